From an optimization exercise on the open Yosys and OpenROAD flow, aimed at small area, a short achievable clock period and few clock cycles; shortcuts taken in it are not production practice. Function was checked by simulation only, so behaviour that the tests miss may differ from the original. Runs are listed by start time; runs that overlapped did not see each other's results, and the first one shown may already differ from the original design. Not every run is shown, and edits may drop behaviour that the tests do not exercise. Power and IR drop assume default switching activity.

**flow/design.v**
```verilog
module dict_compress (
    input  wire       clk,
    input  wire       rst,         
    input  wire       start,       
    output wire [1:0] status,      
    output wire [2:0] err,         
    input  wire       in_valid,
    input  wire       in_end,      
    input  wire [7:0] in_data,
    output wire       in_ready,
    output wire       out_valid,
    output wire [7:0] out_data,
    input  wire       out_ready
);
    localparam MSG_CAP = 64;
    localparam [1:0] ST_IDLE = 2'd0, ST_BUSY = 2'd1, ST_DONE = 2'd2, ST_ERROR = 2'd3;
    localparam [2:0] E_NONE = 3'd0, E_CAPACITY = 3'd4;
    localparam [3:0] S_IDLE  = 4'd0,
                     S_LOAD  = 4'd1,
                     S_CALC  = 4'd2,
                     S_HDR   = 4'd3,
                     S_DICT  = 4'd4,
                     S_CODE  = 4'd5,
                     S_CLOSE = 4'd6,
                     S_DONE  = 4'd7,
                     S_ERROR = 4'd8;
    reg [3:0] state;
    reg [2:0] err_r;
    reg [7:0] msg  [0:MSG_CAP-1];
    reg [7:0] dict [0:MSG_CAP-1];
    reg [5:0] idx  [0:255];
    reg [255:0] seen;
    reg [6:0] length;              
    reg [6:0] n_unique;            
    reg [3:0] cw;                  
    reg [6:0] j;
    reg [18:0] acc;
    reg [4:0]  acc_n;
    function [3:0] code_width;
        input [6:0] u;
        begin
            if      (u <= 7'd2)  code_width = 4'd1;
            else if (u <= 7'd4)  code_width = 4'd2;
            else if (u <= 7'd8)  code_width = 4'd3;
            else if (u <= 7'd16) code_width = 4'd4;
            else if (u <= 7'd32) code_width = 4'd5;
            else                 code_width = 4'd6;
        end
    endfunction
    wire [5:0]  cur_code = idx[msg[j[5:0]]];
    wire [2:0]  rem_calc = 3'd3 + cw[2:0] * length[2:0];    
    reg  [10:0] put_val;
    reg  [3:0]  put_len;
    always @(*) begin
        put_val = 11'd0;
        put_len = 4'd0;
        case (state)
            S_HDR:   begin put_val = {rem_calc, 1'b0, n_unique}; put_len = 4'd11; end
            S_DICT:  begin put_val = {3'd0, dict[j[5:0]]};   put_len = 4'd8; end
            S_CODE:  begin put_val = {5'd0, cur_code};       put_len = cw; end
            S_CLOSE: begin put_val = 11'd0;                  put_len = 4'd8 - {1'b0, acc_n[2:0]}; end
            default: ;
        endcase
    end
    wire        room    = (acc_n < 5'd8);
    wire [4:0]  top     = acc_n - 5'd1;
    wire [18:0] acc_top = acc >> (top - 5'd7);
    assign in_ready  = (state == S_LOAD);
    assign out_valid = (acc_n >= 5'd8);
    assign out_data  = acc_top[7:0];
    assign err       = err_r;
    assign status    = (state == S_IDLE)  ? ST_IDLE  :
                       (state == S_DONE)  ? ST_DONE  :
                       (state == S_ERROR) ? ST_ERROR : ST_BUSY;
    always @(posedge clk) begin
        if (rst) begin
            state <= S_IDLE;
            err_r <= E_NONE;
            acc_n <= 5'd0;
        end else begin
            if (out_valid && out_ready)
                acc_n <= acc_n - 5'd8;
            case (state)
                S_LOAD: begin
                    if (in_valid) begin
                        if (in_end) begin
                            state <= S_CALC;
                        end else if (length == MSG_CAP) begin
                            err_r <= E_CAPACITY;
                            state <= S_ERROR;
                        end else begin
                            msg[length[5:0]] <= in_data;
                            length <= length + 7'd1;
                            if (!seen[in_data]) begin
                                seen[in_data]          <= 1'b1;
                                dict[n_unique[5:0]]    <= in_data;
                                idx[in_data]           <= n_unique[5:0];
                                n_unique               <= n_unique + 7'd1;
                            end
                        end
                    end
                end
                S_CALC: begin
                    cw    <= code_width(n_unique);
                    state <= S_HDR;
                end
                default: ;
            endcase
            if (room && (state == S_HDR || state == S_DICT || state == S_CODE ||
                         (state == S_CLOSE && acc_n != 5'd0))) begin
                acc   <= (acc << put_len) | {8'd0, put_val};
                acc_n <= acc_n + {1'b0, put_len};
                case (state)
                    S_HDR: begin
                        j <= 7'd0;
                        state <= (n_unique == 7'd0) ? S_CLOSE : S_DICT;
                    end
                    S_DICT: begin
                        if (j + 7'd1 >= n_unique) begin
                            j <= 7'd0;
                            state <= S_CODE;
                        end else begin
                            j <= j + 7'd1;
                        end
                    end
                    S_CODE: begin
                        if (j + 7'd1 >= length)
                            state <= S_CLOSE;
                        else
                            j <= j + 7'd1;
                    end
                    default: ;                                
                endcase
            end
            if (state == S_CLOSE && acc_n == 5'd0)
                state <= S_DONE;
            if (state == S_IDLE || state == S_DONE || state == S_ERROR) begin
                if (start) begin
                    err_r    <= E_NONE;
                    length   <= 7'd0;
                    n_unique <= 7'd0;
                    seen     <= 256'd0;
                    acc_n    <= 5'd0;
                    state    <= S_LOAD;
                end
            end
        end
    end
endmodule
```
**flow/constraint.sdc**
```tcl
create_clock -name core_clock -period 12.5 [get_ports {clk}]
set_input_delay 2.5000 -clock core_clock [delete_from_list [all_inputs] [get_ports {clk}]]
set_output_delay 2.5000 -clock core_clock [all_outputs]
set_load 0.01 [all_outputs]
```
**flow/run.sh**
```bash
#!/bin/bash
# synth_recipe.tcl (not shown) runs the flow's synth.tcl, then flattens the netlist and writes it again
# the make line also repeats each setting of config.mk as NAME=value (left out here)
make -C /OpenROAD-flow-scripts/flow DESIGN_CONFIG=/design/flow/config.mk WORK_HOME=/design/flow/orfs CLKGATE_MAP_FILE= SYNTH_SCRIPT=/design/flow/synth_recipe.tcl finish
```
**flow/config.mk**
```make
export PLATFORM = sky130hd
export DESIGN_NAME = dict_compress
export DESIGN_NICKNAME = dict_compress
export VERILOG_FILES = /design/flow/design.v
export SDC_FILE = /design/flow/constraint.sdc
export NUM_CORES = 4
export LEC_CHECK = 0
export CAP_MARGIN = 20
export CORE_MARGIN = 2
export CORE_UTILIZATION = 40
export PLACE_DENSITY = 0.6
export SLEW_MARGIN = 20
```
==> flow_summary_export.csv, run 1 <==
group,metric,value,unit
yosys,synth_cell_type_count,85,
power_and_ir_drop,swShare,21.6,%
yosys,yosys-top-cells-area,"edfxtp_1, mux4_2, nand2_1, nor2_1, mux2i_1",
setup_path,start_kind,"input pin",
routing,viasPerCell,5.84,
yosys,synth_top_cells_by_count,"edfxtp_1, nand2_1, nor2_1",
setup_path,crit_arrival,8.54,ns
power_and_ir_drop,p_clk_share,42.3,%
floorplanning,floorplan.rows,199,
setup_path,crit_slowest_cell,"nor2_1",
global_route,grt_pass1_vias,66600,
sta,max_freq,124,MHz
power_and_ir_drop,p_seq_share,52.8,%
sta,hold_viol,0,
power_and_ir_drop,p_int,16.0,mW
routing,num_vias,67900,
setup_path,cp_max_fo,87,
setup_path,worst-path-buf-inv,3,
layout,layout.nets,7543,
layout,syn_to_final_growth,11.7,%
yosys,ys_async_sr_fraction,0,%
yosys,ys_ff_latch,2877,
yosys,avgSynthCellArea,15.8,um2
status,status,"complete, no violations",
floorplanning,core,294000,um2
clock_network,clockBufferDepth,4,
power_and_ir_drop,combinationalPowerShare,4.8,%
global_route,grt_first_pass_wirelength,469000,um
floorplanning,die_area,300000,um2
clock_network,ctsHoldBuffers,0,
floorplanning,die_h,548,um
worst_hold_path,worst_hold_path_type,"reg -> reg",
routing,postRouteAntennaNets,0,
clock_network,ctsResizeCount,0,
sta,setup_viol,0,
routing,drc_errors,0,
sta,tightest_slew,1.17,ns
power_and_ir_drop,p_leak,42.7,nW
yosys,synth_top_area_share,72.5,%
clock_network,cts_sinks,2877,
setup_path,critPathLaunch,"in_data[0]",
clock_network,insertion_delay,0.87,ns
sta,drv_slew,0,
setup_path,crit_family,"simple AND/OR/NAND/NOR gates",
sta,worst_slack,4.43,ns
placement,dp_slack,3.58,ns
global_route,grtUsageTotal,21.1,%
job,cap_viol_max_count,0,
yosys,yosysWarnings,1,
sta,final.min_clock_period,8.07,ns
setup_path,cp-end-kind,"flip-flop",
floorplanning,io_pins,29,
setup_path,critPathMaxStageDelay,0.68,ns
layout,layout-drive-gt1-share,14.5,%
placement,placed_cells,11100,
clock_network,cts_setup_buffers,0,
routing,dr.pass1.iters,9,
placement,port_buffers,28,
floorplanning,die_x,548,um
yosys,syn_inst,7481,
power_and_ir_drop,power.switching,4.43,mW
sta,hold_ws,0.450,ns
routing,wl_per_cell,27.9,um
power_and_ir_drop,finalPower,20.5,mW
setup_path,crit_type,"in -> reg",
sta,rsz0062_at_grt,"no",
setup_path,cp.required,12.97,ns
yosys,synth_top_area_cell,"edfxtp_1",
global_route,antenna_found_initial,9,
global_route,grt-ovfl-total,0,
yosys,synth_most_common_cell,"edfxtp_1",
yosys,syn_area,118000,um2
sta,maxSlewHeadroom,21.7,%
placement,placed_cell_area,123000,um2
power_and_ir_drop,p_per_area,155,nW/um2
sta,finClkSkew,0.0541,ns
power_and_ir_drop,peakVddDrop,0.121,mV
placement,place.gp.congestion,0.899,
clock_network,path_clk_slew,0.06,ns
placement,hpwl,196000,um
yosys,ys.flop_type,"edfxtp_1",
layout,final_util,45.0,%
clock_network,cts-root-buf,"clkbuf_16",
layout,fin_cells,11600,
clock_network,numCtsBuffers,292,
clock_network,tritoncts,"built",
floorplanning,start_util,40.2,%
global_route,grt_max_degree,215,
setup_path,crit_top_cell,"mux4_2",
setup_path,crit_chain,"buf_8, buf_4, mux4_2, mux4_2, mux4_2, mux4_2, nand2b_2, buf_4, nand2b_1, nor2_1, nand2_2, nor2_1",
sta,post-route-period-util,64.5,%
clock_network,htreeDepth,5,
yosys,synth_edf_count,2859,
yosys,ys_seq_area_share,72.8,%
layout,stdcell_area,132000,um2
layout,fillers,25500,
worst_hold_path,min_from,"err_r[2]",
routing,drt_iter0_markers,8686,
routing,finalWirelength,324000,um
sta,setup-tns-final,0,ns
tightest hold or removal path: stages, from the launching register on:
cell     delay, ns
dfxtp_1       0.31
inv_1         0.05
a21oi_1       0.05
worst paths after layout:
path,to,slack (ns),cells after the start
worst max-delay path,idx[94][1],4.43,12
worst min-delay path,err_r[2],0.45,2
worst max register to register,acc[5],5.02,13
worst min register to register,err_r[2],0.45,2
cell families (layout without fill, tap and decap cells):
family                     Yosys count  count (layout)  share of synthesized area, %
buffers and inverters              499             724                          1.92
muxes                              757             757                          11.3
other                                0               2                             0
AOI/OAI and AO/OA                  780             780                          4.38
xor gates and xnor gates            29              29                         0.215
DFF                               2877            2877                          72.8
adders and majority gates           34              34                         0.366
and+or+nand+nor                   2505            2505                          8.97
routing by layer:
metal  track usage, %  routed length [um]  up-vias  share of wire, %
li1                 -                   -    29100                 -
met1             29.7              132000    34900                41
met2             33.0              150000     3365                46
met3             3.94               29600      572               9.1
met4             7.42               12000        6               3.7
met5                0                  42        -             0.013
sequential cells by signal, indices dropped and copies added (netlist names), named ones only:
register / count
n_unique: 7
state: 4
msg: 512
j: 7
seen: 256
err_r: 3
cw: 3
length: 7
idx: 1536
acc: 19
acc_n: 5
dict: 512
power by group through the flow:
| stage | Clock (mW) | Combinational, mW | Sequential [mW] |
|---|---|---|---|
| final | 8.66 | 0.990 | 10.8 |
| after global routing | 9.14 | 1.05 | 10.8 |
| after global placement | 0 | 0.975 | 11.0 |
| after detailed placement | 0 | 0.991 | 11.0 |
| after CTS | 8.78 | 0.990 | 10.8 |
| after floorplan | 0 | 0.490 | 11.1 |
cell type report:
type / instances / area (um2) / share of cell area [%]
sequential: 2877 / 86200 / 65.2
multi-input combinational: 4105 / 30100 / 22.8
clock buffer: 348 / 7750 / 5.86
tap: 3919 / 4900 / 3.71
timing repair buffer: 183 / 1610 / 1.22
clock inverter: 157 / 1570 / 1.18
inverter: 36 / 143 / 0.108
antenna: 2 / 5.00 / 0.00378
placed cells by master, fill, tap and decap left out, types with 13 or more instances in the layout:
cell and instances:
edfxtp_1 2859, nand2_1 1014, nor2_1 782, mux4_2 465, nand3_1 406, a21oi_1 330
clkbuf_16 303, mux2i_1 271, buf_4 138, a22oi_1 98, a31oi_1 63, clkinv_1 58
nand4_1 55, nor3_1 49, and3_1 47, clkbuf_1 45, clkinv_2 44, o21ai_0 35
ha_1 33, inv_1 29, bufinv_16 28, a32o_1 26, xnor2_1 25, o211ai_1 25
a32oi_1 25, or3_1 24, nand2b_1 19, mux2_2 19, clkdlybuf4s50_1 19, nor2b_1 18
a311oi_1 18, a2111oi_0 17, a221oi_1 16, nor2_2 15, and2_1 15, dfxtp_1 14
a211oi_1 13, clkinvlp_4 13, buf_12 13
Testbench counts, summed over its fixed seeds: cycles 25,671.
==> run 2, diff against run 1 <==
==> flow/design.v (replaced) <==
module dict_compress (
    input  wire       clk,
    input  wire       rst,         
    input  wire       start,       
    output wire [1:0] status,      
    output wire [2:0] err,         
    input  wire       in_valid,
    input  wire       in_end,      
    input  wire [7:0] in_data,
    output wire       in_ready,
    output wire       out_valid,
    output wire [7:0] out_data,
    input  wire       out_ready
);
    localparam [1:0] ST_IDLE = 2'd0, ST_BUSY = 2'd1, ST_DONE = 2'd2, ST_ERROR = 2'd3;
    reg [1:0] status_r;
    reg       err_r;
    reg       in_ready_r;
    reg       out_valid_r;
    reg [7:0] out_data_r;
    assign status    = status_r;
    assign err       = {err_r, 2'b00};
    assign in_ready  = in_ready_r;
    assign out_valid = out_valid_r;
    assign out_data  = out_data_r;
    wire busy     = (status_r == ST_BUSY);
    wire go       = start && !busy;
    wire take_in  = in_valid && in_ready_r;
    wire take_out = out_valid_r && out_ready;
    integer i, w, mm, t, pos;
    reg [6:0] cnt_in;              
    reg       s1_valid;
    reg [7:0] s1_data;
    reg [7:0] dict [0:63];
    reg [5:0] code [0:63];
    reg [6:0] n;                   
    reg [6:0] len;                 
    reg [2:0] cw;                  
    reg [5:0] hit_idx;
    reg       hit;
    always @(*) begin
        hit_idx = 6'd0;
        hit     = 1'b0;
        for (i = 0; i < 64; i = i + 1)
            if (dict[i] == s1_data && i < n) begin
                hit_idx = hit_idx | i[5:0];
                hit     = 1'b1;
            end
    end
    wire       miss     = s1_valid && !hit;
    wire [5:0] code_new = hit ? hit_idx : n[5:0];
    wire cw_step = (n == 7'd2) || (n == 7'd4) || (n == 7'd8) ||
                   (n == 7'd16) || (n == 7'd32);
    always @(posedge clk) begin
        if (s1_valid) begin
            dict[n[5:0]]   <= s1_data;
            code[len[5:0]] <= code_new;
        end
    end
    wire [6:0] len_f = len + {6'd0, s1_valid};
    wire [2:0] cw_b  = cw + {2'd0, cw_step};
    wire [2:0] rem_a = 3'd3 + cw   * len_f[2:0];
    wire [2:0] rem_b = 3'd3 + cw_b * len_f[2:0];
    wire [6:0] n_b   = n + 7'd1;
    wire [7:0] hdr_a = {rem_a, 1'b0, n[6:3]};
    wire [7:0] hdr_b = {rem_b, 1'b0, n_b[6:3]};
    reg       ph_code;             
    reg [5:0] dj;                  
    reg [3:0] r;                   
    reg [2:0] m;                   
    reg [2:0] carry;               
    reg       is_last;             
    reg [5:0] p_r;                 
    reg [47:0] row;
    always @(*) begin
        for (i = 0; i < 8; i = i + 1)
            row[i*6 +: 6] = ((r < len[6:3]) || (r == len[6:3] && i < len[2:0]))
                            ? code[{r[2:0], i[2:0]}] : 6'd0;
    end
    reg [7:0] cbyte;
    always @(*) begin
        cbyte = 8'd0;
        for (w = 1; w <= 6; w = w + 1)
            for (mm = 0; mm < w; mm = mm + 1)
                if (cw == w && m == mm)
                    for (t = 0; t < 8; t = t + 1) begin
                        pos = 8 * mm + t;
                        cbyte[7 - t] = row[(pos / w) * 6 + (w - 1 - pos % w)];
                    end
    end
    wire [7:0] dbyte     = dict[dj];
    wire [5:0] m8p5      = {m, 3'b101};
    wire       last_code = (r > len[6:3]) || ((r == len[6:3]) && (m8p5 >= p_r));
    wire       row_end   = (m == cw - 3'd1);
    always @(posedge clk) begin
        p_r <= cw * len[2:0];
    end
    always @(posedge clk) begin
        s1_data <= in_data;
        if (rst) begin
            status_r    <= ST_IDLE;
            err_r       <= 1'b0;
            in_ready_r  <= 1'b0;
            out_valid_r <= 1'b0;
            s1_valid    <= 1'b0;
        end else begin
            s1_valid <= 1'b0;
            if (take_in) begin
                if (in_end) begin
                    in_ready_r  <= 1'b0;
                    out_valid_r <= 1'b1;
                    out_data_r  <= miss ? hdr_b : hdr_a;
                    carry       <= miss ? n_b[2:0] : n[2:0];
                    is_last     <= 1'b0;
                    ph_code     <= (n == 7'd0) && !miss;
                    dj          <= 6'd0;
                    r           <= 4'd0;
                    m           <= 3'd0;
                end else if (cnt_in[6]) begin
                    in_ready_r <= 1'b0;
                    err_r      <= 1'b1;
                    status_r   <= ST_ERROR;
                end else begin
                    s1_valid <= 1'b1;
                    cnt_in   <= cnt_in + 7'd1;
                end
            end
            if (s1_valid) begin
                len <= len + 7'd1;
                if (miss) begin
                    n  <= n + 7'd1;
                    cw <= cw_b;
                end
            end
            if (take_out) begin
                if (is_last) begin
                    out_valid_r <= 1'b0;
                    status_r    <= ST_DONE;
                end else if (!ph_code) begin
                    out_data_r <= {carry, dbyte[7:3]};
                    carry      <= dbyte[2:0];
                    if ({1'b0, dj} == n - 7'd1)
                        ph_code <= 1'b1;
                    dj <= dj + 6'd1;
                end else begin
                    out_data_r <= {carry, cbyte[7:3]};
                    carry      <= cbyte[2:0];
                    is_last    <= last_code;
                    if (row_end) begin
                        m <= 3'd0;
                        r <= r + 4'd1;
                    end else begin
                        m <= m + 3'd1;
                    end
                end
            end
            if (go) begin
                status_r   <= ST_BUSY;
                err_r      <= 1'b0;
                in_ready_r <= 1'b1;
                cnt_in     <= 7'd0;
                n          <= 7'd0;
                len        <= 7'd0;
                cw         <= 3'd1;
            end
        end
    end
endmodule
==> run 2 against run 1 <==
Routed wire length decreased by 56%; sequential cell count shrank 1903; area after synthesis is 59% lower; clock skew fell by 0.016 ns; clock power is 66% lower; critical endpoint is now cw[2]; largest cell class unchanged; largest power group unchanged.
==> flow_summary_export.csv, run 2 <==
group,metric,value,unit
setup_path,critPathLaunch,"s1_data[7]",
layout,layout-drive-gt1-share,15.7,%
setup_path,worst-path-buf-inv,2,
global_route,grt-ovfl-total,0,
setup_path,crit_type,"reg -> reg",
global_route,grtUsageTotal,23.0,%
routing,dr.pass1.iters,5,
placement,place.gp.congestion,0.978,
placement,dp_slack,6.78,ns
power_and_ir_drop,p_int,5.65,mW
status,status,"complete, no violations",
clock_network,numCtsBuffers,101,
yosys,syn_inst,3209,
yosys,yosysWarnings,1,
power_and_ir_drop,p_seq_share,49.4,%
yosys,avgSynthCellArea,15.0,um2
placement,port_buffers,26,
routing,viasPerCell,5.93,
yosys,synth_top_area_cell,"edfxtp_1",
power_and_ir_drop,finalPower,7.52,mW
setup_path,cp-end-kind,"flip-flop",
layout,final_cell_mix,"edfxtp_1, xor2_1, nor2_1, mux4_2, xnor2_1",
setup_path,crit_arrival,6.10,ns
global_route,antenna_found_initial,3,
clock_network,cts_sinks,974,
yosys,synth_edf_count,946,
layout,layout_commonest_cell,"edfxtp_1",
power_and_ir_drop,p_clk_share,39.6,%
global_route,gr-max-usage-layer,"met2",
sta,tightest_slew,1.08,ns
sta,maxSlewHeadroom,28.0,%
yosys,ys_seq_area_share,60.4,%
power_and_ir_drop,p_per_area,142,nW/um2
sta,max_freq,173,MHz
power_and_ir_drop,combinationalPowerShare,11.0,%
global_route,grt_max_degree,96,
floorplanning,floorplan.rows,127,
setup_path,reg2reg_depth,12,
setup_path,crit_family,"simple AND/OR/NAND/NOR gates",
global_route,grt_first_pass_wirelength,206000,um
clock_network,cts_setup_buffers,0,
sta,setup_viol,0,
floorplanning,die_area,123000,um2
clock_network,path_clk_slew,0.06,ns
layout,final_util,44.4,%
setup_path,r2r-start,"s1_data[7]",
clock_network,ctsHoldBuffers,0,
worst_hold_path,worst_hold_path_type,"reg -> reg",
layout,stdcell_area,53100,um2
sta,rsz0062_at_grt,"no",
sta,hold_ws,0.503,ns
floorplanning,io_pins,29,
yosys,synth_most_common_cell,"edfxtp_1",
clock_network,insertion_delay,0.70,ns
power_and_ir_drop,peakVddDrop,0.109,mV
global_route,grt_pass1_vias,28700,
job,cap_viol_max_count,0,
clock_network,ctsResizeCount,0,
sta,final.min_clock_period,5.77,ns
layout,fillers,10600,
sta,setup-tns-final,0,ns
sta,worst_slack,6.73,ns
placement,placed_cell_area,49900,um2
yosys,ys.flop_type,"edfxtp_1",
layout,fin_cells,4895,
floorplanning,start_util,40.2,%
global_route,grtUsageMet1,32.4,%
setup_path,crit_slowest_cell,"buf_4",
setup_path,rr_endpoint,"cw[2]",
floorplanning,die_x,350,um
placement,hpwl,96000,um
setup_path,start_kind,"flip-flop",
clock_network,clockBufferDepth,3,
yosys,syn_area,48000,um2
setup_path,crit_chain,"buf_4, buf_4, xor2_1, nor4_1, and3_1, or4_1, or3_4, nor4_4, nand4_4, nor2_4, nor2_1, nor2_1",
routing,finalWirelength,142000,um
setup_path,critPathMaxStageDelay,0.77,ns
clock_network,cts-root-buf,"clkbuf_16",
power_and_ir_drop,swShare,24.9,%
layout,largest_register_ffs,512,
sta,drv_slew,0,
sta,finClkSkew,0.0381,ns
setup_path,r2r_slack,6.73,ns
global_route,grt_use_met2,35.6,%
yosys,ys_async_sr_fraction,0,%
layout,syn_to_final_growth,10.6,%
routing,postRouteAntennaNets,0,
setup_path,cp-endpoint,"cw[2]",
sta,post-route-period-util,46.2,%
yosys,synth_cell_type_count,84,
routing,wl_per_cell,29.1,um
yosys,ys_ff_latch,974,
sta,hold_viol,0,
floorplanning,core,119000,um2
setup_path,cp.required,12.82,ns
floorplanning,die_h,350,um
clock_network,tritoncts,"built",
setup_path,cp_max_fo,60,
clock_network,htreeDepth,3,
power_and_ir_drop,power.switching,1.87,mW
power_and_ir_drop,p_leak,16.8,nW
routing,drt_iter0_markers,3567,
layout,layout.nets,3254,
setup_path,cp.depth,12,
yosys,synth_top_cells_by_count,"edfxtp_1, xor2_1, nor2_1",
routing,num_vias,29000,
yosys,yosys-top-cells-area,"edfxtp_1, mux4_2, xor2_1, xnor2_1, nor2_1",
global_route,grt.met3_usage,3.72,%
routing,drc_errors,0,
yosys,synth_top_area_share,59.2,%
placement,placed_cells,4708,
-- run 2: changes by cell type in the layout (fill, tap and decap cells not counted), moves of 227 or more --
cell      before  now
xor2_1         4  309
nor2_1       782  272
a21oi_1      330   52
edfxtp_1    2859  946
nand2_1     1014  111
nand3_1      406   85
mux2i_1      271   44
-- run 2: area by class of cell --
cell class,count,area (um2),share of cell area (%)
flip-flops and latches,974,29000,54.7
multi-input cells,2012,18000,34.0
clock buffers,129,2720,5.12
well taps,1612,2020,3.80
repair buffers,81,689,1.30
clock inverters,57,499,0.941
inverters,29,109,0.205
diodes,1,2.50,0.00471
-- run 2: worst min-delay path by stage --
| stage | start | end | slack, ns | depth (start not counted) |
|---|---|---|---|---|
| after floorplan | err_r | err_r | 0.47 | 2 |
| after global placement | err_r | err_r | 0.48 | 2 |
| after detailed placement | err_r | err_r | 0.49 | 2 |
| after CTS | err_r | err_r | 0.50 | 2 |
| after global routing | err_r | err_r | 0.51 | 2 |
| final | err_r | err_r | 0.50 | 2 |
-- run 2: layer usage --
metal,up-vias,wire [um]
met5,-,0
met4,0,6420
met3,308,10100
met2,1293,65800
met1,15000,60000
li1,12500,-
-- run 2: kinds of logic after synthesis --
| kind of cell | share of synthesized area (%) |
|---|---|
| multiplexers | 13.5 |
| AO/OA/AOI/OAI | 4.22 |
| AND/OR/NAND/NOR | 8.40 |
| adder cells (fa/ha/maj) | 1.10 |
| flip-flops | 60.4 |
| other | 0.00781 |
| buffers and inverters | 2.23 |
| XOR/XNOR | 10.1 |
-- run 2: power groups by stage --
stage               clock network, mW  logic, mW  registers (mW)
detailed placement                  0      0.828            3.78
global route                     3.14      0.873            3.72
global placement                    0      0.829            3.78
floorplan                           0      0.550            3.75
CTS                              3.02      0.831            3.72
finish                           2.97      0.831            3.71
-- run 2: tightest hold or removal path: cells and delay by family, from the launching register on --
| family | cells | cell delay (ns) |
|---|---|---|
| DFF | 1 | 0.32 |
| and+or+nand+nor | 2 | 0.14 |
Testbench counts for the RTL of run 2, summed over its fixed seeds: cycles 14,320.
==> run 3, diff against run 2 <==
--- a/flow/design.v
+++ b/flow/design.v
@@ -34,3 +34,3 @@
     reg [7:0] dict [0:63];
-    reg [5:0] code [0:63];
+    wire [5:0] code [0:63];        
     reg [6:0] n;                   
@@ -54,7 +54,22 @@
     always @(posedge clk) begin
-        if (s1_valid) begin
-            dict[n[5:0]]   <= s1_data;
-            code[len[5:0]] <= code_new;
+        if (s1_valid)
+            dict[n[5:0]] <= s1_data;
+    end
+    assign code[0] = 6'd0;
+    genvar gk;
+    generate
+        for (gk = 1; gk < 64; gk = gk + 1) begin : g_code
+            localparam integer W = (gk < 2) ? 1 : (gk < 4) ? 2 : (gk < 8) ? 3 :
+                                  (gk < 16) ? 4 : (gk < 32) ? 5 : 6;
+            reg [W-1:0] c;
+            always @(posedge clk)
+                if (s1_valid && len[5:0] == gk)
+                    c <= code_new[W-1:0];
+            if (W < 6) begin : g_pad
+                assign code[gk] = {{(6-W){1'b0}}, c};
+            end else begin : g_full
+                assign code[gk] = c;
+            end
         end
-    end
+    endgenerate
     wire [6:0] len_f = len + {6'd0, s1_valid};
@@ -90,3 +105,8 @@
     end
-    wire [7:0] dbyte     = dict[dj];
+    reg [7:0] dbyte;
+    always @(*) begin
+        dbyte = 8'd0;
+        for (i = 0; i < 64; i = i + 1)
+            dbyte = dbyte | (dict[i] & {8{dj == i}});
+    end
     wire [5:0] m8p5      = {m, 3'b101};
==> flow/flow/run.sh (new file) <==
#!/bin/bash
set -euo pipefail
bash standard.sh SETUP_SLACK_MARGIN=8.7 finish > standard_flow.log 2>&1
==> flow/standard.sh (new file) <==
#!/bin/bash
# synth_recipe.tcl (not shown) runs the flow's synth.tcl, then flattens the netlist and writes it again
# the make line also repeats each setting of config.mk as NAME=value (left out here)
make -C /OpenROAD-flow-scripts/flow DESIGN_CONFIG=/design/flow/config.mk WORK_HOME=/design/flow/orfs CLKGATE_MAP_FILE= SYNTH_SCRIPT=/design/flow/synth_recipe.tcl "${@:-finish}"
removed: flow/run.sh
==> run 3 against run 2 <==
Worst hold slack got worse by 0.0036 ns; area after synthesis down 7.0%; clock power shrank 6%; final cell count rose by 10%; non-clock buffer count up 259; die area is 6.9% lower; maximum frequency up 33%; critical path type unchanged; still clean.
==> flow_summary_export.csv, run 3 <==
group,metric,value,unit
status,status,"complete, no violations",
power_and_ir_drop,peakVddDrop,0.0968,mV
placement,hpwl,161000,um
layout,largest_register_ffs,512,
floorplanning,io_pins,29,
power_and_ir_drop,p_leak,17.6,nW
sta,setup-tns-final,0,ns
layout,layout.nets,3888,
setup_path,cp.required,12.96,ns
yosys,syn_area,44600,um2
yosys,ys_ff_latch,902,
sta,post-route-period-util,34.7,%
setup_path,critPathMaxStageDelay,0.53,ns
yosys,avgSynthCellArea,12.5,um2
global_route,grtUsageTotal,41.1,%
layout,syn_to_final_growth,21.0,%
global_route,grt_max_degree,64,
floorplanning,die_x,338,um
yosys,synth_edf_count,883,
layout,fin_cells,5400,
yosys,yosys-top-cells-area,"edfxtp_1, xnor2_1, a22oi_1, xor2_1, nor2_1",
routing,postRouteAntennaNets,0,
routing,num_vias,37200,
clock_network,tritoncts,"built",
sta,drv_slew,0,
sta,tightest_slew,1.25,ns
floorplanning,floorplan.rows,122,
placement,place.gp.congestion,1.09,
floorplanning,start_util,40.3,%
floorplanning,die_area,114000,um2
setup_path,cp_max_fo,21,
placement,placed_cells,5036,
routing,wl_per_cell,44.2,um
yosys,synth_cell_type_count,88,
yosys,syn_inst,3578,
yosys,synth_top_area_cell,"edfxtp_1",
sta,rsz0062_at_grt,"yes",
sta,final.min_clock_period,4.33,ns
setup_path,worst-path-buf-inv,3,
clock_network,insertion_delay,0.73,ns
setup_path,crit_family,"simple AND/OR/NAND/NOR gates",
worst_hold_path,worst_hold_path_type,"reg -> reg",
sta,hold_viol,0,
clock_network,cts_sinks,902,
setup_path,cp-end-kind,"flip-flop",
job,cap_viol_max_count,0,
layout,layout-drive-gt1-share,19.2,%
setup_path,start_kind,"flip-flop",
yosys,synth_top_cells_by_count,"edfxtp_1, xnor2_1, nor2_1",
yosys,ys_async_sr_fraction,0,%
setup_path,crit_chain,"buf_4, buf_8, nand3b_1, nor2_1, buf_4, a22oi_1, nand4_1, nor4_4, a31oi_1, a31oi_1, nor2_1, or4_1",
clock_network,numCtsBuffers,97,
global_route,antenna_found_initial,25,
clock_network,path_clk_slew,0.06,ns
yosys,synth_most_common_cell,"edfxtp_1",
setup_path,crit_type,"reg -> reg",
floorplanning,die_h,338,um
clock_network,htreeDepth,3,
layout,final_cell_mix,"edfxtp_1, xnor2_1, nor2_1, buf_4, a22oi_1",
floorplanning,core,111000,um2
setup_path,crit_arrival,4.79,ns
routing,drc_errors,0,
sta,max_freq,231,MHz
routing,dr.pass1.iters,6,
sta,finClkSkew,0.0380,ns
yosys,ys_seq_area_share,60.2,%
yosys,yosysWarnings,1,
sta,maxSlewHeadroom,16.7,%
global_route,grt_pass1_vias,34000,
yosys,ys.flop_type,"edfxtp_1",
clock_network,cts-root-buf,"clkbuf_16",
yosys,synth_top_area_share,59.4,%
routing,finalWirelength,239000,um
routing,drt_iter0_markers,7099,
global_route,grt-ovfl-total,0,
setup_path,crit_slowest_cell,"nor4_4",
clock_network,clockBufferDepth,3,
global_route,grt_first_pass_wirelength,313000,um
sta,setup_viol,0,
layout,layout_commonest_cell,"edfxtp_1",
routing,viasPerCell,6.88,
placement,port_buffers,26,
power_and_ir_drop,p_per_area,133,nW/um2
==> run 3: cell types whose count changed after synthesis, sizes merged, moves of 23 or more <==
cell    before  now
mux4       263    0
a22oi        6  230
xor2       309  152
xnor2      247  397
nand2      111  198
edfxtp     946  883
nor2       274  333
a222oi       1   55
nand4       78  126
mux2i       44    9
and3        25   56
a221oi      10   34
a21oi       52   75
==> run 3: cell families after synthesis <==
kind of cell | share of synthesized area (%)
AND/OR/NAND/NOR | 12.2
flip-flops | 60.2
AO/OA/AOI/OAI | 12.0
XOR/XNOR | 10.8
buffers and inverters | 2.52
adder cells (fa/ha/maj) | 1.49
multiplexers | 0.807
other | 0.00840
==> run 3: metal layers <==
metal	track usage, %	vias up	share of wire [%]
li1	-	14300	-
met1	57.9	18900	40
met2	54.8	3359	39
met3	18.5	567	16
met4	15.3	10	4.6
met5	0	-	0.023
==> run 3: tightest hold or removal path, stage by stage, from the launching register on <==
cell and delay [ns]:
dfxtp_1 0.31, nor2_1 0.10, nor3_1 0.05
==> run 3: area by class of cell <==
cell class,count,area [um2]
Fill cell,9774,56600
Inverter,36,149
Antenna cell,11,27.5
Multi-Input combinational cell,2444,18200
Timing Repair Buffer,340,3890
Clock inverter,58,462
Timing Repair inverter,1,7.51
Clock buffer,120,2520
Sequential cell,902,26900
Tap cell,1488,1860
==> run 3: worst paths after layout <==
check | endpoint | cells after the start | slack, ns | startpoint
max | carry[2] | 12 | 8.17 | dj[5]
max reg2reg | carry[2] | 12 | 8.17 | dj[5]
min | err_r | 2 | 0.50 | err_r
min reg2reg | err_r | 2 | 0.50 | err_r
==> run 3: power breakdown <==
group	switching (mW)	internal (mW)	total [mW]
logic	0.655	0.317	0.973
registers	0.0226	3.38	3.40
clock network	1.31	1.49	2.79
==> run 3: per-stage QoR <==
stage / cell area (um2) / setup slack (ns) / hold WS, ns / util, % / power, mW
finish: 54000 / 8.17 / 0.499 / 48.8 / 7.16
global route: 54000 / 8.32 / 0.507 / 48.8 / 7.28
CTS: 53300 / 8.55 / 0.499 / 48.1 / 7.08
detailed placement: 47100 / 6.65 / 0.486 / 42.6 / 4.18
global placement: 47100 / 6.82 / 0.478 / 42.5 / 4.19
floorplan: 44800 / 8.34 / 0.469 / - / 3.85
==> run 3: repair_timing <==
| item | CTS | global route |
|---|---|---|
| pin swaps | 61 | 57 |
| setup buffers | 127 | 28 |
| setup endpoints to repair | 408 | 353 |
| hold buffers | 0 | 0 |
| cloned | 17 | 2 |
| gates resized for setup | 364 | 99 |
Testbench counts for the RTL of run 3, summed over its fixed seeds: cycles 14,320.
==> run 4, diff against run 3 <==
==> flow/design.v (replaced) <==
module dict_compress (
    input  wire       clk,
    input  wire       rst,         
    input  wire       start,       
    output wire [1:0] status,      
    output wire [2:0] err,         
    input  wire       in_valid,
    input  wire       in_end,      
    input  wire [7:0] in_data,
    output wire       in_ready,
    output wire       out_valid,
    output wire [7:0] out_data,
    input  wire       out_ready
);
    localparam [1:0] ST_IDLE = 2'd0, ST_BUSY = 2'd1, ST_DONE = 2'd2, ST_ERROR = 2'd3;
    reg [1:0] status_r;
    reg       err_r;
    reg       in_ready_r;
    reg       out_valid_r;
    reg [7:0] out_data_r;
    assign status    = status_r;
    assign err       = {err_r, 2'b00};
    assign in_ready  = in_ready_r;
    assign out_valid = out_valid_r;
    assign out_data  = out_data_r;
    wire busy     = (status_r == ST_BUSY);
    wire go       = start && !busy;
    wire take_in  = in_valid && in_ready_r;
    wire take_out = out_valid_r && out_ready;
    reg        full_r;             
    reg  [7:0] buf_r;
    reg        prod;               
    wire       push = prod && !full_r;
    reg        ph_code;            
    reg  [5:0] dj;                 
    reg  [5:0] dpos;               
    wire       dict_push = push && !ph_code;
    integer i, j, w, mm, t, pos;
    reg [6:0] cnt_in;              
    reg       s1_valid;
    reg [7:0] s1_data;
    reg  [7:0] slot [0:63];        
    reg [63:1] flag_r;
    wire [63:0] flag = {flag_r, 1'b1};    
    reg  [5:0] cum [1:7];
    reg [6:0] len3;                
    reg [6:0] n;                   
    reg [2:0] cw;                  
    reg       v3;
    reg [7:0] d3;
    reg       miss3;
    reg       fwd3;
    reg [7:0] rh3;                 
    reg [2:0] pre3;                
    reg [6:0] n3;                  
    reg [63:0] mv;                 
    reg [7:0]  rowhit;             
    reg [2:0]  pref [0:63];        
    reg [2:0]  pre2;               
    always @(*) begin
        for (i = 0; i < 64; i = i + 1)
            mv[i] = slot[i] == s1_data && flag[i] && (i != 0 || len3 != 7'd0);
        for (i = 0; i < 8; i = i + 1)
            rowhit[i] = |mv[8*i +: 8];
        for (i = 0; i < 64; i = i + 8) begin
            pref[i]     = 3'd0;
            pref[i + 1] = {2'd0, flag[i]};
            pref[i + 2] = {2'd0, flag[i]} + {2'd0, flag[i + 1]};
            pref[i + 3] = pref[i + 2] + {2'd0, flag[i + 2]};
            pref[i + 4] = pref[i + 2] + ({2'd0, flag[i + 2]} + {2'd0, flag[i + 3]});
            pref[i + 5] = pref[i + 4] + {2'd0, flag[i + 4]};
            pref[i + 6] = pref[i + 4] + ({2'd0, flag[i + 4]} + {2'd0, flag[i + 5]});
            pref[i + 7] = pref[i + 6] + {2'd0, flag[i + 6]};
        end
        pre2 = 3'd0;
        for (i = 0; i < 64; i = i + 1)
            pre2 = pre2 | (pref[i] & {3{mv[i]}});
    end
    wire hit_slot = |rowhit;
    wire fwd  = v3 && miss3 && (d3 == s1_data);
    wire hit  = hit_slot || fwd;
    wire miss = s1_valid && !hit;
    wire cw_step = (n == 7'd2) || (n == 7'd4) || (n == 7'd8) ||
                   (n == 7'd16) || (n == 7'd32);
    wire [2:0] cw_b = cw + {2'd0, cw_step};
    reg [5:0] pcum;                
    always @(*) begin
        pcum = 6'd0;
        for (i = 1; i < 8; i = i + 1)
            pcum = pcum | (cum[i] & {6{rh3[i]}});
    end
    wire [5:0] n3m1    = n3[5:0] - 6'd1;
    wire [5:0] rank    = fwd3 ? n3m1 : pcum + {3'd0, pre3};
    wire [7:0] wr_data = {d3[7:6], miss3 ? d3[5:0] : rank};
    wire [5:0] w_addr = v3 ? len3[5:0] : dpos;
    wire [7:0] w_data = v3 ? wr_data : {d3[7:6], dj};
    always @(posedge clk) begin
        if (s1_valid && cnt_in == 7'd1)
            slot[0] <= s1_data;
        for (i = 1; i < 64; i = i + 1)
            if ((v3 || dict_push) && w_addr == i)
                slot[i] <= w_data;
        for (i = 1; i < 64; i = i + 1)
            if (go || ((v3 || dict_push) && w_addr == i))
                flag_r[i] <= v3 && miss3 && !go;
        for (i = 1; i < 8; i = i + 1)
            if (v3 && len3[5:0] == 8 * i)
                cum[i] <= n3[5:0];
    end
    wire [6:0] len_f = cnt_in;     
    wire [2:0] rem_a = 3'd3 + cw   * len_f[2:0];
    wire [2:0] rem_b = 3'd3 + cw_b * len_f[2:0];
    wire [6:0] n_b   = n + 7'd1;
    wire [7:0] hdr_a = {rem_a, 1'b0, n[6:3]};
    wire [7:0] hdr_b = {rem_b, 1'b0, n_b[6:3]};
    reg [3:0] r;                   
    reg [2:0] m;                   
    reg [2:0] carry;               
    reg [5:0] p_r;                 
    reg [63:0] dx;                 
    reg [7:0]  dxg;                
    reg [2:0]  dng, dnc;
    reg [7:0]  dxr;
    always @(*) begin
        for (i = 0; i < 64; i = i + 1)
            dx[i] = i != 0 && dpos != i &&
                    (flag[i] || (v3 && miss3 && len3[5:0] == i));
        for (i = 0; i < 8; i = i + 1)
            dxg[i] = |dx[8*i +: 8];
        dng = 3'd0;
        for (i = 7; i >= 0; i = i - 1)
            if (dxg[i]) dng = i[2:0];
        dxr = dx[{dng, 3'd0} +: 8];
        dnc = 3'd0;
        for (i = 7; i >= 0; i = i - 1)
            if (dxr[i]) dnc = i[2:0];
    end
    wire [5:0] dnext = {dng, dnc};
    wire [2:0] rd_row = ph_code ? r[2:0] : dpos[5:3];
    reg [63:0] rrow;
    reg [47:0] row;
    always @(*) begin
        for (i = 0; i < 8; i = i + 1) begin
            rrow[i*8 +: 8] = slot[{rd_row, i[2:0]}];
            row[i*6 +: 6] = (((r < cnt_in[6:3]) || (r == cnt_in[6:3] && i < cnt_in[2:0])) &&
                             (r != 4'd0 || i != 0))
                            ? rrow[i*8 +: 6] : 6'd0;
        end
    end
    wire [7:0] dbyte = rrow[{dpos[2:0], 3'd0} +: 8];
    reg [7:0] cbyte;
    always @(*) begin
        cbyte = 8'd0;
        pos   = 0;
        for (w = 1; w <= 6; w = w + 1)
            for (mm = 0; mm < w; mm = mm + 1)
                if (cw == w && m == mm)
                    for (t = 0; t < 8; t = t + 1) begin
                        pos = 8 * mm + t;
                        cbyte[7 - t] = row[(pos / w) * 6 + (w - 1 - pos % w)];
                    end
    end
    wire [5:0] m8p5      = {m, 3'b101};
    wire       last_code = (r > cnt_in[6:3]) || ((r == cnt_in[6:3]) && (m8p5 >= p_r));
    wire       row_end   = (m == cw - 3'd1);
    always @(posedge clk) begin
        p_r <= cw * cnt_in[2:0];
    end
    wire [7:0] pb_src   = ph_code ? cbyte : dbyte;
    wire [7:0] pbyte    = {carry, pb_src[7:3]};
    always @(posedge clk) begin
        s1_data <= in_data;
        d3      <= s1_data;
        miss3   <= !hit;
        fwd3    <= fwd;
        rh3     <= rowhit;
        pre3    <= pre2;
        n3      <= n;
        if (rst) begin
            status_r    <= ST_IDLE;
            err_r       <= 1'b0;
            in_ready_r  <= 1'b0;
            out_valid_r <= 1'b0;
            full_r      <= 1'b0;
            prod        <= 1'b0;
            s1_valid    <= 1'b0;
            v3          <= 1'b0;
        end else begin
            if (in_ready_r) begin
                carry   <= miss ? n_b[2:0] : n[2:0];
                ph_code <= (n == 7'd0) && !miss;
            end
            s1_valid <= 1'b0;
            if (take_in) begin
                if (in_end) begin
                    in_ready_r  <= 1'b0;
                    out_valid_r <= 1'b1;
                    out_data_r  <= miss ? hdr_b : hdr_a;
                    prod        <= 1'b1;
                end else if (cnt_in[6]) begin
                    in_ready_r <= 1'b0;
                    err_r      <= 1'b1;
                    status_r   <= ST_ERROR;
                end else begin
                    s1_valid <= 1'b1;
                    cnt_in   <= cnt_in + 7'd1;
                end
            end
            v3 <= s1_valid;
            if (s1_valid) begin
                if (miss) begin
                    n  <= n + 7'd1;
                    cw <= cw_b;
                end
            end
            if (v3)
                len3 <= len3 + 7'd1;
            if (push) begin
                carry <= pb_src[2:0];
                if (!ph_code) begin
                    if ({1'b0, dj} == n - 7'd1)
                        ph_code <= 1'b1;
                    dj   <= dj + 6'd1;
                    dpos <= dnext;
                end else begin
                    if (last_code)
                        prod <= 1'b0;
                    if (row_end) begin
                        m <= 3'd0;
                        r <= r + 4'd1;
                    end else begin
                        m <= m + 3'd1;
                    end
                end
            end
            if (!out_valid_r) begin
                if (push) begin
                    out_data_r  <= pbyte;
                    out_valid_r <= 1'b1;
                end
            end else if (!full_r) begin
                if (take_out && push)
                    out_data_r <= pbyte;
                else if (take_out) begin
                    out_valid_r <= 1'b0;
                    if (!prod)
                        status_r <= ST_DONE;
                end else if (push) begin
                    buf_r  <= pbyte;
                    full_r <= 1'b1;
                end
            end else if (take_out) begin
                out_data_r <= buf_r;
                full_r     <= 1'b0;
            end
            if (go) begin
                status_r   <= ST_BUSY;
                err_r      <= 1'b0;
                in_ready_r <= 1'b1;
                cnt_in     <= 7'd0;
                n          <= 7'd0;
                len3       <= 7'd0;
                cw         <= 3'd1;
                dj         <= 6'd0;
                dpos       <= 6'd0;
                r          <= 4'd0;
                m          <= 3'd0;
            end
        end
    end
endmodule
--- a/flow/config.mk
+++ b/flow/config.mk
@@ -10,2 +10,4 @@
 export CORE_UTILIZATION = 40
+export CTS_CLUSTER_DIAMETER = 100
+export CTS_CLUSTER_SIZE = 20
 export PLACE_DENSITY = 0.6
==> run 4 against run 3 <==
Sequential cell count is 174 lower; count of clock-buffer cells in the layout is 57 lower; final cell count is 6.4% higher.
==> flow_summary_export.csv, run 4 <==
group,metric,value,unit
status,status,"complete, no violations",
yosys,synth_top_area_cell,"edfxtp_1",
power_and_ir_drop,p_per_area,108,nW/um2
yosys,yosys-top-cells-area,"edfxtp_1, xnor2_1, nor2_1, ha_1, o21ai_0",
clock_network,cts_sinks,728,
layout,fillers,9709,
yosys,avgSynthCellArea,10.7,um2
sta,final.min_clock_period,4.16,ns
global_route,grt_pass1_vias,36400,
routing,wl_per_cell,40.5,um
power_and_ir_drop,combinationalPowerShare,23.1,%
yosys,ys_seq_area_share,49.3,%
routing,num_vias,39600,
layout,final_util,49.7,%
power_and_ir_drop,finalPower,5.74,mW
yosys,synth_top_area_share,47.1,%
yosys,synth_top_cells_by_count,"edfxtp_1, xnor2_1, nor2_1",
setup_path,start_kind,"flip-flop",
yosys,ys_ff_latch,728,
yosys,synth_edf_count,680,
sta,drv_slew,0,
clock_network,htreeDepth,2,
layout,multiInputGateArea,23000,um2
routing,viasPerCell,6.89,
routing,drc_errors,0,
power_and_ir_drop,p_int,3.92,mW
floorplanning,die_h,333,um
placement,dp_slack,6.95,ns
clock_network,ctsHoldBuffers,0,
global_route,grtUsageTotal,40.3,%
setup_path,crit_type,"reg -> reg",
layout,layout-drive-gt1-share,23.3,%
worst_hold_path,worst_hold_path_type,"reg -> reg",
routing,drt_iter0_markers,7319,
floorplanning,floorplan.rows,120,
sta,maxSlewHeadroom,12.4,%
sta,worst_slack,8.34,ns
yosys,ys.flop_type,"edfxtp_1",
sta,finClkSkew,0.0280,ns
yosys,synth_most_common_cell,"edfxtp_1",
placement,place.gp.congestion,1.11,
power_and_ir_drop,p_seq_share,48.2,%
global_route,grt_max_degree,78,
sta,tightest_slew,1.30,ns
sta,hold_ws,0.470,ns
clock_network,insertion_delay,0.70,ns
floorplanning,die_area,111000,um2
global_route,grt_first_pass_wirelength,309000,um
placement,hpwl,157000,um
yosys,ys_async_sr_fraction,0,%
setup_path,cp_max_fo,12,
layout,final_cell_mix,"edfxtp_1, xnor2_1, buf_4, nor2_1, nand2_1",
sta,hold_viol,0,
routing,dr.pass1.iters,10,
routing,finalWirelength,233000,um
power_and_ir_drop,peakVddDrop,0.126,mV
floorplanning,io_pins,29,
job,cap_viol_max_count,0,
sta,rsz0062_at_grt,"yes",
layout,layout.nets,4466,
floorplanning,die_x,333,um
power_and_ir_drop,p_clk_share,28.7,%
clock_network,path_clk_slew,0.09,ns
layout,regArea,21400,um2
layout,layout_commonest_cell,"edfxtp_1",
routing,postRouteAntennaNets,0,
power_and_ir_drop,power.switching,1.82,mW
placement,port_buffers,26,
layout,syn_to_final_growth,22.9,%
global_route,grt-ovfl-total,0,
yosys,syn_inst,4039,
power_and_ir_drop,swShare,31.8,%
sta,setup-tns-final,0,ns
clock_network,tritoncts,"built",
setup_path,crit_arrival,4.61,ns
global_route,antenna_found_initial,13,
sta,post-route-period-util,33.3,%
layout,largest_register_ffs,512,
yosys,syn_area,43300,um2
floorplanning,core,107000,um2
sta,setup_viol,0,
floorplanning,start_util,40.4,%
clock_network,numCtsBuffers,45,
yosys,yosysWarnings,4,
power_and_ir_drop,p_leak,18.1,nW
clock_network,clockBufferDepth,3,
yosys,synth_cell_type_count,94,
clock_network,cts-root-buf,"clkbuf_16",
setup_path,cp-end-kind,"flip-flop",
sta,max_freq,240,MHz
setup_path,cp.required,12.94,ns
run 4: cell types whose count changed in the layout (fill, tap and decap cells not counted), sizes merged, moves of 52 or more:
cell / before / now
buf: 309 / 426
o21ai: 73 / 198
o22ai: 12 / 64
xnor2: 397 / 477
a22oi: 230 / 70
inv: 36 / 136
edfxtp: 883 / 680
a21oi: 75 / 176
run 4: logic make-up after synthesis:
logic type | after synthesis | share of synthesized area, %
and+or+nand+nor | 1210 | 13.7
muxes | 80 | 2.30
other | 1 | 0.00865
adders and majority gates | 142 | 4.83
DFF | 728 | 49.3
buffers and inverters | 389 | 3.85
xor gates and xnor gates | 579 | 11.7
AOI/OAI and AO/OA | 910 | 14.3
run 4: cell type report:
| cell class | instances | share of cell area [%] |
|---|---|---|
| multi-input combinational | 2928 | 43.1 |
| sequential | 728 | 40.2 |
| timing repair buffer | 466 | 9.62 |
| tap | 1403 | 3.30 |
| clock buffer | 63 | 2.32 |
| inverter | 141 | 1.06 |
| clock inverter | 11 | 0.270 |
| antenna | 6 | 0.0282 |
run 4: power groups by stage:
| stage | Clock [mW] | Combinational (mW) | Sequential (mW) |
|---|---|---|---|
| floorplan | 0 | 0.547 | 2.78 |
| global placement | 0 | 0.907 | 2.85 |
| detailed placement | 0 | 0.904 | 2.85 |
| CTS | 1.64 | 1.17 | 2.76 |
| global route | 1.72 | 1.34 | 2.77 |
| finish | 1.65 | 1.32 | 2.77 |
run 4: routing by layer:
layer	wire length (um)	track usage, %
met5	311	0
met4	21100	27.0
met3	34400	16.2
met2	92500	56.5
met1	84400	50.8
run 4: path summary, 6_finish.rpt:
check	startpoint	to	slack, ns	cells after the start
setup / recovery	dpos[4]	out_data_r[3]	8.34	15
hold / removal	carry[2]	buf_r[7]	0.47	0
setup reg to reg	dpos[4]	out_data_r[3]	8.34	15
hold reg to reg	carry[2]	buf_r[7]	0.47	0
run 4: worst max-delay path: stages (launching register included):
cell	delay, ns
edfxtp_1	0.45
buf_6	0.17
buf_6	0.12
mux2i_4	0.32
buf_12	0.20
buf_4	0.12
nand2_2	0.30
o221ai_1	0.33
o21ai_1	0.22
o21ai_1	0.23
nor2_2	0.15
o221ai_1	0.21
o21ai_1	0.12
a221oi_2	0.41
o211ai_1	0.20
a221o_1	0.31
run 4: stage by stage:
stage                     area [um2]  cells
final                          53200   5746
after global routing           53200   5741
after CTS                      51200   5626
after detailed placement       45500   5335
after global placement         45400   5335
after floorplan                43400   4040
run 4: repair_timing:
action,CTS,global route
gates resized for setup,489,229
pin swaps,117,88
endpoints found under the setup margin,757,557
cloned,24,6
setup buffers,193,107
Testbench counts for the RTL of run 4, summed over its fixed seeds: cycles 14,320.
==> run 5, diff against run 4 <==
--- a/flow/design.v
+++ b/flow/design.v
@@ -26,3 +26,3 @@
     wire busy     = (status_r == ST_BUSY);
-    wire go       = start && !busy;
+    wire go       = start && !busy && !rst;
     wire take_in  = in_valid && in_ready_r;
@@ -45,2 +45,3 @@
     reg  [5:0] cum [1:7];
+    reg [6:0] len2;                
     reg [6:0] len3;                
@@ -64,11 +65,6 @@
             rowhit[i] = |mv[8*i +: 8];
-        for (i = 0; i < 64; i = i + 8) begin
-            pref[i]     = 3'd0;
-            pref[i + 1] = {2'd0, flag[i]};
-            pref[i + 2] = {2'd0, flag[i]} + {2'd0, flag[i + 1]};
-            pref[i + 3] = pref[i + 2] + {2'd0, flag[i + 2]};
-            pref[i + 4] = pref[i + 2] + ({2'd0, flag[i + 2]} + {2'd0, flag[i + 3]});
-            pref[i + 5] = pref[i + 4] + {2'd0, flag[i + 4]};
-            pref[i + 6] = pref[i + 4] + ({2'd0, flag[i + 4]} + {2'd0, flag[i + 5]});
-            pref[i + 7] = pref[i + 6] + {2'd0, flag[i + 6]};
+        for (i = 0; i < 64; i = i + 1) begin
+            pref[i] = 3'd0;
+            for (j = 0; j < i % 8; j = j + 1)
+                pref[i] = pref[i] + {2'd0, flag[i - i % 8 + j]};
         end
@@ -97,3 +93,3 @@
     always @(posedge clk) begin
-        if (s1_valid && cnt_in == 7'd1)
+        if (s1_valid && len2 == 7'd0)
             slot[0] <= s1_data;
@@ -103,4 +99,4 @@
         for (i = 1; i < 64; i = i + 1)
-            if (go || ((v3 || dict_push) && w_addr == i))
-                flag_r[i] <= v3 && miss3 && !go;
+            if (go || (v3 && len3[5:0] == i))
+                flag_r[i] <= miss3 && !go;
         for (i = 1; i < 8; i = i + 1)
@@ -109,3 +105,3 @@
     end
-    wire [6:0] len_f = cnt_in;     
+    wire [6:0] len_f = len2 + {6'd0, s1_valid};
     wire [2:0] rem_a = 3'd3 + cw   * len_f[2:0];
@@ -125,4 +121,4 @@
         for (i = 0; i < 64; i = i + 1)
-            dx[i] = i != 0 && dpos != i &&
-                    (flag[i] || (v3 && miss3 && len3[5:0] == i));
+            dx[i] = (flag[i] || (v3 && miss3 && len3[5:0] == i)) &&
+                    ((i / 8 > dpos[5:3]) || (i / 8 == dpos[5:3] && i % 8 > dpos[2:0]));
         for (i = 0; i < 8; i = i + 1)
@@ -144,3 +140,3 @@
             rrow[i*8 +: 8] = slot[{rd_row, i[2:0]}];
-            row[i*6 +: 6] = (((r < cnt_in[6:3]) || (r == cnt_in[6:3] && i < cnt_in[2:0])) &&
+            row[i*6 +: 6] = (((r < len2[6:3]) || (r == len2[6:3] && i < len2[2:0])) &&
                              (r != 4'd0 || i != 0))
@@ -163,6 +159,6 @@
     wire [5:0] m8p5      = {m, 3'b101};
-    wire       last_code = (r > cnt_in[6:3]) || ((r == cnt_in[6:3]) && (m8p5 >= p_r));
+    wire       last_code = (r > len2[6:3]) || ((r == len2[6:3]) && (m8p5 >= p_r));
     wire       row_end   = (m == cw - 3'd1);
     always @(posedge clk) begin
-        p_r <= cw * cnt_in[2:0];
+        p_r <= cw * len2[2:0];
     end
@@ -210,2 +206,3 @@
             if (s1_valid) begin
+                len2 <= len2 + 7'd1;
                 if (miss) begin
@@ -261,2 +258,3 @@
                 n          <= 7'd0;
+                len2       <= 7'd0;
                 len3       <= 7'd0;
==> run 5 against run 4 <==
Count of clock-buffer cells in the layout up 3; combinational power increased by about 20%; critical path type unchanged; total power up 4.2%; die area is 1.1% higher; sequential cell count up 7; non-clock buffer count fell by 58; sequential share of layout area increased by 0.81 points; final cell count down 0.63%; critical path depth is 1 higher; sequential power increased by 1%.
==> flow_summary_export.csv, run 5 <==
group,metric,value,unit
yosys,ys.flop_type,"edfxtp_1",
power_and_ir_drop,combinationalPowerShare,26.5,%
clock_network,htreeDepth,2,
sta,worst_slack,8.45,ns
layout,layout_commonest_cell,"edfxtp_1",
yosys,yosys-top-cells-area,"edfxtp_1, xnor2_1, ha_1, o21ai_0, nor2_1",
routing,drt_iter0_markers,6494,
clock_network,tritoncts,"built",
sta,tightest_slew,1.26,ns
floorplanning,core,109000,um2
status,status,"complete, no violations",
power_and_ir_drop,p_clk_share,26.4,%
setup_path,crit_arrival,4.47,ns
layout,fillers,9838,
setup_path,crit_slowest_cell,"a222oi_1",
sta,setup-tns-final,0,ns
yosys,synth_cell_type_count,105,
sta,drv_slew,0,
floorplanning,floorplan.rows,121,
sta,final.min_clock_period,4.05,ns
yosys,ys_ff_latch,735,
placement,place.gp.congestion,1.07,
yosys,ys_seq_area_share,49.3,%
clock_network,path_clk_slew,0.09,ns
layout,syn_to_final_growth,20.3,%
sta,maxSlewHeadroom,15.6,%
yosys,synth_top_area_cell,"edfxtp_1",
floorplanning,die_h,335,um
floorplanning,io_pins,29,
placement,hpwl,144000,um
layout,multiInputGateArea,23600,um2
yosys,synth_most_common_cell,"edfxtp_1",
yosys,avgSynthCellArea,10.8,um2
clock_network,cts-root-buf,"clkbuf_16",
global_route,antenna_found_initial,10,
global_route,grt-ovfl-total,0,
clock_network,ctsHoldBuffers,0,
placement,placed_cells,5370,
layout,regArea,21600,um2
power_and_ir_drop,p_leak,17.3,nW
yosys,ys_async_sr_fraction,0,%
setup_path,cp-end-kind,"flip-flop",
sta,hold_viol,0,
sta,hold_ws,0.433,ns
routing,finalWirelength,211000,um
setup_path,cp_max_fo,13,
yosys,syn_inst,4052,
clock_network,cts_sinks,735,
placement,dp_slack,6.67,ns
placement,port_buffers,26,
layout,layout.nets,4416,
routing,viasPerCell,6.87,
job,cap_viol_max_count,0,
layout,largest_register_ffs,512,
floorplanning,start_util,40.3,%
global_route,grt_first_pass_wirelength,288000,um
power_and_ir_drop,finalPower,5.98,mW
worst_hold_path,worst_hold_path_type,"reg -> reg",
yosys,yosysWarnings,4,
routing,dr.pass1.iters,9,
clock_network,numCtsBuffers,45,
global_route,grtUsageTotal,36.3,%
power_and_ir_drop,p_per_area,113,nW/um2
yosys,synth_edf_count,687,
global_route,grt_pass1_vias,36300,
setup_path,crit_type,"reg -> reg",
routing,wl_per_cell,36.9,um
power_and_ir_drop,swShare,32.3,%
power_and_ir_drop,p_int,4.04,mW
setup_path,critPathMaxStageDelay,0.45,ns
layout,fin_cells,5710,
clock_network,insertion_delay,0.66,ns
power_and_ir_drop,power.switching,1.93,mW
routing,postRouteAntennaNets,0,
yosys,synth_top_area_share,47.1,%
power_and_ir_drop,p_seq_share,47.1,%
sta,post-route-period-util,32.4,%
floorplanning,die_area,112000,um2
power_and_ir_drop,peakVddDrop,0.111,mV
clock_network,clockBufferDepth,3,
yosys,syn_area,43800,um2
setup_path,crit_top_cell,"buf_4",
setup_path,crit_chain,"buf_12, buf_4, nor3b_4, buf_6, nor2_4, o22a_1, o21ai_4, nor2_4, buf_4, buf_4, a222oi_1, a21oi_1, o211ai_1, a21oi_2, nand3_1, a21oi_1",
layout,layout-drive-gt1-share,21.8,%
setup_path,cp.required,12.92,ns
floorplanning,die_x,335,um
sta,finClkSkew,0.0299,ns
sta,max_freq,247,MHz
sta,rsz0062_at_grt,"yes",
yosys,synth_top_cells_by_count,"edfxtp_1, xnor2_1, nor2_1",
setup_path,start_kind,"flip-flop",
routing,num_vias,39300,
global_route,grt_max_degree,65,
sta,setup_viol,0,
layout,final_cell_mix,"edfxtp_1, xnor2_1, nor2_1, buf_4, nand2_1",
routing,drc_errors,0,
run 5: power groups by stage:
stage / sequential (mW) / combinational, mW / clock, mW
floorplan: 2.83 / 0.694 / 0
global placement: 2.89 / 1.15 / 0
detailed placement: 2.89 / 1.14 / 0
CTS: 2.81 / 1.41 / 1.58
global route: 2.82 / 1.61 / 1.66
finish: 2.81 / 1.58 / 1.58
run 5: logic make-up (layout without fill, tap and decap cells):
kind of cell	after synthesis	count (layout)	synth area share [%]
AOI/OAI and AO/OA	1007	1007	15.4
xor gates and xnor gates	606	606	12.1
adders and majority gates	145	145	4.43
buffers and inverters	309	538	3.39
DFF	735	735	49.3
muxes	76	78	2.28
other	1	14	0.00856
and+or+nand+nor	1173	1173	13.1
run 5: critical path: cells and delay by family, from the launching register on:
kind / cells / cell delay [ns]
AOI/OAI and AO/OA: 7 / 1.80
buffers and inverters: 5 / 0.83
and+or+nand+nor: 4 / 0.71
DFF: 1 / 0.44
run 5: area by class of cell:
| type | instances | share of cell area, % |
|---|---|---|
| Inverter | 56 | 0.449 |
| Tap cell | 1414 | 3.36 |
| Clock buffer | 66 | 2.35 |
| Antenna cell | 12 | 0.0570 |
| Clock inverter | 8 | 0.180 |
| Timing Repair Buffer | 408 | 7.73 |
| Sequential cell | 735 | 41.1 |
| Multi-Input combinational cell | 3011 | 44.8 |
run 5: stage by stage:
step	util, %	instance area, um2
finish	48.5	52700
detailed placement	42.3	46000
global route	48.4	52700
global placement	42.3	46000
CTS	47.0	51100
floorplan	-	43900
run 5: repair_timing:
action / 4_1_cts / 5_1_grt
setup buffers: 179 / 61
setup endpoints to repair: 538 / 301
pin swaps: 81 / 111
resized for setup: 469 / 204
gates cloned: 10 / 3
run 5: final timing paths:
kind,from,endpoint,slack (ns),depth (start not counted)
worst max-delay path,ph_code,out_data_r[0],8.45,16
worst min-delay path,s1_data[0],d3[0],0.43,0
worst max register to register,ph_code,out_data_r[0],8.45,16
worst min register to register,s1_data[0],d3[0],0.43,0
run 5: routing by layer:
| metal | part of all wire (%) | GRT usage [%] |
|---|---|---|
| met5 | 0.13 | 0 |
| met4 | 7.9 | 23.7 |
| met3 | 14 | 13.1 |
| met2 | 41 | 51.1 |
| met1 | 37 | 46.9 |
Testbench counts for the RTL of run 5, summed over its fixed seeds: cycles 14,320.
==> run 6, diff against run 5 <==
--- a/flow/design.v
+++ b/flow/design.v
@@ -26,3 +26,3 @@
     wire busy     = (status_r == ST_BUSY);
-    wire go       = start && !busy && !rst;
+    wire go       = start && !busy;
     wire take_in  = in_valid && in_ready_r;
@@ -45,3 +45,2 @@
     reg  [5:0] cum [1:7];
-    reg [6:0] len2;                
     reg [6:0] len3;                
@@ -65,6 +64,11 @@
             rowhit[i] = |mv[8*i +: 8];
-        for (i = 0; i < 64; i = i + 1) begin
-            pref[i] = 3'd0;
-            for (j = 0; j < i % 8; j = j + 1)
-                pref[i] = pref[i] + {2'd0, flag[i - i % 8 + j]};
+        for (i = 0; i < 64; i = i + 8) begin
+            pref[i]     = 3'd0;
+            pref[i + 1] = {2'd0, flag[i]};
+            pref[i + 2] = {2'd0, flag[i]} + {2'd0, flag[i + 1]};
+            pref[i + 3] = pref[i + 2] + {2'd0, flag[i + 2]};
+            pref[i + 4] = pref[i + 2] + ({2'd0, flag[i + 2]} + {2'd0, flag[i + 3]});
+            pref[i + 5] = pref[i + 4] + {2'd0, flag[i + 4]};
+            pref[i + 6] = pref[i + 4] + ({2'd0, flag[i + 4]} + {2'd0, flag[i + 5]});
+            pref[i + 7] = pref[i + 6] + {2'd0, flag[i + 6]};
         end
@@ -93,3 +97,3 @@
     always @(posedge clk) begin
-        if (s1_valid && len2 == 7'd0)
+        if (s1_valid && cnt_in == 7'd1)
             slot[0] <= s1_data;
@@ -99,4 +103,4 @@
         for (i = 1; i < 64; i = i + 1)
-            if (go || (v3 && len3[5:0] == i))
-                flag_r[i] <= miss3 && !go;
+            if (go || ((v3 || dict_push) && w_addr == i))
+                flag_r[i] <= v3 && miss3 && !go;
         for (i = 1; i < 8; i = i + 1)
@@ -105,3 +109,3 @@
     end
-    wire [6:0] len_f = len2 + {6'd0, s1_valid};
+    wire [6:0] len_f = cnt_in;     
     wire [2:0] rem_a = 3'd3 + cw   * len_f[2:0];
@@ -121,4 +125,4 @@
         for (i = 0; i < 64; i = i + 1)
-            dx[i] = (flag[i] || (v3 && miss3 && len3[5:0] == i)) &&
-                    ((i / 8 > dpos[5:3]) || (i / 8 == dpos[5:3] && i % 8 > dpos[2:0]));
+            dx[i] = i != 0 && dpos != i &&
+                    (flag[i] || (v3 && miss3 && len3[5:0] == i));
         for (i = 0; i < 8; i = i + 1)
@@ -134,3 +138,3 @@
     wire [5:0] dnext = {dng, dnc};
-    wire [2:0] rd_row = ph_code ? r[2:0] : dpos[5:3];
+    reg  [2:0] rd_row;             
     reg [63:0] rrow;
@@ -140,3 +144,3 @@
             rrow[i*8 +: 8] = slot[{rd_row, i[2:0]}];
-            row[i*6 +: 6] = (((r < len2[6:3]) || (r == len2[6:3] && i < len2[2:0])) &&
+            row[i*6 +: 6] = (((r < cnt_in[6:3]) || (r == cnt_in[6:3] && i < cnt_in[2:0])) &&
                              (r != 4'd0 || i != 0))
@@ -159,6 +163,6 @@
     wire [5:0] m8p5      = {m, 3'b101};
-    wire       last_code = (r > len2[6:3]) || ((r == len2[6:3]) && (m8p5 >= p_r));
+    wire       last_code = (r > cnt_in[6:3]) || ((r == cnt_in[6:3]) && (m8p5 >= p_r));
     wire       row_end   = (m == cw - 3'd1);
     always @(posedge clk) begin
-        p_r <= cw * len2[2:0];
+        p_r <= cw * cnt_in[2:0];
     end
@@ -206,3 +210,2 @@
             if (s1_valid) begin
-                len2 <= len2 + 7'd1;
                 if (miss) begin
@@ -217,4 +220,7 @@
                 if (!ph_code) begin
-                    if ({1'b0, dj} == n - 7'd1)
+                    if ({1'b0, dj} == n - 7'd1) begin
                         ph_code <= 1'b1;
+                        rd_row  <= 3'd0;
+                    end else
+                        rd_row  <= dnext[5:3];
                     dj   <= dj + 6'd1;
@@ -225,4 +231,5 @@
                     if (row_end) begin
-                        m <= 3'd0;
-                        r <= r + 4'd1;
+                        m      <= 3'd0;
+                        r      <= r + 4'd1;
+                        rd_row <= r[2:0] + 3'd1;
                     end else begin
@@ -258,3 +265,2 @@
                 n          <= 7'd0;
-                len2       <= 7'd0;
                 len3       <= 7'd0;
@@ -263,2 +269,3 @@
                 dpos       <= 6'd0;
+                rd_row     <= 3'd0;
                 r          <= 4'd0;
==> run 6 against run 5 <==
Still clean on timing, DRC and antenna; core utilization fell by 0.44 points; setup slack improved by 0.056 ns; sequential power barely moved; sequential cell count fell by 4; maximum frequency rose by 1.4%; clock skew rose by 0.040 ns; first-iteration DRC count fell by 8.4%; sequential share of layout area rose by 0.62 points; combinational power fell by about 30%; global-route usage fell by 0.52 points; final cell count fell by 3.1%; critical path type unchanged; critical endpoint is now out_data_r[1]; largest cell class unchanged; highest routed layer unchanged.
==> flow_summary_export.csv, run 6 <==
group,metric,value,unit
status,status,"complete, no violations",
sta,tightest_slew,1.33,ns
routing,dr.pass1.iters,8,
yosys,synth_top_area_cell,"edfxtp_1",
yosys,syn_area,43500,um2
yosys,ys_ff_latch,731,
routing,postRouteAntennaNets,0,
worst_hold_path,holdPathStages,0,
power_and_ir_drop,p_per_area,106,nW/um2
yosys,synth_edf_count,683,
global_route,antenna_found_initial,14,
global_route,grt_max_degree,80,
sta,setup_viol,0,
routing,finalWirelength,206000,um
setup_path,crit_arrival,4.54,ns
setup_path,r2r-start,"rd_row[0]",
global_route,grt_pass1_vias,34600,
sta,drv_slew,0,
yosys,synth_most_common_cell,"edfxtp_1",
clock_network,tritoncts,"built",
yosys,avgSynthCellArea,11.0,um2
global_route,grtUsageTotal,35.8,%
yosys,ys_seq_area_share,49.4,%
yosys,yosys-top-cells-area,"edfxtp_1, xnor2_1, nor2_1, ha_1, dfxtp_1",
setup_path,crit_type,"reg -> reg",
layout,final_cell_mix,"edfxtp_1, xnor2_1, nor2_1, buf_4, nand2_1",
setup_path,cp.required,13.05,ns
yosys,ys_async_sr_fraction,0,%
global_route,grt-ovfl-total,0,
clock_network,path_clk_slew,0.09,ns
job,cap_viol_max_count,0,
clock_network,ctsHoldBuffers,0,
layout,layout_commonest_cell,"edfxtp_1",
yosys,yosysWarnings,4,
routing,num_vias,37200,
routing,wl_per_cell,37.3,um
floorplanning,floorplan.rows,120,
floorplanning,start_util,40.4,%
worst_hold_path,worst_hold_path_type,"reg -> reg",
layout,layout.nets,4253,
sta,max_freq,250,MHz
layout,largest_register_ffs,512,
sta,final.min_clock_period,3.99,ns
clock_network,cts-root-buf,"clkbuf_16",
power_and_ir_drop,peakVddDrop,0.122,mV
placement,place.gp.congestion,1.01,
worst_hold_path,min_from,"carry[1]",
placement,port_buffers,26,
floorplanning,io_pins,29,
routing,drt_iter0_markers,5949,
yosys,synth_cell_type_count,97,
routing,drc_errors,0,
sta,rsz0062_at_grt,"yes",
setup_path,cp_max_fo,23,
yosys,synth_top_cells_by_count,"edfxtp_1, xnor2_1, nor2_1",
clock_network,cts_sinks,731,
sta,post-route-period-util,32.0,%
floorplanning,core,108000,um2
floorplanning,die_h,334,um
power_and_ir_drop,p_leak,17.3,nW
floorplanning,die_area,111000,um2
sta,hold_viol,0,
clock_network,htreeDepth,2,
placement,hpwl,136000,um
layout,final_util,48.0,%
yosys,syn_inst,3944,
sta,maxSlewHeadroom,10.2,%
sta,finClkSkew,0.0696,ns
floorplanning,die_x,334,um
sta,setup-tns-final,0,ns
setup_path,cp-end-kind,"flip-flop",
clock_network,numCtsBuffers,44,
clock_network,insertion_delay,0.72,ns
yosys,ys.flop_type,"edfxtp_1",
clock_network,clockBufferDepth,3,
setup_path,start_kind,"flip-flop",
setup_path,critPathLaunch,"rd_row[0]",
routing,viasPerCell,6.73,
setup_path,reg2reg_depth,13,
layout,fillers,9750,
layout,layout-drive-gt1-share,20.5,%
yosys,synth_top_area_share,47.2,%
layout,syn_to_final_growth,18.8,%
global_route,grt_first_pass_wirelength,281000,um
run 6: logic make-up after synthesis:
kind of cell,share of synthesized area (%)
simple gates,13.4
flops,49.4
mux,4.29
buf+inv,3.73
fa+ha+maj,4.78
xor+xnor,11.6
compound gates,12.8
other cells,0.00862
run 6: final timing paths:
path                        end  slack [ns]
setup reg to reg  out_data_r[1]        8.51
hold / removal         buf_r[6]        0.50
setup / recovery  out_data_r[1]        8.51
hold reg to reg        buf_r[6]        0.50
run 6: report_power, final:
part / internal, mW / switching (mW)
combinational: 0.403 / 0.708
sequential: 2.71 / 0.0663
clock: 0.707 / 0.891
run 6: metal layers:
| metal | global-route usage [%] | up-vias | part of all wire (%) |
|---|---|---|---|
| met2 | 52.2 | 2912 | 41 |
| met1 | 47.6 | 18600 | 38 |
| met5 | 0.782 | - | 0.095 |
| met3 | 11.2 | 725 | 14 |
| li1 | - | 15000 | - |
| met4 | 18.8 | 16 | 6.9 |
run 6: what timing repair did:
action | CTS | global route
setup buffers | 137 | 65
endpoints found under the setup margin | 450 | 365
resized for setup | 390 | 156
endpoints found under the hold margin | 0 | 0
pin swaps | 71 | 58
cloned | 21 | 6
run 6: critical path, cell delays in order, from the launching register on:
cell,delay (ns)
edfxtp_1,0.45
buf_4,0.18
buf_12,0.17
buf_16,0.19
nor2b_1,0.26
buf_6,0.29
a22oi_1,0.15
o221ai_2,0.44
o21ai_2,0.22
mux4_2,0.49
o21ai_1,0.28
o22ai_1,0.22
o21ai_0,0.30
o221a_2,0.22
run 6: through the flow:
step | power, mW | instances | instance area, um2 | worst slack, ns | hold WS (ns)
after floorplan | 3.30 | 3945 | 43500 | 8.59 | 0.346
after global placement | 3.68 | 5221 | 45400 | 6.76 | 0.454
after detailed placement | 3.68 | 5226 | 45500 | 6.71 | 0.462
after CTS | 5.37 | 5456 | 50300 | 8.55 | 0.481
after global routing | 5.59 | 5528 | 51600 | 8.43 | 0.510
final | 5.49 | 5533 | 51600 | 8.51 | 0.497
run 6: cell type report:
| cell class | instances | area, um2 | share of cell area (%) |
|---|---|---|---|
| Multi-Input combinational cell | 2827 | 22400 | 43.5 |
| Timing Repair Buffer | 348 | 3970 | 7.68 |
| Clock inverter | 10 | 156 | 0.303 |
| Tap cell | 1403 | 1760 | 3.40 |
| Sequential cell | 731 | 21500 | 41.7 |
| Clock buffer | 62 | 1170 | 2.26 |
| Antenna cell | 6 | 15.0 | 0.0291 |
| Inverter | 146 | 606 | 1.17 |
Testbench counts for the RTL of run 6, summed over its fixed seeds: cycles 14,320.
==> run 7, diff against run 6 <==
==> flow/design.v: back to that of run 5 <==
==> flow/flow/run.sh (replaced) <==
#!/bin/bash
set -euo pipefail
bash standard.sh SETUP_SLACK_MARGIN=8.5 finish > standard_flow.log 2>&1
==> run 7 against run 6 <==
Still clean; routed wire length up 6.9%; sequential power up 1%; sequential share of layout area about the same; die area rose by 0.77%; total power is 8.5% higher; worst hold slack improved by 0.0039 ns; non-clock buffer count rose by 31; final area increased by 0.58%; count of clock-buffer cells in the layout is 1 higher; maximum frequency decreased by 7.2%; largest cell class unchanged; largest power group unchanged.
==> flow_summary_export.csv, run 7 <==
group,metric,value,unit
status,status,"complete, no violations",
routing,postRouteAntennaNets,0,
floorplanning,die_h,335,um
clock_network,ctsHoldBuffers,0,
layout,layout.nets,4389,
worst_hold_path,hold_path_end,"err_r",
clock_network,cts-root-buf,"clkbuf_16",
setup_path,start_kind,"flip-flop",
global_route,grt_pass1_vias,36000,
setup_path,crit_top_cell,"buf_12",
setup_path,reg2reg_depth,17,
routing,num_vias,39800,
global_route,grt-ovfl-total,0,
placement,place.gp.congestion,1.07,
power_and_ir_drop,peakVddDrop,0.118,mV
sta,setup_viol,0,
job,cap_viol_max_count,0,
placement,hpwl,148000,um
layout,fillers,9893,
routing,wl_per_cell,38.9,um
yosys,synth_top_area_share,47.1,%
clock_network,insertion_delay,0.70,ns
setup_path,cp-end-kind,"flip-flop",
floorplanning,start_util,40.3,%
setup_path,rr_endpoint,"out_data_r[1]",
yosys,ys_seq_area_share,49.3,%
clock_network,htreeDepth,2,
setup_path,crit_family,"compound AO/OA/AOI/OAI gates",
clock_network,numCtsBuffers,46,
yosys,avgSynthCellArea,10.8,um2
worst_hold_path,worst_hold_path_type,"reg -> reg",
setup_path,r2r_slack,8.20,ns
floorplanning,io_pins,29,
clock_network,path_clk_slew,0.09,ns
yosys,synth_edf_count,687,
yosys,synth_most_common_cell,"edfxtp_1",
sta,tightest_slew,1.34,ns
yosys,synth_top_area_cell,"edfxtp_1",
setup_path,crit_slowest_cell,"edfxtp_1",
floorplanning,core,109000,um2
sta,rsz0062_at_grt,"yes",
clock_network,clockBufferDepth,3,
floorplanning,die_x,335,um
routing,viasPerCell,7.00,
setup_path,crit_type,"reg -> reg",
setup_path,critPathMaxStageDelay,0.48,ns
global_route,grt_max_degree,70,
power_and_ir_drop,p_leak,17.2,nW
sta,max_freq,232,MHz
yosys,syn_inst,4052,
worst_hold_path,holdPathStages,2,
yosys,ys_ff_latch,735,
routing,finalWirelength,221000,um
sta,post-route-period-util,34.4,%
clock_network,cts_sinks,735,
layout,largest_register_ffs,512,
routing,drt_iter0_markers,7459,
sta,finClkSkew,0.0456,ns
yosys,synth_top_cells_by_count,"edfxtp_1, xnor2_1, nor2_1",
routing,dr.pass1.iters,7,
yosys,syn_area,43800,um2
power_and_ir_drop,p_per_area,115,nW/um2
setup_path,r2r-start,"ph_code",
sta,setup-tns-final,0,ns
sta,drv_slew,0,
placement,port_buffers,26,
layout,layout_commonest_cell,"edfxtp_1",
setup_path,crit_arrival,4.81,ns
global_route,antenna_found_initial,15,
sta,maxSlewHeadroom,9.91,%
routing,drc_errors,0,
yosys,yosys-top-cells-area,"edfxtp_1, xnor2_1, ha_1, o21ai_0, nor2_1",
yosys,yosysWarnings,4,
sta,final.min_clock_period,4.30,ns
yosys,synth_cell_type_count,105,
setup_path,cp_max_fo,24,
setup_path,cp.required,13.00,ns
layout,syn_to_final_growth,18.5,%
yosys,ys.flop_type,"edfxtp_1",
sta,hold_viol,0,
global_route,grt_first_pass_wirelength,293000,um
global_route,grtUsageTotal,37.3,%
power_and_ir_drop,finalPower,5.96,mW
floorplanning,die_area,112000,um2
worst_hold_path,min_from,"err_r",
clock_network,tritoncts,"built",
yosys,ys_async_sr_fraction,0,%
layout,final_cell_mix,"edfxtp_1, xnor2_1, nor2_1, buf_4, nand2_1",
setup_path,crit_chain,"buf_6, buf_6, clkbuf_16, mux2i_4, buf_12, buf_12, nor2_4, buf_12, a22oi_1, nor2_2, o22ai_1, mux4_2, a221oi_1, o21ai_1, a21oi_2, o21ai_1, o221ai_1",
layout,layout-drive-gt1-share,19.5,%
floorplanning,floorplan.rows,121,
setup_path,worst-path-buf-inv,6,
==> run 7: where the power goes <==
group / switching [mW] / internal [mW] / total [mW]
sequential: 0.0776 / 2.74 / 2.82
combinational: 0.975 / 0.547 / 1.52
clock: 0.907 / 0.709 / 1.62
==> run 7: per-layer routing <==
| layer | global-route usage, % | up-vias | share of wire, % |
|---|---|---|---|
| met4 | 23.2 | 12 | 8.4 |
| met1 | 48.0 | 19500 | 37 |
| met2 | 52.6 | 3612 | 40 |
| met5 | 0.912 | - | 0.11 |
| met3 | 14.0 | 916 | 15 |
| li1 | - | 15700 | - |
==> run 7: cell type report <==
class | count | area, um2 | share of cell area (%)
Clock buffer | 63 | 1240 | 2.38
Timing Repair Buffer | 379 | 3960 | 7.62
Clock inverter | 10 | 111 | 0.214
Multi-Input combinational cell | 3012 | 23000 | 44.3
Tap cell | 1414 | 1770 | 3.41
Inverter | 56 | 229 | 0.441
Sequential cell | 735 | 21600 | 41.7
Antenna cell | 7 | 17.5 | 0.0337
==> run 7: worst max path at each step <==
stage                     slack [ns]        from            end  cells after the start
final                           8.20     ph_code  out_data_r[1]                     17
after global routing            8.18        n[0]  out_data_r[7]                     18
after CTS                       8.37        n[0]  out_data_r[7]                     18
after detailed placement        6.61  s1_data[0]  out_data_r[2]                     14
after global placement          6.76  s1_data[3]  out_data_r[2]                     14
after floorplan                 8.51   out_ready       buf_r[0]                      2
==> run 7: tightest hold or removal path: stages (launching register included) <==
cell,delay [ns]
dfxtp_1,0.32
nor2_1,0.10
nor3_1,0.05
==> run 7: cell families after synthesis <==
group           count (synthesis)  share of synthesized area, %
simple gates                 1173                          13.1
compound gates               1007                          15.4
flops                         735                          49.3
xor+xnor                      606                          12.1
buf+inv                       309                          3.39
fa+ha+maj                     145                          4.43
mux                            76                          2.28
other cells                     1                       0.00856
==> run 7: stage by stage <==
stage / cells / instance area (um2) / hold WS (ns) / utilization, % / worst slack [ns]
floorplan: 4053 / 43900 / 0.346 / - / 8.51
global placement: 5369 / 45900 / 0.485 / 42.2 / 6.76
detailed placement: 5370 / 45900 / 0.492 / 42.2 / 6.61
CTS: 5559 / 49600 / 0.507 / 45.6 / 8.37
global route: 5670 / 51900 / 0.527 / 47.8 / 8.18
finish: 5676 / 51900 / 0.501 / 47.8 / 8.20
==> run 7: timing repair <==
item,CTS,global route
setup buffers,113,96
setup endpoints to repair,279,135
resized for setup,273,260
cloned,3,14
pin swaps,46,93
Testbench counts for the RTL of run 7, summed over its fixed seeds: cycles 14,320.
==> run 8, diff against run 7 <==
--- a/flow/design.v
+++ b/flow/design.v
@@ -26,3 +26,3 @@
     wire busy     = (status_r == ST_BUSY);
-    wire go       = start && !busy && !rst;
+    wire go       = start && !busy;
     wire take_in  = in_valid && in_ready_r;
@@ -45,3 +45,2 @@
     reg  [5:0] cum [1:7];
-    reg [6:0] len2;                
     reg [6:0] len3;                
@@ -65,6 +64,11 @@
             rowhit[i] = |mv[8*i +: 8];
-        for (i = 0; i < 64; i = i + 1) begin
-            pref[i] = 3'd0;
-            for (j = 0; j < i % 8; j = j + 1)
-                pref[i] = pref[i] + {2'd0, flag[i - i % 8 + j]};
+        for (i = 0; i < 64; i = i + 8) begin
+            pref[i]     = 3'd0;
+            pref[i + 1] = {2'd0, flag[i]};
+            pref[i + 2] = {2'd0, flag[i]} + {2'd0, flag[i + 1]};
+            pref[i + 3] = pref[i + 2] + {2'd0, flag[i + 2]};
+            pref[i + 4] = pref[i + 2] + ({2'd0, flag[i + 2]} + {2'd0, flag[i + 3]});
+            pref[i + 5] = pref[i + 4] + {2'd0, flag[i + 4]};
+            pref[i + 6] = pref[i + 4] + ({2'd0, flag[i + 4]} + {2'd0, flag[i + 5]});
+            pref[i + 7] = pref[i + 6] + {2'd0, flag[i + 6]};
         end
@@ -93,3 +97,3 @@
     always @(posedge clk) begin
-        if (s1_valid && len2 == 7'd0)
+        if (s1_valid && cnt_in == 7'd1)
             slot[0] <= s1_data;
@@ -99,4 +103,4 @@
         for (i = 1; i < 64; i = i + 1)
-            if (go || (v3 && len3[5:0] == i))
-                flag_r[i] <= miss3 && !go;
+            if (go || ((v3 || dict_push) && w_addr == i))
+                flag_r[i] <= v3 && miss3 && !go;
         for (i = 1; i < 8; i = i + 1)
@@ -105,3 +109,3 @@
     end
-    wire [6:0] len_f = len2 + {6'd0, s1_valid};
+    wire [6:0] len_f = cnt_in;     
     wire [2:0] rem_a = 3'd3 + cw   * len_f[2:0];
@@ -121,4 +125,4 @@
         for (i = 0; i < 64; i = i + 1)
-            dx[i] = (flag[i] || (v3 && miss3 && len3[5:0] == i)) &&
-                    ((i / 8 > dpos[5:3]) || (i / 8 == dpos[5:3] && i % 8 > dpos[2:0]));
+            dx[i] = i != 0 && dpos != i &&
+                    (flag[i] || (v3 && miss3 && len3[5:0] == i));
         for (i = 0; i < 8; i = i + 1)
@@ -134,3 +138,3 @@
     wire [5:0] dnext = {dng, dnc};
-    wire [2:0] rd_row = ph_code ? r[2:0] : dpos[5:3];
+    reg  [7:0] rd_row;             
     reg [63:0] rrow;
@@ -138,5 +142,8 @@
     always @(*) begin
+        rrow = 64'd0;
+        for (j = 0; j < 8; j = j + 1)
+            for (i = 0; i < 8; i = i + 1)
+                rrow[i*8 +: 8] = rrow[i*8 +: 8] | (slot[8*j + i] & {8{rd_row[j]}});
         for (i = 0; i < 8; i = i + 1) begin
-            rrow[i*8 +: 8] = slot[{rd_row, i[2:0]}];
-            row[i*6 +: 6] = (((r < len2[6:3]) || (r == len2[6:3] && i < len2[2:0])) &&
+            row[i*6 +: 6] = (((r < cnt_in[6:3]) || (r == cnt_in[6:3] && i < cnt_in[2:0])) &&
                              (r != 4'd0 || i != 0))
@@ -159,6 +166,6 @@
     wire [5:0] m8p5      = {m, 3'b101};
-    wire       last_code = (r > len2[6:3]) || ((r == len2[6:3]) && (m8p5 >= p_r));
+    wire       last_code = (r > cnt_in[6:3]) || ((r == cnt_in[6:3]) && (m8p5 >= p_r));
     wire       row_end   = (m == cw - 3'd1);
     always @(posedge clk) begin
-        p_r <= cw * len2[2:0];
+        p_r <= cw * cnt_in[2:0];
     end
@@ -206,3 +213,2 @@
             if (s1_valid) begin
-                len2 <= len2 + 7'd1;
                 if (miss) begin
@@ -217,4 +223,7 @@
                 if (!ph_code) begin
-                    if ({1'b0, dj} == n - 7'd1)
+                    if ({1'b0, dj} == n - 7'd1) begin
                         ph_code <= 1'b1;
+                        rd_row  <= 8'd1;
+                    end else
+                        rd_row  <= 8'd1 << dnext[5:3];
                     dj   <= dj + 6'd1;
@@ -225,4 +234,5 @@
                     if (row_end) begin
-                        m <= 3'd0;
-                        r <= r + 4'd1;
+                        m      <= 3'd0;
+                        r      <= r + 4'd1;
+                        rd_row <= {rd_row[6:0], rd_row[7]};
                     end else begin
@@ -258,3 +268,2 @@
                 n          <= 7'd0;
-                len2       <= 7'd0;
                 len3       <= 7'd0;
@@ -263,2 +272,3 @@
                 dpos       <= 6'd0;
+                rd_row     <= 8'd1;
                 r          <= 4'd0;
==> flow/flow/run.sh (replaced) <==
#!/bin/bash
set -euo pipefail
bash standard.sh SETUP_SLACK_MARGIN=8.7 finish > standard_flow.log 2>&1
==> run 8 against run 7 <==
Via count down 14%; sequential share of layout area up 3.1 points; first-iteration DRC count down 25%; area after synthesis down 4.2%; clock power about the same; final cell count down 6.7%; still clean on timing, DRC and antenna; global-route usage down 4.2 points; register-to-register slack better by 0.08 ns; critical path type unchanged; final area down 6.7%; sequential cell count up 1; maximum frequency up 2.0%.
==> flow_summary_export.csv, run 8 <==
group,metric,value,unit
power_and_ir_drop,peakVddDrop,0.103,mV
routing,dr.pass1.iters,17,
yosys,synth_top_cells_by_count,"edfxtp_1, xnor2_1, a22oi_1",
clock_network,htreeDepth,2,
yosys,synth_most_common_cell,"edfxtp_1",
routing,num_vias,34400,
setup_path,rr_endpoint,"dpos[1]",
yosys,yosysWarnings,4,
global_route,grt_first_pass_wirelength,253000,um
yosys,synth_cell_type_count,91,
clock_network,clockBufferDepth,3,
setup_path,crit_chain,"inv_2, ha_4, nor3b_4, a21oi_1, o22ai_1, nor4_4, buf_4, o211ai_4, o21a_4, mux2i_2, o221ai_2, a311o_1, or4_4, o21a_1",
setup_path,crit_family,"compound AO/OA/AOI/OAI gates",
yosys,avgSynthCellArea,11.1,um2
layout,syn_to_final_growth,15.4,%
sta,drv_slew,0,
floorplanning,die_area,108000,um2
status,status,"complete, no violations",
placement,place.gp.congestion,1.06,
layout,layout-drive-gt1-share,15.6,%
setup_path,start_kind,"flip-flop",
yosys,yosys-top-cells-area,"edfxtp_1, xnor2_1, a22oi_1, ha_1, nor2_1",
power_and_ir_drop,swShare,29.2,%
power_and_ir_drop,p_seq_share,52.4,%
yosys,syn_inst,3767,
sta,rsz0062_at_grt,"yes",
yosys,synth_top_area_share,49.2,%
layout,stdcell_area,48500,um2
floorplanning,die_h,328,um
setup_path,critPathMaxStageDelay,0.55,ns
setup_path,reg2reg_depth,14,
yosys,synth_top_area_cell,"edfxtp_1",
sta,finClkSkew,0.0301,ns
routing,finalWirelength,182000,um
global_route,antenna_found_initial,8,
placement,placed_cell_area,43900,um2
sta,max_freq,237,MHz
floorplanning,start_util,40.5,%
clock_network,cts-root-buf,"clkbuf_16",
yosys,ys_ff_latch,736,
yosys,ys_seq_area_share,51.5,%
clock_network,insertion_delay,0.68,ns
global_route,grt_max_degree,81,
job,cap_viol_max_count,0,
routing,wl_per_cell,34.5,um
clock_network,tritoncts,"built",
sta,setup_viol,0,
floorplanning,floorplan.rows,118,
routing,postRouteAntennaNets,0,
power_and_ir_drop,p_int,3.78,mW
floorplanning,die_x,328,um
layout,final_cell_mix,"edfxtp_1, xnor2_1, a22oi_1, nor2_1, buf_4",
setup_path,cp.required,12.93,ns
routing,drt_iter0_markers,5593,
setup_path,cp-end-kind,"flip-flop",
sta,tightest_slew,1.15,ns
routing,drc_errors,0,
yosys,syn_area,42000,um2
worst_hold_path,hold_path_end,"err_r",
yosys,synth_edf_count,688,
sta,hold_viol,0,
global_route,grtUsageTotal,33.1,%
yosys,ys.flop_type,"edfxtp_1",
global_route,grt_pass1_vias,32300,
floorplanning,io_pins,29,
power_and_ir_drop,power.switching,1.56,mW
floorplanning,core,104000,um2
layout,layout_commonest_cell,"edfxtp_1",
worst_hold_path,worst_hold_path_type,"reg -> reg",
power_and_ir_drop,p_per_area,110,nW/um2
setup_path,cp_max_fo,5,
worst_hold_path,min_from,"err_r",
layout,layout.nets,4026,
global_route,grt-ovfl-total,0,
setup_path,r2r-start,"len3[0]",
clock_network,path_clk_slew,0.09,ns
layout,largest_register_ffs,512,
clock_network,cts_sinks,736,
worst_hold_path,holdPathStages,2,
setup_path,crit_type,"reg -> reg",
clock_network,numCtsBuffers,46,
sta,setup-tns-final,0,ns
layout,final_util,46.7,%
placement,placed_cells,5026,
power_and_ir_drop,p_clk_share,30.4,%
layout,fin_cells,5293,
setup_path,worst-path-buf-inv,2,
placement,hpwl,126000,um
placement,port_buffers,26,
power_and_ir_drop,combinationalPowerShare,17.3,%
yosys,ys_async_sr_fraction,0,%
setup_path,r2r_slack,8.28,ns
clock_network,ctsHoldBuffers,0,
sta,maxSlewHeadroom,22.4,%
setup_path,crit_arrival,4.65,ns
power_and_ir_drop,p_leak,15.9,nW
sta,post-route-period-util,33.8,%
sta,final.min_clock_period,4.22,ns
setup_path,crit_slowest_cell,"edfxtp_1",
routing,viasPerCell,6.49,
==> run 8: area by class of cell <==
class,count,area [um2]
multi-input combinational,2659,20200
sequential,736,21700
antenna,4,10.0
inverter,134,514
timing repair buffer,294,2880
clock inverter,11,134
tap,1380,1730
fill,9504,55300
clock buffer,75,1280
==> run 8: per-layer routing <==
metal  wire length [um]  vias to the layer above  global-route usage [%]  share of wire, %
li1                   -                    14400                       -                 -
met5                 51                        -                       0             0.028
met2              78900                     2233                    49.8                43
met4              12200                        8                    18.7               6.7
met1              71200                    17300                    43.7                39
met3              20100                      463                    8.09                11
==> run 8: timing repair <==
item | CTS | global route
setup buffers | 128 | 43
cloned | 4 | 2
resized for setup | 307 | 67
endpoints found under the setup margin | 547 | 156
pin swaps | 68 | 37
==> run 8: worst max path at each step <==
| stage | from | endpoint | slack, ns | cells after the start |
|---|---|---|---|---|
| after floorplan | rst | buf_r[0] | 8.59 | 3 |
| after global placement | s1_data[4] | out_data_r[3] | 7.09 | 13 |
| after detailed placement | s1_data[4] | n[0] | 7.00 | 10 |
| after CTS | flag_r[56] | pre3[1] | 8.42 | 11 |
| after global routing | len3[0] | dpos[0] | 8.26 | 15 |
| final | len3[0] | dpos[1] | 8.28 | 14 |
==> run 8: power groups by stage <==
stage,clock network (mW),registers (mW),logic (mW)
6_report,1.62,2.79,0.922
5_1_grt,1.72,2.80,0.959
4_1_cts,1.63,2.79,0.866
3_5_place_dp,0,2.88,0.715
3_3_place_gp,0,2.88,0.720
2_1_floorplan,0,2.82,0.457
==> run 8: cells by family after synthesis <==
logic type               synth area share, %
AO/OA/AOI/OAI                           14.0
XOR/XNOR                                12.1
buffers and inverters                   3.58
AND/OR/NAND/NOR                         12.8
multiplexers                            1.17
flip-flops                              51.5
adder cells (fa/ha/maj)                 4.95
other                                0.00893
==> run 8: stage by stage <==
| step | power, mW | setup WS (ns) | hold WS (ns) |
|---|---|---|---|
| global placement | 3.60 | 7.09 | 0.496 |
| global route | 5.47 | 8.26 | 0.556 |
| CTS | 5.29 | 8.42 | 0.510 |
| floorplan | 3.27 | 8.59 | 0.346 |
| detailed placement | 3.60 | 7.00 | 0.493 |
| finish | 5.34 | 8.28 | 0.511 |
==> run 8: tightest hold or removal path, cell delays in order, from the launching register on <==
cell and delay [ns]:
dfxtp_1 0.33, nor2_1 0.10, nor3_1 0.05
Testbench counts for the RTL of run 8, summed over its fixed seeds: cycles 14,320.
==> run 9, diff against run 8 <==
--- a/flow/design.v
+++ b/flow/design.v
@@ -159,7 +159,7 @@
             for (mm = 0; mm < w; mm = mm + 1)
-                if (cw == w && m == mm)
-                    for (t = 0; t < 8; t = t + 1) begin
-                        pos = 8 * mm + t;
-                        cbyte[7 - t] = row[(pos / w) * 6 + (w - 1 - pos % w)];
-                    end
+                for (t = 0; t < 8; t = t + 1) begin
+                    pos = 8 * mm + t;
+                    cbyte[7 - t] = cbyte[7 - t] |
+                        (cw == w && m == mm && row[(pos / w) * 6 + (w - 1 - pos % w)]);
+                end
     end
==> run 9 against run 8 <==
Still clean on timing, DRC and antenna; critical path depth shrank 3; core utilization shrank 0.76 points; total power shrank 1.5%; final cell count shrank 4.2%.
==> flow_summary_export.csv, run 9 <==
group,metric,value,unit
global_route,grt_pass1_vias,30900,
power_and_ir_drop,power.switching,1.50,mW
layout,regArea,21700,um2
placement,hpwl,119000,um
yosys,synth_edf_count,688,
setup_path,crit_chain,"ha_1, and3b_1, a21oi_1, o22ai_1, or4_4, a211oi_4, o21a_4, mux4_2, a2111oi_4, o311ai_1, nor3_1",
setup_path,cp-end-kind,"flip-flop",
yosys,synth_top_cells_by_count,"edfxtp_1, xnor2_1, a22oi_1",
power_and_ir_drop,p_int,3.75,mW
yosys,yosysWarnings,4,
layout,multiInputGateArea,19000,um2
sta,setup_viol,0,
clock_network,htreeDepth,2,
yosys,ys_async_sr_fraction,0,%
job,cap_viol_max_count,0,
floorplanning,io_pins,29,
setup_path,crit_arrival,4.61,ns
setup_path,critPathLaunch,"len3[1]",
yosys,syn_area,41100,um2
routing,num_vias,32900,
setup_path,reg2reg_depth,11,
clock_network,ctsHoldBuffers,0,
layout,layout-drive-gt1-share,14.5,%
global_route,grt_first_pass_wirelength,240000,um
yosys,yosys-top-cells-area,"edfxtp_1, xnor2_1, a22oi_1, ha_1, nor2_1",
sta,tightest_slew,1.08,ns
setup_path,r2r-start,"len3[1]",
clock_network,clockBufferDepth,3,
setup_path,crit_slowest_cell,"or4_4",
routing,drt_iter0_markers,4915,
layout,layout.nets,3824,
routing,wl_per_cell,33.9,um
yosys,ys.flop_type,"edfxtp_1",
clock_network,path_clk_slew,0.09,ns
yosys,synth_cell_type_count,97,
power_and_ir_drop,combinationalPowerShare,16.2,%
routing,viasPerCell,6.49,
placement,port_buffers,26,
sta,post-route-period-util,32.8,%
sta,hold_viol,0,
worst_hold_path,min_from,"carry[1]",
routing,postRouteAntennaNets,0,
setup_path,cp.required,13.01,ns
setup_path,r2r_slack,8.40,ns
floorplanning,die_h,325,um
floorplanning,core,102000,um2
sta,max_freq,244,MHz
routing,finalWirelength,172000,um
clock_network,cts_sinks,736,
yosys,avgSynthCellArea,11.5,um2
clock_network,cts-root-buf,"clkbuf_16",
placement,place.gp.congestion,1.05,
layout,largest_register_ffs,512,
floorplanning,floorplan.rows,117,
layout,final_cell_mix,"edfxtp_1, xnor2_1, a22oi_1, nor2_1, buf_4",
power_and_ir_drop,swShare,28.6,%
clock_network,tritoncts,"built",
power_and_ir_drop,p_per_area,112,nW/um2
global_route,antenna_found_initial,7,
sta,setup-tns-final,0,ns
yosys,ys_ff_latch,736,
global_route,grtUsageTotal,31.6,%
setup_path,cp-endpoint,"dpos[2]",
setup_path,cp_max_fo,5,
clock_network,numCtsBuffers,45,
sta,finClkSkew,0.0477,ns
status,status,"complete, no violations",
worst_hold_path,worst_hold_path_type,"reg -> reg",
setup_path,critPathMaxStageDelay,0.54,ns
sta,hold_ws,0.500,ns
layout,layout_commonest_cell,"edfxtp_1",
setup_path,rr_endpoint,"dpos[2]",
power_and_ir_drop,p_clk_share,30.7,%
power_and_ir_drop,peakVddDrop,0.114,mV
layout,syn_to_final_growth,13.8,%
sta,rsz0062_at_grt,"yes",
clock_network,insertion_delay,0.69,ns
yosys,ys_seq_area_share,52.6,%
setup_path,crit_type,"reg -> reg",
yosys,synth_top_area_share,50.2,%
sta,drv_slew,0,
sta,maxSlewHeadroom,27.4,%
yosys,synth_most_common_cell,"edfxtp_1",
power_and_ir_drop,p_seq_share,53.1,%
global_route,grt-ovfl-total,0,
layout,fillers,9482,
routing,dr.pass1.iters,6,
floorplanning,start_util,40.4,%
floorplanning,die_area,105000,um2
power_and_ir_drop,p_leak,15.3,nW
routing,drc_errors,0,
setup_path,start_kind,"flip-flop",
yosys,synth_top_area_cell,"edfxtp_1",
sta,final.min_clock_period,4.10,ns
floorplanning,die_x,325,um
global_route,grt_max_degree,78,
yosys,syn_inst,3577,
-- run 9: cell types whose count changed in the layout (fill, tap and decap cells not counted), sizes merged, moves of 13 or more --
cell	delta
o211ai	-14
a21oi	-23
or3	-13
o21ai	-30
buf	-31
nor3	-13
nand2	-19
nand4	-15
nor2	-14
-- run 9: timing repair --
action                                 in CTS  in global routing
endpoints found under the hold margin       0                  0
pin swaps                                  41                 46
setup buffers                             104                 56
gates resized for setup                   195                 87
gates cloned                                2                  1
setup endpoints to repair                 323                337
-- run 9: logic make-up after synthesis --
family / share of synthesized area [%]
muxes: 1.32
xor gates and xnor gates: 12.3
AOI/OAI and AO/OA: 13.2
other: 0.00912
DFF: 52.6
buffers and inverters: 3.56
adders and majority gates: 5.09
and+or+nand+nor: 12.0
-- run 9: worst min path at each step --
stage,slack (ns),endpoint,depth (start not counted)
2_1_floorplan,0.35,n3[4],0
3_3_place_gp,0.48,err_r,2
3_5_place_dp,0.47,buf_r[6],0
4_1_cts,0.49,buf_r[6],0
5_1_grt,0.52,buf_r[6],0
6_report,0.50,buf_r[6],0
-- run 9: layout make-up --
class	count	area share (%)
diodes	3	0.0160
multi-input cells	2490	40.5
clock buffers	68	2.59
well taps	1368	3.66
inverters	133	1.08
clock inverters	9	0.361
flip-flops and latches	736	46.3
repair buffers	262	5.44
-- run 9: routing by layer --
layer,vias to the layer above,global-route usage [%],share of wire [%]
li1,13600,-,-
met1,16500,44.8,40
met2,2385,46.0,42
met3,413,6.63,12
met4,4,15.2,5.8
met5,-,0,0.015
-- run 9: stage by stage --
step	instances	instance area (um2)	setup slack, ns	utilization, %	total power, mW
after floorplan	3578	41200	8.59	-	3.26
after global placement	4826	42900	6.96	42.1	3.55
after detailed placement	4826	43000	6.91	42.2	3.55
after CTS	5009	46000	8.43	45.1	5.20
after global routing	5066	46800	8.28	45.9	5.39
final	5069	46800	8.40	45.9	5.26
-- run 9: critical path, delay by kind of cell (launching register included) --
family          cells  cell delay, ns
compound gates      6            1.62
fa+ha+maj           1            0.31
flops               1            0.48
mux                 1            0.54
simple gates        3            0.99
-- run 9: power groups by stage --
stage	combinational [mW]	sequential (mW)	clock, mW
after global placement	0.674	2.88	0
after CTS	0.780	2.80	1.63
final	0.851	2.79	1.61
after global routing	0.889	2.80	1.70
after floorplan	0.443	2.82	0
after detailed placement	0.671	2.88	0
Testbench counts for the RTL of run 9, summed over its fixed seeds: cycles 14,320.
==> run 10, diff against run 9 <==
==> flow/flow/run.sh (replaced) <==
#!/bin/bash
set -euo pipefail
bash standard.sh SETUP_SLACK_MARGIN=9.0 finish > standard_flow.log 2>&1
==> run 10 against run 9 <==
Count of clock-buffer cells in the layout rose by 4; combinational power rose by 8.5%; final cell count rose by 1.7%; global-route usage rose by 2.0 points; clock skew rose by 0.034 ns; via count rose by 3.3%.
==> flow_summary_export.csv, run 10 <==
group,metric,value,unit
layout,largest_register_ffs,512,
routing,dr.pass1.iters,6,
yosys,ys.flop_type,"edfxtp_1",
yosys,yosys-top-cells-area,"edfxtp_1, xnor2_1, a22oi_1, ha_1, nor2_1",
yosys,synth_cell_type_count,97,
sta,hold_viol,0,
routing,drt_iter0_markers,5457,
setup_path,critPathLaunch,"flag_r[17]",
layout,layout-drive-gt1-share,19.5,%
clock_network,tritoncts,"built",
layout,multiInputGateArea,19700,um2
yosys,synth_top_area_share,50.2,%
worst_hold_path,min_from,"carry[1]",
yosys,syn_area,41100,um2
setup_path,crit_family,"adder cells",
floorplanning,io_pins,29,
clock_network,ctsHoldBuffers,0,
layout,regArea,21700,um2
yosys,avgSynthCellArea,11.5,um2
floorplanning,die_area,105000,um2
sta,final.min_clock_period,4.18,ns
power_and_ir_drop,peakVddDrop,0.103,mV
yosys,synth_most_common_cell,"edfxtp_1",
global_route,gr-max-usage-layer,"met2",
floorplanning,die_h,325,um
yosys,yosysWarnings,4,
yosys,synth_top_area_cell,"edfxtp_1",
global_route,grt_max_degree,66,
routing,drc_errors,0,
global_route,grt-ovfl-total,0,
global_route,antenna_found_initial,9,
sta,finClkSkew,0.0813,ns
routing,postRouteAntennaNets,0,
floorplanning,core,102000,um2
layout,fillers,9296,
global_route,grt.met3_usage,8.54,%
global_route,grt_first_pass_wirelength,252000,um
clock_network,numCtsBuffers,45,
power_and_ir_drop,combinationalPowerShare,17.3,%
sta,post-route-period-util,33.5,%
yosys,ys_async_sr_fraction,0,%
power_and_ir_drop,power.switching,1.53,mW
placement,placed_cells,4826,
setup_path,crit_chain,"ha_4, inv_1, fa_2, fa_2, inv_1, fa_1, ha_2, xor2_2, a21oi_2, nand2_2, a221oi_4, nand4_1, or4_4",
status,status,"complete, no violations",
yosys,ys_seq_area_share,52.6,%
setup_path,start_kind,"flip-flop",
worst_hold_path,worst_hold_path_type,"reg -> reg",
routing,wl_per_cell,35.7,um
setup_path,cp-end-kind,"flip-flop",
power_and_ir_drop,p_leak,16.2,nW
sta,setup-tns-final,0,ns
sta,setup_viol,0,
sta,drv_slew,0,
power_and_ir_drop,swShare,28.7,%
yosys,synth_edf_count,688,
setup_path,cp.required,13.05,ns
clock_network,cts-root-buf,"clkbuf_16",
setup_path,reg2reg_depth,13,
yosys,synth_top_cells_by_count,"edfxtp_1, xnor2_1, a22oi_1",
power_and_ir_drop,p_int,3.81,mW
sta,maxSlewHeadroom,20.0,%
yosys,ys_ff_latch,736,
placement,port_buffers,26,
setup_path,crit_type,"reg -> reg",
setup_path,r2r_slack,8.32,ns
routing,finalWirelength,184000,um
sta,rsz0062_at_grt,"yes",
floorplanning,start_util,40.4,%
setup_path,worst-path-buf-inv,2,
setup_path,crit_slowest_cell,"or4_4",
setup_path,crit_arrival,4.74,ns
setup_path,cp_max_fo,2,
sta,tightest_slew,1.19,ns
placement,placed_cell_area,43100,um2
power_and_ir_drop,p_clk_share,30.3,%
layout,syn_to_final_growth,18.6,%
setup_path,critPathMaxStageDelay,0.58,ns
yosys,syn_inst,3577,
worst_hold_path,holdPathStages,0,
placement,hpwl,124000,um
setup_path,rr_endpoint,"pre3[2]",
layout,layout.nets,3904,
routing,viasPerCell,6.59,
worst_hold_path,hold_path_end,"buf_r[6]",
sta,max_freq,239,MHz
layout,stdcell_area,48800,um2
clock_network,path_clk_slew,0.11,ns
clock_network,clockBufferDepth,3,
routing,num_vias,34000,
clock_network,htreeDepth,2,
floorplanning,floorplan.rows,117,
floorplanning,die_x,325,um
layout,fin_cells,5157,
job,cap_viol_max_count,0,
global_route,grtUsageTotal,33.6,%
power_and_ir_drop,p_seq_share,52.4,%
clock_network,cts_sinks,736,
power_and_ir_drop,p_per_area,110,nW/um2
global_route,grtUsageMet1,46.1,%
clock_network,insertion_delay,0.71,ns
global_route,grt_use_met2,48.9,%
layout,layout_commonest_cell,"edfxtp_1",
placement,place.gp.congestion,1.08,
global_route,grt_pass1_vias,31500,
setup_path,r2r-start,"flag_r[17]",
layout,final_cell_mix,"edfxtp_1, xnor2_1, a22oi_1, buf_4, nor2_1",
-- run 10: cell counts after synthesis --
No cell type changed its count.
-- run 10: how the worst max path moves through the flow --
stage | endpoint | slack (ns) | cells past startpoint
global placement | n[6] | 6.79 | 10
floorplan | cw[0] | 8.70 | 3
detailed placement | n[6] | 6.86 | 10
finish | pre3[2] | 8.32 | 13
CTS | dpos[2] | 8.32 | 11
global route | dpos[2] | 8.22 | 13
-- run 10: metrics by stage --
stage / util, % / hold WS, ns / power [mW] / setup slack, ns
floorplan: - / 0.346 / 3.27 / 8.70
global placement: 42.3 / 0.471 / 3.57 / 6.79
detailed placement: 42.3 / 0.467 / 3.57 / 6.86
CTS: 46.5 / 0.485 / 5.27 / 8.32
global route: 47.9 / 0.489 / 5.48 / 8.22
finish: 47.9 / 0.478 / 5.35 / 8.32
-- run 10: per-layer routing --
metal | wire length (um) | part of all wire, %
met1 | 72000 | 39
met2 | 77000 | 42
met3 | 22500 | 12
met4 | 12300 | 6.7
met5 | 26 | 0.014
-- run 10: power by group through the flow --
stage	combinational, mW	clock, mW	sequential [mW]
3_5_place_dp	0.683	0	2.88
2_1_floorplan	0.450	0	2.82
4_1_cts	0.837	1.63	2.80
6_report	0.923	1.62	2.80
5_1_grt	0.962	1.71	2.80
3_3_place_gp	0.689	0	2.88
-- run 10: final cells by class --
cell class | instances | share of cell area, %
Tap cell | 1368 | 3.51
Multi-Input combinational cell | 2490 | 40.5
Clock buffer | 72 | 2.52
Clock inverter | 9 | 0.372
Sequential cell | 736 | 44.4
Timing Repair Buffer | 342 | 7.63
Inverter | 133 | 1.05
Antenna cell | 7 | 0.0359
-- run 10: kinds of logic (layout without fill, tap and decap cells) --
group                    count (synthesis)  after routing  synth area share [%]
multiplexers                            37             37                  1.32
AO/OA/AOI/OAI                          769            769                  13.2
adder cells (fa/ha/maj)                142            142                  5.09
other                                    1              9               0.00912
AND/OR/NAND/NOR                        962            962                  12.0
flip-flops                             736            736                  52.6
buffers and inverters                  352            556                  3.56
XOR/XNOR                               578            578                  12.3
-- run 10: what timing repair did --
item	in CTS	in global routing
setup buffers	155	70
setup endpoints to repair	795	748
pin swaps	80	76
cloned	10	8
resized for setup	302	181
==> run 11, diff against run 10 <==
--- a/flow/design.v
+++ b/flow/design.v
@@ -48,2 +48,3 @@
     reg [2:0] cw;                  
+    reg [5:0] pos2;                
     reg       v3;
@@ -53,3 +54,4 @@
     reg [7:0] rh3;                 
-    reg [2:0] pre3;                
+    reg [2:0] pre3a;               
+    reg [1:0] pre3b;               
     reg [6:0] n3;                  
@@ -57,4 +59,6 @@
     reg [7:0]  rowhit;             
-    reg [2:0]  pref [0:63];        
-    reg [2:0]  pre2;               
+    reg [2:0]  prefa [0:63];       
+    reg [1:0]  prefb [0:63];       
+    reg [2:0]  pre2a;              
+    reg [1:0]  pre2b;
     always @(*) begin
@@ -65,14 +69,25 @@
         for (i = 0; i < 64; i = i + 8) begin
-            pref[i]     = 3'd0;
-            pref[i + 1] = {2'd0, flag[i]};
-            pref[i + 2] = {2'd0, flag[i]} + {2'd0, flag[i + 1]};
-            pref[i + 3] = pref[i + 2] + {2'd0, flag[i + 2]};
-            pref[i + 4] = pref[i + 2] + ({2'd0, flag[i + 2]} + {2'd0, flag[i + 3]});
-            pref[i + 5] = pref[i + 4] + {2'd0, flag[i + 4]};
-            pref[i + 6] = pref[i + 4] + ({2'd0, flag[i + 4]} + {2'd0, flag[i + 5]});
-            pref[i + 7] = pref[i + 6] + {2'd0, flag[i + 6]};
+            prefa[i]     = 3'd0;
+            prefa[i + 1] = {2'd0, flag[i]};
+            prefa[i + 2] = {2'd0, flag[i]} + {2'd0, flag[i + 1]};
+            prefa[i + 3] = prefa[i + 2] + {2'd0, flag[i + 2]};
+            prefa[i + 4] = prefa[i + 2] + ({2'd0, flag[i + 2]} + {2'd0, flag[i + 3]});
+            prefa[i + 5] = prefa[i + 4];
+            prefa[i + 6] = prefa[i + 4];
+            prefa[i + 7] = prefa[i + 4];
+            prefb[i]     = 2'd0;
+            prefb[i + 1] = 2'd0;
+            prefb[i + 2] = 2'd0;
+            prefb[i + 3] = 2'd0;
+            prefb[i + 4] = 2'd0;
+            prefb[i + 5] = {1'b0, flag[i + 4]};
+            prefb[i + 6] = {1'b0, flag[i + 4]} + {1'b0, flag[i + 5]};
+            prefb[i + 7] = {1'b0, flag[i + 4]} + {1'b0, flag[i + 5]} + {1'b0, flag[i + 6]};
         end
-        pre2 = 3'd0;
-        for (i = 0; i < 64; i = i + 1)
-            pre2 = pre2 | (pref[i] & {3{mv[i]}});
+        pre2a = 3'd0;
+        pre2b = 2'd0;
+        for (i = 0; i < 64; i = i + 1) begin
+            pre2a = pre2a | (prefa[i] & {3{mv[i]}});
+            pre2b = pre2b | (prefb[i] & {2{mv[i]}});
+        end
     end
@@ -92,3 +107,3 @@
     wire [5:0] n3m1    = n3[5:0] - 6'd1;
-    wire [5:0] rank    = fwd3 ? n3m1 : pcum + {3'd0, pre3};
+    wire [5:0] rank    = fwd3 ? n3m1 : pcum + {3'd0, pre3a} + {4'd0, pre3b};
     wire [7:0] wr_data = {d3[7:6], miss3 ? d3[5:0] : rank};
@@ -119,2 +134,4 @@
     reg [5:0] p_r;                 
+    reg  [7:0] rd_row;             
+    reg  [7:0] dcol;               
     reg [63:0] dx;                 
@@ -125,4 +142,3 @@
         for (i = 0; i < 64; i = i + 1)
-            dx[i] = i != 0 && dpos != i &&
-                    (flag[i] || (v3 && miss3 && len3[5:0] == i));
+            dx[i] = i != 0 && !(rd_row[i / 8] && dcol[i % 8]) && flag[i];
         for (i = 0; i < 8; i = i + 1)
@@ -137,4 +153,3 @@
     end
-    wire [5:0] dnext = {dng, dnc};
-    reg  [7:0] rd_row;             
+    wire [5:0] dnext = (dj == 6'd0) ? pos2 : {dng, dnc};
     reg [63:0] rrow;
@@ -152,3 +167,8 @@
     end
-    wire [7:0] dbyte = rrow[{dpos[2:0], 3'd0} +: 8];
+    reg  [7:0] dbyte;
+    always @(*) begin
+        dbyte = 8'd0;
+        for (i = 0; i < 8; i = i + 1)
+            dbyte = dbyte | (rrow[i*8 +: 8] & {8{dcol[i]}});
+    end
     reg [7:0] cbyte;
@@ -179,3 +199,4 @@
         rh3     <= rowhit;
-        pre3    <= pre2;
+        pre3a   <= pre2a;
+        pre3b   <= pre2b;
         n3      <= n;
@@ -213,2 +234,4 @@
             if (s1_valid) begin
+                if (miss && n == 7'd1)
+                    pos2 <= cnt_in[5:0] - 6'd1;
                 if (miss) begin
@@ -230,2 +253,3 @@
                     dpos <= dnext;
+                    dcol <= 8'd1 << dnext[2:0];
                 end else begin
@@ -273,2 +297,3 @@
                 rd_row     <= 8'd1;
+                dcol       <= 8'd1;
                 r          <= 4'd0;
==> flow/flow/run.sh (replaced) <==
#!/bin/bash
set -euo pipefail
bash standard.sh SETUP_SLACK_MARGIN=8.7 finish > standard_flow.log 2>&1
==> run 11 against run 10 <==
Still clean on timing, DRC and antenna; core utilization is 1.5 points lower; die area shrank 1.4%; critical path depth down 1; routed wire length fell by 12%; critical endpoint is now out_data_r[0].
==> flow_summary_export.csv, run 11 <==
group,metric,value,unit
clock_network,path_clk_slew,0.09,ns
setup_path,crit_type,"reg -> reg",
routing,drt_iter0_markers,5007,
setup_path,crit_top_cell,"nand3_1",
placement,port_buffers,26,
sta,maxSlewHeadroom,13.4,%
global_route,grt-ovfl-total,0,
clock_network,numCtsBuffers,44,
setup_path,cp_max_fo,20,
yosys,avgSynthCellArea,11.8,um2
sta,setup-tns-final,0,ns
sta,final.min_clock_period,3.92,ns
routing,finalWirelength,163000,um
routing,wl_per_cell,32.7,um
sta,setup_viol,0,
clock_network,htreeDepth,2,
clock_network,cts_sinks,752,
placement,dp_slack,7.10,ns
power_and_ir_drop,p_per_area,112,nW/um2
setup_path,crit_chain,"buf_12, buf_4, bufbuf_16, a22oi_1, nand4_1, nand3_1, nand3_1, a31oi_1, o21ai_0, nor4_1, a22o_1, o211ai_1",
placement,placed_cells,4691,
sta,worst_slack,8.58,ns
floorplanning,die_x,322,um
worst_hold_path,hold_path_end,"buf_r[6]",
setup_path,r2r_slack,8.58,ns
layout,layout.nets,3710,
floorplanning,die_h,322,um
layout,layout_commonest_cell,"edfxtp_1",
yosys,ys_async_sr_fraction,0,%
layout,largest_register_ffs,512,
global_route,grt_pass1_vias,30400,
sta,hold_viol,0,
power_and_ir_drop,p_leak,15.4,nW
power_and_ir_drop,p_int,3.78,mW
clock_network,clockBufferDepth,3,
worst_hold_path,worst_hold_path_type,"reg -> reg",
setup_path,r2r-start,"rd_row[7]",
sta,hold_ws,0.490,ns
floorplanning,start_util,40.4,%
routing,viasPerCell,6.54,
layout,final_util,46.4,%
setup_path,critPathMaxStageDelay,0.59,ns
setup_path,cp.required,12.87,ns
yosys,ys_seq_area_share,54.5,%
layout,fin_cells,4974,
setup_path,crit_family,"simple AND/OR/NAND/NOR gates",
yosys,yosysWarnings,5,
sta,finClkSkew,0.0439,ns
sta,post-route-period-util,31.4,%
routing,drc_errors,0,
power_and_ir_drop,p_seq_share,55.0,%
job,cap_viol_max_count,0,
layout,layout-drive-gt1-share,13.9,%
yosys,synth_top_cells_by_count,"edfxtp_1, xnor2_1, a22oi_1",
sta,max_freq,255,MHz
setup_path,crit_slowest_cell,"nand4_1",
setup_path,cp-end-kind,"flip-flop",
power_and_ir_drop,finalPower,5.19,mW
floorplanning,die_area,104000,um2
placement,placed_cell_area,42200,um2
yosys,synth_most_common_cell,"edfxtp_1",
setup_path,start_kind,"flip-flop",
placement,hpwl,106000,um
setup_path,rr_endpoint,"out_data_r[0]",
setup_path,reg2reg_depth,12,
clock_network,insertion_delay,0.65,ns
routing,postRouteAntennaNets,0,
yosys,synth_top_area_cell,"edfxtp_1",
setup_path,crit_arrival,4.30,ns
sta,tightest_slew,1.29,ns
setup_path,worst-path-buf-inv,3,
yosys,synth_cell_type_count,91,
floorplanning,core,100000,um2
layout,fillers,9078,
yosys,syn_area,40500,um2
global_route,antenna_found_initial,11,
yosys,synth_top_area_share,52.0,%
global_route,grt_first_pass_wirelength,225000,um
routing,dr.pass1.iters,9,
status,status,"complete, no violations",
sta,rsz0062_at_grt,"yes",
routing,num_vias,32500,
power_and_ir_drop,power.switching,1.41,mW
global_route,grt_max_degree,82,
placement,place.gp.congestion,1.04,
layout,syn_to_final_growth,14.8,%
floorplanning,floorplan.rows,116,
yosys,synth_edf_count,702,
layout,final_cell_mix,"edfxtp_1, xnor2_1, a22oi_1, buf_4, nand2_1",
power_and_ir_drop,combinationalPowerShare,14.6,%
power_and_ir_drop,swShare,27.2,%
yosys,ys.flop_type,"edfxtp_1",
worst_hold_path,holdPathStages,0,
clock_network,cts-root-buf,"clkbuf_16",
sta,drv_slew,0,
worst_hold_path,min_from,"carry[1]",
power_and_ir_drop,p_clk_share,30.4,%
layout,stdcell_area,46500,um2
global_route,grtUsageTotal,30.1,%
power_and_ir_drop,peakVddDrop,0.0919,mV
yosys,yosys-top-cells-area,"edfxtp_1, xnor2_1, a22oi_1, ha_1, dfxtp_1",
yosys,syn_inst,3445,
clock_network,tritoncts,"built",
floorplanning,io_pins,29,
yosys,ys_ff_latch,752,
-- run 11: final cells by class --
cell class	instances	area [um2]	share of cell area, %
antenna	3	7.51	0.0161
sequential	752	22100	47.6
multi-input combinational	2377	17800	38.2
clock inverter	7	75.1	0.161
tap	1357	1700	3.65
inverter	112	437	0.939
timing repair buffer	295	3140	6.75
clock buffer	71	1240	2.68
-- run 11: cells by family after synthesis --
family          count (synthesis)  share of synthesized area [%]
flops                         752                           54.5
mux                            20                          0.519
other cells                     1                        0.00925
simple gates                  891                           11.3
buf+inv                       318                           3.53
xor+xnor                      573                           12.4
compound gates                776                           13.7
fa+ha+maj                     114                           4.04
-- run 11: how the worst max path moves through the flow --
| stage | from | end | slack, ns | cells past startpoint |
|---|---|---|---|---|
| final | rd_row[7] | out_data_r[0] | 8.58 | 12 |
| after global routing | dcol[1] | dcol[2] | 8.65 | 13 |
| after CTS | s1_data[3] | out_data_r[0] | 8.69 | 13 |
| after detailed placement | s1_data[4] | out_data_r[0] | 7.10 | 12 |
| after global placement | s1_data[4] | out_data_r[0] | 7.18 | 12 |
| after floorplan | start | flag_r[10] | 8.62 | 3 |
-- run 11: power groups by stage --
stage               logic (mW)  registers, mW  clock network [mW]
CTS                      0.678           2.86                1.58
global placement         0.581           2.94                   0
global route             0.792           2.86                1.67
floorplan                0.400           2.88                   0
detailed placement       0.581           2.94                   0
finish                   0.758           2.86                1.58
-- run 11: timing repair --
action                                  CTS  global route
resized for setup                       178           131
setup buffers                            99            90
cloned                                    6             7
hold buffers                              0             0
pin swaps                                27            62
endpoints found under the setup margin  445           279
-- run 11: routing by layer --
layer | track usage [%] | up-vias | part of all wire [%]
met5 | 0 | - | 0.043
met4 | 16.3 | 10 | 6.8
met3 | 7.17 | 518 | 12
met2 | 45.6 | 2447 | 43
met1 | 39.7 | 16200 | 38
li1 | - | 13400 | -
Testbench counts for the RTL of run 11, summed over its fixed seeds: cycles 14,320.
==> run 12, diff against run 11 <==
--- a/flow/config.mk
+++ b/flow/config.mk
@@ -14 +14,2 @@
 export SLEW_MARGIN = 20
+export TNS_END_PERCENT = 20
==> run 12 against run 11 <==
Still clean on timing, DRC and antenna; final area rose by 1.2%; clock power barely moved; first-iteration DRC count rose by 6.5%; routed wire length rose by 4.6%; non-clock buffer count rose by 6; count of clock-buffer cells in the layout fell by 3; core utilization rose by 0.55 points; sequential cell count did not move; synthesized cell count did not move; combinational power rose by 4.9%; sequential share of layout area fell by 0.58 points; largest power group unchanged.
==> flow_summary_export.csv, run 12 <==
group,metric,value,unit
routing,dr.pass1.iters,6,
setup_path,crit_type,"in -> reg",
power_and_ir_drop,p_per_area,111,nW/um2
floorplanning,die_area,104000,um2
setup_path,r2r_slack,8.64,ns
clock_network,insertion_delay,0.68,ns
layout,layout-drive-gt1-share,13.6,%
placement,port_buffers,26,
placement,place.gp.congestion,1.03,
placement,dp_slack,6.77,ns
setup_path,reg2reg_depth,9,
setup_path,critPathMaxStageDelay,0.54,ns
power_and_ir_drop,p_leak,15.7,nW
layout,fillers,9118,
sta,max_freq,255,MHz
setup_path,crit_slowest_cell,"nor2_1",
global_route,grtUsageTotal,31.5,%
yosys,ys_seq_area_share,54.5,%
floorplanning,die_x,322,um
setup_path,crit_arrival,4.21,ns
clock_network,numCtsBuffers,45,
setup_path,start_kind,"input pin",
yosys,yosys-top-cells-area,"edfxtp_1, xnor2_1, a22oi_1, ha_1, dfxtp_1",
power_and_ir_drop,swShare,27.8,%
worst_hold_path,min_from,"err_r",
setup_path,r2r-start,"rd_row[2]",
power_and_ir_drop,p_clk_share,30.3,%
layout,final_cell_mix,"edfxtp_1, xnor2_1, a22oi_1, buf_4, nand2_1",
power_and_ir_drop,combinationalPowerShare,15.2,%
floorplanning,io_pins,29,
clock_network,ctsHoldBuffers,0,
global_route,grt_max_degree,84,
setup_path,cp-end-kind,"flip-flop",
layout,multiInputGateArea,17900,um2
yosys,ys.flop_type,"edfxtp_1",
yosys,ys_async_sr_fraction,0,%
yosys,yosysWarnings,5,
sta,setup-tns-final,0,ns
yosys,syn_area,40500,um2
routing,drt_iter0_markers,5334,
routing,drc_errors,0,
layout,layout_commonest_cell,"edfxtp_1",
sta,maxSlewHeadroom,5.43,%
yosys,synth_cell_type_count,91,
routing,finalWirelength,170000,um
yosys,synth_most_common_cell,"edfxtp_1",
yosys,syn_inst,3445,
setup_path,crit_top_cell,"nor2_1",
job,cap_viol_max_count,0,
layout,syn_to_final_growth,16.1,%
status,status,"complete, no violations",
yosys,synth_top_area_cell,"edfxtp_1",
clock_network,cts-root-buf,"clkbuf_16",
clock_network,cts_sinks,752,
floorplanning,floorplan.rows,116,
sta,post-route-period-util,31.3,%
global_route,grt_first_pass_wirelength,233000,um
layout,fin_cells,4979,
worst_hold_path,hold_path_end,"err_r",
sta,setup_viol,0,
sta,rsz0062_at_grt,"yes",
sta,finClkSkew,0.0418,ns
floorplanning,core,100000,um2
power_and_ir_drop,p_seq_share,54.6,%
worst_hold_path,worst_hold_path_type,"reg -> reg",
layout,layout.nets,3719,
power_and_ir_drop,p_int,3.78,mW
routing,postRouteAntennaNets,0,
worst_hold_path,holdPathStages,2,
placement,hpwl,108000,um
routing,viasPerCell,6.57,
setup_path,cp_max_fo,39,
setup_path,crit_chain,"clkdlybuf4s50_1, o21a_1, buf_4, nor2_1, nor2_1",
sta,worst_slack,8.58,ns
routing,wl_per_cell,34.2,um
sta,drv_slew,0,
floorplanning,start_util,40.4,%
setup_path,rr_endpoint,"out_data_r[3]",
sta,hold_viol,0,
yosys,synth_top_area_share,52.0,%
clock_network,path_clk_slew,0.09,ns
routing,num_vias,32700,
layout,largest_register_ffs,512,
global_route,antenna_found_initial,5,
clock_network,htreeDepth,2,
floorplanning,die_h,322,um
yosys,avgSynthCellArea,11.8,um2
power_and_ir_drop,peakVddDrop,0.0963,mV
global_route,grt-ovfl-total,0,
setup_path,cp.required,12.79,ns
yosys,synth_top_cells_by_count,"edfxtp_1, xnor2_1, a22oi_1",
sta,tightest_slew,1.40,ns
power_and_ir_drop,power.switching,1.46,mW
clock_network,tritoncts,"built",
sta,final.min_clock_period,3.92,ns
placement,placed_cells,4687,
clock_network,clockBufferDepth,3,
global_route,grt_pass1_vias,30800,
yosys,synth_edf_count,702,
yosys,ys_ff_latch,752,
layout,regArea,22100,um2
## run 12: cell counts after synthesis
No cell type changed its count.
## run 12: cells by family (layout without fill, tap and decap cells)
logic type      after synthesis  in the layout  synth area share (%)
simple gates                891            892                  11.3
compound gates              776            777                  13.7
flops                       752            752                  54.5
xor+xnor                    573            573                  12.4
buf+inv                     318            488                  3.53
fa+ha+maj                   114            114                  4.04
mux                          20             21                 0.519
other cells                   1              5               0.00925
## run 12: power groups by stage
| stage | logic (mW) | registers, mW | clock network, mW |
|---|---|---|---|
| final | 0.795 | 2.86 | 1.59 |
| after global routing | 0.826 | 2.86 | 1.68 |
| after CTS | 0.703 | 2.86 | 1.59 |
| after detailed placement | 0.577 | 2.94 | 0 |
| after global placement | 0.579 | 2.94 | 0 |
| after floorplan | 0.399 | 2.88 | 0 |
## run 12: worst max-delay path, delay by kind of cell
family                 cells  cell delay [ns]
AOI/OAI and AO/OA          1             0.14
and+or+nand+nor            2             0.61
buffers and inverters      2             0.93
## run 12: layout make-up
type | count | area share (%)
Sequential cell | 752 | 47.0
Multi-Input combinational cell | 2379 | 38.1
Timing Repair Buffer | 301 | 7.60
Tap cell | 1357 | 3.61
Clock buffer | 68 | 2.62
Inverter | 112 | 0.914
Clock inverter | 7 | 0.194
Antenna cell | 3 | 0.0159
## run 12: per-stage QoR
stage / total power, mW / cell area [um2] / hold WS [ns] / util (%)
finish: 5.24 / 47100 / 0.498 / 46.9
global route: 5.37 / 47100 / 0.525 / 46.9
CTS: 5.16 / 45400 / 0.496 / 45.3
detailed placement: 3.52 / 42100 / 0.478 / 42.0
global placement: 3.52 / 42100 / 0.478 / 42.0
floorplan: 3.28 / 40600 / 0.346 / -
## run 12: worst max-delay path by stage
stage	start	end	slack (ns)	depth (start not counted)
2_1_floorplan	cum[1][1]	slot[10][4]	7.97	11
3_3_place_gp	s1_data[5]	n[3]	6.98	10
3_5_place_dp	s1_data[5]	n[3]	6.77	10
4_1_cts	out_data_r[3]	out_data[3]	8.56	1
5_1_grt	s1_data[7]	out_data_r[0]	8.53	14
6_report	start	len3[0]	8.58	5
## run 12: per-layer routing
layer  GRT usage [%]  routed length (um)  vias up
met1            41.7               64000    16200
met3            8.28               21500      576
li1                -                   -    13400
met2            47.3               73400     2501
met5               0                  24        -
met4            16.7               11300        4
## run 12: what timing repair did
item / in CTS / in global routing
gates cloned: 18 / 9
setup endpoints to repair: 449 / 448
resized for setup: 148 / 133
pin swaps: 18 / 58
setup buffers: 90 / 97
endpoints found under the hold margin: 0 / 0
==> run 13, diff against run 12 <==
--- a/flow/config.mk
+++ b/flow/config.mk
@@ -9,7 +9,6 @@
 export CORE_MARGIN = 2
-export CORE_UTILIZATION = 40
+export CORE_UTILIZATION = 50
 export CTS_CLUSTER_DIAMETER = 100
 export CTS_CLUSTER_SIZE = 20
-export PLACE_DENSITY = 0.6
+export PLACE_DENSITY = 0.7
 export SLEW_MARGIN = 20
-export TNS_END_PERCENT = 20
==> run 13 against run 12 <==
Routed wire length grew 0.70%; first-iteration DRC count is 13% higher; clock skew up 0.0088 ns; combinational power up 4.7%; worst hold slack worse by 0.025 ns; register-to-register slack got worse by 0.098 ns; sequential power barely moved; sequential cell count stayed put; via count rose by 3.3%; total power increased by 0.50%; global-route usage increased by 7.2 points; critical path type is now reg -> reg; highest routed layer unchanged.
==> flow_summary_export.csv, run 13 <==
group,metric,value,unit
clock_network,cts-root-buf,"clkbuf_16",
sta,maxSlewHeadroom,14.2,%
floorplanning,floorplan.rows,104,
setup_path,crit_family,"compound AO/OA/AOI/OAI gates",
yosys,synth_top_area_share,52.0,%
routing,met2_length,71400,um
floorplanning,die_h,289,um
yosys,syn_area,40500,um2
routing,postRouteAntennaNets,0,
sta,finClkSkew,0.0506,ns
layout,layout-drive-gt1-share,16.6,%
floorplanning,die_area,83400,um2
routing,highest_layer,"met5",
clock_network,htreeDepth,2,
setup_path,r2r-start,"rd_row[1]",
clock_network,path_clk_slew,0.09,ns
routing,finalWirelength,171000,um
setup_path,crit_type,"reg -> reg",
setup_path,r2r_slack,8.54,ns
sta,rsz0062_at_grt,"yes",
setup_path,start_kind,"flip-flop",
setup_path,reg2reg_depth,7,
routing,drt-met1-wl,61000,um
layout,layout.nets,3769,
routing,drc_errors,0,
sta,setup_viol,0,
placement,dp_slack,7.06,ns
worst_hold_path,min_from,"d3[7]",
routing,drt_iter0_markers,6032,
clock_network,numCtsBuffers,45,
global_route,grt-ovfl-total,0,
sta,final.min_clock_period,3.96,ns
job,cap_viol_max_count,0,
global_route,grt_first_pass_wirelength,230000,um
power_and_ir_drop,finalPower,5.27,mW
yosys,synth_edf_count,702,
placement,placed_cell_area,41900,um2
global_route,grt_max_degree,65,
worst_hold_path,worst_hold_path_type,"reg -> reg",
layout,largest_register_ffs,512,
global_route,antenna_found_initial,10,
setup_path,crit_chain,"buf_4, buf_6, a22oi_1, a41oi_1, nor4_1, a31oi_2, a221o_1",
power_and_ir_drop,peakVddDrop,0.146,mV
sta,worst_slack,8.54,ns
floorplanning,core,80400,um2
yosys,avgSynthCellArea,11.8,um2
placement,port_buffers,26,
clock_network,clockBufferDepth,3,
status,status,"complete, no violations",
setup_path,worst-path-buf-inv,2,
global_route,grtUsageTotal,38.7,%
yosys,synth_top_cells_by_count,"edfxtp_1, xnor2_1, a22oi_1",
floorplanning,io_pins,29,
layout,final_cell_mix,"edfxtp_1, xnor2_1, a22oi_1, buf_4, nand2_1",
power_and_ir_drop,p_leak,15.9,nW
floorplanning,die_x,289,um
yosys,syn_inst,3445,
routing,viasPerCell,7.13,
sta,drv_slew,0,
placement,hpwl,108000,um
sta,post-route-period-util,31.7,%
placement,placed_cells,4397,
power_and_ir_drop,p_per_area,111,nW/um2
routing,dr.pass1.iters,8,
clock_network,ctsHoldBuffers,0,
routing,num_vias,33800,
setup_path,critPathLaunch,"rd_row[1]",
floorplanning,start_util,50.4,%
yosys,ys_seq_area_share,54.5,%
placement,place.gp.congestion,1.08,
yosys,yosysWarnings,5,
setup_path,crit_arrival,4.33,ns
layout,fin_cells,4743,
yosys,yosys-top-cells-area,"edfxtp_1, xnor2_1, a22oi_1, ha_1, dfxtp_1",
setup_path,rr_endpoint,"out_data_r[3]",
clock_network,insertion_delay,0.65,ns
routing,wl_per_cell,36.1,um
layout,syn_to_final_growth,17.0,%
global_route,grt_pass1_vias,31100,
setup_path,cp-endpoint,"out_data_r[3]",
yosys,synth_most_common_cell,"edfxtp_1",
yosys,ys_ff_latch,752,
clock_network,cts_sinks,752,
setup_path,cp_max_fo,41,
setup_path,critPathMaxStageDelay,1.20,ns
setup_path,cp-end-kind,"flip-flop",
setup_path,cp.depth,7,
setup_path,crit_slowest_cell,"nor4_1",
layout,layout_commonest_cell,"edfxtp_1",
sta,setup-tns-final,0,ns
yosys,synth_cell_type_count,91,
yosys,ys_async_sr_fraction,0,%
setup_path,cp.required,12.87,ns
clock_network,tritoncts,"built",
sta,hold_viol,0,
routing,wl_met3,26100,um
yosys,ys.flop_type,"edfxtp_1",
sta,max_freq,253,MHz
sta,tightest_slew,1.28,ns
layout,stdcell_area,47400,um2
yosys,synth_top_area_cell,"edfxtp_1",
-- run 13: routing by layer --
layer	up-vias	GRT usage, %
li1	13500	-
met1	16500	51.3
met2	3084	57.1
met3	730	11.8
met4	6	20.9
met5	-	0.966
-- run 13: cell type report --
cell class,count,area [um2]
Sequential cell,752,22100
Clock buffer,76,1250
Fill cell,6510,33000
Timing Repair Buffer,350,3940
Clock inverter,8,95.1
Antenna cell,5,12.5
Inverter,112,459
Tap cell,1060,1330
Multi-Input combinational cell,2380,18200
-- run 13: stage by stage --
| step | hold slack, ns | util, % |
|---|---|---|
| floorplan | 0.346 | - |
| global placement | 0.447 | 52.1 |
| detailed placement | 0.443 | 52.1 |
| CTS | 0.467 | 56.3 |
| global route | 0.482 | 59.0 |
| finish | 0.473 | 59.0 |
-- run 13: worst min path at each step --
stage                     depth (start not counted)         end  slack [ns]
after CTS                                         0  slot[4][7]        0.47
after global routing                              0  slot[4][7]        0.48
after global placement                            0  slot[4][7]        0.45
after detailed placement                          0  slot[4][7]        0.44
after floorplan                                   0       n3[4]        0.35
final                                             0  slot[4][7]        0.47
-- run 13: power breakdown --
| group | total (mW) | internal [mW] | switching (mW) |
|---|---|---|---|
| registers | 2.86 | 2.79 | 0.0658 |
| clock network | 1.58 | 0.701 | 0.875 |
| logic | 0.832 | 0.305 | 0.527 |
| total | 5.27 | 3.80 | 1.47 |
-- run 13: worst register-to-register path: stages, from the launching register on --
cell	delay (ns)
edfxtp_1	0.37
buf_4	0.30
buf_6	0.31
a22oi_1	0.28
a41oi_1	0.49
nor4_1	1.20
a31oi_2	0.38
a221o_1	0.37
-- run 13: what timing repair did --
action                                 4_1_cts  5_1_grt
pin swaps                                   42       74
setup buffers                              104      119
endpoints found under the hold margin        0        0
gates cloned                                14       20
resized for setup                          214      195
setup endpoints to repair                  442      301
-- run 13: cells by family (layout without fill, tap and decap cells) --
family | Yosys count | count (layout) | share of synthesized area, %
compound gates | 776 | 777 | 13.7
fa+ha+maj | 114 | 114 | 4.04
xor+xnor | 573 | 573 | 12.4
buf+inv | 318 | 546 | 3.53
other cells | 1 | 7 | 0.00925
mux | 20 | 20 | 0.519
flops | 752 | 752 | 54.5
simple gates | 891 | 894 | 11.3
==> run 14, diff against run 13 <==
--- a/flow/design.v
+++ b/flow/design.v
@@ -35,3 +35,4 @@
     reg  [5:0] dj;                 
-    reg  [5:0] dpos;               
+    reg  [7:0] rd_row;             
+    reg  [7:0] dcol;               
     wire       dict_push = push && !ph_code;
@@ -109,3 +110,2 @@
     wire [7:0] wr_data = {d3[7:6], miss3 ? d3[5:0] : rank};
-    wire [5:0] w_addr = v3 ? len3[5:0] : dpos;
     wire [7:0] w_data = v3 ? wr_data : {d3[7:6], dj};
@@ -115,6 +115,6 @@
         for (i = 1; i < 64; i = i + 1)
-            if ((v3 || dict_push) && w_addr == i)
+            if (v3 ? len3[5:0] == i : (dict_push && rd_row[i / 8] && dcol[i % 8]))
                 slot[i] <= w_data;
         for (i = 1; i < 64; i = i + 1)
-            if (go || ((v3 || dict_push) && w_addr == i))
+            if (go || (v3 ? len3[5:0] == i : (dict_push && rd_row[i / 8] && dcol[i % 8])))
                 flag_r[i] <= v3 && miss3 && !go;
@@ -134,4 +134,2 @@
     reg [5:0] p_r;                 
-    reg  [7:0] rd_row;             
-    reg  [7:0] dcol;               
     reg [63:0] dx;                 
@@ -252,3 +250,2 @@
                     dj   <= dj + 6'd1;
-                    dpos <= dnext;
                     dcol <= 8'd1 << dnext[2:0];
@@ -295,3 +292,2 @@
                 dj         <= 6'd0;
-                dpos       <= 6'd0;
                 rd_row     <= 8'd1;
--- a/flow/config.mk
+++ b/flow/config.mk
@@ -9,6 +9,6 @@
 export CORE_MARGIN = 2
-export CORE_UTILIZATION = 50
+export CORE_UTILIZATION = 40
 export CTS_CLUSTER_DIAMETER = 100
 export CTS_CLUSTER_SIZE = 20
-export PLACE_DENSITY = 0.7
+export PLACE_DENSITY = 0.6
 export SLEW_MARGIN = 20
==> run 14 against run 13 <==
Still clean on timing, DRC and antenna; core utilization decreased by 12 points; setup slack worse by 0.025 ns; clock power about the same; critical path type unchanged; critical endpoint is now dcol[1]; largest cell class unchanged.
==> flow_summary_export.csv, run 14 <==
group,metric,value,unit
power_and_ir_drop,peakVddDrop,0.103,mV
placement,hpwl,113000,um
yosys,synth_top_area_cell,"edfxtp_1",
layout,largest_register_ffs,512,
yosys,synth-compound-area-share,13.8,%
clock_network,cts-root-buf,"clkbuf_16",
global_route,grt_first_pass_wirelength,236000,um
power_and_ir_drop,combinationalPowerShare,15.3,%
global_route,grtUsageTotal,31.8,%
layout,fin_cells,5000,
floorplanning,core,100000,um2
yosys,ys_seq_area_share,53.9,%
clock_network,ctsHoldBuffers,0,
power_and_ir_drop,swShare,27.9,%
yosys,synthAdderAreaFrac,4.09,%
floorplanning,die_area,104000,um2
yosys,ys.flop_type,"edfxtp_1",
global_route,grt_max_degree,73,
setup_path,start_kind,"flip-flop",
power_and_ir_drop,p_leak,15.7,nW
yosys,synth_cell_type_count,89,
sta,post-route-period-util,31.9,%
routing,viasPerCell,6.45,
yosys,synth_xor_area_share,12.4,%
yosys,syn_inst,3448,
yosys,yosys-top-cells-area,"edfxtp_1, xnor2_1, a22oi_1, ha_1, dfxtp_1",
power_and_ir_drop,p_seq_share,54.1,%
job,cap_viol_max_count,0,
yosys,avgSynthCellArea,11.8,um2
floorplanning,floorplan.rows,116,
clock_network,htreeDepth,2,
sta,max_freq,251,MHz
routing,num_vias,32200,
layout,stdcell_area,47500,um2
layout,regArea,21900,um2
setup_path,cp-end-kind,"flip-flop",
yosys,synth-simple-area-share,12.0,%
sta,setup_viol,0,
layout,layout.nets,3737,
clock_network,cts_sinks,746,
yosys,ys_async_sr_fraction,0,%
sta,drv_slew,0,
layout,multiInputGateArea,18600,um2
clock_network,insertion_delay,0.66,ns
clock_network,clockBufferDepth,3,
sta,tightest_slew,1.16,ns
power_and_ir_drop,p_int,3.81,mW
global_route,grt-ovfl-total,0,
placement,placed_cell_area,42400,um2
yosys,synth_most_common_cell,"edfxtp_1",
setup_path,worst-path-buf-inv,3,
yosys,yosysWarnings,5,
yosys,synth_comb_area_leader,"compound AO/OA/AOI/OAI gates",
setup_path,crit_slowest_cell,"o211ai_4",
routing,drc_errors,0,
yosys,ys_ff_latch,746,
power_and_ir_drop,power.switching,1.47,mW
setup_path,crit_chain,"buf_12, buf_16, a21boi_0, a221oi_2, nand4_1, buf_4, o211ai_4, a41oi_1, o211a_1, a31oi_4, nor2b_2, a2111oi_4, or3_4, and3b_1",
layout,syn_to_final_growth,16.8,%
power_and_ir_drop,p_clk_share,30.6,%
layout,fillers,9110,
yosys,synth_edf_count,696,
floorplanning,die_x,323,um
routing,postRouteAntennaNets,0,
clock_network,tritoncts,"built",
global_route,grt_pass1_vias,30600,
clock_network,path_clk_slew,0.09,ns
routing,drt_iter0_markers,4837,
yosys,synth_top_area_share,51.4,%
placement,placed_cells,4699,
layout,layout-drive-gt1-share,16.4,%
floorplanning,io_pins,29,
setup_path,cp.required,12.92,ns
sta,maxSlewHeadroom,22.2,%
yosys,syn_area,40700,um2
setup_path,critPathMaxStageDelay,0.45,ns
setup_path,crit_family,"compound AO/OA/AOI/OAI gates",
routing,dr.pass1.iters,7,
yosys,synth.area.mux_share,0.283,%
floorplanning,start_util,40.5,%
routing,finalWirelength,172000,um
layout,final_util,47.3,%
setup_path,cp_max_fo,10,
status,status,"complete, no violations",
global_route,antenna_found_initial,5,
layout,final_cell_mix,"edfxtp_1, xnor2_1, a22oi_1, buf_4, nand2_1",
clock_network,numCtsBuffers,45,
placement,place.gp.congestion,1.03,
sta,final.min_clock_period,3.98,ns
sta,hold_ws,0.492,ns
sta,rsz0062_at_grt,"yes",
placement,port_buffers,26,
setup_path,crit_type,"reg -> reg",
floorplanning,die_h,323,um
sta,finClkSkew,0.0250,ns
setup_path,crit_arrival,4.40,ns
layout,layout_commonest_cell,"edfxtp_1",
routing,wl_per_cell,34.4,um
power_and_ir_drop,p_per_area,111,nW/um2
worst_hold_path,worst_hold_path_type,"reg -> reg",
yosys,synth_top_cells_by_count,"edfxtp_1, xnor2_1, a22oi_1",
sta,hold_viol,0,
sta,setup-tns-final,0,ns
-- run 14: path summary, 6_finish.rpt --
path,startpoint,to,slack (ns),cells past startpoint
min reg2reg,err_r,err_r,0.49,2
min,err_r,err_r,0.49,2
max reg2reg,rd_row[6],dcol[1],8.52,14
max,rd_row[6],dcol[1],8.52,14
-- run 14: cell families (layout without fill, tap and decap cells) --
logic type                 count (synthesis)  in the layout
AOI/OAI and AO/OA                        770            770
xor gates and xnor gates                 575            575
adders and majority gates                116            116
buffers and inverters                    312            505
DFF                                      746            746
muxes                                     11             11
other                                      1              3
and+or+nand+nor                          917            917
-- run 14: power by group through the flow --
stage	combinational (mW)	clock, mW	sequential, mW
floorplan	0.418	0	2.87
global placement	0.610	0	2.93
detailed placement	0.609	0	2.93
CTS	0.731	1.63	2.85
global route	0.846	1.70	2.86
finish	0.809	1.61	2.85
-- run 14: worst reg2reg max path, stage by stage, from the launching register on --
cell and delay [ns]:
edfxtp_1 0.41, buf_12 0.19, buf_16 0.19, a21boi_0 0.21
a221oi_2 0.26, nand4_1 0.13, buf_4 0.20, o211ai_4 0.45
a41oi_1 0.30, o211a_1 0.31, a31oi_4 0.22, nor2b_2 0.11
a2111oi_4 0.39, or3_4 0.21, and3b_1 0.17
-- run 14: what timing repair did --
action                                  CTS  global route
cloned                                    9             7
endpoints found under the setup margin  425           555
setup buffers                           120            77
pin swaps                                46            61
resized for setup                       241           133
-- run 14: area by class of cell --
class	count	area share (%)
Clock inverter	7	0.213
Timing Repair Buffer	323	7.35
Tap cell	1357	3.57
Sequential cell	746	46.2
Antenna cell	1	0.00527
Clock buffer	75	2.67
Multi-Input combinational cell	2391	39.1
Inverter	100	0.830
-- run 14: per-layer routing --
metal | share of wire (%) | track usage [%]
met1 | 39 | 42.8
met2 | 43 | 48.2
met3 | 10 | 6.05
met4 | 6.8 | 17.7
met5 | 0.0070 | 0
-- run 14: through the flow --
step / setup slack, ns / power (mW)
after floorplan: 8.61 / 3.29
after global placement: 7.32 / 3.54
after detailed placement: 7.26 / 3.54
after CTS: 8.63 / 5.21
after global routing: 8.44 / 5.40
final: 8.52 / 5.28
Testbench counts for the RTL of run 14, summed over its fixed seeds: cycles 14,320.
==> run 15, diff against run 14 <==
--- a/flow/design.v
+++ b/flow/design.v
@@ -35,4 +35,3 @@
     reg  [5:0] dj;                 
-    reg  [7:0] rd_row;             
-    reg  [7:0] dcol;               
+    reg  [5:0] dpos;               
     wire       dict_push = push && !ph_code;
@@ -46,3 +45,2 @@
     reg  [5:0] cum [1:7];
-    reg [6:0] len3;                
     reg [6:0] n;                   
@@ -66,3 +64,3 @@
         for (i = 0; i < 64; i = i + 1)
-            mv[i] = slot[i] == s1_data && flag[i] && (i != 0 || len3 != 7'd0);
+            mv[i] = slot[i] == s1_data && flag[i] && (i != 0 || cnt_in[6:1] != 6'd0);
         for (i = 0; i < 8; i = i + 1)
@@ -110,2 +108,4 @@
     wire [7:0] wr_data = {d3[7:6], miss3 ? d3[5:0] : rank};
+    wire [6:0] len3   = cnt_in - 7'd1 - {6'd0, s1_valid};
+    wire [5:0] w_addr = v3 ? len3[5:0] : dpos;
     wire [7:0] w_data = v3 ? wr_data : {d3[7:6], dj};
@@ -115,6 +115,6 @@
         for (i = 1; i < 64; i = i + 1)
-            if (v3 ? len3[5:0] == i : (dict_push && rd_row[i / 8] && dcol[i % 8]))
+            if ((v3 || dict_push) && w_addr == i)
                 slot[i] <= w_data;
         for (i = 1; i < 64; i = i + 1)
-            if (go || (v3 ? len3[5:0] == i : (dict_push && rd_row[i / 8] && dcol[i % 8])))
+            if (go || ((v3 || dict_push) && w_addr == i))
                 flag_r[i] <= v3 && miss3 && !go;
@@ -134,2 +134,4 @@
     reg [5:0] p_r;                 
+    reg  [7:0] rd_row;             
+    reg  [7:0] dcol;               
     reg [63:0] dx;                 
@@ -239,4 +241,2 @@
             end
-            if (v3)
-                len3 <= len3 + 7'd1;
             if (push) begin
@@ -250,2 +250,3 @@
                     dj   <= dj + 6'd1;
+                    dpos <= dnext;
                     dcol <= 8'd1 << dnext[2:0];
@@ -289,5 +290,5 @@
                 n          <= 7'd0;
-                len3       <= 7'd0;
                 cw         <= 3'd1;
                 dj         <= 6'd0;
+                dpos       <= 6'd0;
                 rd_row     <= 8'd1;
==> run 15 against run 14 <==
Routed wire length fell by 1.6%; core utilization fell by 1.0 points; worst hold slack got worse by 0.010 ns; setup slack got worse by 0.0071 ns; clock skew rose by 0.019 ns; clock power barely moved; first-iteration DRC count rose by 22%; sequential share of layout area rose by 1.3 points; area after synthesis fell by 1.5%; critical endpoint is now out_data_r[3].
==> flow_summary_export.csv, run 15 <==
group,metric,value,unit
yosys,synth_cell_type_count,95,
global_route,grt_pass1_vias,30400,
global_route,grt_max_degree,85,
floorplanning,die_h,320,um
floorplanning,floorplan.rows,116,
layout,layout-drive-gt1-share,14.3,%
yosys,ys_ff_latch,745,
status,status,"complete, no violations",
job,cap_viol_max_count,0,
floorplanning,start_util,40.2,%
layout,fillers,8988,
yosys,ys_async_sr_fraction,0,%
setup_path,crit_chain,"buf_12, buf_4, a22oi_1, a41oi_1, nor4_1, nand2_1, nor3_1, a21oi_1, a221oi_1, a211oi_1",
power_and_ir_drop,p_per_area,113,nW/um2
routing,drt_iter0_markers,5923,
yosys,syn_inst,3427,
global_route,grtUsageTotal,31.7,%
worst_hold_path,worst_hold_path_type,"reg -> reg",
routing,drc_errors,0,
floorplanning,io_pins,29,
layout,syn_to_final_growth,15.1,%
clock_network,numCtsBuffers,45,
global_route,antenna_found_initial,6,
layout,layout.nets,3660,
sta,setup_viol,0,
layout,layout_commonest_cell,"edfxtp_1",
power_and_ir_drop,peakVddDrop,0.117,mV
yosys,syn_area,40100,um2
setup_path,cp_max_fo,43,
clock_network,htreeDepth,2,
global_route,grt-ovfl-total,0,
setup_path,start_kind,"flip-flop",
sta,hold_viol,0,
yosys,avgSynthCellArea,11.7,um2
routing,wl_per_cell,34.8,um
setup_path,cp.required,12.91,ns
routing,num_vias,32600,
placement,place.gp.congestion,0.987,
placement,dp_slack,6.61,ns
yosys,synth_edf_count,695,
setup_path,cp-end-kind,"flip-flop",
yosys,ys.flop_type,"edfxtp_1",
routing,dr.pass1.iters,8,
yosys,synth_most_common_cell,"edfxtp_1",
floorplanning,die_area,103000,um2
yosys,ys_seq_area_share,54.6,%
sta,rsz0062_at_grt,"yes",
routing,finalWirelength,169000,um
sta,setup-tns-final,0,ns
sta,maxSlewHeadroom,18.1,%
setup_path,crit_slowest_cell,"nor4_1",
sta,post-route-period-util,31.9,%
routing,viasPerCell,6.71,
setup_path,crit_type,"reg -> reg",
global_route,grt_first_pass_wirelength,233000,um
sta,finClkSkew,0.0442,ns
setup_path,worst-path-buf-inv,2,
yosys,synth_top_cells_by_count,"edfxtp_1, xnor2_1, a22oi_1",
routing,postRouteAntennaNets,0,
setup_path,crit_family,"simple AND/OR/NAND/NOR gates",
clock_network,cts_sinks,745,
yosys,synth_top_area_cell,"edfxtp_1",
floorplanning,die_x,320,um
sta,drv_slew,0,
placement,port_buffers,26,
floorplanning,core,99700,um2
sta,max_freq,251,MHz
setup_path,critPathMaxStageDelay,0.78,ns
power_and_ir_drop,p_leak,15.0,nW
placement,hpwl,105000,um
yosys,yosys-top-cells-area,"edfxtp_1, xnor2_1, a22oi_1, ha_1, dfxtp_1",
layout,largest_register_ffs,512,
yosys,synth_top_area_share,52.1,%
clock_network,clockBufferDepth,3,
layout,final_cell_mix,"edfxtp_1, xnor2_1, a22oi_1, nand2_1, buf_4",
clock_network,tritoncts,"built",
yosys,yosysWarnings,5,
clock_network,path_clk_slew,0.10,ns
sta,final.min_clock_period,3.99,ns
sta,worst_slack,8.51,ns
sta,tightest_slew,1.22,ns
clock_network,cts-root-buf,"clkbuf_16",
clock_network,insertion_delay,0.67,ns
setup_path,crit_arrival,4.40,ns
run 15: cell count changes after synthesis, sizes merged, moves of 13 or more:
cell	previous run	this run
o21ai	53	125
nand2b	81	10
nor2	116	179
o22ai	87	33
nand3	125	141
buf	107	92
xnor2	491	504
run 15: repair_timing:
item,4_1_cts,5_1_grt
gates resized for setup,181,163
hold buffers,0,0
endpoints found under the hold margin,0,0
gates cloned,11,6
pin swaps,14,44
setup endpoints to repair,775,857
setup buffers,100,63
run 15: kinds of logic after synthesis:
family	after synthesis	synth area share (%)
simple gates	897	11.3
compound gates	765	13.8
flops	745	54.6
xor+xnor	577	12.6
buf+inv	308	3.12
fa+ha+maj	114	4.08
mux	20	0.525
other cells	1	0.00936
run 15: cell type report:
type                    count  area (um2)  area share [%]
diodes                      7        17.5          0.0380
well taps                1298        1620            3.52
clock buffers              69        1260            2.73
flip-flops and latches    745       21900            47.5
clock inverters             7        78.8           0.171
repair buffers            260        2900            6.29
inverters                 103         400           0.868
multi-input cells        2377       17900            38.8
run 15: stage by stage:
| stage | utilization [%] | hold WS (ns) | area (um2) | power [mW] | cells |
|---|---|---|---|---|---|
| after floorplan | - | 0.346 | 40100 | 3.24 | 3428 |
| after global placement | 41.8 | 0.456 | 41700 | 3.49 | 4603 |
| after detailed placement | 41.8 | 0.452 | 41700 | 3.49 | 4603 |
| after CTS | 45.0 | 0.473 | 44900 | 5.12 | 4790 |
| after global routing | 46.2 | 0.489 | 46100 | 5.31 | 4860 |
| final | 46.3 | 0.482 | 46100 | 5.20 | 4866 |
run 15: final timing paths:
check                           slack (ns)  depth (start not counted)  startpoint            end
worst min register to register        0.48                          0    carry[0]       buf_r[5]
worst min-delay path                  0.48                          0    carry[0]       buf_r[5]
worst max-delay path                  8.51                         10   rd_row[0]  out_data_r[3]
worst max register to register        8.51                         10   rd_row[0]  out_data_r[3]
run 15: power breakdown:
| part | internal [mW] | switching [mW] |
|---|---|---|
| Sequential | 2.76 | 0.0594 |
| Clock | 0.708 | 0.884 |
| Combinational | 0.273 | 0.507 |
| Total | 3.75 | 1.45 |
run 15: layer usage:
metal	part of all wire (%)	vias up	track usage (%)
met2	41	2810	45.0
li1	-	13200	-
met3	14	648	9.60
met5	0.030	-	0.378
met1	38	16000	43.0
met4	6.9	2	17.8
Testbench counts for the RTL of run 15, summed over its fixed seeds: cycles 14,320.

==> what the ideal ports hide <==
Ports are ideal in the flow. The routed layouts listed here were re-timed in OpenROAD. Step 1 (the two cells are an assumption about what drives the block):
set clk [get_ports {clk}]
set_driving_cell -lib_cell sky130_fd_sc_hd__clkbuf_16 $clk
set_driving_cell -lib_cell sky130_fd_sc_hd__buf_2 [delete_from_list [all_inputs] $clk]
Step 2 also shifts input and output timing later by t, the mid clock arrival at the registers, as if the neighbouring blocks saw the same clock. Three values: ideal ports, drivers, drivers and shift; two values: the first two.
run | shift t [ns] | slack for setup (ns) | clock arrival spread, ns
run 1 | 0.945 | 4.434 / 4.477 / 3.533 | 0.057 / 0.057
run 2 | 0.760 | 6.727 / 6.727 / 6.727 | 0.038 / 0.038
run 3 | 0.783 | 8.168 / 8.168 / 7.949 | 0.038 / 0.038
run 4 | 0.774 | 8.337 / 8.337 / 7.947 | 0.030 / 0.031
run 5 | 0.728 | 8.450 / 8.450 / 7.998 | 0.031 / 0.031
run 6 | 0.752 | 8.505 / 8.505 / 8.032 | 0.070 / 0.069
run 7 | 0.743 | 8.197 / 8.197 / 7.852 | 0.054 / 0.054
run 8 | 0.729 | 8.280 / 8.280 / 7.822 | 0.039 / 0.040
run 9 | 0.738 | 8.399 / 8.399 / 7.883 | 0.048 / 0.048
run 10 | 0.746 | 8.316 / 8.316 / 8.110 | 0.084 / 0.084
run 11 | 0.696 | 8.576 / 8.576 / 8.081 | 0.048 / 0.048
run 12 | 0.727 | 8.584 / 8.537 / 7.898 | 0.044 / 0.044
run 13 | 0.700 | 8.542 / 8.542 / 8.039 | 0.051 / 0.051
run 14 | 0.715 | 8.516 / 8.516 / 8.050 | 0.028 / 0.028
run 15 | 0.720 | 8.509 / 8.509 / 8.056 | 0.044 / 0.045
After both steps every run listed still meets setup and hold. For run 1, which loses most, drivers alone change the setup slack by +0.043 ns; drivers and shift together by -0.901 ns.
